Context: an optimization exercise on an open-source flow, tuned for small area, a short achievable clock period and few clock cycles. The choices shown serve that exercise and are no tape-out recipe. Only simulation tests tie the RTL to the original design; equivalence was not proved. The runs stand in the order in which they began. Some may have run side by side, so a run need not build on the results above it, and the first need not be the original design. Not every run is shown, and edits may drop behaviour that the tests do not exercise. Power and IR drop assume default switching activity.

==> design.v <==
module sprite_renderer (
    input  wire        clk,
    input  wire        rst,
    input  wire [15:0] cfg_tile_mult,
    input  wire [16:0] cfg_tile_len,     
    input  wire [1:0]  cfg_pal_cnt,      
    input  wire [15:0] cfg_nent0,        
    input  wire [15:0] cfg_nent1,        
    input  wire        cfg_debug,
    input  wire        pal_we,
    input  wire        pal_slot,
    input  wire [3:0]  pal_idx,
    input  wire [15:0] pal_wdata,
    input  wire        start,
    input  wire [15:0] attr0,
    input  wire [15:0] attr1,
    input  wire [15:0] attr2,
    output wire        ready,
    output reg         tile_req,
    output reg  [13:0] tile_addr,
    input  wire        tile_gnt,
    input  wire [31:0] tile_rdata,
    output reg         pix_valid,
    output reg  [5:0]  pix_x,
    output reg  [5:0]  pix_y,
    output reg  [31:0] pix_rgba,
    output reg         done,
    output reg  [6:0]  spr_w,
    output reg  [6:0]  spr_h,
    output reg         ev_tile_oor,
    output reg         ev_pidx_oor,
    output reg         ev_pnum_oor
);
    localparam S_IDLE = 3'd0;
    localparam S_CELL = 3'd1;
    localparam S_REQ  = 3'd2;
    localparam S_DATA = 3'd3;
    localparam S_PIX  = 3'd4;
    localparam S_DONE = 3'd5;
    function [7:0] c8;
        input [4:0] c;
        begin
            case (c)
                5'd0:  c8 = 8'd0;    5'd1:  c8 = 8'd8;
                5'd2:  c8 = 8'd16;   5'd3:  c8 = 8'd24;
                5'd4:  c8 = 8'd32;   5'd5:  c8 = 8'd41;
                5'd6:  c8 = 8'd49;   5'd7:  c8 = 8'd57;
                5'd8:  c8 = 8'd65;   5'd9:  c8 = 8'd74;
                5'd10: c8 = 8'd82;   5'd11: c8 = 8'd90;
                5'd12: c8 = 8'd98;   5'd13: c8 = 8'd106;
                5'd14: c8 = 8'd115;  5'd15: c8 = 8'd123;
                5'd16: c8 = 8'd131;  5'd17: c8 = 8'd139;
                5'd18: c8 = 8'd148;  5'd19: c8 = 8'd156;
                5'd20: c8 = 8'd164;  5'd21: c8 = 8'd172;
                5'd22: c8 = 8'd180;  5'd23: c8 = 8'd189;
                5'd24: c8 = 8'd197;  5'd25: c8 = 8'd205;
                5'd26: c8 = 8'd213;  5'd27: c8 = 8'd222;
                5'd28: c8 = 8'd230;  5'd29: c8 = 8'd238;
                5'd30: c8 = 8'd246;  default: c8 = 8'd255;
            endcase
        end
    endfunction
    function [3:0] cells_w;
        input [1:0] shape;
        input [1:0] size;
        begin
            case ({shape, size})
                4'b00_00: cells_w = 4'd1;  4'b00_01: cells_w = 4'd2;
                4'b00_10: cells_w = 4'd4;  4'b00_11: cells_w = 4'd8;
                4'b01_00: cells_w = 4'd2;  4'b01_01: cells_w = 4'd4;
                4'b01_10: cells_w = 4'd4;  4'b01_11: cells_w = 4'd8;
                4'b10_00: cells_w = 4'd1;  4'b10_01: cells_w = 4'd1;
                4'b10_10: cells_w = 4'd2;  4'b10_11: cells_w = 4'd4;
                default:  cells_w = 4'd1;
            endcase
        end
    endfunction
    function [3:0] cells_h;
        input [1:0] shape;
        input [1:0] size;
        begin
            case ({shape, size})
                4'b00_00: cells_h = 4'd1;  4'b00_01: cells_h = 4'd2;
                4'b00_10: cells_h = 4'd4;  4'b00_11: cells_h = 4'd8;
                4'b01_00: cells_h = 4'd1;  4'b01_01: cells_h = 4'd1;
                4'b01_10: cells_h = 4'd2;  4'b01_11: cells_h = 4'd4;
                4'b10_00: cells_h = 4'd2;  4'b10_01: cells_h = 4'd4;
                4'b10_10: cells_h = 4'd4;  4'b10_11: cells_h = 4'd8;
                default:  cells_h = 4'd1;
            endcase
        end
    endfunction
    reg [15:0] pal0 [0:15];
    reg [15:0] pal1 [0:15];
    always @(posedge clk) begin
        if (pal_we) begin
            if (pal_slot)
                pal1[pal_idx] <= pal_wdata;
            else
                pal0[pal_idx] <= pal_wdata;
        end
    end
    reg [2:0]  state;
    reg [3:0]  tw, th;           
    reg [2:0]  tx, ty;           
    reg [5:0]  n;                
    reg [25:0] base;             
    reg        hf, vf;
    reg        slot;
    reg [2:0]  row;              
    reg [2:0]  px;               
    reg [31:0] rowbuf;
    wire [1:0] a_shape = attr0[15:14];
    wire       a_rot   = attr0[8];
    wire [1:0] a_size  = attr1[15:14];
    wire [3:0] a_pnum  = attr2[15:12];
    wire [9:0] a_tidx  = attr2[9:0];
    wire       a_pnum_ok = ({2'b00, a_pnum} < {4'b0000, cfg_pal_cnt});
    wire [25:0] src       = base + {20'd0, n};
    wire [11:0] tile_cnt  = cfg_tile_len[16:5];
    wire        cell_fits = (src < {14'd0, tile_cnt});
    wire [3:0]  pv      = rowbuf[{px, 2'b00} +: 4];
    wire [15:0] nent    = slot ? cfg_nent1 : cfg_nent0;
    wire [15:0] pentry  = slot ? pal1[pv] : pal0[pv];
    wire        p_draw  = (pv != 4'd0) || cfg_debug;
    wire        p_valid = ({12'd0, pv} < nent);
    wire [5:0]  dx      = {tx, px};
    wire [5:0]  dy      = {ty, row};
    wire [6:0]  w_pix   = {tw, 3'b000};
    wire [6:0]  h_pix   = {th, 3'b000};
    wire [6:0]  fx      = w_pix - 7'd1 - {1'b0, dx};
    wire [6:0]  fy      = h_pix - 7'd1 - {1'b0, dy};
    wire last_col  = ({1'b0, tx} == tw - 4'd1);
    wire last_cell = last_col && ({1'b0, ty} == th - 4'd1);
    assign ready = (state == S_IDLE);
    always @(posedge clk) begin
        if (rst) begin
            state       <= S_IDLE;
            tile_req    <= 1'b0;
            tile_addr   <= 14'd0;
            pix_valid   <= 1'b0;
            pix_x       <= 6'd0;
            pix_y       <= 6'd0;
            pix_rgba    <= 32'd0;
            done        <= 1'b0;
            spr_w       <= 7'd0;
            spr_h       <= 7'd0;
            ev_tile_oor <= 1'b0;
            ev_pidx_oor <= 1'b0;
            ev_pnum_oor <= 1'b0;
            tw <= 4'd0; th <= 4'd0; tx <= 3'd0; ty <= 3'd0; n <= 6'd0;
            base <= 26'd0; hf <= 1'b0; vf <= 1'b0; slot <= 1'b0;
            row <= 3'd0; px <= 3'd0; rowbuf <= 32'd0;
        end else begin
            pix_valid <= 1'b0;
            done      <= 1'b0;
            case (state)
                S_IDLE: begin
                    if (start) begin
                        tw          <= cells_w(a_shape, a_size);
                        th          <= cells_h(a_shape, a_size);
                        spr_w       <= {cells_w(a_shape, a_size), 3'b000};
                        spr_h       <= {cells_h(a_shape, a_size), 3'b000};
                        hf          <= ~a_rot & attr1[12];
                        vf          <= ~a_rot & attr1[13];
                        base        <= a_tidx * cfg_tile_mult;
                        slot        <= a_pnum_ok ? a_pnum[0] : 1'b0;
                        ev_pnum_oor <= ~a_pnum_ok;
                        ev_tile_oor <= 1'b0;
                        ev_pidx_oor <= 1'b0;
                        tx          <= 3'd0;
                        ty          <= 3'd0;
                        n           <= 6'd0;
                        state       <= S_CELL;
                    end
                end
                S_CELL: begin
                    if (cell_fits) begin
                        row       <= 3'd0;
                        tile_req  <= 1'b1;
                        tile_addr <= {src[10:0], 3'd0};
                        state     <= S_REQ;
                    end else begin
                        ev_tile_oor <= 1'b1;
                        if (last_cell) begin
                            state <= S_DONE;
                        end else begin
                            n <= n + 6'd1;
                            if (last_col) begin
                                tx <= 3'd0;
                                ty <= ty + 3'd1;
                            end else begin
                                tx <= tx + 3'd1;
                            end
                        end
                    end
                end
                S_REQ: begin
                    if (tile_gnt) begin
                        tile_req <= 1'b0;
                        state    <= S_DATA;
                    end
                end
                S_DATA: begin
                    rowbuf <= tile_rdata;
                    px     <= 3'd0;
                    state  <= S_PIX;
                end
                S_PIX: begin
                    if (p_draw) begin
                        if (p_valid) begin
                            pix_valid <= 1'b1;
                            pix_x     <= hf ? fx[5:0] : dx;
                            pix_y     <= vf ? fy[5:0] : dy;
                            pix_rgba  <= {8'hFF, c8(pentry[14:10]),
                                          c8(pentry[9:5]), c8(pentry[4:0])};
                        end else begin
                            ev_pidx_oor <= 1'b1;
                        end
                    end
                    px <= px + 3'd1;
                    if (px == 3'd7) begin
                        if (row == 3'd7) begin
                            if (last_cell) begin
                                state <= S_DONE;
                            end else begin
                                n     <= n + 6'd1;
                                state <= S_CELL;
                                if (last_col) begin
                                    tx <= 3'd0;
                                    ty <= ty + 3'd1;
                                end else begin
                                    tx <= tx + 3'd1;
                                end
                            end
                        end else begin
                            row       <= row + 3'd1;
                            tile_req  <= 1'b1;
                            tile_addr <= tile_addr + 14'd1;
                            state     <= S_REQ;
                        end
                    end
                end
                S_DONE: begin
                    done  <= 1'b1;
                    state <= S_IDLE;
                end
                default: state <= S_IDLE;
            endcase
        end
    end
endmodule
module sprite_compositor (
    input  wire        clk,
    input  wire        rst,
    input  wire [15:0] cfg_tile_mult,
    input  wire [16:0] cfg_tile_len,
    input  wire [1:0]  cfg_pal_cnt,
    input  wire [15:0] cfg_nent0,
    input  wire [15:0] cfg_nent1,
    input  wire        cfg_debug,
    input  wire [7:0]  cfg_obj_count,    
    input  wire        pal_we,
    input  wire        pal_slot,
    input  wire [3:0]  pal_idx,
    input  wire [15:0] pal_wdata,
    input  wire        start,
    output wire        ready,
    output wire        oam_re,
    output wire [6:0]  oam_addr,
    input  wire [47:0] oam_rdata,
    output wire        tile_req,
    output wire [13:0] tile_addr,
    input  wire        tile_gnt,
    input  wire [31:0] tile_rdata,
    output reg         cv_we,
    output reg  [17:0] cv_addr,
    output reg  [31:0] cv_wdata,
    output reg         done,
    output reg         err_empty,
    output reg  [9:0]  min_x,            
    output reg  [8:0]  min_y,            
    output reg  [9:0]  canvas_w,
    output reg  [8:0]  canvas_h,
    output reg         ev_tile_oor,
    output reg         ev_pidx_oor,
    output reg         ev_pnum_oor
);
    localparam C_IDLE    = 4'd0;
    localparam C_BB_REQ  = 4'd1;
    localparam C_BB_DATA = 4'd2;
    localparam C_DIM     = 4'd3;
    localparam C_MUL     = 4'd4;
    localparam C_CLR     = 4'd5;
    localparam C_OB_REQ  = 4'd6;
    localparam C_OB_DATA = 4'd7;
    localparam C_OB_RUN  = 4'd8;
    localparam C_FIN     = 4'd9;
    localparam C_DONE    = 4'd10;
    function [6:0] dim_w;
        input [1:0] shape;
        input [1:0] size;
        begin
            case ({shape, size})
                4'b00_00: dim_w = 7'd8;   4'b00_01: dim_w = 7'd16;
                4'b00_10: dim_w = 7'd32;  4'b00_11: dim_w = 7'd64;
                4'b01_00: dim_w = 7'd16;  4'b01_01: dim_w = 7'd32;
                4'b01_10: dim_w = 7'd32;  4'b01_11: dim_w = 7'd64;
                4'b10_00: dim_w = 7'd8;   4'b10_01: dim_w = 7'd8;
                4'b10_10: dim_w = 7'd16;  4'b10_11: dim_w = 7'd32;
                default:  dim_w = 7'd8;
            endcase
        end
    endfunction
    function [6:0] dim_h;
        input [1:0] shape;
        input [1:0] size;
        begin
            case ({shape, size})
                4'b00_00: dim_h = 7'd8;   4'b00_01: dim_h = 7'd16;
                4'b00_10: dim_h = 7'd32;  4'b00_11: dim_h = 7'd64;
                4'b01_00: dim_h = 7'd8;   4'b01_01: dim_h = 7'd8;
                4'b01_10: dim_h = 7'd16;  4'b01_11: dim_h = 7'd32;
                4'b10_00: dim_h = 7'd16;  4'b10_01: dim_h = 7'd32;
                4'b10_10: dim_h = 7'd32;  4'b10_11: dim_h = 7'd64;
                default:  dim_h = 7'd8;
            endcase
        end
    endfunction
    wire [15:0] o_a0 = oam_rdata[15:0];
    wire [15:0] o_a1 = oam_rdata[31:16];
    wire [15:0] o_a2 = oam_rdata[47:32];
    wire signed [10:0] o_x  = {{2{o_a1[8]}}, o_a1[8:0]};
    wire signed [9:0]  o_y  = (o_a0[7:0] >= 8'd192) ? ({2'b00, o_a0[7:0]} - 10'sd256)
                                                     : {2'b00, o_a0[7:0]};
    wire [6:0]  o_w   = dim_w(o_a0[15:14], o_a1[15:14]);
    wire [6:0]  o_h   = dim_h(o_a0[15:14], o_a1[15:14]);
    wire signed [10:0] o_xe = o_x + $signed({4'd0, o_w});
    wire signed [9:0]  o_ye = o_y + $signed({3'd0, o_h});
    wire        o_disabled = ~o_a0[8] & o_a0[9];
    reg         ren_start;
    reg  [47:0] ren_attr;
    wire        ren_ready;
    wire        ren_pix_valid;
    wire [5:0]  ren_pix_x, ren_pix_y;
    wire [31:0] ren_pix_rgba;
    wire        ren_done;
    wire [6:0]  ren_w, ren_h;
    wire        ren_toor, ren_poor, ren_noor;
    sprite_renderer u_ren (
        .clk(clk), .rst(rst),
        .cfg_tile_mult(cfg_tile_mult), .cfg_tile_len(cfg_tile_len),
        .cfg_pal_cnt(cfg_pal_cnt), .cfg_nent0(cfg_nent0), .cfg_nent1(cfg_nent1),
        .cfg_debug(cfg_debug),
        .pal_we(pal_we), .pal_slot(pal_slot), .pal_idx(pal_idx), .pal_wdata(pal_wdata),
        .start(ren_start), .attr0(ren_attr[15:0]), .attr1(ren_attr[31:16]),
        .attr2(ren_attr[47:32]), .ready(ren_ready),
        .tile_req(tile_req), .tile_addr(tile_addr), .tile_gnt(tile_gnt),
        .tile_rdata(tile_rdata),
        .pix_valid(ren_pix_valid), .pix_x(ren_pix_x), .pix_y(ren_pix_y),
        .pix_rgba(ren_pix_rgba),
        .done(ren_done), .spr_w(ren_w), .spr_h(ren_h),
        .ev_tile_oor(ren_toor), .ev_pidx_oor(ren_poor), .ev_pnum_oor(ren_noor)
    );
    reg [3:0]  state;
    reg [7:0]  idx;
    reg signed [10:0] bb_minx, bb_maxx;
    reg signed [9:0]  bb_miny, bb_maxy;
    reg [9:0]  cw;
    reg [8:0]  ch;
    reg [17:0] wh;
    reg [17:0] clr_addr;
    reg [9:0]  ox;               
    reg [8:0]  oy;
    wire signed [10:0] o_ox = o_x - bb_minx;
    wire signed [9:0]  o_oy = o_y - bb_miny;
    wire [9:0]  pix_cx = ox + {4'd0, ren_pix_x};
    wire [8:0]  pix_cy = oy + {3'd0, ren_pix_y};
    wire [17:0] pix_addr = pix_cy * cw + {8'd0, pix_cx};
    assign ready    = (state == C_IDLE);
    assign oam_re   = (state == C_BB_REQ) || (state == C_OB_REQ);
    assign oam_addr = idx[6:0];
    always @(posedge clk) begin
        if (rst) begin
            state       <= C_IDLE;
            cv_we       <= 1'b0;
            cv_addr     <= 18'd0;
            cv_wdata    <= 32'd0;
            done        <= 1'b0;
            err_empty   <= 1'b0;
            min_x       <= 10'd0;
            min_y       <= 9'd0;
            canvas_w    <= 10'd0;
            canvas_h    <= 9'd0;
            ev_tile_oor <= 1'b0;
            ev_pidx_oor <= 1'b0;
            ev_pnum_oor <= 1'b0;
            ren_start   <= 1'b0;
            ren_attr    <= 48'd0;
            idx <= 8'd0; bb_minx <= 11'sd0; bb_maxx <= 11'sd0;
            bb_miny <= 10'sd0; bb_maxy <= 10'sd0; cw <= 10'd0; ch <= 9'd0;
            wh <= 18'd0; clr_addr <= 18'd0; ox <= 10'd0; oy <= 9'd0;
        end else begin
            done      <= 1'b0;
            ren_start <= 1'b0;
            cv_we <= 1'b0;
            if (ren_pix_valid) begin
                cv_we    <= 1'b1;
                cv_addr  <= pix_addr;
                cv_wdata <= ren_pix_rgba;
            end
            case (state)
                C_IDLE: begin
                    if (start) begin
                        ev_tile_oor <= 1'b0;
                        ev_pidx_oor <= 1'b0;
                        ev_pnum_oor <= 1'b0;
                        if (cfg_obj_count == 8'd0) begin
                            err_empty <= 1'b1;
                            state     <= C_DONE;
                        end else begin
                            err_empty <= 1'b0;
                            idx       <= 8'd0;
                            bb_minx   <= 11'sd511;
                            bb_maxx   <= -11'sd512;
                            bb_miny   <= 10'sd255;
                            bb_maxy   <= -10'sd256;
                            state     <= C_BB_REQ;
                        end
                    end
                end
                C_BB_REQ: begin
                    state <= C_BB_DATA;
                end
                C_BB_DATA: begin
                    if (o_x < bb_minx)  bb_minx <= o_x;
                    if (o_y < bb_miny)  bb_miny <= o_y;
                    if (o_xe > bb_maxx) bb_maxx <= o_xe;
                    if (o_ye > bb_maxy) bb_maxy <= o_ye;
                    if (idx + 8'd1 == cfg_obj_count) begin
                        state <= C_DIM;
                    end else begin
                        idx   <= idx + 8'd1;
                        state <= C_BB_REQ;
                    end
                end
                C_DIM: begin
                    cw    <= bb_maxx - bb_minx;
                    ch    <= bb_maxy - bb_miny;
                    state <= C_MUL;
                end
                C_MUL: begin
                    wh       <= ch * cw;
                    clr_addr <= 18'd0;
                    state    <= C_CLR;
                end
                C_CLR: begin
                    cv_we    <= 1'b1;
                    cv_addr  <= clr_addr;
                    cv_wdata <= cfg_debug ? 32'hFFFF_FFFF : 32'h0000_0000;
                    clr_addr <= clr_addr + 18'd1;
                    if (clr_addr + 18'd1 == wh) begin
                        idx   <= cfg_obj_count - 8'd1;
                        state <= C_OB_REQ;
                    end
                end
                C_OB_REQ: begin
                    state <= C_OB_DATA;
                end
                C_OB_DATA: begin
                    if (o_disabled) begin
                        if (idx == 8'd0) begin
                            state <= C_FIN;
                        end else begin
                            idx   <= idx - 8'd1;
                            state <= C_OB_REQ;
                        end
                    end else begin
                        ox        <= o_ox[9:0];
                        oy        <= o_oy[8:0];
                        ren_attr  <= oam_rdata;
                        ren_start <= 1'b1;
                        state     <= C_OB_RUN;
                    end
                end
                C_OB_RUN: begin
                    if (ren_done) begin
                        ev_tile_oor <= ev_tile_oor | ren_toor;
                        ev_pidx_oor <= ev_pidx_oor | ren_poor;
                        ev_pnum_oor <= ev_pnum_oor | ren_noor;
                        if (idx == 8'd0) begin
                            state <= C_FIN;
                        end else begin
                            idx   <= idx - 8'd1;
                            state <= C_OB_REQ;
                        end
                    end
                end
                C_FIN: begin
                    state <= C_DONE;
                end
                C_DONE: begin
                    done     <= 1'b1;
                    min_x    <= bb_minx[9:0];
                    min_y    <= bb_miny[8:0];
                    canvas_w <= cw;
                    canvas_h <= ch;
                    state    <= C_IDLE;
                end
                default: state <= C_IDLE;
            endcase
        end
    end
endmodule
==> run.sh <==
#!/bin/bash
# synth_recipe.tcl (not shown) runs the flow's synth.tcl, then flattens the netlist and writes it again
# the make line also repeats each setting of config.mk as NAME=value (left out here)
make -C /OpenROAD-flow-scripts/flow DESIGN_CONFIG=/design/flow/config.mk WORK_HOME=/design/flow/orfs CLKGATE_MAP_FILE= SYNTH_SCRIPT=/design/flow/synth_recipe.tcl finish
==> config.mk <==
export PLATFORM = sky130hd
export DESIGN_NAME = sprite_compositor
export DESIGN_NICKNAME = sprite_compositor
export VERILOG_FILES = /design/flow/design.v
export SDC_FILE = /design/flow/constraint.sdc
export NUM_CORES = 4
export LEC_CHECK = 0
export CAP_MARGIN = 20
export CORE_MARGIN = 2
export CORE_UTILIZATION = 40
export PLACE_DENSITY = 0.6
export SLEW_MARGIN = 20
==> constraint.sdc <==
create_clock -name core_clock -period 8.0 [get_ports {clk}]
set_input_delay 1.6000 -clock core_clock [delete_from_list [all_inputs] [get_ports {clk}]]
set_output_delay 1.6000 -clock core_clock [all_outputs]
set_load 0.01 [all_outputs]
==> results of run 1 <==
## state kept, by name (all words and copies together) (netlist names), 14 cells and up
name / count
u_ren.pal0: 240
u_ren.pal1: 240
u_ren.rowbuf: 32
u_ren.base: 26
cv_wdata: 25
u_ren.pix_rgba: 25
ren_attr: 21
clr_addr: 18
cv_addr: 18
wh: 18
u_ren.tile_addr: 14
## power groups by stage
stage | clock network (mW) | logic (mW) | registers [mW]
final | 4.45 | 1.03 | 4.85
after global routing | 4.71 | 1.13 | 4.86
after CTS | 4.55 | 1.03 | 4.85
after detailed placement | 0 | 1.02 | 4.94
after global placement | 0 | 1.01 | 4.94
after floorplan | 0 | 0.629 | 4.90
## through the flow
stage	instance area [sq um]	utilization	worst slack, ns	cells
after floorplan	50700	-	1.29	5159
after CTS	58200	0.463	0.844	7055
final	58200	0.463	0.822	7057
after global routing	58200	0.463	0.413	7056
after global placement	55000	0.438	0.449	6876
after detailed placement	55000	0.438	0.370	6876
## cells by family after synthesis
family | after synthesis | synth area share
flops | 861 | 0.435
simple gates | 1866 | 0.169
buf+inv | 687 | 0.0566
fa+ha+maj | 510 | 0.161
xor+xnor | 169 | 0.0292
compound gates | 878 | 0.110
mux | 188 | 0.0401
## per-layer routing
metal	share of wire	wire length (microns)	vias to the layer above	track usage
met2	0.45	63300	1167	0.336
met4	0.016	2270	6	0.0503
met1	0.46	64000	18807	0.302
li1	-	-	18101	-
met5	0.00024	34	-	0
met3	0.071	9860	158	0.0388
## Yosys cell counts (30+ instances only)
cell type  count  area share
a211oi_1      70       0.010
a21o_1        40      0.0059
a21oi_1      345       0.034
a31oi_1       59      0.0073
and2_1       162       0.020
and3_1        35      0.0043
buf_2         43      0.0042
clkbuf_1     215       0.016
dfxtp_1      381        0.15
edfxtp_1     480        0.28
fa_1         239       0.094
ha_1         270       0.067
inv_1        379       0.028
mux2i_1      175       0.035
nand2_1      929       0.069
nand2b_1      41      0.0051
nand3_1      196       0.019
nand4_1       30      0.0037
nor2_1       247       0.018
nor2b_1       50      0.0062
nor3_1        74      0.0073
o21a_1        34      0.0050
o21ai_0      109       0.011
xnor2_1      115       0.020
xor2_1        54      0.0093
## cell type report
cell class,instances,area (sq um)
antenna,2,5.00
clock buffer,129,2650
clock inverter,50,534
fill,11701,67500
inverter,380,1430
multi-input combinational,3611,26000
sequential,861,22000
tap,1650,2060
timing repair buffer,374,3490
## critical path, cell delays in order (launching register included)
cell and delay (ns):
dfxtp_1 0.35, ha_1 0.17, inv_1 0.05, fa_1 0.40
nor2b_1 0.12, o21ai_0 0.10, a21boi_0 0.26, o21ai_0 0.19
nand2_1 0.12, xor2_1 0.66, and2_1 0.24, fa_1 0.45
fa_1 0.53, fa_1 0.53, fa_1 0.55, inv_1 0.05
fa_1 0.56, inv_1 0.05, ha_1 0.38, nand3_1 0.12
o2111ai_1 0.22, o211a_1 0.24, a41oi_1 0.20, a211o_1 0.27
a21oi_1 0.14, o41ai_1 0.09
## path summary, 6_finish.rpt
path | slack (ns) | endpoint
worst max-delay path | 0.82 | cv_addr[17]
worst min-delay path | 0.45 | min_x[6]
worst max register to register | 0.82 | cv_addr[17]
worst min register to register | 0.45 | min_x[6]
==> metrics.yaml, run 1 <==
sta:
  max_freq_mhz: 139
  final_max_slew_viol_count: 0
  worst_pin_slew_ns: 1.12
  fin_crit_sh: 0.897
  rsz0062_at_grt: "no"
  whs_ns: 0.451
  maxSlewHeadroom: 0.247
  setup_viol: 0
  fin_skew_ns: 0.0258
  finalHoldViolCount: 0
  period_needed_ns: 7.18
  fin_tns_setup_ns: 0
power_and_ir_drop:
  power_leakage_nw: 22.3
  power_mw: 10.3
  p_per_area_nw_per_um2: 178
  ir_drop_uv: 162
  power.switching_mw: 2.59
  seqPwrFrac: 0.469
  combinationalPowerShare: 0.100
  p_int_mw: 7.74
  clockPowerShare: 0.431
  switching_share: 0.251
finish:
  mostFrequentLayoutCell: "nand2_1"
  num-nets-final: 6014
  syn_to_final_growth_pct: 14.7
  drive_above_1_share: 0.0586
  final_cell_mix: "nand2_1 (929), edfxtp_1 (480), dfxtp_1 (380)"
clock_network:
  clk_pin_slew_ns: 0.06
  clk-insertion-delay-late_ns: 0.71
  root_buffer: "clkbuf_16"
  cts_tree: "built"
  postCtsSetupBuffers: 0
  cts_made_buffers: 95
  clock_sinks: 861
  hold_buffers: 0
  htreeDepth: 3
  cts_buffer_depth: 3
  cts_resized: 0
synth:
  yosys_register_bits: 861
  ys_warn_count: 2
  avgSynthCellArea_sq_um: 9.83
  synthCells: 5159
  ys_seq_area_frac: 0.435
  synthesis.area_sq_um: 50700
  synth-edff-count: 480
  async_flop_share: 0
  syn-num-nets: 5850
  synth_ff_type: "edfxtp_1"
  yosys.cell_types.count: 91
min_path:
  hold_path_depth: 2
  worstHoldStart: "bb_minx[6]"
  min_path_type: "reg2reg"
die:
  core_area_sq_um: 126000
  die_w_microns: 360
  die_y_microns: 360
  start_util: 0.403
  placementRows: 130
  dieArea_sq_um: 130000
  io_pins: 300
global_route:
  overflow: 0
  grt_start_max_net_pins: 175
  grt_pass1_wl_microns: 218000
  grt_antenna_before_repair: 5
  gr-usage-all-layers: 0.213
  grt_pass1_vias: 37302
routing:
  route.antenna.remaining_nets: 0
  vias_per_cell: 5.42
  drc_errors: 0
  drt_iter0_drc: 3065
  dr_total_vias: 38239
  wire_per_inst_microns: 19.8
  firstDrtPassIters: 5
  finalWirelength_microns: 139000
worst_setup_path:
  critical_path.max_fanout: 10
  start_kind: "flip-flop"
  cp.arrival_ns: 7.73
  required_ns: 8.56
  startpoint: "oy[0]"
  end_kind: "flip-flop"
  rr_worst_depth: 25
  reg2reg_from: "oy[0]"
  path_class: "reg2reg"
placement:
  gp_congestion: 0.844
  dpl.hpwl_microns: 97000
  port_buffers: 284
run_status:
  status: "finished clean"
flow_run:
  maxCapViolCount: 0
Testbench counts, summed over its fixed seeds: cycles 505,985.
==> run 2, diff against run 1 <==
==> design.v (replaced) <==
module sprite_renderer (
    input  wire        clk,
    input  wire        pal_we,
    input  wire        pal_slot,
    input  wire [3:0]  pal_idx,
    input  wire [15:0] pal_wdata,
    input  wire        slot,
    input  wire [3:0]  idx,
    output wire [23:0] rgb
);
    function [7:0] c8;
        input [4:0] c;
        begin
            case (c)
                5'd0:  c8 = 8'd0;    5'd1:  c8 = 8'd8;
                5'd2:  c8 = 8'd16;   5'd3:  c8 = 8'd24;
                5'd4:  c8 = 8'd32;   5'd5:  c8 = 8'd41;
                5'd6:  c8 = 8'd49;   5'd7:  c8 = 8'd57;
                5'd8:  c8 = 8'd65;   5'd9:  c8 = 8'd74;
                5'd10: c8 = 8'd82;   5'd11: c8 = 8'd90;
                5'd12: c8 = 8'd98;   5'd13: c8 = 8'd106;
                5'd14: c8 = 8'd115;  5'd15: c8 = 8'd123;
                5'd16: c8 = 8'd131;  5'd17: c8 = 8'd139;
                5'd18: c8 = 8'd148;  5'd19: c8 = 8'd156;
                5'd20: c8 = 8'd164;  5'd21: c8 = 8'd172;
                5'd22: c8 = 8'd180;  5'd23: c8 = 8'd189;
                5'd24: c8 = 8'd197;  5'd25: c8 = 8'd205;
                5'd26: c8 = 8'd213;  5'd27: c8 = 8'd222;
                5'd28: c8 = 8'd230;  5'd29: c8 = 8'd238;
                5'd30: c8 = 8'd246;  default: c8 = 8'd255;
            endcase
        end
    endfunction
    reg [14:0] pal [0:31];
    always @(posedge clk) begin
        if (pal_we)
            pal[{pal_slot, pal_idx}] <= pal_wdata[14:0];
    end
    wire [14:0] e = pal[{slot, idx}];
    assign rgb = {c8(e[14:10]), c8(e[9:5]), c8(e[4:0])};
endmodule
module sprite_compositor (
    input  wire        clk,
    input  wire        rst,
    input  wire [15:0] cfg_tile_mult,
    input  wire [16:0] cfg_tile_len,
    input  wire [1:0]  cfg_pal_cnt,
    input  wire [15:0] cfg_nent0,
    input  wire [15:0] cfg_nent1,
    input  wire        cfg_debug,
    input  wire [7:0]  cfg_obj_count,    
    input  wire        pal_we,
    input  wire        pal_slot,
    input  wire [3:0]  pal_idx,
    input  wire [15:0] pal_wdata,
    input  wire        start,
    output wire        ready,
    output wire        oam_re,
    output wire [6:0]  oam_addr,
    input  wire [47:0] oam_rdata,
    output wire        tile_req,
    output wire [13:0] tile_addr,
    input  wire        tile_gnt,
    input  wire [31:0] tile_rdata,
    output reg         cv_we,
    output reg  [17:0] cv_addr,
    output reg  [31:0] cv_wdata,
    output reg         done,
    output reg         err_empty,
    output wire [9:0]  min_x,            
    output wire [8:0]  min_y,            
    output wire [9:0]  canvas_w,
    output wire [8:0]  canvas_h,
    output reg         ev_tile_oor,
    output reg         ev_pidx_oor,
    output reg         ev_pnum_oor
);
    localparam M_IDLE = 3'd0;
    localparam M_BB   = 3'd1;
    localparam M_DIM  = 3'd2;
    localparam M_CI   = 3'd3;
    localparam M_CLR  = 3'd4;
    localparam M_REN  = 3'd5;
    localparam O_IDLE = 3'd0;
    localparam O_RD   = 3'd1;
    localparam O_CAP  = 3'd2;
    localparam O_SET  = 3'd3;
    localparam O_MUL  = 3'd4;
    localparam O_ADR  = 3'd5;
    localparam O_FET  = 3'd6;
    localparam O_END  = 3'd7;
    function [3:0] cells_w;
        input [1:0] shape;
        input [1:0] size;
        begin
            case ({shape, size})
                4'b00_00: cells_w = 4'd1;  4'b00_01: cells_w = 4'd2;
                4'b00_10: cells_w = 4'd4;  4'b00_11: cells_w = 4'd8;
                4'b01_00: cells_w = 4'd2;  4'b01_01: cells_w = 4'd4;
                4'b01_10: cells_w = 4'd4;  4'b01_11: cells_w = 4'd8;
                4'b10_00: cells_w = 4'd1;  4'b10_01: cells_w = 4'd1;
                4'b10_10: cells_w = 4'd2;  4'b10_11: cells_w = 4'd4;
                default:  cells_w = 4'd1;
            endcase
        end
    endfunction
    function [3:0] cells_h;
        input [1:0] shape;
        input [1:0] size;
        begin
            case ({shape, size})
                4'b00_00: cells_h = 4'd1;  4'b00_01: cells_h = 4'd2;
                4'b00_10: cells_h = 4'd4;  4'b00_11: cells_h = 4'd8;
                4'b01_00: cells_h = 4'd1;  4'b01_01: cells_h = 4'd1;
                4'b01_10: cells_h = 4'd2;  4'b01_11: cells_h = 4'd4;
                4'b10_00: cells_h = 4'd2;  4'b10_01: cells_h = 4'd4;
                4'b10_10: cells_h = 4'd4;  4'b10_11: cells_h = 4'd8;
                default:  cells_h = 4'd1;
            endcase
        end
    endfunction
    reg  [8:0] oa_x;
    reg  [7:0] oa_y;
    reg        oa_rot, oa_b9, oa_hfl, oa_vfl;
    reg  [1:0] oa_shape, oa_size;
    reg  [9:0] oa_tidx;
    reg  [3:0] oa_pnum;
    always @(posedge clk) begin
        oa_y     <= oam_rdata[7:0];
        oa_rot   <= oam_rdata[8];
        oa_b9    <= oam_rdata[9];
        oa_shape <= oam_rdata[15:14];
        oa_x     <= oam_rdata[24:16];
        oa_hfl   <= oam_rdata[28];
        oa_vfl   <= oam_rdata[29];
        oa_size  <= oam_rdata[31:30];
        oa_tidx  <= oam_rdata[41:32];
        oa_pnum  <= oam_rdata[47:44];
    end
    wire [3:0]  a_tw = cells_w(oa_shape, oa_size);
    wire [3:0]  a_th = cells_h(oa_shape, oa_size);
    wire signed [10:0] a_x  = {{2{oa_x[8]}}, oa_x};
    wire signed [10:0] a_y  = (oa_y >= 8'd192) ? ({3'b000, oa_y} - 11'sd256)
                                               : {3'b000, oa_y};
    wire signed [10:0] a_xe = a_x + $signed({4'd0, a_tw, 3'd0});
    wire signed [10:0] a_ye = a_y + $signed({4'd0, a_th, 3'd0});
    wire        a_disabled = ~oa_rot & oa_b9;
    wire        a_hf = ~oa_rot & oa_hfl;
    wire        a_vf = ~oa_rot & oa_vfl;
    wire        a_pnum_ok = ({2'b00, oa_pnum} < {4'b0000, cfg_pal_cnt});
    reg [2:0]  mst;
    reg [2:0]  ost;
    reg [7:0]  idx;
    reg        bb_iss;           
    reg        rd_v;             
    reg        bv;               
    reg signed [10:0] bb_minx, bb_maxx;
    reg signed [10:0] bb_miny, bb_maxy;
    reg [9:0]  cw;
    reg [8:0]  ch;
    reg [9:0]  ccol;             
    reg [8:0]  crow;             
    reg [3:0]  tw, th;
    reg        hf, vf, slot, nbig;
    reg [3:0]  n4;
    reg [9:0]  ox_off;           
    reg [9:0]  m_y;              
    reg [9:0]  m_t;
    reg [3:0]  mcnt;
    reg [17:0] racc;             
    reg [11:0] bacc;             
    reg        bsat;
    reg [17:0] step;             
    reg [2:0]  tx;
    reg [5:0]  dy;
    reg [12:0] crs;              
    reg [12:0] src;              
    reg [17:0] rs;               
    reg [17:0] wca;              
    reg        infl_v;           
    reg [17:0] infl_ca;
    reg        e0_v, e1_v;
    reg [31:0] e0_d, e1_d;
    reg [7:0]  e0_m, e1_m;
    reg [17:0] e0_ca, e1_ca;
    reg        e0_sl, e1_sl;
    reg        p_valid;
    reg [3:0]  p_v;
    reg        p_sl;
    reg [17:0] p_addr;
    assign ready    = (mst == M_IDLE);
    assign oam_re   = (mst == M_BB && bb_iss) || (ost == O_RD);
    assign oam_addr = idx[6:0];
    assign min_x    = bb_minx[9:0];
    assign min_y    = bb_miny[8:0];
    assign canvas_w = cw;
    assign canvas_h = ch;
    wire [11:0] tile_cnt = cfg_tile_len[16:5];
    wire        fits     = ~bsat && (src < {1'b0, tile_cnt});
    wire        fet      = (ost == O_FET);
    wire        last_x   = ({1'b0, tx} == tw - 4'd1);
    wire        last_row = ({1'b0, dy[5:3]} == th - 4'd1) && (dy[2:0] == 3'd7);
    wire        wen   = (mst == M_REN) && e0_v;
    wire [7:0]  e0_rest = e0_m & (e0_m - 8'd1);
    wire        pop   = wen && (e0_rest == 8'd0);
    reg  [2:0]  wk;
    always @(*) begin
        casez (e0_m)
            8'b???????1: wk = 3'd0;
            8'b??????10: wk = 3'd1;
            8'b?????100: wk = 3'd2;
            8'b????1000: wk = 3'd3;
            8'b???10000: wk = 3'd4;
            8'b??100000: wk = 3'd5;
            8'b?1000000: wk = 3'd6;
            default:     wk = 3'd7;
        endcase
    end
    wire [1:0]  occ   = {1'b0, e0_v} + {1'b0, e1_v} + {1'b0, infl_v} - {1'b0, pop};
    wire        room  = (occ <= 2'd1);
    assign tile_req  = fet && fits && room;
    assign tile_addr = {src[10:0], dy[2:0]};
    wire        adv   = fet && (fits ? (room && tile_gnt) : 1'b1);
    wire [31:0] rw;
    wire [7:0]  rmask, rbad;
    genvar g;
    generate
        for (g = 0; g < 8; g = g + 1) begin : g_pix
            assign rw[4*g +: 4] = hf ? tile_rdata[4*(7-g) +: 4] : tile_rdata[4*g +: 4];
            wire draw = (rw[4*g +: 4] != 4'd0) || cfg_debug;
            wire ok   = nbig || (rw[4*g +: 4] < n4);
            assign rmask[g] = draw & ok;
            assign rbad[g]  = draw & ~ok;
        end
    endgenerate
    wire        push = infl_v && (rmask != 8'd0);
    wire [23:0] rgb;
    sprite_renderer u_pal (
        .clk(clk),
        .pal_we(pal_we), .pal_slot(pal_slot), .pal_idx(pal_idx), .pal_wdata(pal_wdata),
        .slot(p_sl), .idx(p_v), .rgb(rgb)
    );
    wire [9:0] a_ox = a_x[9:0] - bb_minx[9:0];
    wire [8:0] a_oy = a_y[8:0] - bb_miny[8:0];
    always @(posedge clk) begin
        if (rst) begin
            mst     <= M_IDLE;
            ost     <= O_IDLE;
            bb_iss  <= 1'b0;
            rd_v    <= 1'b0;
            bv      <= 1'b0;
            infl_v  <= 1'b0;
            e0_v    <= 1'b0;
            e1_v    <= 1'b0;
            p_valid <= 1'b0;
            cv_we   <= 1'b0;
            done    <= 1'b0;
        end else begin
            done   <= 1'b0;
            rd_v   <= oam_re;
            bv     <= rd_v && (mst == M_BB);
            infl_v <= tile_req && tile_gnt;
            case (mst)
                M_IDLE: begin
                    if (start) begin
                        ev_tile_oor <= 1'b0;
                        ev_pidx_oor <= 1'b0;
                        ev_pnum_oor <= 1'b0;
                        idx         <= 8'd0;
                        bb_minx     <= 11'sd511;
                        bb_maxx     <= -11'sd512;
                        bb_miny     <= 11'sd255;
                        bb_maxy     <= -11'sd256;
                        if (cfg_obj_count == 8'd0) begin
                            err_empty <= 1'b1;
                            done      <= 1'b1;
                        end else begin
                            err_empty <= 1'b0;
                            bb_iss    <= 1'b1;
                            mst       <= M_BB;
                        end
                    end
                end
                M_BB: begin
                    if (bb_iss) begin
                        if (idx + 8'd1 == cfg_obj_count) bb_iss <= 1'b0;
                        else                             idx    <= idx + 8'd1;
                    end
                    if (bv) begin
                        if (a_x  < bb_minx) bb_minx <= a_x;
                        if (a_y  < bb_miny) bb_miny <= a_y;
                        if (a_xe > bb_maxx) bb_maxx <= a_xe;
                        if (a_ye > bb_maxy) bb_maxy <= a_ye;
                    end
                    if (!bb_iss && !rd_v && !bv) mst <= M_DIM;
                end
                M_DIM: begin
                    cw  <= bb_maxx[9:0] - bb_minx[9:0];
                    ch  <= bb_maxy[8:0] - bb_miny[8:0];
                    idx <= cfg_obj_count - 8'd1;
                    ost <= O_RD;
                    mst <= M_CI;
                end
                M_CI: begin
                    ccol    <= cw - 10'd1;
                    crow    <= ch - 9'd1;
                    mst     <= M_CLR;
                end
                M_CLR: begin
                    if (ccol == 10'd0) begin
                        ccol <= cw - 10'd1;
                        crow <= crow - 9'd1;
                        if (crow == 9'd0) mst <= M_REN;
                    end else begin
                        ccol <= ccol - 10'd1;
                    end
                end
                M_REN: begin
                    if (ost == O_END && !infl_v && !e0_v && !p_valid) begin
                        done <= 1'b1;
                        ost  <= O_IDLE;
                        mst  <= M_IDLE;
                    end
                end
                default: mst <= M_IDLE;
            endcase
            if (mst == M_CLR) begin
                cv_we    <= 1'b1;
                cv_addr  <= cv_addr + 18'd1;
                cv_wdata <= {32{cfg_debug}};
            end else if (mst == M_CI) begin
                cv_we    <= 1'b0;
                cv_addr  <= 18'h3FFFF;
            end else begin
                cv_we    <= p_valid;
                cv_addr  <= p_addr;
                cv_wdata <= {8'hFF, rgb};
            end
            case (ost)
                O_RD:  ost <= O_CAP;
                O_CAP: ost <= O_SET;
                O_SET: begin
                    if (a_disabled) begin
                        if (idx == 8'd0) ost <= O_END;
                        else begin
                            idx <= idx - 8'd1;
                            ost <= O_RD;
                        end
                    end else begin
                        tw     <= a_tw;
                        th     <= a_th;
                        hf     <= a_hf;
                        vf     <= a_vf;
                        slot   <= a_pnum_ok ? oa_pnum[0] : 1'b0;
                        if (!a_pnum_ok) ev_pnum_oor <= 1'b1;
                        if (a_pnum_ok && oa_pnum[0]) begin
                            nbig <= (cfg_nent1[15:4] != 12'd0);
                            n4   <= cfg_nent1[3:0];
                        end else begin
                            nbig <= (cfg_nent0[15:4] != 12'd0);
                            n4   <= cfg_nent0[3:0];
                        end
                        ox_off <= a_hf ? a_ox + {3'd0, a_tw - 4'd1, 3'd0} : a_ox;
                        m_y    <= {1'b0, a_vf ? a_oy + {2'd0, a_th, 3'd0} - 9'd1 : a_oy};
                        m_t    <= oa_tidx;
                        racc   <= 18'd0;
                        bacc   <= 12'd0;
                        bsat   <= 1'b0;
                        mcnt   <= 4'd0;
                        ost    <= O_MUL;
                    end
                end
                O_MUL: begin
                    racc <= {racc[16:0], 1'b0} + (m_y[9] ? {8'd0, cw} : 18'd0);
                    m_y  <= {m_y[8:0], 1'b0};
                    begin : bmul
                        reg [13:0] s;
                        s = {1'b0, bacc, 1'b0} + {2'b00, m_t[9] ? cfg_tile_mult[11:0] : 12'd0};
                        bacc <= s[11:0];
                        if (s[13] || s[12] || (m_t[9] && cfg_tile_mult[15:12] != 4'd0))
                            bsat <= 1'b1;
                    end
                    m_t  <= {m_t[8:0], 1'b0};
                    mcnt <= mcnt + 4'd1;
                    if (mcnt == 4'd9) ost <= O_ADR;
                end
                O_ADR: begin
                    rs   <= racc + {8'd0, ox_off};
                    wca  <= racc + {8'd0, ox_off};
                    step <= vf ? 18'd0 - {8'd0, cw} : {8'd0, cw};
                    crs  <= {1'b0, bacc};
                    src  <= {1'b0, bacc};
                    tx   <= 3'd0;
                    dy   <= 6'd0;
                    ost  <= O_FET;
                end
                O_FET: begin
                    if (!fits) ev_tile_oor <= 1'b1;
                    if (adv) begin
                        if (last_x) begin
                            tx  <= 3'd0;
                            dy  <= dy + 6'd1;
                            rs  <= rs + step;
                            wca <= rs + step;
                            if (dy[2:0] == 3'd7) begin
                                crs <= crs + {9'd0, tw};
                                src <= crs + {9'd0, tw};
                            end else begin
                                src <= crs;
                            end
                            if (last_row) begin
                                if (idx == 8'd0) ost <= O_END;
                                else begin
                                    idx <= idx - 8'd1;
                                    ost <= O_RD;
                                end
                            end
                        end else begin
                            tx  <= tx + 3'd1;
                            src <= src + 13'd1;
                            wca <= hf ? wca - 18'd8 : wca + 18'd8;
                        end
                    end
                end
                default: ;
            endcase
            infl_ca <= wca;
            if (infl_v && (rbad != 8'd0)) ev_pidx_oor <= 1'b1;
            p_valid <= wen;
            p_v     <= e0_d[{wk, 2'b00} +: 4];
            p_sl    <= e0_sl;
            p_addr  <= e0_ca + {15'd0, wk};
            if (pop) begin
                if (e1_v) begin
                    e0_d <= e1_d; e0_m <= e1_m; e0_ca <= e1_ca; e0_sl <= e1_sl;
                    e1_v <= push;
                    e1_d <= rw; e1_m <= rmask; e1_ca <= infl_ca; e1_sl <= slot;
                end else begin
                    e0_v <= push;
                    e0_d <= rw; e0_m <= rmask; e0_ca <= infl_ca; e0_sl <= slot;
                end
            end else begin
                if (wen) e0_m <= e0_rest;
                if (push) begin
                    if (!e0_v) begin
                        e0_v <= 1'b1;
                        e0_d <= rw; e0_m <= rmask; e0_ca <= infl_ca; e0_sl <= slot;
                    end else begin
                        e1_v <= 1'b1;
                        e1_d <= rw; e1_m <= rmask; e1_ca <= infl_ca; e1_sl <= slot;
                    end
                end
            end
        end
    end
endmodule
==> metrics.yaml, run 2 <==
clock_network:
  clk-insertion-delay-late_ns: 0.72
  cts_tree: "built"
  htreeDepth: 3
  cts_buffer_depth: 3
  cts_resized: 0
  clock_sinks: 998
  hold_buffers: 0
  cts_made_buffers: 106
  clk_pin_slew_ns: 0.06
  root_buffer: "clkbuf_16"
  postCtsSetupBuffers: 0
synth:
  async_flop_share: 0
  synthTopCellsByArea: "edfxtp_1 (58%), mux4_2 (5.6%), ha_1 (5.4%), dfxtp_1 (2.6%), nor2_1 (2.6%)"
  synth-edff-count: 935
  ys_seq_area_frac: 0.608
  synthesis.area_sq_um: 48200
  synth.top_cell.area_share: 0.582
  synth.top_cells.by_count: "edfxtp_1 (935), nor2_1 (335), nand2_1 (282)"
  synth_top_cell_by_area: "edfxtp_1"
  syn-num-nets: 4062
  yosysMostFrequentCell: "edfxtp_1"
  synth_ff_type: "edfxtp_1"
  yosys.cell_types.count: 79
  ys_warn_count: 2
  yosys_register_bits: 998
  synthCells: 3657
  avgSynthCellArea_sq_um: 13.2
routing:
  route.antenna.remaining_nets: 0
  vias_per_cell: 5.28
  top_layer: "met4"
  route.met3.wl_microns: 6920
  drt-met1-wl_microns: 53400
  drc_errors: 0
  wl_met2_microns: 52300
  finalWirelength_microns: 115000
  drt_iter0_drc: 2467
  firstDrtPassIters: 6
  dr_total_vias: 29835
  wire_per_inst_microns: 20.4
finish:
  nFillCells: 10742
  drive_above_1_share: 0.106
  reg.largest.list: "u_pal.pal x480, e0_d x32, e1_d x32"
  largest_register_ffs: 480
  mostFrequentLayoutCell: "edfxtp_1"
  largest-register: "u_pal.pal"
  final_cell_mix: "edfxtp_1 (935), nor2_1 (320), nand2_1 (282)"
  syn_to_final_growth_pct: 16.8
  num-nets-final: 4354
  final_cell_count_no_fill: 5648
sta:
  fin_crit_sh: 0.759
  fin_skew_ns: 0.0574
  final_max_slew_viol_count: 0
  setup_viol: 0
  period_needed_ns: 6.07
  maxSlewHeadroom: 0.279
  fin_tns_setup_ns: 0
  rsz0062_at_grt: "no"
  finalHoldViolCount: 0
  max_freq_mhz: 165
  worst_pin_slew_ns: 1.08
power_and_ir_drop:
  ir_drop_uv: 162
  power.switching_mw: 3.29
  clockPowerShare: 0.381
  combinationalPowerShare: 0.142
  power_leakage_nw: 20.1
  power_mw: 12.9
  seqPwrFrac: 0.476
  p_int_mw: 9.59
  switching_share: 0.255
  p_per_area_nw_per_um2: 229
placement:
  dp.cells: 5453
  dpl.hpwl_microns: 79800
  port_buffers: 284
  gp_congestion: 0.876
worst_setup_path:
  path_class: "reg2out"
  worstPathCellList: "nor4_4 > nor3b_1 > o221ai_1 > inv_1 > ha_1 > inv_1 > ha_1 > a21oi_1 > xnor2_1 > nor2_1 > clkdlybuf4s50_1"
  end_kind: "output port"
  required_ns: 6.40
  crit_slowest_cell: "nor4_4"
  cp.arrival_ns: 4.47
  critical_path.max_fanout: 11
  start_kind: "flip-flop"
  max_stage_delay_ns: 0.77
run_status:
  status: "finished clean"
global_route:
  grt_start_max_net_pins: 91
  overflow: 0
  grt_antenna_before_repair: 4
  grt_pass1_vias: 29507
  grt_pass1_wl_microns: 175000
  gr-usage-all-layers: 0.186
die:
  core_area_sq_um: 120000
  io_pins: 300
  dieArea_sq_um: 123000
  start_util: 0.402
  die_w_microns: 351
  die_y_microns: 351
  placementRows: 127
min_path:
  min_path_type: "reg2reg"
flow_run:
  maxCapViolCount: 0
## run 2: final timing paths
check	startpoint	to	slack (ns)	cells past startpoint
max	e0_m[0]	tile_req	1.93	11
max reg2reg	e0_m[0]	idx[7]	3.03	15
min reg2reg	wca[2]	infl_ca[2]	0.43	0
min	wca[2]	infl_ca[2]	0.43	0
## run 2: final cells by class
cell class | count | area [sq um] | share of cell area
inverter | 186 | 699 | 0.0124
sequential | 998 | 29300 | 0.521
antenna | 1 | 2.50 | 0.0000444
tap | 1612 | 2020 | 0.0358
multi-input combinational | 2319 | 17500 | 0.311
timing repair buffer | 338 | 3200 | 0.0569
clock inverter | 62 | 621 | 0.0110
clock buffer | 132 | 2900 | 0.0514
## run 2: routing by layer
metal | track usage | vias to the layer above
met2 | 0.292 | 755
met1 | 0.265 | 14732
met4 | 0.0522 | 0
met3 | 0.0325 | 162
met5 | 0 | -
li1 | - | 14186
## run 2: power by group through the flow
| stage | registers (mW) | clock network, mW | logic, mW |
|---|---|---|---|
| final | 6.13 | 4.91 | 1.83 |
| after global routing | 6.15 | 5.22 | 2.04 |
| after CTS | 6.14 | 5.03 | 1.85 |
| after detailed placement | 6.24 | 0 | 1.84 |
| after global placement | 6.24 | 0 | 1.82 |
| after floorplan | 6.16 | 0 | 1.23 |
## run 2: cells by family (layout without fill, tap and decap cells)
logic type,after synthesis,in the layout,synth area share
other cells,0,1,0
compound gates,573,573,0.0749
fa+ha+maj,226,226,0.0608
simple gates,1069,1069,0.105
xor+xnor,226,226,0.0411
flops,998,998,0.608
buf+inv,340,718,0.0305
mux,225,225,0.0788
## run 2: critical path, delay by kind of cell (launching register included)
kind / cells / cell delay (ns)
AO/OA/AOI/OAI: 2 / 0.63
AND/OR/NAND/NOR: 3 / 1.27
flip-flops: 1 / 0.50
adder cells (fa/ha/maj): 2 / 0.46
XOR/XNOR: 1 / 0.09
buffers and inverters: 3 / 0.82
## run 2: per-stage QoR
stage	hold slack, ns	utilization	worst slack (ns)	area (sq um)
after floorplan	0.400	-	0.386	48200
after global routing	0.441	0.470	1.57	56300
after detailed placement	0.415	0.441	2.00	52800
final	0.429	0.470	1.93	56300
after global placement	0.404	0.441	2.02	52800
after CTS	0.429	0.470	1.83	56400
Testbench counts for the RTL of run 2, summed over its fixed seeds: cycles 337,483.
==> run 3, diff against run 2 <==
==> design.v (replaced) <==
module sprite_renderer (
    input  wire        clk,
    input  wire        pal_we,
    input  wire        pal_slot,
    input  wire [3:0]  pal_idx,
    input  wire [15:0] pal_wdata,
    input  wire        slot,
    input  wire [3:0]  idx,
    output wire [23:0] rgb
);
    function [7:0] c8;
        input [4:0] c;
        begin
            case (c)
                5'd0:  c8 = 8'd0;    5'd1:  c8 = 8'd8;
                5'd2:  c8 = 8'd16;   5'd3:  c8 = 8'd24;
                5'd4:  c8 = 8'd32;   5'd5:  c8 = 8'd41;
                5'd6:  c8 = 8'd49;   5'd7:  c8 = 8'd57;
                5'd8:  c8 = 8'd65;   5'd9:  c8 = 8'd74;
                5'd10: c8 = 8'd82;   5'd11: c8 = 8'd90;
                5'd12: c8 = 8'd98;   5'd13: c8 = 8'd106;
                5'd14: c8 = 8'd115;  5'd15: c8 = 8'd123;
                5'd16: c8 = 8'd131;  5'd17: c8 = 8'd139;
                5'd18: c8 = 8'd148;  5'd19: c8 = 8'd156;
                5'd20: c8 = 8'd164;  5'd21: c8 = 8'd172;
                5'd22: c8 = 8'd180;  5'd23: c8 = 8'd189;
                5'd24: c8 = 8'd197;  5'd25: c8 = 8'd205;
                5'd26: c8 = 8'd213;  5'd27: c8 = 8'd222;
                5'd28: c8 = 8'd230;  5'd29: c8 = 8'd238;
                5'd30: c8 = 8'd246;  default: c8 = 8'd255;
            endcase
        end
    endfunction
    reg [14:0] pal [0:31];
    always @(posedge clk) begin
        if (pal_we)
            pal[{pal_slot, pal_idx}] <= pal_wdata[14:0];
    end
    wire [14:0] e = pal[{slot, idx}];
    assign rgb = {c8(e[14:10]), c8(e[9:5]), c8(e[4:0])};
endmodule
module sprite_compositor (
    input  wire        clk,
    input  wire        rst,
    input  wire [15:0] cfg_tile_mult,
    input  wire [16:0] cfg_tile_len,
    input  wire [1:0]  cfg_pal_cnt,
    input  wire [15:0] cfg_nent0,
    input  wire [15:0] cfg_nent1,
    input  wire        cfg_debug,
    input  wire [7:0]  cfg_obj_count,    
    input  wire        pal_we,
    input  wire        pal_slot,
    input  wire [3:0]  pal_idx,
    input  wire [15:0] pal_wdata,
    input  wire        start,
    output wire        ready,
    output wire        oam_re,
    output wire [6:0]  oam_addr,
    input  wire [47:0] oam_rdata,
    output wire        tile_req,
    output wire [13:0] tile_addr,
    input  wire        tile_gnt,
    input  wire [31:0] tile_rdata,
    output reg         cv_we,
    output reg  [17:0] cv_addr,
    output wire [31:0] cv_wdata,
    output reg         done,
    output reg         err_empty,
    output wire [9:0]  min_x,            
    output wire [8:0]  min_y,            
    output wire [9:0]  canvas_w,
    output wire [8:0]  canvas_h,
    output reg         ev_tile_oor,
    output reg         ev_pidx_oor,
    output reg         ev_pnum_oor
);
    localparam S_IDLE = 4'd0;
    localparam S_BB   = 4'd1;    
    localparam S_DIM  = 4'd2;    
    localparam S_MUL  = 4'd3;    
    localparam S_CLR  = 4'd4;    
    localparam S_RD   = 4'd5;    
    localparam S_CAP  = 4'd6;    
    localparam S_SET  = 4'd7;    
    localparam S_ADR  = 4'd8;    
    localparam S_FET  = 4'd9;    
    localparam S_DRN  = 4'd10;   
    localparam S_FIT  = 4'd11;   
    function [3:0] cells_w;
        input [1:0] shape;
        input [1:0] size;
        begin
            case ({shape, size})
                4'b00_00: cells_w = 4'd1;  4'b00_01: cells_w = 4'd2;
                4'b00_10: cells_w = 4'd4;  4'b00_11: cells_w = 4'd8;
                4'b01_00: cells_w = 4'd2;  4'b01_01: cells_w = 4'd4;
                4'b01_10: cells_w = 4'd4;  4'b01_11: cells_w = 4'd8;
                4'b10_00: cells_w = 4'd1;  4'b10_01: cells_w = 4'd1;
                4'b10_10: cells_w = 4'd2;  4'b10_11: cells_w = 4'd4;
                default:  cells_w = 4'd1;
            endcase
        end
    endfunction
    function [3:0] cells_h;
        input [1:0] shape;
        input [1:0] size;
        begin
            case ({shape, size})
                4'b00_00: cells_h = 4'd1;  4'b00_01: cells_h = 4'd2;
                4'b00_10: cells_h = 4'd4;  4'b00_11: cells_h = 4'd8;
                4'b01_00: cells_h = 4'd1;  4'b01_01: cells_h = 4'd1;
                4'b01_10: cells_h = 4'd2;  4'b01_11: cells_h = 4'd4;
                4'b10_00: cells_h = 4'd2;  4'b10_01: cells_h = 4'd4;
                4'b10_10: cells_h = 4'd4;  4'b10_11: cells_h = 4'd8;
                default:  cells_h = 4'd1;
            endcase
        end
    endfunction
    reg [3:0]  st;
    reg [6:0]  idx;
    reg        bb_iss;           
    reg        rd_v;             
    reg        bv;               
    reg        first;            
    reg        mobj;             
    reg  [8:0] oa_x;
    reg  [7:0] oa_y;
    reg        oa_rot, oa_b9, oa_hfl, oa_vfl;
    reg  [1:0] oa_shape, oa_size;
    reg  [9:0] oa_tidx;
    reg  [3:0] oa_pnum;
    always @(posedge clk) begin
        if (rd_v) begin
            oa_y     <= oam_rdata[7:0];
            oa_rot   <= oam_rdata[8];
            oa_b9    <= oam_rdata[9];
            oa_shape <= oam_rdata[15:14];
            oa_x     <= oam_rdata[24:16];
            oa_hfl   <= oam_rdata[28];
            oa_vfl   <= oam_rdata[29];
            oa_size  <= oam_rdata[31:30];
            oa_tidx  <= oam_rdata[41:32];
            oa_pnum  <= oam_rdata[47:44];
        end
    end
    wire [3:0]  tw = cells_w(oa_shape, oa_size);
    wire [3:0]  th = cells_h(oa_shape, oa_size);
    wire signed [9:0] a_x  = {oa_x[8], oa_x};
    wire signed [9:0] a_y  = {(oa_y[7] & oa_y[6]) ? 2'b11 : 2'b00, oa_y};
    wire signed [9:0] a_xe = a_x + $signed({3'd0, tw, 3'd0});
    wire signed [9:0] a_ye = a_y + $signed({3'd0, th, 3'd0});
    wire        disabled = ~oa_rot & oa_b9;
    wire        hf = ~oa_rot & oa_hfl;
    wire        vf = ~oa_rot & oa_vfl;
    wire        pnum_ok = ({2'b00, oa_pnum} < {4'b0000, cfg_pal_cnt});
    wire        slot = pnum_ok & oa_pnum[0];
    wire [15:0] nent = slot ? cfg_nent1 : cfg_nent0;
    wire        nbig = (nent[15:4] != 12'd0);
    reg signed [9:0] bb_minx, bb_maxx, bb_miny, bb_maxy;
    assign min_x    = bb_minx;
    assign min_y    = bb_miny[8:0];
    assign canvas_w = bb_maxx;
    assign canvas_h = bb_maxy[8:0];
    wire [9:0]  cw = bb_maxx;
    wire [9:0]  ox = a_x - bb_minx;
    wire [8:0]  oy = a_y[8:0] - bb_miny[8:0];
    reg [2:0]  tx;
    reg [5:0]  dy;
    reg [11:0] src;              
    reg        bsat;             
    reg [3:0]  mcnt;
    reg        infl_v;           
    reg        infl_fit;
    wire [11:0] tile_cnt = cfg_tile_len[16:5];
    reg [5:0]   ncell;           
    reg [6:0]   lim;             
    wire        fits = ({1'b0, ncell} < lim);
    wire        fet      = (st == S_FET);
    wire        last_x   = ({1'b0, tx} == tw - 4'd1);
    wire        last_row = ({1'b0, dy[5:3]} == th - 4'd1) && (dy[2:0] == 3'd7);
    wire        back     = last_x && dy[2:0] != 3'd7;
    wire [11:0] src_adv  = back ? src - {8'd0, tw - 4'd1} : src + 12'd1;
    wire [5:0]  ncell_adv = back ? ncell - {2'd0, tw - 4'd1} : ncell + 6'd1;
    wire [12:0] room_cells = {1'b0, tile_cnt} - {1'b0, src};
    reg        e0_v, e1_v;
    reg [31:0] e0_d, e1_d;
    reg [7:0]  e0_m, e1_m;
    reg [17:0] wca;              
    reg [2:0]  wtx;
    wire        wen     = e0_v;
    wire [7:0]  e0_rest = e0_m & (e0_m - 8'd1);
    wire        pop     = wen && (e0_rest == 8'd0);
    reg  [2:0]  wk;
    always @(*) begin
        casez (e0_m)
            8'b???????1: wk = 3'd0;
            8'b??????10: wk = 3'd1;
            8'b?????100: wk = 3'd2;
            8'b????1000: wk = 3'd3;
            8'b???10000: wk = 3'd4;
            8'b??100000: wk = 3'd5;
            8'b?1000000: wk = 3'd6;
            default:     wk = 3'd7;
        endcase
    end
    wire [3:0]  wv = e0_d[{wk, 2'b00} +: 4];
    wire        last_wx = ({1'b0, wtx} == tw - 4'd1);
    wire [17:0] vstep = vf ? 18'd0 - {8'd0, cw} : {8'd0, cw};
    wire [17:0] hback = hf ? {11'd0, tw - 4'd1, 3'd0} : 18'd0 - {11'd0, tw - 4'd1, 3'd0};
    reg  [17:0] rstep;
    wire [1:0]  occ  = {1'b0, e0_v} + {1'b0, e1_v} + {1'b0, infl_v} - {1'b0, pop};
    wire        room = (occ <= 2'd1);
    assign tile_req  = fet && fits && room;
    assign tile_addr = {src[10:0], dy[2:0]};
    wire        adv  = fet && room && (tile_gnt || !fits);
    wire [7:0]  rmask, rbad;
    genvar g;
    generate
        for (g = 0; g < 8; g = g + 1) begin : g_pix
            wire [3:0] v   = tile_rdata[4*g +: 4];
            wire draw = (v != 4'd0) || cfg_debug;
            wire ok   = nbig || (v < nent[3:0]);
            assign rmask[g] = infl_fit & draw & ok;
            assign rbad[g]  = draw & ~ok;
        end
    endgenerate
    wire [23:0] rgb;
    reg  [23:0] cv_rgb;
    reg         cv_hi;
    sprite_renderer u_pal (
        .clk(clk),
        .pal_we(pal_we), .pal_slot(pal_slot), .pal_idx(pal_idx), .pal_wdata(pal_wdata),
        .slot(slot), .idx(wv), .rgb(rgb)
    );
    assign cv_wdata = {{8{cv_hi}}, cv_rgb};
    assign ready    = (st == S_IDLE);
    assign oam_re   = (st == S_BB && bb_iss) || (st == S_RD);
    assign oam_addr = idx;
    wire        ybit = dy[5];
    wire [17:0] wca_mul = {wca[16:0], 1'b0} + (ybit ? {8'd0, cw} : 18'd0);
    wire        tbit = oa_tidx[4'd9 - mcnt];
    wire [13:0] src_mul = {1'b0, src, 1'b0} + {2'b00, tbit ? cfg_tile_mult[11:0] : 12'd0};
    wire        src_sat = (src_mul[13:11] != 3'd0) || (tbit && cfg_tile_mult[15:12] != 4'd0);
    always @(posedge clk) begin
        if (rst) begin
            st      <= S_IDLE;
            bb_iss  <= 1'b0;
            rd_v    <= 1'b0;
            bv      <= 1'b0;
            infl_v  <= 1'b0;
            e0_v    <= 1'b0;
            e1_v    <= 1'b0;
            cv_we   <= 1'b0;
            done    <= 1'b0;
        end else begin
            done   <= 1'b0;
            rd_v   <= oam_re;
            bv     <= rd_v && (st == S_BB);
            infl_v <= adv;
            infl_fit <= fits;
            case (st)
                S_IDLE: begin
                    if (start) begin
                        ev_tile_oor <= 1'b0;
                        ev_pidx_oor <= 1'b0;
                        ev_pnum_oor <= 1'b0;
                        idx         <= 7'd0;
                        first       <= 1'b1;
                        if (cfg_obj_count == 8'd0) begin
                            err_empty <= 1'b1;
                            done      <= 1'b1;
                        end else begin
                            err_empty <= 1'b0;
                            bb_iss    <= 1'b1;
                            st        <= S_BB;
                        end
                    end
                end
                S_BB: begin
                    if (bb_iss) begin
                        if ({1'b0, idx} + 8'd1 == cfg_obj_count) bb_iss <= 1'b0;
                        else                                     idx    <= idx + 7'd1;
                    end
                    if (bv) begin
                        first <= 1'b0;
                        if (first || a_x  < bb_minx) bb_minx <= a_x;
                        if (first || a_y  < bb_miny) bb_miny <= a_y;
                        if (first || a_xe > bb_maxx) bb_maxx <= a_xe;
                        if (first || a_ye > bb_maxy) bb_maxy <= a_ye;
                    end
                    if (!bb_iss && !rd_v && !bv) st <= S_DIM;
                end
                S_DIM: begin
                    bb_maxx <= bb_maxx - bb_minx;
                    bb_maxy <= bb_maxy - bb_miny;
                    {dy, tx} <= bb_maxy[8:0] - bb_miny[8:0];
                    wca   <= 18'd0;
                    mcnt  <= 4'd0;
                    mobj  <= 1'b0;
                    st    <= S_MUL;
                end
                S_MUL: begin
                    wca      <= wca_mul;
                    {dy, tx} <= {dy[4:0], tx, 1'b0};
                    src      <= src_mul[11:0];
                    if (src_sat) bsat <= 1'b1;
                    mcnt <= mcnt + 4'd1;
                    if (mcnt == 4'd8) begin
                        if (mobj) st <= S_ADR;
                        else      st <= S_CLR;
                    end
                end
                S_CLR: begin
                    wca <= wca - 18'd1;
                    if (wca == 18'd1) begin
                        idx <= cfg_obj_count[6:0] - 7'd1;
                        st  <= S_RD;
                    end
                end
                S_RD:  st <= S_CAP;
                S_CAP: st <= S_SET;
                S_SET: begin
                    if (disabled) begin
                        if (idx == 7'd0) begin
                            done <= 1'b1;
                            st   <= S_IDLE;
                        end else begin
                            idx <= idx - 7'd1;
                            st  <= S_RD;
                        end
                    end else begin
                        if (!pnum_ok) ev_pnum_oor <= 1'b1;
                        {dy, tx} <= vf ? oy + {2'd0, th, 3'd0} - 9'd1 : oy;
                        wca  <= 18'd0;
                        src  <= 12'd0;
                        bsat <= 1'b0;
                        mcnt <= 4'd0;
                        mobj <= 1'b1;
                        st   <= S_MUL;
                    end
                end
                S_ADR: begin
                    src <= src_mul[11:0];
                    if (src_sat) bsat <= 1'b1;
                    wca <= wca + {8'd0, ox};
                    wtx <= 3'd0;
                    tx  <= 3'd0;
                    dy  <= 6'd0;
                    st  <= S_FIT;
                end
                S_FIT: begin
                    if (bsat || room_cells[12])      lim <= 7'd0;
                    else if (room_cells[11:6] != 0)  lim <= 7'd64;
                    else                             lim <= {1'b0, room_cells[5:0]};
                    ncell <= 6'd0;
                    if (hf) wca <= wca + {11'd0, tw - 4'd1, 3'd0};
                    rstep <= vstep + hback;
                    st    <= S_FET;
                end
                S_FET: begin
                    if (fet && !fits) ev_tile_oor <= 1'b1;
                    if (adv) begin
                        src   <= src_adv;
                        ncell <= ncell_adv;
                        if (last_x) begin
                            tx  <= 3'd0;
                            dy  <= dy + 6'd1;
                            if (last_row) st <= S_DRN;
                        end else begin
                            tx  <= tx + 3'd1;
                        end
                    end
                end
                S_DRN: begin
                    if (!infl_v && !e0_v) begin
                        if (idx == 7'd0) begin
                            done <= 1'b1;
                            st   <= S_IDLE;
                        end else begin
                            idx <= idx - 7'd1;
                            st  <= S_RD;
                        end
                    end
                end
                default: st <= S_IDLE;
            endcase
            if (infl_v && infl_fit && (rbad != 8'd0)) ev_pidx_oor <= 1'b1;
            if (st == S_CLR) begin
                cv_we   <= 1'b1;
                cv_addr <= cv_addr + 18'd1;
                cv_hi   <= cfg_debug;
                cv_rgb  <= {24{cfg_debug}};
            end else if (!mobj) begin
                cv_we   <= 1'b0;
                cv_addr <= 18'h3FFFF;
            end else begin
                cv_we   <= wen && (e0_m != 8'd0);
                cv_addr <= wca + {15'd0, wk ^ {3{hf}}};
                cv_hi   <= 1'b1;
                cv_rgb  <= rgb;
            end
            if (pop) begin
                if (last_wx) begin
                    wtx <= 3'd0;
                    wca <= wca + rstep;
                end else begin
                    wtx <= wtx + 3'd1;
                    wca <= hf ? wca - 18'd8 : wca + 18'd8;
                end
                if (e1_v) begin
                    e0_d <= e1_d; e0_m <= e1_m;
                    e1_v <= infl_v;
                    e1_d <= tile_rdata; e1_m <= rmask;
                end else begin
                    e0_v <= infl_v;
                    e0_d <= tile_rdata; e0_m <= rmask;
                end
            end else begin
                if (wen) e0_m <= e0_rest;
                if (infl_v) begin
                    if (!e0_v) begin
                        e0_v <= 1'b1;
                        e0_d <= tile_rdata; e0_m <= rmask;
                    end else begin
                        e1_v <= 1'b1;
                        e1_d <= tile_rdata; e1_m <= rmask;
                    end
                end
            end
        end
    end
endmodule
--- a/config.mk
+++ b/config.mk
@@ -5,6 +5,7 @@
 export SDC_FILE = /design/flow/constraint.sdc
 export NUM_CORES = 4
 export LEC_CHECK = 0
+export ABC_AREA = 1
 export CAP_MARGIN = 20
 export CORE_MARGIN = 2
 export CORE_UTILIZATION = 40
==> metrics.yaml, run 3 <==
synth:
  synth.top_cells.by_count: "nand2_1 (865), edfxtp_1 (772), inv_1 (661)"
  synthTopCellsByArea: "edfxtp_1 (51%), nand2_1 (7.2%), ha_1 (6.7%), nand3_1 (5.9%), inv_1 (5.5%)"
  synth_top_cell_by_area: "edfxtp_1"
  ys_seq_area_frac: 0.524
  synthesis.area_sq_um: 45000
  yosys.cell_types.count: 61
  yosysMostFrequentCell: "nand2_1"
  synth_ff_type: "edfxtp_1"
  syn-num-nets: 5262
  synth.top_cell.area_share: 0.515
  ys_warn_count: 2
  synthCells: 4820
  yosys_register_bits: 792
  synth-edff-count: 772
  async_flop_share: 0
  avgSynthCellArea_sq_um: 9.34
sta:
  setup_viol: 0
  fin_skew_ns: 0.0593
  max_freq_mhz: 152
  worst_pin_slew_ns: 1.08
  fin_tns_setup_ns: 0
  final_max_slew_viol_count: 0
  fin_crit_sh: 0.820
  maxSlewHeadroom: 0.278
  whs_ns: 0.512
  rsz0062_at_grt: "no"
  finalHoldViolCount: 0
  fin_ws_ns: 1.44
  period_needed_ns: 6.56
power_and_ir_drop:
  p_per_area_nw_per_um2: 255
  seqPwrFrac: 0.393
  combinationalPowerShare: 0.304
  power.switching_mw: 4.65
  switching_share: 0.350
  p_int_mw: 8.66
  power_mw: 13.3
  power_leakage_nw: 21.3
  clockPowerShare: 0.302
  ir_drop_uv: 175
routing:
  drt_iter0_drc: 2764
  finalWirelength_microns: 135000
  vias_per_cell: 5.28
  firstDrtPassIters: 6
  route.antenna.remaining_nets: 0
  dr_total_vias: 35029
  wire_per_inst_microns: 20.3
  drc_errors: 0
die:
  io_pins: 300
  placementRows: 123
  start_util: 0.402
  die_w_microns: 340
  dieArea_sq_um: 115000
  die_y_microns: 340
  core_area_sq_um: 112000
placement:
  dpl.hpwl_microns: 92700
  gp_congestion: 0.937
  place_area_sq_um: 49400
  dp.cells: 6479
  preCtsSetupSlack_ns: 2.06
  port_buffers: 284
clock_network:
  cts_made_buffers: 86
  cts_buffer_depth: 3
  clk-insertion-delay-late_ns: 0.68
  clk_pin_slew_ns: 0.06
  cts_tree: "built"
  cts_resized: 0
  root_buffer: "clkbuf_16"
  clock_sinks: 792
  postCtsSetupBuffers: 0
  hold_buffers: 0
  htreeDepth: 3
finish:
  syn_to_final_growth_pct: 15.9
  final_cell_mix: "nand2_1 (865), edfxtp_1 (772), inv_1 (661)"
  largest-register: "u_pal.pal"
  fin_area_sq_um: 52200
  nFillCells: 10610
  mostFrequentLayoutCell: "nand2_1"
  seqCellArea_sq_um: 23600
  multiInputGateArea_sq_um: 18000
  reg.largest.list: "u_pal.pal x480, e0_d x32, e1_d x32"
  drive_above_1_share: 0.0539
  num-nets-final: 5510
  largest_register_ffs: 480
  final_core_util: 0.466
  final_cell_count_no_fill: 6637
worst_setup_path:
  end_kind: "output port"
  path_common_cell: "nor2_1"
  crit_slowest_cell: "nor2_1"
  start_kind: "flip-flop"
  rrSetupSlack_ns: 2.77
  worstPathCellList: "inv_2 > nand2_4 > nor2_8 > inv_2 > or2_1 > a22oi_1 > o2111ai_1 > nor2_1 > nor2_1 > ha_1 > a21oi_1 > inv_1 > nor2_1 > clkdlybuf4s50_1"
  cp_top_family: "simple AND/OR/NAND/NOR gates"
  critical_path.max_fanout: 14
  cp.arrival_ns: 4.96
  required_ns: 6.40
  path_class: "reg2out"
  cp_num_buf_inv: 4
  max_stage_delay_ns: 0.78
min_path:
  min_path_type: "reg2reg"
global_route:
  grt_pass1_wl_microns: 202000
  gr-usage-all-layers: 0.228
  grt_antenna_before_repair: 5
  grt_pass1_vias: 33237
  overflow: 0
  grt_start_max_net_pins: 131
run_status:
  status: "finished clean"
flow_run:
  maxCapViolCount: 0
[run 3: changes by cell type in the layout (fill, tap and decap cells not counted), sizes merged, moves of 101 or more]
cell    change
nand3b    +154
xnor2     -101
mux4      -120
o21ai     +146
nand3     +461
nand2     +592
edfxtp    -163
inv       +497
[run 3: cell type report]
cell class / instances / area share
repair buffers: 360 / 0.0648
flip-flops and latches: 792 / 0.452
clock inverters: 51 / 0.0108
diodes: 1 / 0.0000479
multi-input cells: 3140 / 0.344
well taps: 1500 / 0.0359
clock buffers: 105 / 0.0432
inverters: 688 / 0.0495
[run 3: cell families after synthesis]
| kind of cell | Yosys count | synth area share |
|---|---|---|
| AOI/OAI and AO/OA | 682 | 0.0875 |
| xor gates and xnor gates | 123 | 0.0239 |
| adders and majority gates | 260 | 0.0754 |
| buffers and inverters | 888 | 0.0802 |
| DFF | 792 | 0.524 |
| muxes | 3 | 0.000667 |
| and+or+nand+nor | 2072 | 0.209 |
[run 3: routing by layer]
layer / GRT usage / up-vias / part of all wire
li1: - / 16991 / -
met1: 0.313 / 16681 / 0.44
met2: 0.368 / 1151 / 0.46
met3: 0.0374 / 204 / 0.068
met4: 0.0727 / 2 / 0.030
met5: 0 / - / 0.000096
[run 3: worst register-to-register path: stages, from the launching register on]
cell      delay, ns
edfxtp_1       0.45
inv_2          0.11
nand2_4        0.07
nor2_8         0.22
nand2_4        0.14
nand2_4        0.26
nand2_1        0.09
nand3_1        0.13
nand3_4        0.60
nand2_8        0.73
buf_4          0.65
nand2_1        0.17
nand3_1        0.10
nand3_1        0.11
nand3_1        0.22
nand3_1        0.28
nand2_1        0.28
nor2_1         0.07
nor2_1         0.11
nand2_1        0.06
nand2_1        0.05
nand2_1        0.05
[run 3: power groups by stage]
stage                     Combinational (mW)  Sequential, mW  Clock [mW]
after floorplan                         2.72            5.19           0
after global placement                  3.93            5.32           0
after detailed placement                4.01            5.32           0
after CTS                               4.03            5.23        4.09
after global routing                    4.53            5.26        4.25
final                                   4.05            5.24        4.02
[run 3: worst paths after layout]
kind,start,end,cells after the start
max,e0_m[2],tile_req,14
min,oa_x[7],bb_minx[7],0
max reg2reg,e0_m[2],cv_rgb[16],21
min reg2reg,oa_x[7],bb_minx[7],0
Testbench counts for the RTL of run 3, summed over its fixed seeds: cycles 339,735.
==> run 4, diff against run 3 <==
--- a/config.mk
+++ b/config.mk
@@ -10,4 +10,5 @@
 export CORE_MARGIN = 2
 export CORE_UTILIZATION = 40
 export PLACE_DENSITY = 0.6
+export SETUP_SLACK_MARGIN = 4.0
 export SLEW_MARGIN = 20
==> metrics.yaml, run 4 <==
clock_network:
  clk_pin_slew_ns: 0.06
  cts_tree: "built"
  root_buffer: "clkbuf_16"
  clock_sinks: 792
  clk-insertion-delay-late_ns: 0.69
  htreeDepth: 3
  cts_made_buffers: 90
  cts_buffer_depth: 3
finish:
  largest-register: "u_pal.pal"
  final_core_util: 0.494
  mostFrequentLayoutCell: "nand2_1"
  nFillCells: 10311
  num-nets-final: 5653
  largest_register_ffs: 480
  syn_to_final_growth_pct: 22.9
  final_cell_mix: "nand2_1 (846), edfxtp_1 (772), inv_1 (644)"
  drive_above_1_share: 0.116
  reg.largest.list: "u_pal.pal x480, e0_d x32, e1_d x32"
min_path:
  hold_path_depth: 2
  min_path_type: "reg2reg"
  holdPathEnd: "e0_d[3]"
  worstHoldStart: "e1_d[3]"
routing:
  firstDrtPassIters: 6
  dr_total_vias: 36601
  wire_per_inst_microns: 21.7
  drc_errors: 0
  vias_per_cell: 5.39
  route.antenna.remaining_nets: 0
  finalWirelength_microns: 147000
  drt_iter0_drc: 3737
die:
  die_w_microns: 340
  die_y_microns: 340
  core_area_sq_um: 112000
  placementRows: 123
  dieArea_sq_um: 115000
  start_util: 0.402
  io_pins: 300
synth:
  synth_top_cell_by_area: "edfxtp_1"
  yosys.cell_types.count: 61
  synthCells: 4820
  synth_comb_area_leader: "simple AND/OR/NAND/NOR gates"
  synth.area.mux_share: 0.000667
  synthSimpleGateAreaFrac: 0.209
  ys_warn_count: 2
  syn-num-nets: 5262
  synth_ff_type: "edfxtp_1"
  async_flop_share: 0
  synthTopCellsByArea: "edfxtp_1 (51%), nand2_1 (7.2%), ha_1 (6.7%), nand3_1 (5.9%), inv_1 (5.5%)"
  synthAdderAreaFrac: 0.0754
  synthesis.area_sq_um: 45000
  yosysMostFrequentCell: "nand2_1"
  synth-edff-count: 772
  synth.top_cell.area_share: 0.515
  synthXorXnorAreaFrac: 0.0239
  ys_seq_area_frac: 0.524
  avgSynthCellArea_sq_um: 9.34
  yosys_register_bits: 792
  synth_compound_area_frac: 0.0875
  synth.top_cells.by_count: "nand2_1 (865), edfxtp_1 (772), inv_1 (661)"
worst_setup_path:
  rrSetupSlack_ns: 3.97
  critical_path.max_fanout: 4
  required_ns: 6.40
  end_kind: "output port"
  rr_worst_depth: 26
  start_kind: "flip-flop"
  path_class: "reg2out"
  cp.arrival_ns: 3.18
  reg2reg_from: "e0_m[2]"
  r2r_end: "cv_addr[16]"
sta:
  max_freq_mhz: 209
  rsz0062_at_grt: "yes"
  period_needed_ns: 4.78
  worst_pin_slew_ns: 1.16
  fin_tns_setup_ns: 0
  final_max_slew_viol_count: 0
  finalHoldViolCount: 0
  maxSlewHeadroom: 0.226
  fin_crit_sh: 0.597
  setup_viol: 0
  fin_skew_ns: 0.0426
power_and_ir_drop:
  p_per_area_nw_per_um2: 254
  clockPowerShare: 0.294
  power_leakage_nw: 22.6
  switching_share: 0.357
  ir_drop_uv: 149
  seqPwrFrac: 0.374
  power.switching_mw: 5.02
  combinationalPowerShare: 0.333
  p_int_mw: 9.05
placement:
  dpl.hpwl_microns: 91400
  port_buffers: 284
  gp_congestion: 0.915
flow_run:
  maxCapViolCount: 0
run_status:
  status: "finished clean"
global_route:
  gr-usage-all-layers: 0.239
  overflow: 0
  grt_pass1_vias: 33914
  grt_pass1_wl_microns: 210000
  grt_antenna_before_repair: 2
  grt_start_max_net_pins: 99
run 4: cell counts after synthesis:
Identical to the previous run, type by type.
run 4: power by group through the flow:
stage | Combinational, mW | Sequential, mW | Clock [mW]
global route | 5.16 | 5.28 | 4.35
global placement | 3.96 | 5.33 | 0
detailed placement | 4.03 | 5.33 | 0
CTS | 4.28 | 5.24 | 4.18
finish | 4.68 | 5.26 | 4.13
floorplan | 2.73 | 5.19 | 0
run 4: layout make-up:
type | count | area (sq um) | share of cell area
flip-flops and latches | 792 | 23600 | 0.426
well taps | 1500 | 1880 | 0.0339
clock inverters | 48 | 514 | 0.00929
repair buffers | 492 | 5190 | 0.0937
inverters | 688 | 2660 | 0.0480
clock buffers | 117 | 2400 | 0.0434
diodes | 1 | 2.50 | 0.0000452
multi-input cells | 3145 | 19100 | 0.345
repair inverters | 2 | 17.5 | 0.000316
run 4: kinds of logic after synthesis:
kind of cell	Yosys count
compound gates	682
xor+xnor	123
simple gates	2072
mux	3
flops	792
fa+ha+maj	260
buf+inv	888
run 4: repair_timing:
item	4_1_cts	5_1_grt
endpoints found under the setup margin	127	71
gates cloned	12	19
hold buffers	0	0
pin swaps	41	91
gates resized for setup	130	224
setup buffers	53	52
run 4: worst max-delay path by stage:
stage | startpoint | endpoint | slack [ns] | depth (start not counted)
after global routing | e0_m[2] | tile_req | 3.11 | 15
after floorplan | cfg_pal_cnt[1] | ev_pidx_oor | 3.96 | 16
after detailed placement | e0_m[0] | tile_req | 2.47 | 15
final | e0_m[2] | tile_req | 3.22 | 15
after CTS | e0_m[0] | tile_req | 3.10 | 15
after global placement | cfg_pal_cnt[1] | cv_rgb[16] | 2.51 | 16
run 4: worst max-delay path, stage by stage, from the launching register on:
cell and delay, ns:
edfxtp_1 0.41, inv_2 0.10, nand2_4 0.07, nor2_8 0.18, inv_8 0.04, or2_4 0.23
a22oi_2 0.17, o2111ai_2 0.14, nor2_1 0.14, buf_6 0.12, nor2_4 0.04, ha_4 0.22
a21oi_4 0.23, inv_2 0.07, nor2_4 0.18, buf_6 0.13
run 4: layer usage:
| metal | share of wire | routed length, microns | GRT usage |
|---|---|---|---|
| met5 | 0 | 0 | 0 |
| met4 | 0.033 | 4800 | 0.0893 |
| met1 | 0.43 | 62800 | 0.328 |
| met2 | 0.46 | 67900 | 0.381 |
| met3 | 0.080 | 11900 | 0.0387 |
run 4: metrics by stage:
step / area [sq um] / hold WS, ns / std cells / total power, mW / worst slack [ns]
2_1_floorplan: 45100 / 0.450 / 4820 / 7.92 / 3.96
3_3_place_gp: 49500 / 0.497 / 6483 / 9.29 / 2.51
3_5_place_dp: 49500 / 0.507 / 6483 / 9.36 / 2.47
4_1_cts: 53600 / 0.520 / 6713 / 13.7 / 3.10
5_1_grt: 55400 / 0.530 / 6785 / 14.8 / 3.11
6_report: 55400 / 0.513 / 6785 / 14.1 / 3.22
==> run 5, diff against run 4 <==
--- a/config.mk
+++ b/config.mk
@@ -6,9 +6,10 @@
 export NUM_CORES = 4
 export LEC_CHECK = 0
 export ABC_AREA = 1
+export ABC_CLOCK_PERIOD_IN_PS = 4000
 export CAP_MARGIN = 20
 export CORE_MARGIN = 2
-export CORE_UTILIZATION = 40
-export PLACE_DENSITY = 0.6
+export CORE_UTILIZATION = 60
+export PLACE_DENSITY = 0.75
 export SETUP_SLACK_MARGIN = 4.0
 export SLEW_MARGIN = 20
==> metrics.yaml, run 5 <==
synth:
  synthXorXnorAreaFrac: 0.0239
  yosysMostFrequentCell: "nand2_1"
  ys_warn_count: 2
  synth_comb_area_leader: "simple AND/OR/NAND/NOR gates"
  synth_top_cell_by_area: "edfxtp_1"
  synth_compound_area_frac: 0.0875
  synthTopCellsByArea: "edfxtp_1 (51%), nand2_1 (7.2%), ha_1 (6.7%), nand3_1 (5.9%), inv_1 (5.5%)"
  synthesis.area_sq_um: 45000
  yosys_register_bits: 792
  ys_seq_area_frac: 0.524
  synth.top_cell.area_share: 0.515
  synthAdderAreaFrac: 0.0754
  synth_ff_type: "edfxtp_1"
  async_flop_share: 0
  avgSynthCellArea_sq_um: 9.34
  yosys.cell_types.count: 61
  syn-num-nets: 5262
  synthCells: 4820
  synthSimpleGateAreaFrac: 0.209
  synth-edff-count: 772
  synth.area.mux_share: 0.000667
  synth.top_cells.by_count: "nand2_1 (865), edfxtp_1 (772), inv_1 (661)"
worst_setup_path:
  rrSetupSlack_ns: 3.95
  critical_path.max_fanout: 8
  end_kind: "output port"
  cp_num_buf_inv: 6
  max_stage_delay_ns: 0.42
  path_class: "reg2out"
  required_ns: 6.40
  start_kind: "flip-flop"
  cp_top_family: "buffers and inverters"
  cp.arrival_ns: 3.12
  worstPathCellList: "inv_2 > nand2_4 > nor2_8 > inv_8 > buf_4 > a21oi_2 > o2111ai_2 > nor2_1 > buf_6 > nor2_4 > ha_4 > a21oi_4 > inv_2 > nor2_4 > buf_6"
  crit_slowest_cell: "edfxtp_1"
finish:
  reg.largest.list: "u_pal.pal x480, e0_d x32, e1_d x32"
  largest-register: "u_pal.pal"
  antenna_cells: 0
  final_cell_mix: "nand2_1 (850), edfxtp_1 (772), inv_1 (649)"
  fin_area_sq_um: 53400
  nFillCells: 5336
  num-nets-final: 5603
  syn_to_final_growth_pct: 18.6
  final_cell_count_no_fill: 6196
  largest_register_ffs: 480
  drive_above_1_share: 0.0909
  final_core_util: 0.719
  mostFrequentLayoutCell: "nand2_1"
routing:
  firstDrtPassIters: 6
  drt_iter0_drc: 4147
  finalWirelength_microns: 136000
  wire_per_inst_microns: 22.0
  route.antenna.remaining_nets: 0
  dr_total_vias: 36986
  drc_errors: 0
  vias_per_cell: 5.97
die:
  start_util: 0.606
  placementRows: 100
  die_w_microns: 278
  io_pins: 300
  dieArea_sq_um: 77300
  core_area_sq_um: 74300
  die_y_microns: 278
placement:
  dp.cells: 5949
  gp_congestion: 0.958
  dpl.hpwl_microns: 86700
  place_area_sq_um: 48800
  port_buffers: 284
  preCtsSetupSlack_ns: 2.60
run_status:
  status: "finished clean"
global_route:
  overflow: 0
  grt_start_max_net_pins: 85
  grt_antenna_before_repair: 0
  grt_pass1_vias: 34963
  gr-usage-all-layers: 0.337
  grt_pass1_wl_microns: 200000
power_and_ir_drop:
  power_leakage_nw: 22.0
  ir_drop_uv: 215
  power_mw: 13.6
  p_per_area_nw_per_um2: 255
clock_network:
  root_buffer: "clkbuf_16"
  clk_pin_slew_ns: 0.06
  cts_made_buffers: 86
  clock_sinks: 792
  htreeDepth: 3
  cts_buffer_depth: 3
  hold_buffers: 0
  clk-insertion-delay-late_ns: 0.66
  cts_tree: "built"
sta:
  final_max_slew_viol_count: 0
  maxSlewHeadroom: 0.260
  period_needed_ns: 4.72
  setup_viol: 0
  rsz0062_at_grt: "yes"
  max_freq_mhz: 212
  whs_ns: 0.479
  fin_ws_ns: 3.28
  fin_crit_sh: 0.590
  finalHoldViolCount: 0
  worst_pin_slew_ns: 1.10
  fin_tns_setup_ns: 0
  fin_skew_ns: 0.0380
min_path:
  min_path_type: "reg2reg"
flow_run:
  maxCapViolCount: 0
## run 5: cell counts after synthesis
Identical to the previous run, type by type.
## run 5: what timing repair did
item,in CTS,in global routing
pin swaps,37,49
cloned,6,8
endpoints found under the setup margin,129,94
gates resized for setup,97,137
setup buffers,51,28
## run 5: logic make-up after synthesis
| family | count (synthesis) |
|---|---|
| and+or+nand+nor | 2072 |
| buffers and inverters | 888 |
| DFF | 792 |
| AOI/OAI and AO/OA | 682 |
| adders and majority gates | 260 |
| xor gates and xnor gates | 123 |
| muxes | 3 |
## run 5: power by group
part	switching, mW	leakage [nW]	internal (mW)	total [mW]
Clock	1.67	1.34	2.27	3.94
Combinational	2.82	13.5	1.64	4.46
Sequential	0.316	7.16	4.92	5.23
## run 5: worst reg2reg max path: stages, from the launching register on
cell	delay, ns
edfxtp_1	0.42
inv_2	0.11
nand2_4	0.07
nor2_8	0.17
buf_4	0.20
nand2_4	0.12
nand2_8	0.13
xor2_1	0.16
ha_1	0.19
inv_1	0.06
fa_1	0.40
nor2_1	0.12
o21ai_0	0.09
nor2_1	0.12
inv_1	0.07
nor2_2	0.11
inv_1	0.07
nor3_2	0.13
inv_1	0.11
nor3_4	0.24
inv_1	0.12
nor2_4	0.13
a21oi_1	0.09
o31ai_1	0.25
o21ai_1	0.11
## run 5: worst paths after layout
kind	startpoint	cells after the start	endpoint
hold / removal	oa_y[0]	0	bb_miny[0]
setup reg to reg	e0_m[3]	24	cv_addr[16]
hold reg to reg	oa_y[0]	0	bb_miny[0]
setup / recovery	e0_m[3]	15	tile_req
## run 5: cell type report
class,instances,area [sq um],share of cell area
Clock buffer,114,2310,0.0432
Clock inverter,40,477,0.00892
Inverter,688,2670,0.0500
Multi-Input combinational cell,3145,18700,0.350
Sequential cell,792,23600,0.442
Tap cell,969,1210,0.0227
Timing Repair Buffer,447,4480,0.0838
Timing Repair inverter,1,8.76,0.000164
## run 5: layer usage
layer | part of all wire | up-vias | global-route usage
met5 | 0 | - | 0
met4 | 0.044 | 0 | 0.142
met2 | 0.48 | 2010 | 0.558
li1 | - | 17183 | -
met1 | 0.38 | 17439 | 0.448
met3 | 0.097 | 354 | 0.0461
==> run 6, diff against run 5 <==
--- a/design.v
+++ b/design.v
@@ -87,6 +87,7 @@
     localparam S_FET  = 4'd9;    
     localparam S_DRN  = 4'd10;   
     localparam S_FIT  = 4'd11;   
+    localparam S_FI2  = 4'd12;   
     function [3:0] cells_w;
         input [1:0] shape;
         input [1:0] size;
@@ -175,8 +176,8 @@
     wire [11:0] tile_cnt = cfg_tile_len[16:5];
     reg [5:0]   ncell;           
     reg [6:0]   lim;             
-    wire        fits = ({1'b0, ncell} < lim);
-    wire        fet      = (st == S_FET);
+    reg         fits;            
+    reg         fet;             
     wire        last_x   = ({1'b0, tx} == tw - 4'd1);
     wire        last_row = ({1'b0, dy[5:3]} == th - 4'd1) && (dy[2:0] == 3'd7);
     wire        back     = last_x && dy[2:0] != 3'd7;
@@ -209,8 +210,7 @@
     wire [17:0] vstep = vf ? 18'd0 - {8'd0, cw} : {8'd0, cw};
     wire [17:0] hback = hf ? {11'd0, tw - 4'd1, 3'd0} : 18'd0 - {11'd0, tw - 4'd1, 3'd0};
     reg  [17:0] rstep;
-    wire [1:0]  occ  = {1'b0, e0_v} + {1'b0, e1_v} + {1'b0, infl_v} - {1'b0, pop};
-    wire        room = (occ <= 2'd1);
+    wire        room = ~((e0_v & e1_v) | (e0_v & infl_v) | (e1_v & infl_v));
     assign tile_req  = fet && fits && room;
     assign tile_addr = {src[10:0], dy[2:0]};
     wire        adv  = fet && room && (tile_gnt || !fits);
@@ -227,11 +227,14 @@
     endgenerate
     wire [23:0] rgb;
     reg  [23:0] cv_rgb;
+    reg         p_we;            
+    reg  [3:0]  p_v;
+    reg  [17:0] p_addr;
     reg         cv_hi;
     sprite_renderer u_pal (
         .clk(clk),
         .pal_we(pal_we), .pal_slot(pal_slot), .pal_idx(pal_idx), .pal_wdata(pal_wdata),
-        .slot(slot), .idx(wv), .rgb(rgb)
+        .slot(slot), .idx(p_v), .rgb(rgb)
     );
     assign cv_wdata = {{8{cv_hi}}, cv_rgb};
     assign ready    = (st == S_IDLE);
@@ -249,9 +252,11 @@
             rd_v    <= 1'b0;
             bv      <= 1'b0;
             infl_v  <= 1'b0;
+            fet     <= 1'b0;
             e0_v    <= 1'b0;
             e1_v    <= 1'b0;
             cv_we   <= 1'b0;
+            p_we    <= 1'b0;
             done    <= 1'b0;
         end else begin
             done   <= 1'b0;
@@ -356,17 +361,26 @@
                     ncell <= 6'd0;
                     if (hf) wca <= wca + {11'd0, tw - 4'd1, 3'd0};
                     rstep <= vstep + hback;
-                    st    <= S_FET;
+                    st    <= S_FI2;
+                end
+                S_FI2: begin
+                    fits <= (lim != 7'd0);
+                    fet  <= 1'b1;
+                    st   <= S_FET;
                 end
                 S_FET: begin
                     if (fet && !fits) ev_tile_oor <= 1'b1;
                     if (adv) begin
                         src   <= src_adv;
                         ncell <= ncell_adv;
+                        fits  <= ({1'b0, ncell_adv} < lim);
                         if (last_x) begin
                             tx  <= 3'd0;
                             dy  <= dy + 6'd1;
-                            if (last_row) st <= S_DRN;
+                            if (last_row) begin
+                                fet <= 1'b0;
+                                st  <= S_DRN;
+                            end
                         end else begin
                             tx  <= tx + 3'd1;
                         end
@@ -393,13 +407,19 @@
                 cv_rgb  <= {24{cfg_debug}};
             end else if (!mobj) begin
                 cv_we   <= 1'b0;
+            p_we    <= 1'b0;
                 cv_addr <= 18'h3FFFF;
             end else begin
-                cv_we   <= wen && (e0_m != 8'd0);
-                cv_addr <= wca + {15'd0, wk ^ {3{hf}}};
+                cv_we   <= p_we;
+                cv_addr <= p_addr;
                 cv_hi   <= 1'b1;
                 cv_rgb  <= rgb;
             end
+            p_we   <= wen && (e0_m != 8'd0);
+            p_v    <= wv;
+            p_addr <= wca + {15'd0, wk ^ {3{hf}}};
+            if (1'b0) begin
+            end
             if (pop) begin
                 if (last_wx) begin
                     wtx <= 3'd0;
--- a/config.mk
+++ b/config.mk
@@ -6,10 +6,10 @@
 export NUM_CORES = 4
 export LEC_CHECK = 0
 export ABC_AREA = 1
-export ABC_CLOCK_PERIOD_IN_PS = 4000
+export ABC_CLOCK_PERIOD_IN_PS = 3500
 export CAP_MARGIN = 20
 export CORE_MARGIN = 2
 export CORE_UTILIZATION = 60
 export PLACE_DENSITY = 0.75
-export SETUP_SLACK_MARGIN = 4.0
+export SETUP_SLACK_MARGIN = 4.5
 export SLEW_MARGIN = 20
==> metrics.yaml, run 6 <==
run_status:
  status: "finished clean"
synth:
  synth_top_cell_by_area: "edfxtp_1"
  ys_seq_area_frac: 0.537
  synthTopCellsByArea: "edfxtp_1 (53%), ha_1 (6.4%), nand2_1 (5.9%), o21ai_0 (5.4%), nor2_1 (5.4%)"
  yosysMostFrequentCell: "edfxtp_1"
  synth-edff-count: 795
  async_flop_share: 0
  synth.top_cell.area_share: 0.528
  avgSynthCellArea_sq_um: 9.58
  yosys.cell_types.count: 69
  yosys_register_bits: 817
  synth_ff_type: "edfxtp_1"
  ys_warn_count: 2
  synthesis.area_sq_um: 45200
  synth.top_cells.by_count: "edfxtp_1 (795), nand2_1 (706), nor2_1 (652)"
  syn-num-nets: 5154
  synthCells: 4722
clock_network:
  cts_tree: "built"
  clock_sinks: 817
  cts_made_buffers: 87
  cts_buffer_depth: 3
  clk-insertion-delay-late_ns: 0.66
  hold_buffers: 0
  clk_pin_slew_ns: 0.06
  root_buffer: "clkbuf_16"
  htreeDepth: 3
die:
  die_y_microns: 279
  placementRows: 100
  start_util: 0.607
  dieArea_sq_um: 77600
  core_area_sq_um: 74600
  die_w_microns: 279
  io_pins: 300
placement:
  gp_congestion: 0.941
  place_area_sq_um: 48900
  dp.cells: 5848
  preCtsSetupSlack_ns: 3.10
  port_buffers: 284
  dpl.hpwl_microns: 86400
finish:
  drive_above_1_share: 0.106
  fin_area_sq_um: 53200
  mostFrequentLayoutCell: "edfxtp_1"
  largest_register_ffs: 480
  reg.largest.list: "u_pal.pal x480, e0_d x32, e1_d x32"
  num-nets-final: 5479
  antenna_cells: 0
  nFillCells: 5528
  final_cell_mix: "edfxtp_1 (795), nand2_1 (682), nor2_1 (628)"
  largest-register: "u_pal.pal"
  final_cell_count_no_fill: 6090
  syn_to_final_growth_pct: 17.6
global_route:
  grt_antenna_before_repair: 3
  gr-usage-all-layers: 0.324
  grt_pass1_wl_microns: 194000
  grt_pass1_vias: 34451
  overflow: 0
  grt_start_max_net_pins: 197
worst_setup_path:
  path_class: "reg2reg"
  end_kind: "flip-flop"
  critical_path.max_fanout: 5
  rrSetupSlack_ns: 4.35
  cp.arrival_ns: 4.05
  required_ns: 8.40
  start_kind: "flip-flop"
sta:
  worst_pin_slew_ns: 1.07
  period_needed_ns: 3.65
  finalHoldViolCount: 0
  final_max_slew_viol_count: 0
  rsz0062_at_grt: "yes"
  setup_viol: 0
  fin_skew_ns: 0.0351
  max_freq_mhz: 274
  maxSlewHeadroom: 0.285
  fin_ws_ns: 4.35
  whs_ns: 0.481
  fin_crit_sh: 0.457
  fin_tns_setup_ns: 0
routing:
  dr_total_vias: 36520
  firstDrtPassIters: 8
  finalWirelength_microns: 130000
  route.antenna.remaining_nets: 0
  wire_per_inst_microns: 21.3
  drt_iter0_drc: 3807
  vias_per_cell: 6.00
  drc_errors: 0
power_and_ir_drop:
  p_per_area_nw_per_um2: 250
  ir_drop_uv: 182
  power_leakage_nw: 20.9
min_path:
  min_path_type: "reg2reg"
flow_run:
  maxCapViolCount: 0
[run 6: cell type report]
| class | count | area [sq um] | area share |
|---|---|---|---|
| tap | 969 | 1210 | 0.0228 |
| sequential | 817 | 24300 | 0.457 |
| clock buffer | 104 | 2280 | 0.0429 |
| timing repair inverter | 3 | 21.3 | 0.000400 |
| inverter | 476 | 1860 | 0.0350 |
| clock inverter | 59 | 519 | 0.00976 |
| timing repair buffer | 430 | 4060 | 0.0764 |
| multi-input combinational | 3232 | 18900 | 0.356 |
[run 6: per-stage QoR]
step                      power [mW]   util
after floorplan                 7.79      -
after global placement          8.92  0.656
after detailed placement        9.01  0.656
after CTS                       13.0  0.702
after global routing            13.9  0.714
final                           13.3  0.714
[run 6: metal layers]
layer	wire length, microns	vias up	global-route usage
met5	31	-	0
met4	4170	4	0.109
met3	12900	255	0.0512
met2	59600	1874	0.517
met1	53200	17306	0.455
li1	-	17081	-
[run 6: cells by family after synthesis]
family	synth area share
AND/OR/NAND/NOR	0.171
AO/OA/AOI/OAI	0.127
flip-flops	0.537
buffers and inverters	0.0635
adder cells (fa/ha/maj)	0.0720
XOR/XNOR	0.0281
multiplexers	0.000664
[run 6: worst max-delay path: stages (launching register included)]
cell and delay (ns):
edfxtp_1 0.45, inv_2 0.11, ha_4 0.15, fa_2 0.22, o21ai_2 0.07, a21o_1 0.17
a21oi_2 0.19, nor2_2 0.07, a21boi_2 0.21, xor2_2 0.29, ha_4 0.27, a21oi_2 0.13
a21boi_4 0.20, o21ai_4 0.09, a21boi_2 0.17, buf_6 0.16, buf_6 0.10, o21ai_2 0.05
nand3_1 0.08, nand4_1 0.09, nand2_1 0.08, nand2_1 0.05
[run 6: repair_timing]
item / CTS / global route
gates cloned: 0 / 5
gates resized for setup: 110 / 139
hold endpoints to repair: 0 / 0
pin swaps: 35 / 58
endpoints found under the setup margin: 110 / 149
setup buffers: 37 / 37
[run 6: worst paths after layout]
| path | start | to | cells past startpoint |
|---|---|---|---|
| worst max register to register | oa_x[0] | wca[13] | 21 |
| worst min-delay path | p_we | cv_we | 1 |
| worst max-delay path | oa_x[0] | wca[13] | 21 |
| worst min register to register | p_we | cv_we | 1 |
[run 6: power breakdown]
group	switching [mW]	internal, mW	leakage [nW]
Sequential	0.299	5.05	7.40
Clock	1.73	2.23	1.37
Combinational	2.52	1.46	12.1
Testbench counts for the RTL of run 6, summed over its fixed seeds: cycles 340,488.
==> run 7, diff against run 6 <==
==> design.v (replaced) <==
module sprite_renderer (
    input  wire        clk,
    input  wire        pal_we,
    input  wire        pal_slot,
    input  wire [3:0]  pal_idx,
    input  wire [15:0] pal_wdata,
    input  wire        slot,
    input  wire [3:0]  idx,
    output wire [23:0] rgb
);
    function [7:0] c8;
        input [4:0] c;
        begin
            case (c)
                5'd0:  c8 = 8'd0;    5'd1:  c8 = 8'd8;
                5'd2:  c8 = 8'd16;   5'd3:  c8 = 8'd24;
                5'd4:  c8 = 8'd32;   5'd5:  c8 = 8'd41;
                5'd6:  c8 = 8'd49;   5'd7:  c8 = 8'd57;
                5'd8:  c8 = 8'd65;   5'd9:  c8 = 8'd74;
                5'd10: c8 = 8'd82;   5'd11: c8 = 8'd90;
                5'd12: c8 = 8'd98;   5'd13: c8 = 8'd106;
                5'd14: c8 = 8'd115;  5'd15: c8 = 8'd123;
                5'd16: c8 = 8'd131;  5'd17: c8 = 8'd139;
                5'd18: c8 = 8'd148;  5'd19: c8 = 8'd156;
                5'd20: c8 = 8'd164;  5'd21: c8 = 8'd172;
                5'd22: c8 = 8'd180;  5'd23: c8 = 8'd189;
                5'd24: c8 = 8'd197;  5'd25: c8 = 8'd205;
                5'd26: c8 = 8'd213;  5'd27: c8 = 8'd222;
                5'd28: c8 = 8'd230;  5'd29: c8 = 8'd238;
                5'd30: c8 = 8'd246;  default: c8 = 8'd255;
            endcase
        end
    endfunction
    reg [14:0] pal [0:31];
    always @(posedge clk) begin
        if (pal_we)
            pal[{pal_slot, pal_idx}] <= pal_wdata[14:0];
    end
    wire [14:0] e = pal[{slot, idx}];
    assign rgb = {c8(e[14:10]), c8(e[9:5]), c8(e[4:0])};
endmodule
module sprite_compositor (
    input  wire        clk,
    input  wire        rst,
    input  wire [15:0] cfg_tile_mult,
    input  wire [16:0] cfg_tile_len,
    input  wire [1:0]  cfg_pal_cnt,
    input  wire [15:0] cfg_nent0,
    input  wire [15:0] cfg_nent1,
    input  wire        cfg_debug,
    input  wire [7:0]  cfg_obj_count,    
    input  wire        pal_we,
    input  wire        pal_slot,
    input  wire [3:0]  pal_idx,
    input  wire [15:0] pal_wdata,
    input  wire        start,
    output wire        ready,
    output wire        oam_re,
    output wire [6:0]  oam_addr,
    input  wire [47:0] oam_rdata,
    output wire        tile_req,
    output wire [13:0] tile_addr,
    input  wire        tile_gnt,
    input  wire [31:0] tile_rdata,
    output reg         cv_we,
    output reg  [17:0] cv_addr,
    output wire [31:0] cv_wdata,
    output reg         done,
    output reg         err_empty,
    output wire [9:0]  min_x,            
    output wire [8:0]  min_y,            
    output wire [9:0]  canvas_w,
    output wire [8:0]  canvas_h,
    output reg         ev_tile_oor,
    output reg         ev_pidx_oor,
    output reg         ev_pnum_oor
);
    localparam S_IDLE = 2'd0;
    localparam S_BB   = 2'd1;    
    localparam S_DIM  = 2'd2;    
    localparam S_RUN  = 2'd3;    
    localparam M_IDLE = 2'd0;
    localparam M_MUL  = 2'd1;
    localparam M_FIN  = 2'd2;
    localparam M_RDY  = 2'd3;
    function [3:0] cells_w;
        input [1:0] shape;
        input [1:0] size;
        begin
            case ({shape, size})
                4'b00_00: cells_w = 4'd1;  4'b00_01: cells_w = 4'd2;
                4'b00_10: cells_w = 4'd4;  4'b00_11: cells_w = 4'd8;
                4'b01_00: cells_w = 4'd2;  4'b01_01: cells_w = 4'd4;
                4'b01_10: cells_w = 4'd4;  4'b01_11: cells_w = 4'd8;
                4'b10_00: cells_w = 4'd1;  4'b10_01: cells_w = 4'd1;
                4'b10_10: cells_w = 4'd2;  4'b10_11: cells_w = 4'd4;
                default:  cells_w = 4'd1;
            endcase
        end
    endfunction
    function [3:0] cells_h;
        input [1:0] shape;
        input [1:0] size;
        begin
            case ({shape, size})
                4'b00_00: cells_h = 4'd1;  4'b00_01: cells_h = 4'd2;
                4'b00_10: cells_h = 4'd4;  4'b00_11: cells_h = 4'd8;
                4'b01_00: cells_h = 4'd1;  4'b01_01: cells_h = 4'd1;
                4'b01_10: cells_h = 4'd2;  4'b01_11: cells_h = 4'd4;
                4'b10_00: cells_h = 4'd2;  4'b10_01: cells_h = 4'd4;
                4'b10_10: cells_h = 4'd4;  4'b10_11: cells_h = 4'd8;
                default:  cells_h = 4'd1;
            endcase
        end
    endfunction
    reg [1:0]  st;
    reg        first;            
    reg        bv;               
    reg        rd_on;
    reg [6:0]  rd_i;
    reg        arr_v;            
    reg [6:0]  arr_i;
    reg        oa_v;             
    reg [6:0]  oa_i;
    reg  [9:0] oa_x, oa_xl, oa_y, oa_ye;
    reg        oa_last;
    reg        oa_rot, oa_b9, oa_hfl, oa_vfl;
    reg  [3:0] oa_tw, oa_th;
    reg  [9:0] oa_tidx;
    reg  [3:0] oa_pnum;
    assign oam_re   = rd_on;
    assign oam_addr = rd_i;
    wire [3:0]  tw = oa_tw;
    wire [3:0]  th = oa_th;
    wire signed [9:0] a_x  = oa_x;
    wire signed [9:0] a_y  = oa_y;
    wire signed [9:0] a_xe = oa_xl + 10'sd1;
    wire signed [9:0] a_ye = oa_ye;
    wire [3:0]  i_tw = cells_w(oam_rdata[15:14], oam_rdata[31:30]);
    wire [3:0]  i_th = cells_h(oam_rdata[15:14], oam_rdata[31:30]);
    wire [9:0]  i_x  = {oam_rdata[24], oam_rdata[24:16]} - ((st == S_RUN) ? bb_minx : 10'd0);
    wire [9:0]  i_y  = {(oam_rdata[7] & oam_rdata[6]) ? 2'b11 : 2'b00, oam_rdata[7:0]}
                       - ((st == S_RUN) ? bb_miny : 10'd0);
    wire        disabled = ~oa_rot & oa_b9;
    wire        a_hf = ~oa_rot & oa_hfl;
    wire        a_vf = ~oa_rot & oa_vfl;
    wire        pnum_ok = ({2'b00, oa_pnum} < {4'b0000, cfg_pal_cnt});
    wire        a_slot = pnum_ok & oa_pnum[0];
    reg signed [9:0] bb_minx, bb_maxx, bb_miny, bb_maxy;
    assign min_x    = bb_minx;
    assign min_y    = bb_miny[8:0];
    assign canvas_w = bb_maxx;
    assign canvas_h = bb_maxy[8:0];
    wire [9:0]  cw = bb_maxx;
    wire [8:0]  ch = bb_maxy[8:0];
    reg [8:0]  sc_r;
    reg [2:0]  sc_s;
    reg        sc_fin;
    wire [9:0]  ox   = oa_x;
    wire [8:0]  oy   = oa_y[8:0];
    wire [9:0]  oxe  = oa_xl;                                  
    wire [9:0]  dyw  = {1'b0, sc_r} - {1'b0, oy};
    wire        in_row   = ({1'b0, sc_r} >= oa_y) && ({1'b0, sc_r} < oa_ye);
    wire        in_strip = (ox[9:7] <= sc_s) && (oxe[9:7] >= sc_s);
    wire        hit      = ~disabled && in_row && in_strip;
    wire [9:0]  sx0  = {sc_s, 7'd0};
    wire [9:0]  dl   = sx0 - ox;                               
    wire [9:0]  dr   = sx0 + 10'd127 - ox;                     
    wire [2:0]  d_ulo = (ox[9:7] < sc_s) ? dl[5:3] : 3'd0;
    wire [2:0]  d_uhi = (oxe[9:7] > sc_s) ? dr[5:3] : tw[2:0] - 3'd1;
    wire [7:0]  d_c0  = ox[7:0] - sx0[7:0] + {2'd0, d_ulo, 3'd0} + 8'd8;
    wire [5:0]  d_dy  = dyw[5:0];
    wire [5:0]  d_sy  = a_vf ? {th[2:0], 3'd0} - 6'd1 - d_dy : d_dy;
    wire        is_last = oa_last;
    reg [1:0]  mu_st;
    reg        mu_nw, mu_eor;
    reg [9:0]  m_t;
    reg [3:0]  mcnt;
    reg [11:0] m_acc;
    reg        m_sat;
    reg [5:0]  m_sy;
    reg [3:0]  m_tw;
    reg        m_hf, m_slot;
    reg [2:0]  m_ulo, m_uhi;
    reg [7:0]  m_c0;
    reg [5:0]  j_n;
    reg [6:0]  j_lim;
    wire        mu_free = (mu_st == M_IDLE);
    wire        need_mu = hit || is_last;
    wire        consume = oa_v && (!need_mu || mu_free);
    wire        stall   = oa_v && !consume;
    wire [13:0] m_mul = {1'b0, m_acc, 1'b0} + {2'b00, m_t[9] ? cfg_tile_mult[11:0] : 12'd0};
    wire        m_msat = (m_mul[13:11] != 3'd0) || (m_t[9] && cfg_tile_mult[15:12] != 4'd0);
    wire [11:0] tile_cnt = cfg_tile_len[16:5];
    wire [12:0] m_room   = {1'b0, tile_cnt} - {1'b0, m_acc};
    wire [5:0]  m_n0     = (m_tw[3] ? {m_sy[5:3], 3'd0} :
                            m_tw[2] ? {1'b0, m_sy[5:3], 2'd0} :
                            m_tw[1] ? {2'd0, m_sy[5:3], 1'b0} : {3'd0, m_sy[5:3]});
    wire [2:0]  m_tx0    = m_hf ? m_tw[2:0] - 3'd1 - m_ulo : m_ulo;
    reg        f_on, f_mk, f_eor, f_dn, f_slot;
    reg [11:0] f_src;
    reg [5:0]  f_n;
    reg [6:0]  f_lim;
    reg [2:0]  f_py, f_cnt;
    reg [7:0]  f_c0;
    reg        fits;
    reg        infl_v, infl_fit, infl_mk, infl_hf, infl_slot;
    reg [7:0]  infl_c0;
    reg        e0_v, e0_mk, e0_sl;
    reg [31:0] e0_d;
    reg [7:0]  e0_m, e0_c0;
    reg        e1_v, e1_mk, e1_sl;
    reg [31:0] e1_d;
    reg [7:0]  e1_m, e1_c0;
    reg         room;            
    assign tile_req  = f_on && fits && room;
    assign tile_addr = {f_src[10:0], f_py};
    wire        adv  = f_on && room && (tile_gnt || !fits);
    wire [5:0]  f_n_nx = f_dn ? f_n - 6'd1 : f_n + 6'd1;
    wire        f_last = adv && (f_cnt == 3'd0);
    wire        take   = (mu_st == M_RDY) && ((!f_on && !f_mk) || (f_last && !f_eor));
    wire [31:0] rw;
    wire [7:0]  rmask, rbad;
    wire [15:0] nent = infl_slot ? cfg_nent1 : cfg_nent0;
    wire        nbig = (nent[15:4] != 12'd0);
    genvar g;
    generate
        for (g = 0; g < 8; g = g + 1) begin : g_pix
            assign rw[4*g +: 4] = infl_hf ? tile_rdata[4*(7-g) +: 4] : tile_rdata[4*g +: 4];
            wire [3:0] v = rw[4*g +: 4];
            wire draw = (v != 4'd0) || cfg_debug;
            wire ok   = nbig || (v < nent[3:0]);
            assign rmask[g] = infl_fit & draw & ok;
            assign rbad[g]  = draw & ~ok;
        end
    endgenerate
    reg [127:0] cov;             
    reg [17:0]  wrb;             
    reg [8:0]   wr;
    reg [2:0]   ws;
    reg         fin;
    reg         p_we, p_bg, p_sl;
    reg  [3:0]  p_v;
    reg  [6:0]  p_col;
    reg         radv_d, rstr_d;
    reg  [23:0] cv_rgb;
    reg         cv_hi;
    reg  [7:0]  e0_byp;
    wire [7:0]  e0_mu = e0_m & ~e0_byp;
    reg  [2:0]  wk;
    always @(*) begin
        casez (e0_mu)
            8'b???????1: wk = 3'd0;
            8'b??????10: wk = 3'd1;
            8'b?????100: wk = 3'd2;
            8'b????1000: wk = 3'd3;
            8'b???10000: wk = 3'd4;
            8'b??100000: wk = 3'd5;
            8'b?1000000: wk = 3'd6;
            default:     wk = 3'd7;
        endcase
    end
    wire [7:0]  e0_rest = e0_mu & (e0_mu - 8'd1);
    wire [6:0]  wcol    = e0_c0[6:0] + {4'd0, wk} + 7'd120;
    wire [3:0]  wv      = e0_d[{wk, 2'b00} +: 4];
    wire [15:0] bfull;
    genvar b;
    generate
        for (b = 0; b < 16; b = b + 1) begin : g_bf
            assign bfull[b] = &cov[8*b +: 8];
        end
    endgenerate
    reg  [3:0]  fb;
    always @(*) begin
        casez (bfull)
            16'b???????????????0: fb = 4'd0;
            16'b??????????????01: fb = 4'd1;
            16'b?????????????011: fb = 4'd2;
            16'b????????????0111: fb = 4'd3;
            16'b???????????01111: fb = 4'd4;
            16'b??????????011111: fb = 4'd5;
            16'b?????????0111111: fb = 4'd6;
            16'b????????01111111: fb = 4'd7;
            16'b???????011111111: fb = 4'd8;
            16'b??????0111111111: fb = 4'd9;
            16'b?????01111111111: fb = 4'd10;
            16'b????011111111111: fb = 4'd11;
            16'b???0111111111111: fb = 4'd12;
            16'b??01111111111111: fb = 4'd13;
            16'b?011111111111111: fb = 4'd14;
            default:              fb = 4'd15;
        endcase
    end
    reg  [2:0]  fkb [0:15];
    integer q;
    always @(*) begin
        for (q = 0; q < 16; q = q + 1) begin
            casez (cov[8*q +: 8])
                8'b???????0: fkb[q] = 3'd0;
                8'b??????01: fkb[q] = 3'd1;
                8'b?????011: fkb[q] = 3'd2;
                8'b????0111: fkb[q] = 3'd3;
                8'b???01111: fkb[q] = 3'd4;
                8'b??011111: fkb[q] = 3'd5;
                8'b?0111111: fkb[q] = 3'd6;
                default:     fkb[q] = 3'd7;
            endcase
        end
    end
    wire [2:0]  fk = fkb[fb];
    wire [6:0]  fcol  = {fb, fk};
    wire [10:0] rem   = {1'b0, cw} - {1'b0, ws, 7'd0};
    wire        rfull = (rem[10:7] != 4'd0);
    wire        fany  = (bfull != 16'hFFFF) && (rfull || fcol < rem[6:0]);
    wire        w_word = e0_v && !e0_mk;
    wire        w_fill = e0_v && e0_mk;
    wire        w_pix  = w_word && e0_mu != 8'd0;
    wire        set_v  = w_pix || (w_fill && fany);
    wire [6:0]  setc   = w_fill ? fcol : wcol;
    reg         fend;
    wire        pop    = (w_word && e0_rest == 8'd0) || (w_fill && fend);
    wire        radv   = w_fill && fend;                
    wire [7:0]  win_c0 = e1_v ? e1_c0 : infl_c0;
    wire [8:0]  win_e  = {1'b0, win_c0};                
    wire [143:0] cext  = {8'hFF, cov, 8'hFF};
    wire [7:0]  win_lo = cext[{win_e[7:3], 3'd0} +: 8];
    wire [7:0]  win_hi = cext[{win_e[7:3] + 5'd1, 3'd0} +: 8];
    wire [15:0] win_2  = {win_hi, win_lo} >> win_e[2:0];
    wire [8:0]  win_d  = {1'b0, e0_c0} - {1'b0, win_c0};
    wire [8:0]  win_o  = win_d + {6'd0, wk};
    wire [7:0]  win_bp = (w_pix && win_o[8:3] == 6'd0) ? (8'd1 << win_o[2:0]) : 8'd0;
    wire [7:0]  win_z  = (win_e[8:3] == 6'd0)  ? (8'hFF >> win_e[2:0]) :
                         (win_e[8:3] == 6'd16) ? ~(8'hFF >> win_e[2:0]) :
                         (win_e[8:3] == 6'd17) ? 8'hFF : 8'h00;
    wire [7:0]  wmask  = radv ? win_z : win;
    wire [7:0]  eff_in = (e1_v || (e0_mk && e0_v && !radv)) ? rmask : (rmask & ~wmask);
    wire        push   = infl_v && (infl_mk || eff_in != 8'd0);
    wire        push_raw = infl_v;      
    wire        push_any = infl_v && (infl_mk || rmask != 8'd0);
    reg         n_e0_v, n_e0_mk, n_e1_v;
    reg  [7:0]  n_e0_m;
    always @(*) begin
        n_e0_v  = e0_v;
        n_e0_mk = e0_mk;
        n_e0_m  = (w_word && !pop) ? e0_rest : e0_m;
        n_e1_v  = e1_v;
        if (pop || !e0_v) begin
            if (e1_v && e0_v) begin
                n_e0_v  = 1'b1;
                n_e0_mk = e1_mk;
                n_e0_m  = e1_m;
                n_e1_v  = push_any;
            end else begin
                n_e0_v  = push_any;
                n_e0_mk = infl_mk;
                n_e0_m  = rmask;
            end
        end else if (push_any) begin
            n_e1_v = 1'b1;
        end
    end
    wire        n_infl = adv || (f_mk && room);
    wire        n_pop  = n_e0_v && !n_e0_mk && ((n_e0_m & (n_e0_m - 8'd1)) == 8'd0);
    wire [1:0]  n_occ  = {1'b0, n_e0_v} + {1'b0, n_e1_v} + {1'b0, n_infl} - {1'b0, n_pop};
    wire [7:0]  win    = win_2[7:0];
    wire [15:0] fb_oh;
    wire [127:0] fz_oh;
    generate
        for (b = 0; b < 16; b = b + 1) begin : g_fz
            if (b == 0) begin : g0
                assign fb_oh[b] = ~bfull[b];
            end else begin : gn
                assign fb_oh[b] = ~bfull[b] & (&bfull[b-1:0]);
            end
            assign fz_oh[8*b +: 8] = {8{fb_oh[b]}} & ~cov[8*b +: 8] & (cov[8*b +: 8] + 8'd1);
        end
    endgenerate
    wire [127:0] cov_set = ({127'd0, w_pix} << wcol) | ({128{w_fill}} & fz_oh);
    wire [127:0] cov_nx  = radv ? 128'd0 : (cov | cov_set);
    wire [23:0] rgb;
    sprite_renderer u_pal (
        .clk(clk),
        .pal_we(pal_we), .pal_slot(pal_slot), .pal_idx(pal_idx), .pal_wdata(pal_wdata),
        .slot(p_sl), .idx(p_v), .rgb(rgb)
    );
    assign cv_wdata = {{8{cv_hi}}, cv_rgb};
    reg         rdy;
    assign ready = rdy;
    always @(posedge clk) begin
        if (arr_v && !stall) begin
            oa_y     <= i_y;
            oa_ye    <= i_y + {3'd0, i_th, 3'd0};
            oa_last  <= ({1'b0, arr_i} + 8'd1 == cfg_obj_count);
            oa_rot   <= oam_rdata[8];
            oa_b9    <= oam_rdata[9];
            oa_tw    <= i_tw;
            oa_th    <= i_th;
            oa_x     <= i_x;
            oa_xl    <= i_x + {3'd0, i_tw - 4'd1, 3'b111};
            oa_hfl   <= oam_rdata[28];
            oa_vfl   <= oam_rdata[29];
            oa_tidx  <= oam_rdata[41:32];
            oa_pnum  <= oam_rdata[47:44];
            oa_i     <= arr_i;
        end
    end
    always @(posedge clk) begin
        if (rst) begin
            st      <= S_IDLE;
            rdy     <= 1'b1;
            rd_on   <= 1'b0;
            arr_v   <= 1'b0;
            oa_v    <= 1'b0;
            bv      <= 1'b0;
            mu_st   <= M_IDLE;
            f_on    <= 1'b0;
            f_mk    <= 1'b0;
            infl_v  <= 1'b0;
            e0_v    <= 1'b0;
            e1_v    <= 1'b0;
            p_we    <= 1'b0;
            room    <= 1'b1;
            cv_we   <= 1'b0;
            fin     <= 1'b0;
            done    <= 1'b0;
        end else begin
            done <= 1'b0;
            arr_i <= rd_i;
            if (arr_v && stall && st == S_RUN) begin
                arr_v <= 1'b0;
                rd_i  <= arr_i;
                rd_on <= 1'b1;
            end else begin
                arr_v <= rd_on;
                if (rd_on) begin
                    rd_i <= rd_i + 7'd1;
                    if ({1'b0, rd_i} + 8'd1 == cfg_obj_count) rd_on <= 1'b0;
                end
            end
            if (arr_v && !stall) oa_v <= (st == S_RUN);
            else if (consume)    oa_v <= 1'b0;
            bv <= arr_v && (st == S_BB);
            case (st)
                S_IDLE: begin
                    if (start) begin
                        ev_tile_oor <= 1'b0;
                        ev_pidx_oor <= 1'b0;
                        ev_pnum_oor <= 1'b0;
                        rd_i        <= 7'd0;
                        first       <= 1'b1;
                        if (cfg_obj_count == 8'd0) begin
                            err_empty <= 1'b1;
                            done      <= 1'b1;
                        end else begin
                            err_empty <= 1'b0;
                            rd_on     <= 1'b1;
                            rdy       <= 1'b0;
                            st        <= S_BB;
                        end
                    end
                end
                S_BB: begin
                    if (bv) begin
                        first <= 1'b0;
                        if (first || a_x  < bb_minx) bb_minx <= a_x;
                        if (first || a_y  < bb_miny) bb_miny <= a_y;
                        if (first || a_xe > bb_maxx) bb_maxx <= a_xe;
                        if (first || a_ye > bb_maxy) bb_maxy <= a_ye;
                    end
                    if (!rd_on && !arr_v && !bv) st <= S_DIM;
                end
                S_DIM: begin
                    bb_maxx <= bb_maxx - bb_minx;
                    bb_maxy <= bb_maxy - bb_miny;
                    cov <= {128{1'b0}};
                    wrb    <= 18'd0;
                    wr     <= 9'd0;
                    ws     <= 3'd0;
                    sc_r   <= 9'd0;
                    sc_s   <= 3'd0;
                    sc_fin <= 1'b0;
                    rd_i   <= 7'd0;
                    rd_on  <= 1'b1;
                    st     <= S_RUN;
                end
                S_RUN: begin
                    if (fin) begin
                        fin  <= 1'b0;
                        done <= 1'b1;
                        rdy  <= 1'b1;
                        st   <= S_IDLE;
                    end
                end
                default: st <= S_IDLE;
            endcase
            if (st == S_RUN && consume) begin
                if (hit && !pnum_ok) ev_pnum_oor <= 1'b1;
                if (need_mu) begin
                    mu_nw   <= !hit;
                    mu_eor  <= is_last;
                    m_t     <= oa_tidx;
                    m_acc   <= 12'd0;
                    m_sat   <= 1'b0;
                    mcnt    <= 4'd0;
                    m_sy    <= d_sy;
                    m_tw    <= tw;
                    m_hf    <= a_hf;
                    m_slot  <= a_slot;
                    m_ulo   <= d_ulo;
                    m_uhi   <= d_uhi;
                    m_c0    <= d_c0;
                    mu_st   <= hit ? M_MUL : M_RDY;
                end
                if (is_last) begin
                    rd_i <= 7'd0;
                    if (sc_r == ch - 9'd1) begin
                        sc_r <= 9'd0;
                        sc_s <= sc_s + 3'd1;
                        if ({1'b0, sc_s + 3'd1, 7'd0} >= {1'b0, cw}) begin
                            sc_fin <= 1'b1;
                            rd_on  <= 1'b0;
                        end else begin
                            rd_on  <= 1'b1;
                        end
                    end else begin
                        sc_r  <= sc_r + 9'd1;
                        rd_on <= 1'b1;
                    end
                end
            end
            case (mu_st)
                M_MUL: begin
                    m_acc <= m_mul[11:0];
                    if (m_msat) m_sat <= 1'b1;
                    m_t   <= {m_t[8:0], 1'b0};
                    mcnt  <= mcnt + 4'd1;
                    if (mcnt == 4'd9) mu_st <= M_FIN;
                    j_n   <= m_n0 + {3'd0, m_tx0};
                end
                M_FIN: begin
                    if (m_sat || m_room[12])      j_lim <= 7'd0;
                    else if (m_room[11:6] != 0)   j_lim <= 7'd64;
                    else                          j_lim <= {1'b0, m_room[5:0]};
                    m_acc <= m_acc + {6'd0, j_n};
                    mu_st <= M_RDY;
                end
                M_RDY: begin
                    if (take) begin
                        if (mu_nw) begin
                            f_mk <= 1'b1;
                        end else begin
                            f_on  <= 1'b1;
                            f_eor <= mu_eor;
                            f_src <= m_acc;
                            f_n   <= j_n;
                            f_lim <= j_lim;
                            fits  <= ({1'b0, j_n} < j_lim);
                            f_py  <= m_sy[2:0];
                            f_cnt <= m_uhi - m_ulo;
                            f_dn  <= m_hf;
                            f_c0  <= m_c0;
                            f_slot <= m_slot;
                        end
                        mu_st <= M_IDLE;
                    end
                end
                default: ;
            endcase
            room     <= (n_occ <= 2'd1);
            infl_v   <= adv || (f_mk && room);
            infl_mk  <= !f_on;
            infl_fit <= fits;
            infl_c0  <= f_c0;
            infl_slot <= f_slot;
            infl_hf  <= f_dn;
            if (f_on && !fits) ev_tile_oor <= 1'b1;
            if (adv) begin
                if (f_cnt == 3'd0) begin
                    if (!take || mu_nw) f_on <= 1'b0;
                    if (f_eor) f_mk <= 1'b1;
                end else begin
                    f_cnt <= f_cnt - 3'd1;
                    f_n   <= f_n_nx;
                    f_src <= f_dn ? f_src - 12'd1 : f_src + 12'd1;
                    f_c0  <= f_c0 + 8'd8;
                    fits  <= ({1'b0, f_n_nx} < f_lim);
                end
            end
            if (f_mk && room) f_mk <= 1'b0;
            if (infl_v && infl_fit && !infl_mk && (rbad != 8'd0)) ev_pidx_oor <= 1'b1;
            p_we   <= set_v;
            p_bg   <= w_fill;
            p_sl   <= e0_sl;
            p_v    <= wv;
            p_col  <= setc;
            radv_d <= radv;
            rstr_d <= (wr == ch - 9'd1);
            if (radv_d) wrb <= rstr_d ? {5'd0, ws, 7'd0} : wrb + {8'd0, cw};
            if (st == S_RUN) cov <= cov_nx;
            fend <= w_fill && !fany && !fend;
            if (w_word && !pop) begin
                e0_m <= e0_rest;
            end
            if (radv) begin
                if (wr == ch - 9'd1) begin
                    wr  <= 9'd0;
                    ws  <= ws + 3'd1;
                    if ({1'b0, ws + 3'd1, 7'd0} >= {1'b0, cw}) fin <= 1'b1;
                end else begin
                    wr  <= wr + 9'd1;
                end
            end
            e0_byp <= (pop || !e0_v) ? win_bp : 8'd0;
            if (pop || !e0_v) begin
                if (e1_v && e0_v) begin
                    e0_v <= 1'b1; e0_mk <= e1_mk; e0_d <= e1_d; e0_c0 <= e1_c0; e0_sl <= e1_sl;
                    e0_m <= e1_m & ~wmask;
                    e1_v <= push;
                    if (push_raw) begin
                        e1_mk <= infl_mk; e1_d <= rw; e1_c0 <= infl_c0; e1_sl <= infl_slot;
                    end
                    e1_m <= eff_in;
                end else begin
                    e0_v <= push;
                    if (push_raw) begin
                        e0_mk <= infl_mk; e0_d <= rw; e0_c0 <= infl_c0; e0_sl <= infl_slot;
                    end
                    e0_m <= eff_in;
                end
            end else if (push_raw) begin
                e1_v <= push;
                e1_mk <= infl_mk; e1_d <= rw; e1_m <= eff_in; e1_c0 <= infl_c0; e1_sl <= infl_slot;
            end
            cv_we   <= p_we;
            cv_addr <= wrb + {11'd0, p_col};
            cv_hi   <= p_bg ? cfg_debug : 1'b1;
            cv_rgb  <= p_bg ? {24{cfg_debug}} : rgb;
        end
    end
endmodule
--- a/config.mk
+++ b/config.mk
@@ -9,7 +9,7 @@
 export ABC_CLOCK_PERIOD_IN_PS = 3500
 export CAP_MARGIN = 20
 export CORE_MARGIN = 2
-export CORE_UTILIZATION = 60
-export PLACE_DENSITY = 0.75
+export CORE_UTILIZATION = 45
+export PLACE_DENSITY = 0.6
 export SETUP_SLACK_MARGIN = 4.5
 export SLEW_MARGIN = 20
==> metrics.yaml, run 7 <==
sta:
  period_needed_ns: 4.03
  setup_viol: 0
  rsz0062_at_grt: "yes"
  final_max_slew_viol_count: 0
  fin_skew_ns: 0.0596
  worst_pin_slew_ns: 1.26
  fin_crit_sh: 0.503
  fin_tns_setup_ns: 0
  maxSlewHeadroom: 0.157
  max_freq_mhz: 248
  finalHoldViolCount: 0
clock_network:
  clk-insertion-delay-late_ns: 0.77
  cts_made_buffers: 117
  clk_pin_slew_ns: 0.06
  cts_buffer_depth: 3
  root_buffer: "clkbuf_16"
  clock_sinks: 1085
  htreeDepth: 3
  cts_tree: "built"
  hold_buffers: 0
synth:
  synthTopCellsByArea: "edfxtp_1 (52%), ha_1 (6.9%), nand2_1 (6.1%), o21ai_0 (5.2%), nor2_1 (4.8%)"
  yosysMostFrequentCell: "edfxtp_1"
  avgSynthCellArea_sq_um: 9.32
  synth_top_cell_by_area: "edfxtp_1"
  synth-edff-count: 1061
  yosys.cell_types.count: 69
  yosys_register_bits: 1085
  synth.top_cells.by_count: "edfxtp_1 (1061), nand2_1 (1003), nor2_1 (794)"
  synthesis.area_sq_um: 61800
  synthCells: 6633
  synth_ff_type: "edfxtp_1"
  ys_seq_area_frac: 0.523
  ys_warn_count: 3
  syn-num-nets: 7179
  synth.top_cell.area_share: 0.515
  async_flop_share: 0
worst_setup_path:
  crit_end: "room"
  cp.arrival_ns: 4.63
  worstPathCellList: "clkdlybuf4s50_1 > nor4_2 > nand4_1 > buf_6 > nand2_8 > buf_4 > nand2_1 > nand3_2 > nand2_1 > nor3_2 > nand4_1 > nand2_1 > nand2_2 > nand2_1 > nor2_1 > nand4_1 > nor2_1 > ha_1 > inv_2 > ha_4 > a21oi_2 > xor2_1 > inv_1 > nand2_1"
  rr_worst_depth: 30
  required_ns: 8.61
  r2r_end: "room"
  start_kind: "primary input"
  startpoint: "cfg_nent0[11]"
  reg2reg_from: "infl_hf"
  crit_slowest_cell: "clkdlybuf4s50_1"
  cp.depth: 24
  critical_path.max_fanout: 3
  max_stage_delay_ns: 0.42
  rrSetupSlack_ns: 4.05
  cp_top_family: "simple AND/OR/NAND/NOR gates"
  path_class: "in2reg"
  end_kind: "flip-flop"
  cp_num_buf_inv: 5
  path_common_cell: "nand2_1"
flow_run:
  maxCapViolCount: 0
finish:
  nFillCells: 11682
  drive_above_1_share: 0.190
  final_cell_mix: "edfxtp_1 (1061), nand2_1 (864), nor2_1 (700)"
  final_core_util: 0.573
  largest-register: "u_pal.pal"
  seqCellArea_sq_um: 32400
  reg.largest.list: "u_pal.pal x480, cov x128"
  antenna_cells: 0
  syn_to_final_growth_pct: 27.0
  num-nets-final: 7769
  multiInputGateArea_sq_um: 29300
  mostFrequentLayoutCell: "edfxtp_1"
  largest_register_ffs: 480
routing:
  dr_total_vias: 52738
  wire_per_inst_microns: 23.0
  drc_errors: 0
  firstDrtPassIters: 8
  route.antenna.remaining_nets: 0
  vias_per_cell: 5.78
  finalWirelength_microns: 210000
  drt_iter0_drc: 5266
global_route:
  grt_start_max_net_pins: 241
  grt_antenna_before_repair: 0
  grt_pass1_vias: 49394
  gr-usage-all-layers: 0.278
  overflow: 0
  grt_pass1_wl_microns: 298000
min_path:
  hold_path_depth: 2
  min_path_type: "reg2reg"
die:
  io_pins: 300
  dieArea_sq_um: 140000
  die_w_microns: 375
  placementRows: 136
  core_area_sq_um: 137000
  start_util: 0.451
  die_y_microns: 375
placement:
  gp_congestion: 0.986
  port_buffers: 284
  dpl.hpwl_microns: 132000
run_status:
  status: "finished clean"
power_and_ir_drop:
  p_per_area_nw_per_um2: 216
  ir_drop_uv: 190
  power_leakage_nw: 30.6
==> run 7: worst min-delay path: stages, from the launching register on <==
cell	delay (ns)
dfxtp_1	0.30
inv_1	0.05
nor2_1	0.04
==> run 7: per-layer routing <==
metal / global-route usage / part of all wire / vias to the layer above
li1: - / - / 24429
met2: 0.435 / 0.45 / 2351
met5: 0 / 0.00029 / -
met4: 0.115 / 0.046 / 2
met1: 0.382 / 0.42 / 25471
met3: 0.0493 / 0.089 / 485
==> run 7: report_power, final <==
| part | switching, mW | internal (mW) |
|---|---|---|
| Combinational | 2.75 | 1.58 |
| Sequential | 0.297 | 6.71 |
| Clock | 2.40 | 3.20 |
| Total | 5.44 | 11.5 |
==> run 7: logic make-up (layout without fill, tap and decap cells) <==
group                    count (synthesis)  count (layout)  synth area share
AO/OA/AOI/OAI                         1435            1435             0.135
XOR/XNOR                               173             173            0.0246
flip-flops                            1085            1085             0.523
AND/OR/NAND/NOR                       2512            2516             0.173
buffers and inverters                 1059            1745            0.0675
multiplexers                             5               5          0.000809
adder cells (fa/ha/maj)                364             364            0.0764
==> run 7: worst min path at each step <==
stage	start	endpoint	slack, ns
2_1_floorplan	p_we	cv_we	0.39
3_3_place_gp	m_sy[1]	f_py[1]	0.40
3_5_place_dp	oa_tw[3]	m_tw[3]	0.41
4_1_cts	p_we	cv_we	0.42
5_1_grt	p_we	cv_we	0.43
6_report	p_we	cv_we	0.42
==> run 7: through the flow <==
stage | worst slack (ns) | cell area [sq um] | cells | power, mW | hold WS, ns
detailed placement | 2.47 | 66700 | 8522 | 10.7 | 0.406
CTS | 4.17 | 75300 | 8962 | 16.6 | 0.415
finish | 3.97 | 78500 | 9117 | 16.9 | 0.416
global route | 3.79 | 78500 | 9117 | 17.6 | 0.432
floorplan | 3.59 | 62200 | 6633 | 9.40 | 0.388
global placement | 2.43 | 66800 | 8522 | 10.7 | 0.404
==> run 7: what timing repair did <==
action	4_1_cts	5_1_grt
setup buffers	204	133
pin swaps	209	205
endpoints found under the setup margin	432	350
resized for setup	744	433
cloned	17	22
hold endpoints to repair	0	0
==> run 7: final cells by class <==
type | count | share of cell area
inverters | 778 | 0.0394
multi-input cells | 4493 | 0.373
clock inverters | 79 | 0.0114
repair buffers | 743 | 0.0961
well taps | 1794 | 0.0286
repair inverters | 5 | 0.000860
clock buffers | 140 | 0.0386
flip-flops and latches | 1085 | 0.412
Testbench counts for the RTL of run 7, summed over its fixed seeds: cycles 208,024.
==> run 8, diff against run 7 <==
--- a/config.mk
+++ b/config.mk
@@ -6,10 +6,10 @@
 export NUM_CORES = 4
 export LEC_CHECK = 0
 export ABC_AREA = 1
-export ABC_CLOCK_PERIOD_IN_PS = 3500
+export ABC_CLOCK_PERIOD_IN_PS = 3800
 export CAP_MARGIN = 20
 export CORE_MARGIN = 2
-export CORE_UTILIZATION = 45
-export PLACE_DENSITY = 0.6
-export SETUP_SLACK_MARGIN = 4.5
+export CORE_UTILIZATION = 60
+export PLACE_DENSITY = 0.7
+export SETUP_SLACK_MARGIN = 4.2
 export SLEW_MARGIN = 20
==> metrics.yaml, run 8 <==
finish:
  mostFrequentLayoutCell: "edfxtp_1"
  num-nets-final: 7605
  final_cell_mix: "edfxtp_1 (1061), nand2_1 (954), nor2_1 (747)"
  largest-register: "u_pal.pal"
  syn_to_final_growth_pct: 19.3
  reg.largest.list: "u_pal.pal x480, cov x128"
  largest_register_ffs: 480
  fin_area_sq_um: 73800
  drive_above_1_share: 0.132
power_and_ir_drop:
  p_per_area_nw_per_um2: 222
  ir_drop_uv: 242
  power_mw: 16.4
  power_leakage_nw: 29.1
min_path:
  holdPathEnd: "f_py[1]"
  worstHoldStart: "m_sy[1]"
  hold_path_depth: 0
  min_path_type: "reg2reg"
synth:
  synth.top_cell.area_share: 0.515
  syn-num-nets: 7179
  ys_warn_count: 3
  yosys_register_bits: 1085
  async_flop_share: 0
  synthesis.area_sq_um: 61800
  synth_ff_type: "edfxtp_1"
  ys_seq_area_frac: 0.523
  yosysMostFrequentCell: "edfxtp_1"
  synth_top_cell_by_area: "edfxtp_1"
  synthCells: 6633
  synth-edff-count: 1061
  yosys.cell_types.count: 69
  synthTopCellsByArea: "edfxtp_1 (52%), ha_1 (6.9%), nand2_1 (6.1%), o21ai_0 (5.2%), nor2_1 (4.8%)"
  avgSynthCellArea_sq_um: 9.32
  synth.top_cells.by_count: "edfxtp_1 (1061), nand2_1 (1003), nor2_1 (794)"
sta:
  final_max_slew_viol_count: 0
  maxSlewHeadroom: 0.202
  fin_tns_setup_ns: 0
  fin_crit_sh: 0.512
  worst_pin_slew_ns: 1.19
  rsz0062_at_grt: "yes"
  setup_viol: 0
  finalHoldViolCount: 0
  fin_skew_ns: 0.0663
  max_freq_mhz: 244
  period_needed_ns: 4.10
clock_network:
  htreeDepth: 3
  clock_sinks: 1085
  cts_buffer_depth: 3
  root_buffer: "clkbuf_16"
  clk_pin_slew_ns: 0.06
  clk-insertion-delay-late_ns: 0.73
  cts_tree: "built"
  cts_made_buffers: 112
  hold_buffers: 0
routing:
  route.antenna.remaining_nets: 0
  finalWirelength_microns: 191000
  drt_iter0_drc: 6150
  wire_per_inst_microns: 22.4
  firstDrtPassIters: 7
  dr_total_vias: 52298
  vias_per_cell: 6.13
  drc_errors: 0
die:
  die_y_microns: 325
  start_util: 0.606
  io_pins: 300
  placementRows: 117
  die_w_microns: 325
  dieArea_sq_um: 106000
  core_area_sq_um: 102000
global_route:
  grt_pass1_wl_microns: 283000
  overflow: 0
  grt_start_max_net_pins: 137
  grt_antenna_before_repair: 5
  grt_pass1_vias: 48732
  gr-usage-all-layers: 0.345
worst_setup_path:
  cp.arrival_ns: 4.69
  critical_path.max_fanout: 6
  path_class: "in2reg"
  reg2reg_from: "infl_hf"
  start_kind: "primary input"
  end_kind: "flip-flop"
  rr_worst_depth: 26
  r2r_end: "ev_pidx_oor"
  rrSetupSlack_ns: 4.02
  required_ns: 8.59
  startpoint: "cfg_nent0[7]"
placement:
  place_area_sq_um: 66000
  dpl.hpwl_microns: 128000
  port_buffers: 284
  gp_congestion: 1.02
flow_run:
  maxCapViolCount: 0
run_status:
  status: "finished clean"
-- run 8: worst max path at each step --
stage	endpoint	slack (ns)	cells past startpoint
6_report	room	3.90	23
3_5_place_dp	room	2.53	20
4_1_cts	e0_byp[4]	4.00	25
5_1_grt	room	3.72	23
2_1_floorplan	cov[0]	3.59	3
3_3_place_gp	room	2.56	20
-- run 8: cells by family after synthesis --
| family | share of synthesized area |
|---|---|
| AOI/OAI and AO/OA | 0.135 |
| xor gates and xnor gates | 0.0246 |
| adders and majority gates | 0.0764 |
| buffers and inverters | 0.0675 |
| DFF | 0.523 |
| muxes | 0.000809 |
| and+or+nand+nor | 0.173 |
-- run 8: repair_timing --
action,in CTS,in global routing
pin swaps,89,137
setup buffers,124,91
gates resized for setup,312,286
cloned,4,2
endpoints found under the setup margin,343,331
-- run 8: per-stage QoR --
step / util / instances / hold WS (ns) / setup slack, ns
2_1_floorplan: - / 6633 / 0.388 / 3.59
3_3_place_gp: 0.646 / 8090 / 0.405 / 2.56
3_5_place_dp: 0.646 / 8090 / 0.409 / 2.53
4_1_cts: 0.704 / 8429 / 0.421 / 4.00
5_1_grt: 0.723 / 8525 / 0.434 / 3.72
6_report: 0.723 / 8525 / 0.421 / 3.90
-- run 8: area by class of cell --
class | instances | area (sq um)
flip-flops and latches | 1085 | 32400
fillers | 7491 | 28300
multi-input cells | 4490 | 27200
repair buffers | 590 | 5610
inverters | 778 | 2980
clock buffers | 129 | 2890
well taps | 1368 | 1710
clock inverters | 82 | 965
repair inverters | 2 | 15.0
diodes | 1 | 2.50
-- run 8: worst max-delay path: stages --
cell,delay (ns)
clkdlybuf4s50_1,0.42
nor4_2,0.27
nand4_1,0.21
nand2_4,0.19
buf_12,0.13
nand2_2,0.07
nand3_2,0.09
nand2_2,0.08
nor3_2,0.18
nand4_1,0.13
nand2_1,0.13
nand2_2,0.06
nand2_1,0.06
nor2_1,0.04
nand4_1,0.09
nor2_2,0.05
ha_1,0.29
inv_2,0.05
ha_4,0.25
a21oi_2,0.04
xor2_1,0.15
inv_1,0.05
nand2_1,0.04
-- run 8: power breakdown --
group | switching, mW | total, mW | internal, mW
Clock | 2.34 | 5.44 | 3.10
Combinational | 2.51 | 3.94 | 1.43
Sequential | 0.315 | 7.02 | 6.71
-- run 8: per-layer routing --
layer,track usage,share of wire,vias to the layer above
li1,-,-,24036
met1,0.482,0.40,25024
met2,0.530,0.45,2709
met3,0.0585,0.093,523
met4,0.155,0.051,6
met5,0,0.00021,-
==> run 9, diff against run 8 <==
--- a/design.v
+++ b/design.v
@@ -221,15 +221,17 @@
     wire        take   = (mu_st == M_RDY) && ((!f_on && !f_mk) || (f_last && !f_eor));
     wire [31:0] rw;
     wire [7:0]  rmask, rbad;
-    wire [15:0] nent = infl_slot ? cfg_nent1 : cfg_nent0;
-    wire        nbig = (nent[15:4] != 12'd0);
+    reg         nb0, nb1;
+    reg  [3:0]  n40, n41;
+    wire        nbig = infl_slot ? nb1 : nb0;
+    wire [3:0]  n4   = infl_slot ? n41 : n40;
     genvar g;
     generate
         for (g = 0; g < 8; g = g + 1) begin : g_pix
             assign rw[4*g +: 4] = infl_hf ? tile_rdata[4*(7-g) +: 4] : tile_rdata[4*g +: 4];
             wire [3:0] v = rw[4*g +: 4];
             wire draw = (v != 4'd0) || cfg_debug;
-            wire ok   = nbig || (v < nent[3:0]);
+            wire ok   = nbig || (v < n4);
             assign rmask[g] = infl_fit & draw & ok;
             assign rbad[g]  = draw & ~ok;
         end
@@ -291,6 +293,7 @@
             default:              fb = 4'd15;
         endcase
     end
+    wire [15:0] fb_oh;            
     reg  [2:0]  fkb [0:15];
     integer q;
     always @(*) begin
@@ -311,7 +314,10 @@
     wire [6:0]  fcol  = {fb, fk};
     wire [10:0] rem   = {1'b0, cw} - {1'b0, ws, 7'd0};
     wire        rfull = (rem[10:7] != 4'd0);
-    wire        fany  = (bfull != 16'hFFFF) && (rfull || fcol < rem[6:0]);
+    wire [3:0]  remb  = rem[6:3];
+    wire [15:0] ltb   = ~(16'hFFFF << remb);             
+    wire        f_eqb = fb_oh[remb] && (fkb[remb] < rem[2:0]);
+    wire        fany  = (bfull != 16'hFFFF) && (rfull || (fb_oh & ltb) != 16'd0 || f_eqb);
     wire        w_word = e0_v && !e0_mk;
     wire        w_fill = e0_v && e0_mk;
     wire        w_pix  = w_word && e0_mu != 8'd0;
@@ -327,8 +333,11 @@
     wire [7:0]  win_hi = cext[{win_e[7:3] + 5'd1, 3'd0} +: 8];
     wire [15:0] win_2  = {win_hi, win_lo} >> win_e[2:0];
     wire [8:0]  win_d  = {1'b0, e0_c0} - {1'b0, win_c0};
-    wire [8:0]  win_o  = win_d + {6'd0, wk};
-    wire [7:0]  win_bp = (w_pix && win_o[8:3] == 6'd0) ? (8'd1 << win_o[2:0]) : 8'd0;
+    wire [8:0]  win_s  = 9'd8 - win_d;                     
+    wire        win_nr = (win_s[8:4] == 5'd0) && (win_s[3:0] != 4'd0);
+    wire [7:0]  e0_lb  = e0_mu & (~e0_mu + 8'd1);         
+    wire [15:0] win_sh = {e0_lb, 8'd0} >> win_s[3:0];
+    wire [7:0]  win_bp = (w_pix && win_nr) ? win_sh[7:0] : 8'd0;
     wire [7:0]  win_z  = (win_e[8:3] == 6'd0)  ? (8'hFF >> win_e[2:0]) :
                          (win_e[8:3] == 6'd16) ? ~(8'hFF >> win_e[2:0]) :
                          (win_e[8:3] == 6'd17) ? 8'hFF : 8'h00;
@@ -363,7 +372,6 @@
     wire        n_pop  = n_e0_v && !n_e0_mk && ((n_e0_m & (n_e0_m - 8'd1)) == 8'd0);
     wire [1:0]  n_occ  = {1'b0, n_e0_v} + {1'b0, n_e1_v} + {1'b0, n_infl} - {1'b0, n_pop};
     wire [7:0]  win    = win_2[7:0];
-    wire [15:0] fb_oh;
     wire [127:0] fz_oh;
     generate
         for (b = 0; b < 16; b = b + 1) begin : g_fz
@@ -470,6 +478,10 @@
                     if (!rd_on && !arr_v && !bv) st <= S_DIM;
                 end
                 S_DIM: begin
+                    nb0 <= (cfg_nent0[15:4] != 12'd0);
+                    nb1 <= (cfg_nent1[15:4] != 12'd0);
+                    n40 <= cfg_nent0[3:0];
+                    n41 <= cfg_nent1[3:0];
                     bb_maxx <= bb_maxx - bb_minx;
                     bb_maxy <= bb_maxy - bb_miny;
                     cov <= {128{1'b0}};
--- a/config.mk
+++ b/config.mk
@@ -6,10 +6,10 @@
 export NUM_CORES = 4
 export LEC_CHECK = 0
 export ABC_AREA = 1
-export ABC_CLOCK_PERIOD_IN_PS = 3800
+export ABC_CLOCK_PERIOD_IN_PS = 3500
 export CAP_MARGIN = 20
 export CORE_MARGIN = 2
-export CORE_UTILIZATION = 60
-export PLACE_DENSITY = 0.7
-export SETUP_SLACK_MARGIN = 4.2
+export CORE_UTILIZATION = 50
+export PLACE_DENSITY = 0.65
+export SETUP_SLACK_MARGIN = 4.5
 export SLEW_MARGIN = 20
==> metrics.yaml, run 9 <==
finish:
  num-nets-final: 8227
  reg.largest.list: "u_pal.pal x480, cov x128"
  drive_above_1_share: 0.182
  mostFrequentLayoutCell: "edfxtp_1"
  largest-register: "u_pal.pal"
  final_cell_mix: "edfxtp_1 (1071), nand2_1 (1065), inv_1 (777)"
  syn_to_final_growth_pct: 26.1
  largest_register_ffs: 480
  final_core_util: 0.633
  nFillCells: 10338
synth:
  synthCells: 7034
  synth_top_cell_by_area: "edfxtp_1"
  avgSynthCellArea_sq_um: 9.07
  synth-edff-count: 1071
  synth.top_cell.area_share: 0.504
  yosys.cell_types.count: 68
  ys_warn_count: 3
  synthTopCellsByArea: "edfxtp_1 (50%), nand2_1 (6.9%), ha_1 (6.6%), inv_1 (5.0%), o21ai_0 (4.9%)"
  synthesis.area_sq_um: 63800
  synth_ff_type: "edfxtp_1"
  synth.top_cells.by_count: "nand2_1 (1169), edfxtp_1 (1071), inv_1 (852)"
  yosys_register_bits: 1095
  ys_seq_area_frac: 0.512
  syn-num-nets: 7575
  async_flop_share: 0
  yosysMostFrequentCell: "nand2_1"
global_route:
  grt_antenna_before_repair: 13
  overflow: 0
  grt_start_max_net_pins: 129
  gr-usage-all-layers: 0.330
  grt_pass1_wl_microns: 326000
  grt_pass1_vias: 52632
sta:
  fin_ws_ns: 4.14
  worst_pin_slew_ns: 1.14
  fin_crit_sh: 0.483
  setup_viol: 0
  whs_ns: 0.418
  rsz0062_at_grt: "yes"
  maxSlewHeadroom: 0.229
  finalHoldViolCount: 0
  max_freq_mhz: 259
  fin_tns_setup_ns: 0
  fin_skew_ns: 0.0907
  final_max_slew_viol_count: 0
  period_needed_ns: 3.86
min_path:
  min_path_type: "reg2reg"
worst_setup_path:
  crit_slowest_cell: "a311oi_1"
  critical_path.max_fanout: 2
  required_ns: 8.52
  cp_num_buf_inv: 9
  path_common_cell: "buf_4"
  max_stage_delay_ns: 0.32
  cp_top_family: "buffers and inverters"
  start_kind: "primary input"
  worstPathCellList: "buf_2 > inv_2 > nand2_1 > o21ai_2 > inv_1 > ha_1 > o21a_1 > o211ai_1 > nand2_1 > buf_4 > buf_4 > buf_4 > buf_4 > buf_4 > buf_4 > nand3_1 > nand2_1 > a311oi_1 > a21oi_1 > nor2_1 > nor2_1"
  cp.arrival_ns: 4.38
  end_kind: "flip-flop"
  path_class: "in2reg"
placement:
  dpl.hpwl_microns: 149000
  gp_congestion: 1.01
  preCtsSetupSlack_ns: 2.19
  port_buffers: 284
die:
  die_w_microns: 361
  start_util: 0.502
  io_pins: 300
  dieArea_sq_um: 130000
  core_area_sq_um: 127000
  placementRows: 131
  die_y_microns: 361
routing:
  dr_total_vias: 56571
  vias_per_cell: 5.98
  wire_per_inst_microns: 24.1
  route.antenna.remaining_nets: 0
  finalWirelength_microns: 228000
  drt_iter0_drc: 6769
  drc_errors: 0
  firstDrtPassIters: 9
flow_run:
  maxCapViolCount: 0
clock_network:
  cts_buffer_depth: 3
  cts_tree: "built"
  clock_sinks: 1095
  htreeDepth: 3
  root_buffer: "clkbuf_16"
  cts_made_buffers: 119
  clk_pin_slew_ns: 0.06
  clk-insertion-delay-late_ns: 0.80
run_status:
  status: "finished clean"
power_and_ir_drop:
  ir_drop_uv: 224
  p_per_area_nw_per_um2: 220
  power_leakage_nw: 32.3
## run 9: cell types whose count changed in the layout (fill, tap and decap cells not counted), sizes merged, moves of 17 or more
cell and change:
nand2 +164, nand4 +25, or2 -17, a21oi -83, o22ai +24, inv +91
clkbuf +29, buf +229, nand3 +168, a31oi -19, o211ai -18
## run 9: report_power, final
group          leakage [nW]  switching [mW]  internal [mW]
Sequential             10.1           0.299           6.78
Combinational          20.3            3.15           1.73
Clock                  1.96            2.44           3.30
## run 9: per-stage QoR
step	std cells	instance area, sq um	power (mW)
finish	9456	80400	17.7
global route	9453	80400	18.4
CTS	9315	77000	17.4
detailed placement	8790	68700	11.3
global placement	8789	68700	11.2
floorplan	7034	64200	9.70
## run 9: logic make-up (layout without fill, tap and decap cells)
family          count (synthesis)  count (layout)  share of synthesized area
buf+inv                      1168            1921                     0.0711
other cells                     0               4                          0
xor+xnor                      173             173                     0.0238
flops                        1095            1095                      0.512
compound gates               1358            1358                      0.125
mux                             9               9                    0.00141
fa+ha+maj                     360             360                     0.0731
simple gates                 2871            2874                      0.193
## run 9: timing repair
item                                    CTS  global route
pin swaps                               149           221
hold buffers                              0             0
gates cloned                             10            15
endpoints found under the setup margin  587           510
setup buffers                           290           121
resized for setup                       555           560
## run 9: per-layer routing
layer | vias up | part of all wire | GRT usage | wire, microns
met4 | 12 | 0.052 | 0.144 | 11900
met2 | 2872 | 0.45 | 0.514 | 102000
li1 | 25865 | - | - | -
met5 | - | 0.00035 | 0 | 80
met1 | 27200 | 0.40 | 0.449 | 91600
met3 | 622 | 0.099 | 0.0635 | 22500
## run 9: final cells by class
cell class                      count  area (sq um)  area share
Tap cell                         1662          2080      0.0259
Clock inverter                     76           905      0.0112
Clock buffer                      149          3130      0.0389
Timing Repair Buffer              818          8060       0.100
Antenna cell                        4          10.0    0.000124
Inverter                          874          3440      0.0428
Sequential cell                  1095         32700       0.406
Timing Repair inverter              4          30.0    0.000373
Multi-Input combinational cell   4774         30100       0.374
## run 9: final timing paths
path | from | to | slack [ns] | cells past startpoint
setup / recovery | tile_rdata[13] | ev_pidx_oor | 4.14 | 21
hold / removal | m_sy[2] | f_py[2] | 0.42 | 0
setup reg to reg | infl_hf | ev_pidx_oor | 4.23 | 21
hold reg to reg | m_sy[2] | f_py[2] | 0.42 | 0
## run 9: worst reg2reg max path: stages (launching register included)
cell and delay (ns):
edfxtp_1 0.38, buf_12 0.14, buf_8 0.29, nand2_1 0.13
o21ai_2 0.09, inv_1 0.09, ha_1 0.27, o21a_1 0.10
o211ai_1 0.19, nand2_1 0.13, buf_4 0.15, buf_4 0.12
buf_4 0.12, buf_4 0.12, buf_4 0.12, buf_4 0.13
nand3_1 0.14, nand2_1 0.10, a311oi_1 0.32, a21oi_1 0.20
nor2_1 0.12, nor2_1 0.06
Testbench counts for the RTL of run 9, summed over its fixed seeds: cycles 208,024.
==> run 10, diff against run 9 <==
--- a/design.v
+++ b/design.v
@@ -205,6 +205,7 @@
     reg [7:0]  f_c0;
     reg        fits;
     reg        infl_v, infl_fit, infl_mk, infl_hf, infl_slot;
+    reg        bad_q;
     reg [7:0]  infl_c0;
     reg        e0_v, e0_mk, e0_sl;
     reg [31:0] e0_d;
@@ -213,7 +214,8 @@
     reg [31:0] e1_d;
     reg [7:0]  e1_m, e1_c0;
     reg         room;            
-    assign tile_req  = f_on && fits && room;
+    reg         treq;            
+    assign tile_req  = treq;
     assign tile_addr = {f_src[10:0], f_py};
     wire        adv  = f_on && room && (tile_gnt || !fits);
     wire [5:0]  f_n_nx = f_dn ? f_n - 6'd1 : f_n + 6'd1;
@@ -345,7 +347,7 @@
     wire [7:0]  eff_in = (e1_v || (e0_mk && e0_v && !radv)) ? rmask : (rmask & ~wmask);
     wire        push   = infl_v && (infl_mk || eff_in != 8'd0);
     wire        push_raw = infl_v;      
-    wire        push_any = infl_v && (infl_mk || rmask != 8'd0);
+    wire        push_any = infl_v;
     reg         n_e0_v, n_e0_mk, n_e1_v;
     reg  [7:0]  n_e0_m;
     always @(*) begin
@@ -362,7 +364,7 @@
             end else begin
                 n_e0_v  = push_any;
                 n_e0_mk = infl_mk;
-                n_e0_m  = rmask;
+                n_e0_m  = 8'hFF;
             end
         end else if (push_any) begin
             n_e1_v = 1'b1;
@@ -370,6 +372,9 @@
     end
     wire        n_infl = adv || (f_mk && room);
     wire        n_pop  = n_e0_v && !n_e0_mk && ((n_e0_m & (n_e0_m - 8'd1)) == 8'd0);
+    wire        f_on_nx = (take && !mu_nw) ? 1'b1 : (adv && f_cnt == 3'd0) ? 1'b0 : f_on;
+    wire        fits_nx = (take && !mu_nw) ? ({1'b0, j_n} < j_lim) :
+                          (adv && f_cnt != 3'd0) ? ({1'b0, f_n_nx} < f_lim) : fits;
     wire [1:0]  n_occ  = {1'b0, n_e0_v} + {1'b0, n_e1_v} + {1'b0, n_infl} - {1'b0, n_pop};
     wire [7:0]  win    = win_2[7:0];
     wire [127:0] fz_oh;
@@ -424,10 +429,12 @@
             f_on    <= 1'b0;
             f_mk    <= 1'b0;
             infl_v  <= 1'b0;
+            bad_q   <= 1'b0;
             e0_v    <= 1'b0;
             e1_v    <= 1'b0;
             p_we    <= 1'b0;
             room    <= 1'b1;
+            treq    <= 1'b0;
             cv_we   <= 1'b0;
             fin     <= 1'b0;
             done    <= 1'b0;
@@ -579,6 +586,7 @@
                 default: ;
             endcase
             room     <= (n_occ <= 2'd1);
+            treq     <= f_on_nx && fits_nx && (n_occ <= 2'd1);
             infl_v   <= adv || (f_mk && room);
             infl_mk  <= !f_on;
             infl_fit <= fits;
@@ -599,7 +607,8 @@
                 end
             end
             if (f_mk && room) f_mk <= 1'b0;
-            if (infl_v && infl_fit && !infl_mk && (rbad != 8'd0)) ev_pidx_oor <= 1'b1;
+            bad_q <= infl_v && infl_fit && !infl_mk && (rbad != 8'd0);
+            if (bad_q) ev_pidx_oor <= 1'b1;
             p_we   <= set_v;
             p_bg   <= w_fill;
             p_sl   <= e0_sl;
--- a/config.mk
+++ b/config.mk
@@ -6,10 +6,10 @@
 export NUM_CORES = 4
 export LEC_CHECK = 0
 export ABC_AREA = 1
-export ABC_CLOCK_PERIOD_IN_PS = 3500
+export ABC_CLOCK_PERIOD_IN_PS = 3800
 export CAP_MARGIN = 20
 export CORE_MARGIN = 2
-export CORE_UTILIZATION = 50
-export PLACE_DENSITY = 0.65
-export SETUP_SLACK_MARGIN = 4.5
+export CORE_UTILIZATION = 60
+export PLACE_DENSITY = 0.7
+export SETUP_SLACK_MARGIN = 4.2
 export SLEW_MARGIN = 20
==> metrics.yaml, run 10 <==
clock_network:
  root_buffer: "clkbuf_16"
  htreeDepth: 3
  hold_buffers: 0
  clock_sinks: 1097
  clk-insertion-delay-late_ns: 0.76
  clk_pin_slew_ns: 0.07
  cts_tree: "built"
  cts_buffer_depth: 3
  cts_made_buffers: 116
finish:
  largest_register_ffs: 480
  num-nets-final: 7801
  largest-register: "u_pal.pal"
  syn_to_final_growth_pct: 17.6
  drive_above_1_share: 0.101
  reg.largest.list: "u_pal.pal x480, cov x128"
  mostFrequentLayoutCell: "edfxtp_1"
  fin_area_sq_um: 74700
  final_cell_mix: "edfxtp_1 (1071), nand2_1 (1066), inv_1 (786)"
sta:
  setup_viol: 0
  final_max_slew_viol_count: 0
  maxSlewHeadroom: 0.138
  max_freq_mhz: 251
  fin_crit_sh: 0.497
  period_needed_ns: 3.98
  fin_tns_setup_ns: 0
  rsz0062_at_grt: "yes"
  fin_skew_ns: 0.0704
  finalHoldViolCount: 0
  whs_ns: 0.379
  worst_pin_slew_ns: 1.28
worst_setup_path:
  cp.arrival_ns: 4.57
  required_ns: 8.59
  path_class: "reg2reg"
  end_kind: "flip-flop"
  critical_path.max_fanout: 6
  reg2reg_from: "e0_byp[2]"
  start_kind: "flip-flop"
  r2r_end: "room"
  rrSetupSlack_ns: 4.02
  crit_slowest_cell: "edfxtp_1"
  max_stage_delay_ns: 0.42
  rr_worst_depth: 26
synth:
  yosys_register_bits: 1097
  syn-num-nets: 7474
  synthesis.area_sq_um: 63600
  async_flop_share: 0
  avgSynthCellArea_sq_um: 9.17
  synth_top_cell_by_area: "edfxtp_1"
  synth.top_cells.by_count: "nand2_1 (1106), edfxtp_1 (1071), inv_1 (808)"
  synth-edff-count: 1071
  synth_comb_area_leader: "simple AND/OR/NAND/NOR gates"
  synthAdderAreaFrac: 0.0731
  yosysMostFrequentCell: "nand2_1"
  synthSimpleGateAreaFrac: 0.191
  synth.top_cell.area_share: 0.506
  yosys.cell_types.count: 66
  synth_ff_type: "edfxtp_1"
  ys_seq_area_frac: 0.514
  ys_warn_count: 3
  synth_compound_area_frac: 0.128
  synth.area.mux_share: 0.000945
  synthXorXnorAreaFrac: 0.0244
  synthTopCellsByArea: "edfxtp_1 (51%), ha_1 (6.7%), nand2_1 (6.5%), o21ai_0 (5.0%), inv_1 (4.8%)"
  synthCells: 6933
power_and_ir_drop:
  ir_drop_uv: 230
  power_leakage_nw: 30.0
  power_mw: 17.1
  p_per_area_nw_per_um2: 229
global_route:
  grt_antenna_before_repair: 9
  grt_pass1_wl_microns: 303000
  gr-max-usage-layer: "met2"
  gr-usage-all-layers: 0.370
  grtUsageMet3: 0.0853
  grtUsageMet1: 0.496
  grt_pass1_vias: 50521
  grt_start_max_net_pins: 121
  overflow: 0
  use_met2: 0.576
placement:
  dpl.hpwl_microns: 140000
  place_area_sq_um: 68100
  port_buffers: 284
  gp_congestion: 1.04
die:
  dieArea_sq_um: 109000
  core_area_sq_um: 105000
  io_pins: 300
  start_util: 0.605
  die_w_microns: 330
  die_y_microns: 330
  placementRows: 119
run_status:
  status: "finished clean"
min_path:
  hold_path_depth: 0
  worstHoldStart: "m_sy[1]"
  holdPathEnd: "f_py[1]"
  min_path_type: "reg2reg"
routing:
  dr_total_vias: 54941
  route.antenna.remaining_nets: 0
  finalWirelength_microns: 210000
  drc_errors: 0
  firstDrtPassIters: 7
  wire_per_inst_microns: 24.0
  drt_iter0_drc: 7154
  vias_per_cell: 6.28
flow_run:
  maxCapViolCount: 0
## run 10: cell families (layout without fill, tap and decap cells)
logic type                 Yosys count  after routing
DFF                               1097           1097
muxes                                6              6
AOI/OAI and AO/OA                 1377           1377
adders and majority gates          359            359
and+or+nand+nor                   2786           2788
other                                0              1
xor gates and xnor gates           177            177
buffers and inverters             1131           1556
## run 10: what timing repair did
item	4_1_cts	5_1_grt
gates cloned	6	12
endpoints found under the setup margin	422	418
gates resized for setup	162	219
pin swaps	32	63
setup buffers	37	61
endpoints found under the hold margin	0	0
## run 10: critical path: cells and delay by family, from the launching register on
family          cells  cell delay (ns)
simple gates       16             1.92
flops               1             0.42
xor+xnor            1             0.13
buf+inv             4             0.49
compound gates      3             0.37
fa+ha+maj           2             0.45
## run 10: per-layer routing
metal | vias up | wire length, microns
met1 | 26044 | 80600
met4 | 8 | 11400
met2 | 3237 | 94400
met3 | 675 | 23700
li1 | 24977 | -
met5 | - | 148
## run 10: worst max path at each step
| stage | from | endpoint | slack (ns) | cells past startpoint |
|---|---|---|---|---|
| floorplan | rst | cov[0] | 3.61 | 3 |
| global placement | e0_m[0] | cov[69] | 2.84 | 21 |
| detailed placement | e0_m[0] | cov[69] | 2.68 | 22 |
| CTS | tile_gnt | f_lim[1] | 4.13 | 10 |
| global route | e0_byp[2] | room | 3.87 | 26 |
| finish | e0_byp[2] | room | 4.02 | 26 |
## run 10: layout make-up
class                      count  area [sq um]
sequential                  1097         32700
fill                        7857         30400
multi-input combinational   4707         28000
timing repair buffer         505          5190
inverter                     832          3230
clock buffer                 133          2980
tap                         1391          1740
clock inverter                85           930
timing repair inverter         1          7.51
antenna                        1          2.50
## run 10: report_power, final
| part | leakage, nW | internal, mW | switching (mW) |
|---|---|---|---|
| Sequential | 10.1 | 6.80 | 0.333 |
| Clock | 1.90 | 3.17 | 2.39 |
| Combinational | 18.1 | 1.50 | 2.93 |
| Total | 30.0 | 11.5 | 5.65 |
## run 10: metrics by stage
| stage | setup WS, ns | utilization | std cells |
|---|---|---|---|
| floorplan | 3.61 | - | 6933 |
| global placement | 2.84 | 0.647 | 8414 |
| detailed placement | 2.68 | 0.648 | 8416 |
| CTS | 4.13 | 0.695 | 8677 |
| global route | 3.87 | 0.711 | 8751 |
| finish | 4.02 | 0.711 | 8752 |
Testbench counts for the RTL of run 10, summed over its fixed seeds: cycles 208,024.
==> run 11, diff against run 10 <==
--- a/config.mk
+++ b/config.mk
@@ -6,10 +6,10 @@
 export NUM_CORES = 4
 export LEC_CHECK = 0
 export ABC_AREA = 1
-export ABC_CLOCK_PERIOD_IN_PS = 3800
+export ABC_CLOCK_PERIOD_IN_PS = 3600
 export CAP_MARGIN = 20
 export CORE_MARGIN = 2
-export CORE_UTILIZATION = 60
-export PLACE_DENSITY = 0.7
-export SETUP_SLACK_MARGIN = 4.2
+export CORE_UTILIZATION = 58
+export PLACE_DENSITY = 0.68
+export SETUP_SLACK_MARGIN = 4.35
 export SLEW_MARGIN = 20
==> metrics.yaml, run 11 <==
run_status:
  status: "finished clean"
global_route:
  grt_antenna_before_repair: 6
  gr-usage-all-layers: 0.374
  grt_pass1_wl_microns: 316000
  grt_pass1_vias: 51474
  grt_start_max_net_pins: 135
  overflow: 0
flow_run:
  maxCapViolCount: 0
power_and_ir_drop:
  ir_drop_uv: 248
  power_mw: 17.5
  power_leakage_nw: 30.8
  p_per_area_nw_per_um2: 229
clock_network:
  hold_buffers: 0
  clk-insertion-delay-late_ns: 0.75
  clk_pin_slew_ns: 0.06
  cts_tree: "built"
  root_buffer: "clkbuf_16"
  htreeDepth: 3
  cts_made_buffers: 115
  clock_sinks: 1097
  cts_buffer_depth: 3
sta:
  fin_tns_setup_ns: 0
  fin_crit_sh: 0.489
  maxSlewHeadroom: 0.233
  setup_viol: 0
  fin_skew_ns: 0.0588
  rsz0062_at_grt: "yes"
  period_needed_ns: 3.91
  final_max_slew_viol_count: 0
  fin_ws_ns: 4.09
  worst_pin_slew_ns: 1.14
  max_freq_mhz: 255
  finalHoldViolCount: 0
synth:
  synth_ff_type: "edfxtp_1"
  synthCells: 6933
  yosysMostFrequentCell: "nand2_1"
  async_flop_share: 0
  ys_seq_area_frac: 0.514
  synth-edff-count: 1071
  synthTopCellsByArea: "edfxtp_1 (51%), ha_1 (6.7%), nand2_1 (6.5%), o21ai_0 (5.0%), inv_1 (4.8%)"
  synth.top_cell.area_share: 0.506
  synth.top_cells.by_count: "nand2_1 (1106), edfxtp_1 (1071), inv_1 (808)"
  syn-num-nets: 7474
  synth_top_cell_by_area: "edfxtp_1"
  yosys_register_bits: 1097
  yosys.cell_types.count: 66
  avgSynthCellArea_sq_um: 9.17
  ys_warn_count: 3
  synthesis.area_sq_um: 63600
placement:
  port_buffers: 284
  dpl.hpwl_microns: 145000
  gp_congestion: 1.05
  preCtsSetupSlack_ns: 2.54
die:
  start_util: 0.584
  core_area_sq_um: 109000
  io_pins: 300
  die_y_microns: 335
  die_w_microns: 335
  placementRows: 121
  dieArea_sq_um: 112000
worst_setup_path:
  rrSetupSlack_ns: 4.09
  path_class: "reg2reg"
  cp_num_buf_inv: 10
  max_stage_delay_ns: 0.40
  start_kind: "flip-flop"
  crit_slowest_cell: "edfxtp_1"
  reg2reg_from: "e0_m[0]"
  cp.arrival_ns: 4.53
  startpoint: "e0_m[0]"
  required_ns: 8.62
  critical_path.max_fanout: 6
  cp_top_family: "simple AND/OR/NAND/NOR gates"
  end_kind: "flip-flop"
finish:
  num-nets-final: 7889
  drive_above_1_share: 0.127
  mostFrequentLayoutCell: "edfxtp_1"
  largest_register_ffs: 480
  syn_to_final_growth_pct: 20.7
  reg.largest.list: "u_pal.pal x480, cov x128"
  final_cell_mix: "edfxtp_1 (1071), nand2_1 (1048), inv_1 (775)"
  largest-register: "u_pal.pal"
routing:
  drt_iter0_drc: 7315
  finalWirelength_microns: 220000
  route.antenna.remaining_nets: 0
  wire_per_inst_microns: 24.8
  firstDrtPassIters: 10
  dr_total_vias: 55617
  drc_errors: 0
  vias_per_cell: 6.27
min_path:
  worstHoldStart: "m_slot"
  min_path_type: "reg2reg"
[run 11: cells by family (layout without fill, tap and decap cells)]
kind of cell | count (synthesis) | in the layout | synth area share
AND/OR/NAND/NOR | 2786 | 2788 | 0.191
XOR/XNOR | 177 | 177 | 0.0244
AO/OA/AOI/OAI | 1377 | 1378 | 0.128
flip-flops | 1097 | 1097 | 0.514
multiplexers | 6 | 6 | 0.000945
buffers and inverters | 1131 | 1645 | 0.0689
adder cells (fa/ha/maj) | 359 | 359 | 0.0731
other | 0 | 2 | 0
[run 11: power by group]
part	total (mW)	internal [mW]	switching, mW
combinational	4.61	1.58	3.03
sequential	7.15	6.80	0.346
clock	5.78	3.39	2.39
[run 11: area by class of cell]
type	count	area [sq um]
diodes	2	5.00
well taps	1414	1770
flip-flops and latches	1097	32700
clock buffers	135	2980
fillers	8107	32100
repair inverters	2	18.8
multi-input cells	4708	28700
inverters	832	3240
clock inverters	84	1090
repair buffers	592	6220
[run 11: final timing paths]
path | endpoint | depth (start not counted)
worst min-delay path | f_slot | 0
worst min register to register | f_slot | 0
worst max-delay path | room | 29
worst max register to register | room | 29
[run 11: metrics by stage]
stage / utilization / area [sq um] / cells / hold slack [ns]
5_1_grt: 0.705 / 76700 / 8864 / 0.427
4_1_cts: 0.685 / 74600 / 8765 / 0.421
3_3_place_gp: 0.627 / 68200 / 8446 / 0.400
3_5_place_dp: 0.627 / 68300 / 8446 / 0.407
2_1_floorplan: - / 64000 / 6933 / 0.388
6_report: 0.705 / 76700 / 8866 / 0.420
[run 11: metal layers]
layer,routed length [microns],vias up,GRT usage
met5,81,-,0
met1,85400,26515,0.509
met3,24400,723,0.0753
met2,97100,3201,0.574
li1,-,25172,-
met4,12800,6,0.185
[run 11: timing repair]
action / in CTS / in global routing
setup endpoints to repair: 445 / 497
cloned: 15 / 11
setup buffers: 85 / 88
gates resized for setup: 257 / 308
pin swaps: 55 / 112
[run 11: worst register-to-register path, delay by kind of cell (launching register included)]
| family | cells | cell delay [ns] |
|---|---|---|
| simple gates | 15 | 1.66 |
| compound gates | 1 | 0.16 |
| xor+xnor | 1 | 0.14 |
| fa+ha+maj | 2 | 0.44 |
| flops | 1 | 0.40 |
| buf+inv | 10 | 1.01 |
==> run 12, diff against run 11 <==
--- a/design.v
+++ b/design.v
@@ -337,7 +337,8 @@
     wire [8:0]  win_d  = {1'b0, e0_c0} - {1'b0, win_c0};
     wire [8:0]  win_s  = 9'd8 - win_d;                     
     wire        win_nr = (win_s[8:4] == 5'd0) && (win_s[3:0] != 4'd0);
-    wire [7:0]  e0_lb  = e0_mu & (~e0_mu + 8'd1);         
+    wire [7:0]  e0_lb  = e0_mu & {~|e0_mu[6:0], ~|e0_mu[5:0], ~|e0_mu[4:0], ~|e0_mu[3:0],
+                                  ~|e0_mu[2:0], ~|e0_mu[1:0], ~e0_mu[0], 1'b1};   
     wire [15:0] win_sh = {e0_lb, 8'd0} >> win_s[3:0];
     wire [7:0]  win_bp = (w_pix && win_nr) ? win_sh[7:0] : 8'd0;
     wire [7:0]  win_z  = (win_e[8:3] == 6'd0)  ? (8'hFF >> win_e[2:0]) :
@@ -385,7 +386,11 @@
             end else begin : gn
                 assign fb_oh[b] = ~bfull[b] & (&bfull[b-1:0]);
             end
-            assign fz_oh[8*b +: 8] = {8{fb_oh[b]}} & ~cov[8*b +: 8] & (cov[8*b +: 8] + 8'd1);
+            wire [7:0] cb = cov[8*b +: 8];
+            assign fz_oh[8*b +: 8] = {8{fb_oh[b]}} &
+                {~cb[7] & (&cb[6:0]), ~cb[6] & (&cb[5:0]), ~cb[5] & (&cb[4:0]),
+                 ~cb[4] & (&cb[3:0]), ~cb[3] & (&cb[2:0]), ~cb[2] & (&cb[1:0]),
+                 ~cb[1] & cb[0], ~cb[0]};
         end
     endgenerate
     wire [127:0] cov_set = ({127'd0, w_pix} << wcol) | ({128{w_fill}} & fz_oh);
--- a/config.mk
+++ b/config.mk
@@ -6,10 +6,10 @@
 export NUM_CORES = 4
 export LEC_CHECK = 0
 export ABC_AREA = 1
-export ABC_CLOCK_PERIOD_IN_PS = 3600
+export ABC_CLOCK_PERIOD_IN_PS = 3800
 export CAP_MARGIN = 20
 export CORE_MARGIN = 2
-export CORE_UTILIZATION = 58
-export PLACE_DENSITY = 0.68
-export SETUP_SLACK_MARGIN = 4.35
+export CORE_UTILIZATION = 60
+export PLACE_DENSITY = 0.7
+export SETUP_SLACK_MARGIN = 4.2
 export SLEW_MARGIN = 20
==> metrics.yaml, run 12 <==
synth:
  ys_warn_count: 3
  avgSynthCellArea_sq_um: 9.20
  synth_comb_area_leader: "simple AND/OR/NAND/NOR gates"
  synthAdderAreaFrac: 0.0623
  synth_compound_area_frac: 0.134
  synth.top_cells.by_count: "edfxtp_1 (1071), nand2_1 (1071), inv_1 (812)"
  synthCells: 6755
  async_flop_share: 0
  synth-edff-count: 1071
  synth_ff_type: "edfxtp_1"
  synthTopCellsByArea: "edfxtp_1 (52%), nand2_1 (6.5%), ha_1 (5.6%), o21ai_0 (5.2%), inv_1 (4.9%)"
  ys_seq_area_frac: 0.526
  yosys.cell_types.count: 68
  synthSimpleGateAreaFrac: 0.182
  synth_top_cell_by_area: "edfxtp_1"
  synthXorXnorAreaFrac: 0.0238
  synth.area.mux_share: 0.000967
  syn-num-nets: 7234
  yosys_register_bits: 1097
  synth.top_cell.area_share: 0.518
  synthesis.area_sq_um: 62100
die:
  placementRows: 118
  dieArea_sq_um: 106000
  die_w_microns: 326
  start_util: 0.603
  die_y_microns: 326
  io_pins: 300
  core_area_sq_um: 103000
worst_setup_path:
  required_ns: 8.60
  cp.arrival_ns: 4.49
  end_kind: "flip-flop"
  rr_worst_depth: 25
  path_class: "reg2reg"
  critical_path.max_fanout: 9
  start_kind: "flip-flop"
clock_network:
  clock_sinks: 1097
  cts_tree: "built"
  clk-insertion-delay-late_ns: 0.75
  cts_made_buffers: 112
  htreeDepth: 3
  clk_pin_slew_ns: 0.06
  cts_buffer_depth: 3
  root_buffer: "clkbuf_16"
  hold_buffers: 0
min_path:
  min_path_type: "reg2reg"
  hold_path_depth: 0
finish:
  mostFrequentLayoutCell: "edfxtp_1"
  num-nets-final: 7567
  largest_register_ffs: 480
  reg.largest.list: "u_pal.pal x480, cov x128"
  syn_to_final_growth_pct: 17.2
  final_core_util: 0.707
  drive_above_1_share: 0.0994
  nFillCells: 7902
  largest-register: "u_pal.pal"
  final_cell_mix: "edfxtp_1 (1071), nand2_1 (1036), inv_1 (794)"
global_route:
  gr-usage-all-layers: 0.367
  grt_antenna_before_repair: 7
  grt_start_max_net_pins: 127
  grt_pass1_wl_microns: 298000
  overflow: 0
  grt_pass1_vias: 49861
placement:
  gp_congestion: 1.06
  port_buffers: 284
  dpl.hpwl_microns: 135000
routing:
  wire_per_inst_microns: 23.7
  dr_total_vias: 53268
  finalWirelength_microns: 203000
  drt_iter0_drc: 6511
  vias_per_cell: 6.22
  route.antenna.remaining_nets: 0
  firstDrtPassIters: 8
  drc_errors: 0
sta:
  fin_skew_ns: 0.0781
  fin_crit_sh: 0.486
  maxSlewHeadroom: 0.256
  worst_pin_slew_ns: 1.12
  rsz0062_at_grt: "yes"
  finalHoldViolCount: 0
  max_freq_mhz: 257
  period_needed_ns: 3.89
  final_max_slew_viol_count: 0
  fin_tns_setup_ns: 0
  setup_viol: 0
power_and_ir_drop:
  combinationalPowerShare: 0.242
  p_int_mw: 11.0
  power_mw: 16.3
  ir_drop_uv: 252
  clockPowerShare: 0.320
  seqPwrFrac: 0.438
  power_leakage_nw: 28.7
  switching_share: 0.322
  power.switching_mw: 5.23
  p_per_area_nw_per_um2: 223
run_status:
  status: "finished clean"
flow_run:
  maxCapViolCount: 0
run 12: path summary, 6_finish.rpt:
| path | slack (ns) | endpoint | startpoint |
|---|---|---|---|
| setup / recovery | 4.11 | cov[67] | e0_m[0] |
| hold reg to reg | 0.40 | infl_c0[2] | f_c0[2] |
| hold / removal | 0.40 | infl_c0[2] | f_c0[2] |
| setup reg to reg | 4.11 | cov[67] | e0_m[0] |
run 12: kinds of logic (layout without fill, tap and decap cells):
| family | after synthesis | in the layout |
|---|---|---|
| buffers and inverters | 1132 | 1554 |
| adders and majority gates | 297 | 297 |
| and+or+nand+nor | 2627 | 2630 |
| other | 0 | 5 |
| muxes | 6 | 6 |
| DFF | 1097 | 1097 |
| xor gates and xnor gates | 168 | 168 |
| AOI/OAI and AO/OA | 1428 | 1428 |
run 12: timing repair:
| item | in CTS | in global routing |
|---|---|---|
| pin swaps | 17 | 75 |
| setup endpoints to repair | 334 | 319 |
| gates resized for setup | 155 | 217 |
| setup buffers | 53 | 58 |
| gates cloned | 11 | 9 |
run 12: final cells by class:
cell class              count  area (sq um)  area share
repair inverters            2          15.0    0.000206
diodes                      5          12.5    0.000172
repair buffers            509          5190      0.0712
clock buffers             138          2920      0.0401
well taps                1380          1730      0.0237
inverters                 837          3250      0.0446
clock inverters            68           677     0.00929
multi-input cells        4529         26400       0.362
flip-flops and latches   1097         32700       0.449
run 12: per-layer routing:
metal,up-vias,part of all wire,global-route usage
met5,-,0.00013,0
met3,634,0.10,0.0784
met4,4,0.054,0.159
met2,3015,0.45,0.579
li1,24265,-,-
met1,25350,0.39,0.492
run 12: power groups by stage:
stage	clock, mW	sequential, mW	combinational (mW)
finish	5.20	7.12	3.94
global route	5.44	7.15	4.30
CTS	5.23	7.10	3.73
detailed placement	0	7.25	3.57
global placement	0	7.24	3.47
floorplan	0	7.12	2.36
run 12: stage by stage:
step / cells / instance area [sq um] / hold slack, ns / setup WS (ns)
floorplan: 6755 / 62300 / 0.388 / 3.61
global placement: 8219 / 66400 / 0.399 / 2.42
detailed placement: 8221 / 66400 / 0.405 / 2.43
CTS: 8491 / 71400 / 0.381 / 4.16
global route: 8561 / 72800 / 0.383 / 4.04
finish: 8565 / 72800 / 0.404 / 4.11
run 12: critical path, cell delays in order, from the launching register on:
cell and delay (ns):
edfxtp_1 0.43, nand2_2 0.12, nand2_2 0.07, inv_2 0.08, nand3_4 0.11, buf_12 0.15
clkinv_8 0.04, nand2_4 0.04, nor3_4 0.14, nor2_2 0.08, nand3_4 0.08, ha_4 0.14
inv_2 0.03, fa_2 0.34, nor2_2 0.13, inv_2 0.06, buf_4 0.13, buf_4 0.13
buf_12 0.12, nand2_8 0.11, inv_8 0.07, nor3_4 0.31, nand2_2 0.23, nor3_1 0.34
o21ai_0 0.18, inv_1 0.11
Testbench counts for the RTL of run 12, summed over its fixed seeds: cycles 208,024.
==> run 13, diff against run 12 <==
--- a/config.mk
+++ b/config.mk
@@ -9,7 +9,7 @@
 export ABC_CLOCK_PERIOD_IN_PS = 3800
 export CAP_MARGIN = 20
 export CORE_MARGIN = 2
-export CORE_UTILIZATION = 60
-export PLACE_DENSITY = 0.7
+export CORE_UTILIZATION = 62
+export PLACE_DENSITY = 0.72
 export SETUP_SLACK_MARGIN = 4.2
 export SLEW_MARGIN = 20
==> metrics.yaml, run 13 <==
finish:
  final_cell_count_no_fill: 8442
  largest_register_ffs: 480
  multiInputGateArea_sq_um: 26300
  final_cell_mix: "edfxtp_1 (1071), nand2_1 (1034), inv_1 (795)"
  largest-register: "u_pal.pal"
  seqCellArea_sq_um: 32700
  num-nets-final: 7523
  mostFrequentLayoutCell: "edfxtp_1"
  fin_area_sq_um: 72700
  nFillCells: 7310
  final_core_util: 0.729
  syn_to_final_growth_pct: 16.9
  reg.largest.list: "u_pal.pal x480, cov x128"
  drive_above_1_share: 0.0982
clock_network:
  hold_buffers: 0
  htreeDepth: 3
  cts_tree: "built"
  clock_sinks: 1097
  cts_buffer_depth: 3
  root_buffer: "clkbuf_16"
  clk_pin_slew_ns: 0.06
  clk-insertion-delay-late_ns: 0.75
  cts_made_buffers: 111
placement:
  place_area_sq_um: 66200
  preCtsSetupSlack_ns: 2.15
  dpl.hpwl_microns: 133000
  port_buffers: 284
  gp_congestion: 1.09
  dp.cells: 8123
global_route:
  grt_antenna_before_repair: 2
  overflow: 0
  gr-usage-all-layers: 0.373
  grt_pass1_vias: 49390
  grt_start_max_net_pins: 129
  grt_pass1_wl_microns: 292000
sta:
  whs_ns: 0.406
  final_max_slew_viol_count: 0
  setup_viol: 0
  rsz0062_at_grt: "yes"
  fin_ws_ns: 4.11
  finalHoldViolCount: 0
  worst_pin_slew_ns: 1.19
  fin_crit_sh: 0.487
  maxSlewHeadroom: 0.199
  period_needed_ns: 3.89
  fin_skew_ns: 0.0596
  max_freq_mhz: 257
  fin_tns_setup_ns: 0
worst_setup_path:
  required_ns: 8.60
  crit_slowest_cell: "dfxtp_4"
  cp.depth: 25
  start_kind: "flip-flop"
  end_kind: "flip-flop"
  cp_top_family: "simple AND/OR/NAND/NOR gates"
  crit_end: "e0_v"
  cp.arrival_ns: 4.49
  startpoint: "e1_v"
  critical_path.max_fanout: 16
  path_common_cell: "nand2_1"
  cp_num_buf_inv: 5
  rrSetupSlack_ns: 4.11
  r2r_end: "e0_v"
  reg2reg_from: "e1_v"
  path_class: "reg2reg"
  max_stage_delay_ns: 0.40
  rr_worst_depth: 25
die:
  die_w_microns: 321
  placementRows: 116
  die_y_microns: 321
  io_pins: 300
  start_util: 0.623
  dieArea_sq_um: 103000
  core_area_sq_um: 99700
synth:
  synth-edff-count: 1071
  syn-num-nets: 7234
  yosys_register_bits: 1097
  avgSynthCellArea_sq_um: 9.20
  synthTopCellsByArea: "edfxtp_1 (52%), nand2_1 (6.5%), ha_1 (5.6%), o21ai_0 (5.2%), inv_1 (4.9%)"
  ys_warn_count: 3
  synthCells: 6755
  synth.top_cell.area_share: 0.518
  ys_seq_area_frac: 0.526
  async_flop_share: 0
  synth_top_cell_by_area: "edfxtp_1"
  synth_ff_type: "edfxtp_1"
  synth.top_cells.by_count: "edfxtp_1 (1071), nand2_1 (1071), inv_1 (812)"
  yosys.cell_types.count: 68
  synthesis.area_sq_um: 62100
power_and_ir_drop:
  power_mw: 16.5
  power_leakage_nw: 28.7
  ir_drop_uv: 270
  p_per_area_nw_per_um2: 228
flow_run:
  maxCapViolCount: 0
run_status:
  status: "finished clean"
routing:
  finalWirelength_microns: 201000
  firstDrtPassIters: 11
  route.antenna.remaining_nets: 0
  dr_total_vias: 53330
  drt_iter0_drc: 6712
  vias_per_cell: 6.32
  drc_errors: 0
  wire_per_inst_microns: 23.9
min_path:
  min_path_type: "reg2reg"
run 13: area by class of cell:
class                           instances  area share
Antenna cell                            2   0.0000689
Clock buffer                          132      0.0399
Clock inverter                         79      0.0138
Inverter                              837      0.0444
Multi-Input combinational cell       4526       0.362
Sequential cell                      1097       0.450
Tap cell                             1298      0.0224
Timing Repair Buffer                  469      0.0676
Timing Repair inverter                  2    0.000172
run 13: timing repair:
item	in CTS	in global routing
resized for setup	121	252
endpoints found under the setup margin	325	324
pin swaps	17	94
setup buffers	32	52
cloned	7	14
run 13: cells by family (layout without fill, tap and decap cells):
group | after synthesis | in the layout | share of synthesized area
AOI/OAI and AO/OA | 1428 | 1428 | 0.134
xor gates and xnor gates | 168 | 168 | 0.0238
adders and majority gates | 297 | 297 | 0.0623
buffers and inverters | 1132 | 1519 | 0.0710
DFF | 1097 | 1097 | 0.526
muxes | 6 | 6 | 0.000967
other | 0 | 2 | 0
and+or+nand+nor | 2627 | 2627 | 0.182
run 13: layer usage:
layer,track usage,wire length (microns),vias up
met4,0.172,11000,2
met2,0.589,91300,3248
met3,0.0760,22600,660
li1,-,-,24189
met1,0.500,76500,25231
met5,0,20,-
run 13: where the power goes:
part | leakage (nW) | switching [mW] | total [mW] | internal, mW
Combinational | 16.7 | 2.58 | 3.89 | 1.31
Sequential | 10.1 | 0.320 | 7.11 | 6.79
Clock | 1.92 | 2.33 | 5.55 | 3.22
run 13: worst register-to-register path, delay by kind of cell (launching register included):
| family | cells | cell delay (ns) |
|---|---|---|
| AND/OR/NAND/NOR | 18 | 2.14 |
| buffers and inverters | 5 | 0.82 |
| flip-flops | 1 | 0.40 |
| adder cells (fa/ha/maj) | 1 | 0.35 |
| AO/OA/AOI/OAI | 1 | 0.07 |
run 13: worst min-delay path by stage:
stage | start | to | slack (ns) | depth (start not counted)
after floorplan | p_we | cv_we | 0.39 | 2
after global placement | oa_tw[3] | m_tw[3] | 0.40 | 0
after detailed placement | p_we | cv_we | 0.40 | 2
after CTS | p_we | cv_we | 0.41 | 2
after global routing | p_we | cv_we | 0.43 | 2
final | p_we | cv_we | 0.41 | 2

[re-timing with driven ports]
The results above use ideal ports. As a check the final layouts listed here were re-extracted and re-timed, cells and wires unchanged.
Step 1 sets driving cells, clkbuf_16 on the clock port and buf_2 on the other inputs (assumed; they add their load-dependent delay and slew).
Step 2, shift: input delay + t, output delay - t, t = (earliest + latest rising clock arrival at the registers) / 2. This alone moves slack from input paths to output paths.
Slacks: ideal / step 1 / step 2; pairs: ideal / step 1.
| run | shift t [ns] | slack for setup (ns) | worst register clock-pin slew, ns | worst data-port slew with drivers (ns) |
|---|---|---|---|---|
| run 1 | 0.765 | 0.822 / 0.822 / 0.334 | 0.07 / 0.07 | 0.13 |
| run 2 | 0.760 | 1.931 / 1.859 / 2.002 | 0.07 / 0.07 | 0.08 |
| run 3 | 0.729 | 1.442 / 1.371 / 1.991 | 0.07 / 0.07 | 0.09 |
| run 4 | 0.746 | 3.224 / 3.155 / 3.484 | 0.06 / 0.06 | 0.13 |
| run 5 | 0.705 | 3.278 / 3.214 / 3.406 | 0.06 / 0.06 | 0.07 |
| run 6 | 0.708 | 4.348 / 4.348 / 3.866 | 0.06 / 0.06 | 0.10 |
| run 7 | 0.823 | 3.973 / 4.033 / 3.210 | 0.07 / 0.07 | 0.07 |
| run 8 | 0.783 | 3.902 / 3.951 / 3.168 | 0.07 / 0.07 | 0.12 |
| run 9 | 0.835 | 4.138 / 4.164 / 3.329 | 0.08 / 0.08 | 0.08 |
| run 10 | 0.805 | 4.021 / 4.021 / 3.486 | 0.07 / 0.07 | 0.12 |
| run 11 | 0.801 | 4.086 / 4.086 / 3.588 | 0.07 / 0.07 | 0.11 |
| run 12 | 0.788 | 4.111 / 4.111 / 3.538 | 0.07 / 0.07 | 0.09 |
| run 13 | 0.800 | 4.106 / 4.106 / 3.476 | 0.07 / 0.07 | 0.09 |
After both steps every run listed still meets setup and hold. The setup slack of run 9, which loses most, moves by +0.026 ns with the drivers and by -0.809 ns with both steps.
